From an optimization exercise on the open Yosys and OpenROAD flow, aimed at small area, a short achievable clock period and few clock cycles; shortcuts taken in it are not production practice. At most, simulation tests tie the RTL to the original design; equivalence was not proved. Order is by start time. A run may have started before the one above it ended, and the first run may already hold edits. Some runs may be left out. An edit can pass the tests and still lose a function that they never use. Function not checked in runs 2 to 9: the RTL went through the layout flow alone.

==> flow/design.v <==
module jfp_csum (
    input             clk,
    input             rst,
    input             bus_valid,
    input             bus_we,
    input      [7:0]  bus_addr,
    input      [3:0]  bus_be,
    input      [31:0] bus_wdata,
    output            bus_ready,
    output reg [31:0] bus_rdata
);
    localparam [16:0] FM_SIZE = 17'd64;
    localparam [7:0] E_OK           = 8'h00;
    localparam [7:0] E_ILLEGAL_CMD  = 8'h01;
    localparam [7:0] E_BOUNDS       = 8'h02;
    localparam [7:0] E_SHORT        = 8'h03;
    localparam [7:0] E_UDP_LEN      = 8'h30;
    localparam [7:0] E_LEN_MISMATCH = 8'h31;
    localparam [7:0] E_ADDR_STATE   = 8'h40;
    localparam [1:0] TAG_NONE     = 2'd0;
    localparam [1:0] TAG_COMPLETE = 2'd1;
    localparam [1:0] TAG_ELIDED   = 2'd2;
    localparam [2:0] S_IDLE = 3'd0;
    localparam [2:0] S_UDP  = 3'd1;    
    localparam [2:0] S_PH   = 3'd2;    
    localparam [2:0] S_SEG  = 3'd3;    
    localparam [2:0] S_FOLD = 3'd4;    
    localparam [2:0] S_DONE = 3'd5;    
    reg [7:0]   fm [0:63];
    reg [31:0]  cmd_r;
    reg [7:0]   err;
    reg         udpv, csv, match;
    reg [15:0]  view_base, view_len, pl_base, pl_len;
    reg [1:0]   src_tag, dst_tag;
    reg [127:0] src_val, dst_val;
    reg [15:0]  udp_sport, udp_dport, udp_len, udp_csum;
    reg [31:0]  csum_acc;
    reg [15:0]  csum_val, csum_stored;
    reg [2:0]   state;
    reg [15:0]  k;           
    reg [4:0]   ph_idx;      
    reg [31:0]  acc;         
    reg [31:0]  raw;         
    reg [7:0]   hi_byte;     
    reg [63:0]  hdr;         
    reg         is_icmp, is_update;
    reg [15:0]  stored;      
    reg [15:0]  lenfield;    
    assign bus_ready = (state == S_IDLE);
    wire acc_en  = bus_valid && bus_ready;
    wire reg_wr  = acc_en && bus_we && !bus_addr[7];
    wire mem_wr  = acc_en && bus_we && (bus_addr[7:4] == 4'b1000);
    wire [7:0]  c_op    = bus_wdata[7:0];
    wire [7:0]  c_rsv   = bus_wdata[15:8];
    wire [15:0] c_imm   = bus_wdata[31:16];
    reg c_legal;
    always @(*) begin
        case (c_op)
            8'h00, 8'h01, 8'h10, 8'h40, 8'h50, 8'h51, 8'h52, 8'h53:
                c_legal = (c_rsv == 8'h00) && (c_imm == 16'h0000);
            8'h11:
                c_legal = (c_rsv == 8'h00);
            default:
                c_legal = 1'b0;
        endcase
    end
    wire [16:0] view_end   = {1'b0, view_base} + {1'b0, view_len};
    wire        out_bounds = view_end > FM_SIZE;
    wire        addrs_ok   = (src_tag == TAG_COMPLETE) && (dst_tag == TAG_COMPLETE);
    wire [15:0] cs_minlen  = c_op[1] ? 16'd4 : 16'd8;
    wire [15:0] foff = is_icmp ? 16'd2 : 16'd6;
    wire [15:0] nh   = is_icmp ? 16'd58 : 16'd17;
    wire [15:0] rd_addr = view_base + k;
    wire [3:0]  fm_widx = bus_ready ? bus_addr[3:0] : rd_addr[5:2];
    wire [31:0] fm_word = {fm[{fm_widx, 2'd0}], fm[{fm_widx, 2'd1}],
                           fm[{fm_widx, 2'd2}], fm[{fm_widx, 2'd3}]};
    reg  [7:0]  rd_byte;
    always @(*) begin
        case (rd_addr[1:0])
            2'd0: rd_byte = fm_word[31:24];
            2'd1: rd_byte = fm_word[23:16];
            2'd2: rd_byte = fm_word[15:8];
            default: rd_byte = fm_word[7:0];
        endcase
    end
    reg [15:0] ph_word;
    always @(*) begin
        case (ph_idx)
            5'd0:  ph_word = src_val[127:112];
            5'd1:  ph_word = src_val[111:96];
            5'd2:  ph_word = src_val[95:80];
            5'd3:  ph_word = src_val[79:64];
            5'd4:  ph_word = src_val[63:48];
            5'd5:  ph_word = src_val[47:32];
            5'd6:  ph_word = src_val[31:16];
            5'd7:  ph_word = src_val[15:0];
            5'd8:  ph_word = dst_val[127:112];
            5'd9:  ph_word = dst_val[111:96];
            5'd10: ph_word = dst_val[95:80];
            5'd11: ph_word = dst_val[79:64];
            5'd12: ph_word = dst_val[63:48];
            5'd13: ph_word = dst_val[47:32];
            5'd14: ph_word = dst_val[31:16];
            5'd15: ph_word = dst_val[15:0];
            5'd16: ph_word = view_len;
            5'd17: ph_word = nh;
            default: ph_word = 16'h0000;
        endcase
    end
    wire        k_odd     = k[0];
    wire        k_last    = (k == view_len - 16'd1);
    wire        in_field  = ((k & 16'hFFFE) == foff);
    wire [15:0] seg_word  = in_field ? 16'h0000 :
                            k_odd    ? {hi_byte, rd_byte} :
                                       {rd_byte, 8'h00};
    wire        seg_add   = k_odd || k_last;
    wire [63:0] hdr_full  = {hdr[55:0], rd_byte};
    wire [15:0] h_len     = hdr_full[31:16];
    wire [15:0] val = ~acc[15:0];
    integer i;
    always @(posedge clk) begin
        if (rst) begin
            state       <= S_IDLE;
            cmd_r       <= 32'h0;
            err         <= E_OK;
            udpv        <= 1'b0;
            csv         <= 1'b0;
            match       <= 1'b0;
            view_base   <= 16'h0;
            view_len    <= 16'h0;
            pl_base     <= 16'h0;
            pl_len      <= 16'h0;
            src_tag     <= TAG_NONE;
            dst_tag     <= TAG_NONE;
            src_val     <= 128'h0;
            dst_val     <= 128'h0;
            udp_sport   <= 16'h0;
            udp_dport   <= 16'h0;
            udp_len     <= 16'h0;
            udp_csum    <= 16'h0;
            csum_acc    <= 32'h0;
            csum_val    <= 16'h0;
            csum_stored <= 16'h0;
            k           <= 16'h0;
            ph_idx      <= 5'd0;
            acc         <= 32'h0;
            raw         <= 32'h0;
            hi_byte     <= 8'h0;
            hdr         <= 64'h0;
            is_icmp     <= 1'b0;
            is_update   <= 1'b0;
            stored      <= 16'h0;
            lenfield    <= 16'h0;
        end else begin
            case (state)
            S_IDLE: begin
                if (reg_wr) begin
                    case (bus_addr)
                    8'h00: begin
                        cmd_r <= bus_wdata;
                        if (!c_legal) begin
                            err <= E_ILLEGAL_CMD;
                        end else begin
                            case (c_op)
                            8'h00: err <= E_OK;                     
                            8'h01: begin                            
                                err         <= E_OK;
                                udpv        <= 1'b0;
                                csv         <= 1'b0;
                                match       <= 1'b0;
                                view_base   <= 16'h0;
                                view_len    <= 16'h0;
                                pl_base     <= 16'h0;
                                pl_len      <= 16'h0;
                                src_tag     <= TAG_NONE;
                                dst_tag     <= TAG_NONE;
                                src_val     <= 128'h0;
                                dst_val     <= 128'h0;
                                udp_sport   <= 16'h0;
                                udp_dport   <= 16'h0;
                                udp_len     <= 16'h0;
                                udp_csum    <= 16'h0;
                                csum_acc    <= 32'h0;
                                csum_val    <= 16'h0;
                                csum_stored <= 16'h0;
                            end
                            8'h10: begin                            
                                err       <= E_OK;
                                view_base <= pl_base;
                                view_len  <= pl_len;
                            end
                            8'h11: begin                            
                                err <= E_OK;
                                if (c_imm < view_len)
                                    view_len <= c_imm;
                            end
                            8'h40: begin                            
                                if (out_bounds) begin
                                    err  <= E_BOUNDS;
                                    udpv <= 1'b0;
                                end else if (view_len < 16'd8) begin
                                    err  <= E_SHORT;
                                    udpv <= 1'b0;
                                end else begin
                                    k     <= 16'h0;
                                    state <= S_UDP;
                                end
                            end
                            default: begin                          
                                is_icmp   <= c_op[1];
                                is_update <= c_op[0];
                                if (out_bounds) begin
                                    err   <= E_BOUNDS;
                                    csv   <= 1'b0;
                                    match <= 1'b0;
                                end else if (view_len < cs_minlen) begin
                                    err   <= E_SHORT;
                                    csv   <= 1'b0;
                                    match <= 1'b0;
                                end else if (c_op[1] && !addrs_ok) begin
                                    err   <= E_ADDR_STATE;
                                    csv   <= 1'b0;
                                    match <= 1'b0;
                                end else begin
                                    acc    <= 32'h0;
                                    ph_idx <= 5'd0;
                                    k      <= 16'h0;
                                    state  <= S_PH;
                                end
                            end
                            endcase
                        end
                    end
                    8'h02: view_base <= bus_wdata[15:0];
                    8'h03: view_len  <= bus_wdata[15:0];
                    8'h25: begin
                        src_tag <= (bus_wdata[1:0] == TAG_COMPLETE) ? TAG_COMPLETE :
                                   (bus_wdata[1:0] == TAG_ELIDED)   ? TAG_ELIDED : TAG_NONE;
                        if (bus_wdata[1:0] != TAG_COMPLETE)
                            src_val <= 128'h0;
                    end
                    8'h26: begin
                        dst_tag <= (bus_wdata[1:0] == TAG_COMPLETE) ? TAG_COMPLETE :
                                   (bus_wdata[1:0] == TAG_ELIDED)   ? TAG_ELIDED : TAG_NONE;
                        if (bus_wdata[1:0] != TAG_COMPLETE)
                            dst_val <= 128'h0;
                    end
                    8'h40: src_val[127:96] <= bus_wdata;
                    8'h41: src_val[95:64]  <= bus_wdata;
                    8'h42: src_val[63:32]  <= bus_wdata;
                    8'h43: src_val[31:0]   <= bus_wdata;
                    8'h44: dst_val[127:96] <= bus_wdata;
                    8'h45: dst_val[95:64]  <= bus_wdata;
                    8'h46: dst_val[63:32]  <= bus_wdata;
                    8'h47: dst_val[31:0]   <= bus_wdata;
                    default: ;
                    endcase
                end
            end
            S_UDP: begin
                hdr <= hdr_full;
                k   <= k + 16'd1;
                if (k == 16'd7) begin
                    state <= S_IDLE;
                    if (h_len < 16'd8 || h_len > view_len) begin
                        err  <= E_UDP_LEN;
                        udpv <= 1'b0;
                    end else begin
                        err       <= E_OK;
                        udpv      <= 1'b1;
                        udp_sport <= hdr_full[63:48];
                        udp_dport <= hdr_full[47:32];
                        udp_len   <= h_len;
                        udp_csum  <= hdr_full[15:0];
                        view_len  <= h_len;
                        pl_base   <= view_base + 16'd8;
                        pl_len    <= h_len - 16'd8;
                    end
                end
            end
            S_PH: begin
                acc    <= acc + {16'h0, ph_word};
                ph_idx <= ph_idx + 5'd1;
                if (ph_idx == 5'd17)
                    state <= S_SEG;
            end
            S_SEG: begin
                hi_byte <= rd_byte;
                if (seg_add)
                    acc <= acc + {16'h0, seg_word};
                if (k_last)
                    raw <= acc + {16'h0, seg_word};
                if (k == foff)          stored[15:8]   <= rd_byte;
                if (k == foff + 16'd1)  stored[7:0]    <= rd_byte;
                if (k == 16'd4)         lenfield[15:8] <= rd_byte;
                if (k == 16'd5)         lenfield[7:0]  <= rd_byte;
                k <= k + 16'd1;
                if (k_last)
                    state <= S_FOLD;
            end
            S_FOLD: begin
                if (acc[31:16] != 16'h0)
                    acc <= {16'h0, acc[15:0]} + {16'h0, acc[31:16]};
                else
                    state <= S_DONE;
            end
            S_DONE: begin
                state <= S_IDLE;
                if (!is_icmp && lenfield != view_len) begin
                    err   <= E_LEN_MISMATCH;
                    csv   <= 1'b0;
                    match <= 1'b0;
                end else if (!addrs_ok) begin
                    err   <= E_ADDR_STATE;
                    csv   <= 1'b0;
                    match <= 1'b0;
                end else begin
                    err         <= E_OK;
                    csv         <= 1'b1;
                    csum_acc    <= raw;
                    csum_val    <= val;
                    if (is_update) begin
                        csum_stored <= val;
                        match       <= 1'b1;
                    end else begin
                        csum_stored <= stored;
                        match       <= (val == stored);
                    end
                end
            end
            default: state <= S_IDLE;
            endcase
        end
    end
    wire [15:0] st_addr = view_base + foff;
    wire        st_en   = (state == S_DONE) && is_update &&
                          (is_icmp || lenfield == view_len) && addrs_ok;
    always @(posedge clk) begin
        for (i = 0; i < 64; i = i + 1) begin
            if (mem_wr && (bus_addr[3:0] == i[5:2]) && bus_be[3 - i[1:0]])
                fm[i] <= bus_wdata[8 * (3 - i[1:0]) +: 8];
            else if (st_en && (st_addr[5:0] == i[5:0]))
                fm[i] <= val[15:8];
            else if (st_en && (st_addr[5:0] + 6'd1 == i[5:0]))
                fm[i] <= val[7:0];
        end
    end
    always @(*) begin
        bus_rdata = 32'h0;
        if (bus_addr[7:4] == 4'b1000) begin
            bus_rdata = fm_word;
        end else begin
            case (bus_addr)
            8'h00: bus_rdata = cmd_r;
            8'h01: bus_rdata = {19'h0, match, csv, udpv, 2'b00, err};
            8'h02: bus_rdata = {16'h0, view_base};
            8'h03: bus_rdata = {16'h0, view_len};
            8'h04: bus_rdata = {16'h0, pl_base};
            8'h05: bus_rdata = {16'h0, pl_len};
            8'h25: bus_rdata = {30'h0, src_tag};
            8'h26: bus_rdata = {30'h0, dst_tag};
            8'h30: bus_rdata = {16'h0, udp_sport};
            8'h31: bus_rdata = {16'h0, udp_dport};
            8'h32: bus_rdata = {16'h0, udp_len};
            8'h33: bus_rdata = {16'h0, udp_csum};
            8'h38: bus_rdata = csum_acc;
            8'h39: bus_rdata = {16'h0, csum_val};
            8'h3A: bus_rdata = {16'h0, csum_stored};
            8'h40: bus_rdata = src_val[127:96];
            8'h41: bus_rdata = src_val[95:64];
            8'h42: bus_rdata = src_val[63:32];
            8'h43: bus_rdata = src_val[31:0];
            8'h44: bus_rdata = dst_val[127:96];
            8'h45: bus_rdata = dst_val[95:64];
            8'h46: bus_rdata = dst_val[63:32];
            8'h47: bus_rdata = dst_val[31:0];
            default: bus_rdata = 32'h0;
            endcase
        end
    end
endmodule
==> flow/run.sh <==
#!/bin/bash
# synth_recipe.tcl (not shown) runs the flow's synth.tcl, then flattens the netlist and writes it again
# the make line also repeats each setting of config.mk as NAME=value (left out here)
make -C /OpenROAD-flow-scripts/flow DESIGN_CONFIG=/design/flow/config.mk WORK_HOME=/design/flow/orfs CLKGATE_MAP_FILE= SYNTH_SCRIPT=/design/flow/synth_recipe.tcl finish
==> flow/config.mk <==
export PLATFORM = sky130hd
export DESIGN_NAME = jfp_csum
export DESIGN_NICKNAME = jfp_csum
export VERILOG_FILES = /design/flow/design.v
export SDC_FILE = /design/flow/constraint.sdc
export NUM_CORES = 4
export LEC_CHECK = 0
export CAP_MARGIN = 20
export CORE_MARGIN = 2
export CORE_UTILIZATION = 30
export PLACE_DENSITY = 0.45
export SLEW_MARGIN = 20
==> flow/constraint.sdc <==
create_clock -name core_clock -period 10.0 [get_ports {clk}]
set_input_delay 2.0000 -clock core_clock [delete_from_list [all_inputs] [get_ports {clk}]]
set_output_delay 2.0000 -clock core_clock [all_outputs]
set_load 0.01 [all_outputs]
==> key figures, run 1 <==
Setup path
  – Setup CP Type: in2out
  – Worst Path Max Fanout: 22
  – Critical Path AT: 7.45 ns
  – Critical Path End Type: output pin
  – Worst EP required: 8.00 ns
  – Kind of start point of the critical path: input port
  – Reg2Reg Depth: 27

Global routing
  – Total track usage: 33.13%
  – GR Layer Usage met3: 8.798%
  – Met1 Track Usage GR: 41.24%
  – Global-route wire length before repair: 546100 um
  – GR met2 Demand/Resource: 48.86%
  – GRT Max-Usage Layer: met2
  – Grt total ovfl: 0
  – Largest net degree at the start of global routing: 173
  – Vias in the first global route: 62970
  – Number of antenna violations at the first check in global routing: 37

Floorplanning
  – Die height: 483.7 um
  – IO Pins: 81
  – Initial Util: 30.08%
  – Die W: 483.7 um
  – Placement Rows: 176
  – Core Box Area: 229500 um2
  – Die ar.: 234000 um2

Clocking
  – # Post-CTS Setup Buffers: 0
  – Clock transition at path regs: 0.05 ns
  – Post-CTS sizing: 0
  – Htree depth: 4
  – Max Root-Sink Buffers: 3
  – CTS tree: done
  – Post-cts hold buffer count: 0
  – Root Buffer Master: clkbuf_16
  – TritonCTS buffer count: 149
  – Clk latency of the worst-skew pair: 0.87 ns
  – CTS Sinks: 1186

Synth
  – Syn Inst Count: 7974
  – Number of synthesized flops with an enable pin: 512
  – Mapped Nets: 8143
  – Xor and xnor fraction of the mapped netlist area: 1.764%
  – Post-synth top area cell: edfxtp_1
  – Post-synthesis simple-gate area fraction: 17.51%
  – Mean Syn Cell Area: 8.657 um2
  – Largest family of logic cells by synthesized area: compound AO/OA/AOI/OAI gates
  – Cell variety after synth: 94
  – Number of synthesis warnings: 2
  – Synth area leaders: edfxtp_1, dfxtp_1, mux2_2, a21oi_1, nor2_1
  – Adder-cell share of the synthesized area: 2.258%
  – Post-synthesis compound-gate area fraction: 22.18%
  – FF+latch count, synth: 1186
  – Post-synth top flop: dfxtp_1
  – Async SR Flop Fraction: 0%
  – Synth top area share: 22.27%
  – Synth Cell Area: 69030 um2
  – Post-synthesis mux area share: 9.786%
  – Sequential element share of the synthesized area: 41.82%

Route
  – DR pass1 iterations: 9
  – Post-route ant nets: 0
  – DRT Wirelength: 404700 um
  – Vias per inst: 6.342
  – DRT iter0 DRCs: 11150
  – DRC Markers: 0
  – Total number of vias: 69210
  – Wire per inst: 37.09 um

STA
  – RSZ-0062 raised after global routing: no
  – Tmin final: 9.450 ns
  – Fmax: 0.1058 GHz
  – Final-report hold violation count: 0
  – Final period utilization: 94.50%
  – Final Max Slew Viols: 0
  – Slew HR: 11.74%
  – Transition time at the pin with the least slew margin: 1.323 ns
  – Setup TNS: 0 ns
  – Setup Skew: 0.05584 ns
  – Final setup fails: 0

Cells and area
  – Nets: 7917
  – Area grow syn2layout: 13.53%
  – FILL cells: 23610
  – Layout cell share with drive strength beyond 1: 14.98%

Run status
  – Status: no timing/DRC/antenna violations

Worst hold path
  – Hold Crit Class: reg2reg
  – Hold Path Stages: 2

Job
  – Max-cap violations: 0

Placement
  – Routability cong.: 1.043
  – Number of I/O port buffers: 80
  – Hpwl dp: 278700 um
==> critical path, cell delays in order <==
cell	delay (ns)
clkdlybuf4s50_1	0.95
buf_4	0.41
nor2b_1	0.53
nand2_1	0.36
nor2_4	0.67
buf_4	0.38
a222oi_1	0.23
nand4_1	0.66
a211o_1	0.55
clkdlybuf4s50_1	0.65
==> per-layer routing <==
| metal | part of all wire [%] | up-vias | wire length, um |
|---|---|---|---|
| met5 | 0.051 | - | 207 |
| met4 | 8.9 | 30 | 36160 |
| met3 | 11 | 1151 | 45380 |
| met2 | 42 | 4990 | 170700 |
| met1 | 38 | 33940 | 152200 |
| li1 | - | 29090 | - |
==> cell families (layout without fill, tap and decap cells) <==
kind of cell               count (synthesis)  after routing
xor gates and xnor gates                 139            139
buffers and inverters                    817            709
and+or+nand+nor                         2774           2774
AOI/OAI and AO/OA                       2327           2327
muxes                                    610            610
DFF                                     1186           1186
other                                      0             20
adders and majority gates                121            121
==> synthesized netlist by cell type, types with 46 or more instances <==
master,instances
o211ai_1,46
nor2_1,1181
nand2_1,782
o21ai_0,192
and3_1,58
mux2_2,485
a222oi_1,71
a21oi_1,909
dfxtp_1,674
a22oi_1,489
nand3_1,287
clkbuf_1,616
xor2_1,71
buf_1,53
edfxtp_1,512
buf_2,65
inv_1,58
mux2i_1,121
a211oi_1,79
nor3_1,135
a221oi_1,91
xnor2_1,68
nand4_1,94
ha_1,115
a22o_1,52
==> through the flow <==
step / setup slack (ns) / instance area, um2 / std cells / util, % / hold slack [ns]
floorplan: 2.734 / 69030 / 7974 / - / 0.4292
global route: 0.7693 / 78330 / 10900 / 34.14 / 0.4626
global placement: 0.6731 / 73160 / 10620 / 31.88 / 0.4377
finish: 0.5498 / 78380 / 10910 / 34.16 / 0.4484
CTS: 0.8135 / 78290 / 10890 / 34.12 / 0.4512
detailed placement: 0.6995 / 73210 / 10620 / 31.91 / 0.4441
==> cells in the final DEF, fill, tap and decap left out, types with 30 or more instances in the layout <==
master and count:
nor2_1 1156, a21oi_1 907, nand2_1 781, dfxtp_1 658, edfxtp_1 512, a22oi_1 489, mux2_2 485, nand3_1 286
buf_4 285, o21ai_0 187, clkbuf_16 152, nor3_1 122, mux2i_1 119, ha_1 115, nand4_1 94, a221oi_1 90
a211oi_1 79, xor2_1 71, a222oi_1 71, xnor2_1 68, inv_1 58, and3_1 55, a22o_1 52, o211ai_1 46
clkdlybuf4s50_1 46, a21o_1 37, a31oi_1 37, nor4_1 35, buf_2 35, clkbuf_1 30
==> area by class of cell <==
cell class	count	area [um2]	share of cell area, %
multi-input cells	5971	37320	47.62
flip-flops and latches	1186	28930	36.91
clock buffers	201	4178	5.330
well taps	3026	3786	4.831
repair buffers	376	2970	3.790
clock inverters	68	902.1	1.151
inverters	64	240.2	0.3065
diodes	20	50.05	0.06386
==> registers in the layout (all words and copies together), names as in the netlist, 32 cells and up <==
| signal | flops |
|---|---|
| src_val | 128 |
| fm | 512 |
| dst_val | 128 |
| csum_acc | 32 |
| raw | 32 |
| cmd_r | 32 |
| hdr | 56 |
| acc | 32 |
==> final timing paths <==
path | from | end | slack [ns]
setup / recovery | bus_addr[0] | bus_rdata[3] | 0.55
hold / removal | csum_stored[11] | csum_stored[11] | 0.45
setup reg to reg | state[2] | acc[24] | 1.20
hold reg to reg | csum_stored[11] | csum_stored[11] | 0.45
Testbench counts, summed over its fixed seeds: cycles 37,503.
Power of run 1 is not shown: the default activity estimate is doubtful for this run.
==> inputs of run 2 (changes only) <==
==> flow/design.v (replaced) <==
module jfp_csum (
    input             clk,
    input             rst,
    input             bus_valid,
    input             bus_we,
    input      [7:0]  bus_addr,
    input      [3:0]  bus_be,
    input      [31:0] bus_wdata,
    output            bus_ready,
    output reg [31:0] bus_rdata
);
    localparam [2:0] EC_OK    = 3'd0;    
    localparam [2:0] EC_ILL   = 3'd1;    
    localparam [2:0] EC_BND   = 3'd2;    
    localparam [2:0] EC_SHORT = 3'd3;    
    localparam [2:0] EC_ULEN  = 3'd4;    
    localparam [2:0] EC_LMIS  = 3'd5;    
    localparam [2:0] EC_ADDR  = 3'd6;    
    reg [7:0]   fm [0:63];
    reg [31:0]  cmd_r;
    reg [2:0]   err;
    reg         udpv, csv, match;
    reg [15:0]  view_base, view_len;
    reg [6:0]   pl_base;             
    reg [6:0]   udp_len;             
    reg [1:0]   src_tag, dst_tag;
    reg [127:0] src_val, dst_val;
    reg [18:0]  src_sum, dst_sum;    
    reg [15:0]  udp_sport, udp_dport, udp_csum;
    reg [21:0]  csum_acc;            
    reg [15:0]  csum_val, csum_stored;
    wire [15:0] pl_len = (udp_len == 7'd0) ? 16'd0 : {9'd0, udp_len - 7'd8};
    reg         busy;
    reg         is_parse, is_icmp, is_update;
    reg [1:0]   t;           
    reg [2:0]   blk;         
    reg [3:0]   pw;          
    reg [21:0]  acc;
    reg [31:0]  s0, s1;      
    assign bus_ready = !busy;
    wire acc_en = bus_valid && !busy;
    wire reg_wr = acc_en && bus_we && !bus_addr[7];
    wire mem_wr = acc_en && bus_we && (bus_addr[7:4] == 4'b1000);
    wire cmd_wr = reg_wr && (bus_addr == 8'h00);
    wire [7:0]  c_op  = bus_wdata[7:0];
    wire [7:0]  c_rsv = bus_wdata[15:8];
    wire [15:0] c_imm = bus_wdata[31:16];
    reg c_legal;
    always @(*) begin
        case (c_op)
            8'h00, 8'h01, 8'h10, 8'h40, 8'h50, 8'h51, 8'h52, 8'h53:
                c_legal = (c_rsv == 8'h00) && (c_imm == 16'h0000);
            8'h11:
                c_legal = (c_rsv == 8'h00);
            default:
                c_legal = 1'b0;
        endcase
    end
    wire [16:0] view_end   = {1'b0, view_base} + {1'b0, view_len};
    wire        out_bounds = view_end > 17'd64;
    wire        addrs_ok   = (src_tag == 2'd1) && (dst_tag == 2'd1);
    wire [5:0]  b6         = view_base[5:0];
    wire [6:0]  n7         = view_len[6:0];      
    wire [5:0]  elast      = view_end[5:0] - 6'd1;
    wire        icmp_c = busy ? is_icmp : c_op[1];
    wire [3:0]  port_sel = busy ? pw : bus_addr[3:0];
    wire [31:0] port_word = {fm[{port_sel, 2'd0}], fm[{port_sel, 2'd1}],
                             fm[{port_sel, 2'd2}], fm[{port_sel, 2'd3}]};
    wire [1:0] bsel = busy ? blk[1:0] : b6[5:4];
    wire       bact = busy ? (blk <= {1'b0, elast[5:4]}) : 1'b1;
    wire [3:0] bstart = (bsel == b6[5:4]) ? b6[3:0] : 4'd0;
    wire [3:0] bend   = (bsel == elast[5:4]) ? elast[3:0] : 4'd15;
    wire [5:0] f0 = b6 + (icmp_c ? 6'd2 : 6'd6);
    wire [5:0] f1 = b6 + (icmp_c ? 6'd3 : 6'd7);
    wire [15:0] th_lo = 16'hFFFF << bstart;           
    wire [15:0] th_hi = 16'hFFFF >> (4'd15 - bend);   
    wire [15:0] fx0 = (bsel == f0[5:4]) ? (16'd1 << f0[3:0]) : 16'd0;
    wire [15:0] fx1 = (bsel == f1[5:4]) ? (16'd1 << f1[3:0]) : 16'd0;
    wire [15:0] bmask = {16{bact}} & th_lo & th_hi & ~fx0 & ~fx1;
    wire [7:0] mb [0:15];
    genvar g;
    generate for (g = 0; g < 16; g = g + 1) begin : g_mb
        assign mb[g] = fm[{bsel, g[3:0]}] & {8{bmask[g]}};
    end endgenerate
    wire [10:0] sum_e = mb[0] + mb[2] + mb[4] + mb[6] + mb[8] + mb[10] + mb[12] + mb[14];
    wire [10:0] sum_o = mb[1] + mb[3] + mb[5] + mb[7] + mb[9] + mb[11] + mb[13] + mb[15];
    wire [10:0] sum_hi = b6[0] ? sum_o : sum_e;
    wire [10:0] sum_lo = b6[0] ? sum_e : sum_o;
    wire [21:0] ph_const = {3'd0, src_sum} + {3'd0, dst_sum} +
                           {15'd0, n7} + (c_op[1] ? 22'd58 : 22'd17);
    wire [95:0] win12 = {s0, s1, port_word};
    wire [1:0]  ob    = b6[1:0];
    wire [2:0]  hsel  = (t == 2'd2) ? 3'd4 : {1'b0, ob};
    wire [63:0] hdr   = win12[95 - 8 * hsel -: 64];
    wire [1:0]  q     = is_icmp ? (ob + 2'd2) : ob;
    wire [63:0] win8  = (h_cs == 2'd1) ? {port_word, 32'h0} : {s1, port_word};
    wire [31:0] w4    = win8[63 - 8 * q -: 32];
    wire [1:0]  h_cs  = is_icmp ? ((ob == 2'd1) ? 2'd2 : 2'd1)
                                : ((ob == 2'd0) ? 2'd1 : 2'd2);
    wire        sum_done = (blk > {1'b0, elast[5:4]});
    wire [15:0] h_len = hdr[31:16];
    wire [15:0] lenf  = w4[31:16];
    wire [15:0] fld   = is_icmp ? w4[31:16] : w4[15:0];
    wire [16:0] fold1 = {1'b0, acc[15:0]} + {11'd0, acc[21:16]};
    wire [15:0] fold2 = fold1[15:0] + {15'd0, fold1[16]};
    wire [15:0] val   = ~fold2;
    wire parse_fin = busy && is_parse && ((t == 2'd3) || (t == 2'd2 && ob == 2'd0));
    wire csum_fin  = busy && !is_parse && sum_done && (t >= h_cs);
    wire csum_ok   = (is_icmp || lenf == view_len) && addrs_ok;
    wire [31:0] old_word = bus_rdata;
    wire [18:0] sel_sum  = bus_addr[2] ? dst_sum : src_sum;
    wire [18:0] new_sum  = sel_sum + {3'd0, bus_wdata[31:16]} + {3'd0, bus_wdata[15:0]}
                         - {3'd0, old_word[31:16]} - {3'd0, old_word[15:0]};
    always @(posedge clk) begin
        if (rst) begin
            busy        <= 1'b0;
            cmd_r       <= 32'h0;
            err         <= EC_OK;
            udpv        <= 1'b0;
            csv         <= 1'b0;
            match       <= 1'b0;
            view_base   <= 16'h0;
            view_len    <= 16'h0;
            pl_base     <= 7'h0;
            udp_len     <= 7'h0;
            src_tag     <= 2'd0;
            dst_tag     <= 2'd0;
            src_val     <= 128'h0;
            dst_val     <= 128'h0;
            src_sum     <= 19'h0;
            dst_sum     <= 19'h0;
            udp_sport   <= 16'h0;
            udp_dport   <= 16'h0;
            udp_csum    <= 16'h0;
            csum_acc    <= 22'h0;
            csum_val    <= 16'h0;
            csum_stored <= 16'h0;
        end else if (!busy) begin
            if (reg_wr) begin
                case (bus_addr)
                8'h00: begin
                    cmd_r <= bus_wdata;
                    if (!c_legal) begin
                        err <= EC_ILL;
                    end else begin
                        case (c_op)
                        8'h00: err <= EC_OK;
                        8'h01: begin
                            err         <= EC_OK;
                            udpv        <= 1'b0;
                            csv         <= 1'b0;
                            match       <= 1'b0;
                            view_base   <= 16'h0;
                            view_len    <= 16'h0;
                            pl_base     <= 7'h0;
                            udp_len     <= 7'h0;
                            src_tag     <= 2'd0;
                            dst_tag     <= 2'd0;
                            src_val     <= 128'h0;
                            dst_val     <= 128'h0;
                            src_sum     <= 19'h0;
                            dst_sum     <= 19'h0;
                            udp_sport   <= 16'h0;
                            udp_dport   <= 16'h0;
                            udp_csum    <= 16'h0;
                            csum_acc    <= 22'h0;
                            csum_val    <= 16'h0;
                            csum_stored <= 16'h0;
                        end
                        8'h10: begin
                            err       <= EC_OK;
                            view_base <= {9'd0, pl_base};
                            view_len  <= pl_len;
                        end
                        8'h11: begin
                            err <= EC_OK;
                            if (c_imm < view_len)
                                view_len <= c_imm;
                        end
                        8'h40: begin
                            if (out_bounds) begin
                                err  <= EC_BND;
                                udpv <= 1'b0;
                            end else if (view_len < 16'd8) begin
                                err  <= EC_SHORT;
                                udpv <= 1'b0;
                            end else begin
                                busy <= 1'b1;
                            end
                        end
                        default: begin
                            if (out_bounds) begin
                                err   <= EC_BND;
                                csv   <= 1'b0;
                                match <= 1'b0;
                            end else if (view_len < (c_op[1] ? 16'd4 : 16'd8)) begin
                                err   <= EC_SHORT;
                                csv   <= 1'b0;
                                match <= 1'b0;
                            end else if (c_op[1] && !addrs_ok) begin
                                err   <= EC_ADDR;
                                csv   <= 1'b0;
                                match <= 1'b0;
                            end else begin
                                busy <= 1'b1;
                            end
                        end
                        endcase
                    end
                end
                8'h02: view_base <= bus_wdata[15:0];
                8'h03: view_len  <= bus_wdata[15:0];
                8'h25: begin
                    src_tag <= (bus_wdata[1:0] == 2'd3) ? 2'd0 : bus_wdata[1:0];
                    if (bus_wdata[1:0] != 2'd1) begin
                        src_val <= 128'h0;
                        src_sum <= 19'h0;
                    end
                end
                8'h26: begin
                    dst_tag <= (bus_wdata[1:0] == 2'd3) ? 2'd0 : bus_wdata[1:0];
                    if (bus_wdata[1:0] != 2'd1) begin
                        dst_val <= 128'h0;
                        dst_sum <= 19'h0;
                    end
                end
                8'h40: begin src_val[127:96] <= bus_wdata; src_sum <= new_sum; end
                8'h41: begin src_val[95:64]  <= bus_wdata; src_sum <= new_sum; end
                8'h42: begin src_val[63:32]  <= bus_wdata; src_sum <= new_sum; end
                8'h43: begin src_val[31:0]   <= bus_wdata; src_sum <= new_sum; end
                8'h44: begin dst_val[127:96] <= bus_wdata; dst_sum <= new_sum; end
                8'h45: begin dst_val[95:64]  <= bus_wdata; dst_sum <= new_sum; end
                8'h46: begin dst_val[63:32]  <= bus_wdata; dst_sum <= new_sum; end
                8'h47: begin dst_val[31:0]   <= bus_wdata; dst_sum <= new_sum; end
                default: ;
                endcase
            end
        end else if (parse_fin) begin
            busy <= 1'b0;
            if (h_len < 16'd8 || h_len > view_len) begin
                err  <= EC_ULEN;
                udpv <= 1'b0;
            end else begin
                err       <= EC_OK;
                udpv      <= 1'b1;
                udp_sport <= hdr[63:48];
                udp_dport <= hdr[47:32];
                udp_len   <= h_len[6:0];
                udp_csum  <= hdr[15:0];
                view_len  <= h_len;
                pl_base   <= b6 + 7'd8;
            end
        end else if (csum_fin) begin
            busy <= 1'b0;
            if (!is_icmp && lenf != view_len) begin
                err   <= EC_LMIS;
                csv   <= 1'b0;
                match <= 1'b0;
            end else if (!addrs_ok) begin
                err   <= EC_ADDR;
                csv   <= 1'b0;
                match <= 1'b0;
            end else begin
                err      <= EC_OK;
                csv      <= 1'b1;
                csum_acc <= acc;
                csum_val <= val;
                if (is_update) begin
                    csum_stored <= val;
                    match       <= 1'b1;
                end else begin
                    csum_stored <= fld;
                    match       <= (val == fld);
                end
            end
        end
    end
    always @(posedge clk) begin
        if (!busy) begin
            is_parse  <= (c_op == 8'h40);
            is_icmp   <= c_op[1];
            is_update <= c_op[0];
            t         <= 2'd1;
            blk       <= {1'b0, b6[5:4]} + 3'd1;
            acc       <= ph_const + {3'd0, sum_hi, 8'd0} + {11'd0, sum_lo};
            pw        <= (c_op == 8'h40) ? b6[5:2] :
                         c_op[1] ? f0[5:2] : b6[5:2] + 4'd1;
        end else begin
            if (t != 2'd3) t <= t + 2'd1;
            blk <= blk + 3'd1;
            if (!sum_done) acc <= acc + {3'd0, sum_hi, 8'd0} + {11'd0, sum_lo};
            if (is_parse || t < h_cs) begin
                s0 <= s1;
                s1 <= port_word;
                pw <= pw + 4'd1;
            end
        end
    end
    wire [5:0] st0 = b6 + (is_icmp ? 6'd2 : 6'd6);
    wire       st_en = csum_fin && is_update && csum_ok;
    reg  [7:0] lane_d [0:3];
    integer l;
    always @(*) begin
        for (l = 0; l < 4; l = l + 1) begin
            if (!busy)
                lane_d[l] = bus_wdata[8 * (3 - l) +: 8];
            else if (st0[1:0] == l[1:0])
                lane_d[l] = val[15:8];
            else
                lane_d[l] = val[7:0];
        end
    end
    integer i;
    always @(posedge clk) begin
        for (i = 0; i < 64; i = i + 1) begin
            if ((mem_wr && (bus_addr[3:0] == i[5:2]) && bus_be[3 - i[1:0]]) ||
                (st_en && ((st0 == i[5:0]) || (st0 + 6'd1 == i[5:0]))))
                fm[i] <= lane_d[i % 4];
        end
    end
    reg [7:0] err8;
    always @(*) begin
        case (err)
            EC_OK:    err8 = 8'h00;
            EC_ILL:   err8 = 8'h01;
            EC_BND:   err8 = 8'h02;
            EC_SHORT: err8 = 8'h03;
            EC_ULEN:  err8 = 8'h30;
            EC_LMIS:  err8 = 8'h31;
            default:  err8 = 8'h40;
        endcase
    end
    always @(*) begin
        bus_rdata = 32'h0;
        if (bus_addr[7:4] == 4'b1000) begin
            bus_rdata = port_word;
        end else begin
            case (bus_addr)
            8'h00: bus_rdata = cmd_r;
            8'h01: bus_rdata = {19'h0, match, csv, udpv, 2'b00, err8};
            8'h02: bus_rdata = {16'h0, view_base};
            8'h03: bus_rdata = {16'h0, view_len};
            8'h04: bus_rdata = {25'h0, pl_base};
            8'h05: bus_rdata = {16'h0, pl_len};
            8'h25: bus_rdata = {30'h0, src_tag};
            8'h26: bus_rdata = {30'h0, dst_tag};
            8'h30: bus_rdata = {16'h0, udp_sport};
            8'h31: bus_rdata = {16'h0, udp_dport};
            8'h32: bus_rdata = {25'h0, udp_len};
            8'h33: bus_rdata = {16'h0, udp_csum};
            8'h38: bus_rdata = {10'h0, csum_acc};
            8'h39: bus_rdata = {16'h0, csum_val};
            8'h3A: bus_rdata = {16'h0, csum_stored};
            8'h40: bus_rdata = src_val[127:96];
            8'h41: bus_rdata = src_val[95:64];
            8'h42: bus_rdata = src_val[63:32];
            8'h43: bus_rdata = src_val[31:0];
            8'h44: bus_rdata = dst_val[127:96];
            8'h45: bus_rdata = dst_val[95:64];
            8'h46: bus_rdata = dst_val[63:32];
            8'h47: bus_rdata = dst_val[31:0];
            default: bus_rdata = 32'h0;
            endcase
        end
    end
endmodule
==> run 2 against run 1 <==
The layout now fails its checks (setup timing). Wire length grew 7.5%. Design area grew 9.4%. Global-route usage grew 2.6 points. Non-clock buffer count grew 692. Synthesized cell count shrank 4.0%. Utilization grew 3.1 points. Sequential share of layout area shrank 4.3 points.
==> key figures, run 2 <==
Clocking
  – Clk latency of the worst-skew pair: 0.85 ns (-0.02 ns)
  – Clock transition at path regs: 0.06 ns (about the same)
  – Post-cts hold buffer count: 0 (unchanged)
  – CTS tree: done
  – TritonCTS buffer count: 137 (-8.1%)
  – Max Root-Sink Buffers: 3 (unchanged)
  – CTS Sinks: 1095 (-7.7%)
  – Root Buffer Master: clkbuf_16
  – Htree depth: 4 (unchanged)

Cells and area
  – FILL cells: 23180 (-1.8%)
  – Most flops, register: fm
  – Layout cell share with drive strength beyond 1: 19.76% (+4.8 points)
  – Most common cell after layout, fill and taps aside: buf_4
  – Nets: 8676 (+9.6%)
  – Largest register FFs: 512 (unchanged)
  – Most frequent cells in the layout: buf_4, nand2_1, nor2_1, edfxtp_1, a22oi_1
  – Area grow syn2layout: 23.34%
  – Largest registers: fm (512), dst_val (128), src_val (128)

Setup path
  – Crit-path most repeated cell: fa_2
  – Slowest stage delay, CP: 0.54 ns (-0.41 ns)
  – Reg2Reg Depth: 46 (+70%)
  – Kind of start point of the critical path: input port
  – Critical-path top delay cell: fa_1
  – Worst EP required: 10.57 ns (+2.57 ns)
  – Setup CP Type: in2reg
  – Critical Path End Type: flop
  – Worst Path Max Fanout: 4 (-82%)
  – Critical Path AT: 10.77 ns (+3.32 ns)

Worst hold path
  – Hold Path Stages: 2 (unchanged)
  – Hold Crit Class: reg2reg

Route
  – Post-route ant nets: 0 (unchanged)
  – DR pass1 iterations: 10 (+1)
  – DRC Markers: 0 (unchanged)
  – Total number of vias: 72990 (+5.5%)
  – DRT Wirelength: 435000 um (+7.5%)
  – Wire per inst: 38.15 um (+2.9%)
  – Vias per inst: 6.401 (+0.92%)
  – DRT iter0 DRCs: 12960 (+16%)

Synth
  – Number of synthesized flops with an enable pin: 604 (+18%)
  – Sequential element share of the synthesized area: 40.25% (-1.6 points)
  – Most frequent cells after synthesis: nand2_1, nor2_1, edfxtp_1
  – Post-synthesis simple-gate area fraction: 16.35% (-1.2 points)
  – Most common cell in the netlist: nand2_1
  – Syn Inst Count: 7655 (-4.0%)
  – Number of synthesis warnings: 5 (+3)
  – Async SR Flop Fraction: 0% (unchanged)
  – Post-synthesis mux area share: 2.494% (-7.3 points)
  – Largest family of logic cells by synthesized area: compound AO/OA/AOI/OAI gates
  – Post-synth top flop: edfxtp_1
  – FF+latch count, synth: 1095 (-7.7%)
  – Synth top area share: 26.10% (+3.8 points)
  – Post-synth top area cell: edfxtp_1
  – Synth Cell Area: 69490 um2 (+0.66%)
  – Xor and xnor fraction of the mapped netlist area: 1.739% (-0.024 points)
  – Adder-cell share of the synthesized area: 8.898% (+6.6 points)
  – Mapped Nets: 8088 (-0.68%)
  – Mean Syn Cell Area: 9.078 um2 (+4.9%)
  – Post-synthesis compound-gate area fraction: 24.90% (+2.7 points)
  – Synth area leaders: edfxtp_1, dfxtp_1, a22oi_1, fa_1, nand2_1
  – Cell variety after synth: 100 (+6.4%)

Global routing
  – GR met2 Demand/Resource: 50.43% (+1.6 points)
  – Vias in the first global route: 67930 (+7.9%)
  – Total track usage: 35.69% (+2.6 points)
  – GR Layer Usage met3: 11.05% (+2.3 points)
  – Number of antenna violations at the first check in global routing: 44 (+19%)
  – Grt total ovfl: 0 (unchanged)
  – GRT Max-Usage Layer: met2
  – Largest net degree at the start of global routing: 195 (+13%)
  – Global-route wire length before repair: 586700 um (+7.4%)
  – Met1 Track Usage GR: 47.56% (+6.3 points)

Placement
  – Routability cong.: 1.067 (+2.3%)
  – Number of I/O port buffers: 80 (unchanged)
  – Hpwl dp: 325100 um (+17%)
  – Setup slack at placement: -1.291 ns (-1.991 ns)

Floorplanning
  – Die height: 485.3 um (+0.33%)
  – Die W: 485.3 um (+0.33%)
  – IO Pins: 81 (unchanged)
  – Die ar.: 235500 um2 (+0.66%)
  – Core Box Area: 230100 um2 (+0.29%)
  – Placement Rows: 176 (unchanged)
  – Initial Util: 30.20% (+0.11 points)

STA
  – RSZ-0062 raised after global routing: yes
  – Final Max Slew Viols: 0 (unchanged)
  – Transition time at the pin with the least slew margin: 1.365 ns (+0.04246 ns)
  – Final period utilization: 102.0% (+7.5 points)
  – Setup Skew: 0.03785 ns (-0.01799 ns)
  – Fmax: 0.09802 GHz (-7.4%)
  – Final-report hold violation count: 0 (unchanged)
  – Final setup fails: 3 (+3)
  – Tmin final: 10.20 ns (+0.7521 ns)
  – Slew HR: 8.663% (-3.1 points)
  – Final worst slack: -0.2023 ns (-0.7521 ns)

Run status
  – Violated Checks: setup timing
  – Status: complete, but fails checks

Job
  – Max-cap violations: 0 (unchanged)
-- run 2: cell type report --
cell class / instances / area (um2) / share of cell area (%)
multi-input cells: 5604 / 39370 / 45.93
repair buffers: 1068 / 8589 / 10.02
clock inverters: 80 / 987.2 / 1.152
diodes: 23 / 57.56 / 0.06715
clock buffers: 170 / 3674 / 4.286
inverters: 337 / 1265 / 1.476
well taps: 3026 / 3786 / 4.417
flip-flops and latches: 1095 / 27980 / 32.65
-- run 2: path summary, 6_finish.rpt --
check	endpoint	startpoint	slack, ns
setup / recovery	acc[19]	bus_wdata[1]	-0.20
hold / removal	udp_csum[5]	udp_csum[5]	0.45
setup reg to reg	acc[19]	view_len[1]	-0.12
hold reg to reg	udp_csum[5]	udp_csum[5]	0.45
-- run 2: critical path: cells and delay by family --
family,cells,cell delay [ns]
xor gates and xnor gates,3,0.53
buffers and inverters,7,0.62
muxes,1,0.20
and+or+nand+nor,11,1.76
adders and majority gates,10,3.78
AOI/OAI and AO/OA,11,1.88
-- run 2: stage by stage --
stage               TNS [ns]  area (um2)  std cells  util (%)  hold slack [ns]
floorplan             -2.075       69710       7655         -           0.4314
global placement      -12.49       79750      11080     34.66           0.4412
detailed placement    -11.76       79790      11090     34.67           0.4461
CTS                  -0.2274       85080      11360     36.97           0.4540
global route          -1.693       85660      11380     37.22           0.4674
finish               -0.4060       85710      11400     37.25           0.4514
-- run 2: logic make-up (layout without fill, tap and decap cells) --
logic type	count (synthesis)	count (layout)
AO/OA/AOI/OAI	2443	2443
XOR/XNOR	138	138
adder cells (fa/ha/maj)	385	385
buffers and inverters	956	1655
flip-flops	1095	1095
multiplexers	146	146
other	0	23
AND/OR/NAND/NOR	2492	2492
-- run 2: what timing repair did --
item | 4_1_cts | 5_1_grt
pin swaps | 69 | 53
gates resized for setup | 108 | 95
hold endpoints to repair | 0 | 0
gates cloned | 0 | 0
setup endpoints to repair | 8 | 10
setup buffers | 23 | 23
-- run 2: layer usage --
layer	up-vias	wire length, um
li1	30030	-
met1	36500	173800
met2	5311	177100
met3	1114	52940
met4	32	31030
met5	-	198
Power of run 2 is not shown: the default activity estimate is doubtful for this run.
==> inputs of run 3 (changes only) <==
==> flow/design.v (replaced) <==
module jfp_csum (
    input             clk,
    input             rst,
    input             bus_valid,
    input             bus_we,
    input      [7:0]  bus_addr,
    input      [3:0]  bus_be,
    input      [31:0] bus_wdata,
    output            bus_ready,
    output reg [31:0] bus_rdata
);
    localparam [2:0] EC_OK    = 3'd0;    
    localparam [2:0] EC_ILL   = 3'd1;    
    localparam [2:0] EC_BND   = 3'd2;    
    localparam [2:0] EC_SHORT = 3'd3;    
    localparam [2:0] EC_ULEN  = 3'd4;    
    localparam [2:0] EC_LMIS  = 3'd5;    
    localparam [2:0] EC_ADDR  = 3'd6;    
    reg [7:0]   fm [0:63];
    reg [31:0]  cmd_r;
    reg [2:0]   err;
    reg         udpv, csv, match;
    reg [15:0]  view_base, view_len;
    reg [6:0]   pl_base;             
    reg [6:0]   udp_len;             
    reg [1:0]   src_tag, dst_tag;
    reg [127:0] src_val, dst_val;
    reg [15:0]  udp_sport, udp_dport, udp_csum;
    reg [21:0]  csum_acc;            
    reg [15:0]  csum_val, csum_stored;
    wire [15:0] pl_len = (udp_len == 7'd0) ? 16'd0 : {9'd0, udp_len - 7'd8};
    reg         busy;
    reg         is_parse, is_icmp, is_update;
    reg         first;       
    reg [21:0]  corr;        
    reg [5:0]   elast;       
    reg         out_bounds;  
    reg [1:0]   blk;         
    reg         blk_ovf;     
    reg [21:0]  acc;
    reg [31:0]  h0, h1, h2;  
    reg [19:0]  ph;          
    reg [1:0]   ph_st;       
    assign bus_ready = !busy;
    wire acc_en = bus_valid && !busy;
    wire reg_wr = acc_en && bus_we && !bus_addr[7];
    wire mem_wr = acc_en && bus_we && (bus_addr[7:4] == 4'b1000);
    wire [7:0]  c_op  = bus_wdata[7:0];
    wire [7:0]  c_rsv = bus_wdata[15:8];
    wire [15:0] c_imm = bus_wdata[31:16];
    reg c_legal;
    always @(*) begin
        case (c_op)
            8'h00, 8'h01, 8'h10, 8'h40, 8'h50, 8'h51, 8'h52, 8'h53:
                c_legal = (c_rsv == 8'h00) && (c_imm == 16'h0000);
            8'h11:
                c_legal = (c_rsv == 8'h00);
            default:
                c_legal = 1'b0;
        endcase
    end
    wire cmd_wr   = reg_wr && (bus_addr == 8'h00);
    wire cmd_ok   = cmd_wr && c_legal;
    wire c_soft   = cmd_ok && (c_op == 8'h01);
    wire c_desc   = cmd_ok && (c_op == 8'h10);
    wire c_trunc  = cmd_ok && (c_op == 8'h11);
    wire c_parse  = cmd_ok && (c_op == 8'h40);
    wire c_csum   = cmd_ok && (c_op[7:2] == 6'b010100);
    wire        addrs_ok   = (src_tag == 2'd1) && (dst_tag == 2'd1);
    wire [5:0]  b6         = view_base[5:0];
    wire [6:0]  n7         = view_len[6:0];      
    wire        short_p    = view_len < 16'd8;
    wire        short_i    = view_len < 16'd4;
    wire        icmp_c     = busy ? is_icmp : c_op[1];
    wire p_err    = out_bounds || short_p;
    wire cs_err   = out_bounds || (c_op[1] ? (short_i || !addrs_ok) : short_p);
    wire p_start  = c_parse && !p_err;
    wire cs_start = c_csum && !cs_err;
    wire [5:0]  fu = b6 + 6'd6;     
    wire [5:0]  fi = b6 + 6'd2;     
    wire [31:0] port_word = {fm[{bus_addr[3:0], 2'd0}], fm[{bus_addr[3:0], 2'd1}],
                             fm[{bus_addr[3:0], 2'd2}], fm[{bus_addr[3:0], 2'd3}]};
    wire        ph_busy  = (ph_st != 2'd0);
    wire        cs_busy  = busy && !is_parse;
    wire        first_c  = !busy || first;
    wire        blk_done = blk_ovf && !first;
    wire        do_blk   = !ph_busy && (!busy || !blk_done);
    wire [1:0]  bsel     = first_c ? b6[5:4] : blk;
    wire [1:0]  k_first  = b6[5:4];
    wire [1:0]  k_last   = elast[5:4];
    wire [3:0]  bstart   = (bsel == k_first) ? b6[3:0] : 4'd0;
    wire [3:0]  bend     = (bsel == k_last) ? elast[3:0] : 4'd15;
    wire [15:0] th_lo    = 16'hFFFF << bstart;           
    wire [15:0] th_hi    = 16'hFFFF >> (4'd15 - bend);   
    wire [15:0] bmask    = ph_busy ? 16'hFFFF : do_blk ? (th_lo & th_hi) : 16'h0;
    wire [127:0] fm_blk;
    genvar g;
    generate for (g = 0; g < 16; g = g + 1) begin : g_blk
        assign fm_blk[127 - 8 * g -: 8] = fm[{bsel, g[3:0]}];
    end endgenerate
    wire [127:0] blk_data = !ph_busy ? fm_blk : (ph_st == 2'd1) ? src_val : dst_val;
    wire [3:0]  w0 = b6[5:2];
    wire [3:0]  w1 = w0 + 4'd1;
    wire [3:0]  w2 = w0 + 4'd2;
    wire        on0 = !ph_busy && (bsel == w0[3:2]);
    wire        on1 = !ph_busy && (bsel == w1[3:2]);
    wire        on2 = !ph_busy && (bsel == w2[3:2]);
    wire [31:0] c0 = fm_blk[127 - 32 * w0[1:0] -: 32];
    wire [31:0] c1 = fm_blk[127 - 32 * w1[1:0] -: 32];
    wire [31:0] c2 = fm_blk[127 - 32 * w2[1:0] -: 32];
    wire [31:0] e0 = on0 ? c0 : h0;
    wire [31:0] e1 = on1 ? c1 : h1;
    wire [31:0] e2 = on2 ? c2 : h2;
    wire [95:0] win12 = {e0, e1, e2};
    wire [1:0]  ob    = b6[1:0];
    wire [63:0] hdr   = win12[95 - 8 * ob -: 64];
    wire [15:0] h_len = hdr[31:16];
    wire [15:0] lenf  = hdr[31:16];
    wire [15:0] fld   = is_icmp ? hdr[47:32] : hdr[15:0];
    wire [15:0] fld_c  = icmp_c ? hdr[47:32] : hdr[15:0];
    wire [21:0] corr_c = {2'd0, ph} + {15'd0, n7} + (icmp_c ? 22'd59 : 22'd18) +
                         {6'h3F, ~fld_c};
    wire [1:0]  k_fl   = icmp_c ? (b6[5:4] + {1'b0, (b6[3:0] > 4'd12)}) :
                                  (b6[5:4] + {1'b0, (b6[3:0] > 4'd8)});
    wire [1:0]  k_hl  = b6[5:4] + {1'b0, (b6[3:0] > 4'd8)};
    wire        swap = b6[0] && !ph_busy;
    wire [15:0] wd [0:7];
    generate for (g = 0; g < 8; g = g + 1) begin : g_wd
        wire [7:0] be_ = blk_data[127 - 16 * g -: 8] & {8{bmask[2 * g]}};
        wire [7:0] bo_ = blk_data[119 - 16 * g -: 8] & {8{bmask[2 * g + 1]}};
        assign wd[g] = swap ? {bo_, be_} : {be_, bo_};
    end endgenerate
    wire [21:0] base = ph_busy ? ((ph_st == 2'd1) ? 22'd0 : {2'd0, ph}) :
                       first_c ? 22'd0 : acc;
    function [43:0] csa;
        input [21:0] x, y, z;
        csa = {(((x & y) | (x & z) | (y & z)) << 1), (x ^ y ^ z)};
    endfunction
    wire [43:0] l1a = csa({6'd0, wd[0]}, {6'd0, wd[1]}, {6'd0, wd[2]});
    wire [43:0] l1b = csa({6'd0, wd[3]}, {6'd0, wd[4]}, {6'd0, wd[5]});
    wire [43:0] l1c = csa({6'd0, wd[6]}, {6'd0, wd[7]}, base);
    wire [43:0] l2a = csa(l1a[21:0], l1a[43:22], l1b[21:0]);
    wire [43:0] l2b = csa(l1b[43:22], l1c[21:0], l1c[43:22]);
    wire [43:0] l3a = csa(l2a[21:0], l2a[43:22], l2b[21:0]);
    wire [43:0] l4a = csa(l3a[21:0], l3a[43:22], l2b[43:22]);
    wire [21:0] bsum = l4a[21:0] + l4a[43:22];
    wire [21:0] raw   = acc + corr;
    wire [16:0] fold0 = {1'b0, raw[15:0]} + {11'd0, raw[21:16]};
    wire [15:0] fold1 = raw[15:0] + {10'd0, raw[21:16]} + 16'd1;
    wire [15:0] fold2 = fold0[16] ? fold1 : fold0[15:0];
    wire [15:0] val   = ~fold2;
    wire p_hdr     = do_blk && (bsel == k_hl);
    wire parse_fin = busy && is_parse && p_hdr;
    wire p_now     = p_start && p_hdr;              
    wire csum_fin  = cs_busy && blk_done;
    wire len_bad   = !is_icmp && (lenf != view_len);
    wire csum_ok   = !len_bad && addrs_ok;
    wire p_ok      = !(h_len < 16'd8 || h_len > view_len);
    wire p_commit  = (parse_fin || p_now) && p_ok;
    wire r0 = rst || c_soft;                  
    wire src_tw = reg_wr && (bus_addr == 8'h25);
    wire dst_tw = reg_wr && (bus_addr == 8'h26);
    wire tclr   = (bus_wdata[1:0] != 2'd1);
    wire [1:0]  tagv = (bus_wdata[1:0] == 2'd3) ? 2'd0 : bus_wdata[1:0];
    wire src_clr = r0 || (src_tw && tclr);
    wire dst_clr = r0 || (dst_tw && tclr);
    wire any_clr = r0 || ((src_tw || dst_tw) && tclr);
    wire [31:0] wd_z = any_clr ? 32'h0 : bus_wdata;
    wire val_wr = reg_wr && (bus_addr[7:3] == 5'b01000);
    wire        vb_we = r0 || (reg_wr && bus_addr == 8'h02) || c_desc;
    wire [15:0] vb_d  = r0 ? 16'h0 : c_desc ? {9'd0, pl_base} : bus_wdata[15:0];
    wire        vl_we = r0 || (reg_wr && bus_addr == 8'h03) || c_desc ||
                        (c_trunc && c_imm < view_len) || p_commit;
    wire [15:0] vl_d  = r0 ? 16'h0 : c_desc ? pl_len : c_trunc ? c_imm :
                        p_commit ? h_len : bus_wdata[15:0];
    wire [15:0] nvb   = vb_we ? vb_d : view_base;
    wire [15:0] nvl   = vl_we ? vl_d : view_len;
    wire [16:0] nend  = {1'b0, nvb} + {1'b0, nvl};
    always @(posedge clk) begin
        if (rst || cmd_wr)
            cmd_r <= rst ? 32'h0 : bus_wdata;
        if (src_clr || (val_wr && !bus_addr[2] && bus_addr[1:0] == 2'd0)) src_val[127:96] <= wd_z;
        if (src_clr || (val_wr && !bus_addr[2] && bus_addr[1:0] == 2'd1)) src_val[95:64]  <= wd_z;
        if (src_clr || (val_wr && !bus_addr[2] && bus_addr[1:0] == 2'd2)) src_val[63:32]  <= wd_z;
        if (src_clr || (val_wr && !bus_addr[2] && bus_addr[1:0] == 2'd3)) src_val[31:0]   <= wd_z;
        if (dst_clr || (val_wr &&  bus_addr[2] && bus_addr[1:0] == 2'd0)) dst_val[127:96] <= wd_z;
        if (dst_clr || (val_wr &&  bus_addr[2] && bus_addr[1:0] == 2'd1)) dst_val[95:64]  <= wd_z;
        if (dst_clr || (val_wr &&  bus_addr[2] && bus_addr[1:0] == 2'd2)) dst_val[63:32]  <= wd_z;
        if (dst_clr || (val_wr &&  bus_addr[2] && bus_addr[1:0] == 2'd3)) dst_val[31:0]   <= wd_z;
        if (r0 || src_tw) src_tag <= r0 ? 2'd0 : tagv;
        if (r0 || dst_tw) dst_tag <= r0 ? 2'd0 : tagv;
        if (vb_we) view_base <= vb_d;
        if (vl_we) view_len  <= vl_d;
        elast      <= nend[5:0] - 6'd1;
        out_bounds <= nend > 17'd64;
        if (r0 || p_commit) begin
            pl_base   <= r0 ? 7'h0 : b6 + 7'd8;
            udp_len   <= r0 ? 7'h0 : h_len[6:0];
            udp_sport <= r0 ? 16'h0 : hdr[63:48];
            udp_dport <= r0 ? 16'h0 : hdr[47:32];
            udp_csum  <= r0 ? 16'h0 : hdr[15:0];
        end
        if (r0 || (csum_fin && csum_ok)) begin
            csum_acc    <= r0 ? 22'h0 : raw;
            csum_val    <= r0 ? 16'h0 : val;
            csum_stored <= r0 ? 16'h0 : is_update ? val : fld;
        end
        if (rst) begin
            err   <= EC_OK;
            udpv  <= 1'b0;
            csv   <= 1'b0;
            match <= 1'b0;
        end else if (cmd_wr) begin
            if (!c_legal)
                err <= EC_ILL;
            else if (c_parse || c_csum)
                err <= out_bounds ? EC_BND :
                       (c_parse ? short_p : c_op[1] ? short_i : short_p) ? EC_SHORT :
                       (c_csum && c_op[1] && !addrs_ok) ? EC_ADDR : EC_OK;
            else
                err <= EC_OK;
            if (p_now) begin
                err  <= p_ok ? EC_OK : EC_ULEN;
                udpv <= p_ok;
            end
            if (c_soft || (c_parse && p_err))
                udpv <= 1'b0;
            if (c_soft || (c_csum && cs_err)) begin
                csv   <= 1'b0;
                match <= 1'b0;
            end
        end else if (parse_fin) begin
            err  <= p_ok ? EC_OK : EC_ULEN;
            udpv <= p_ok;
        end else if (csum_fin) begin
            err   <= len_bad ? EC_LMIS : !addrs_ok ? EC_ADDR : EC_OK;
            csv   <= csum_ok;
            match <= csum_ok && (is_update || val == fld);
        end
    end
    always @(posedge clk) begin
        if (rst)
            busy <= 1'b0;
        else if (!busy)
            busy <= (p_start && !p_now) || cs_start;
        else if (parse_fin || csum_fin)
            busy <= 1'b0;
        if (rst || c_soft) begin
            ph_st <= 2'd0;
            ph    <= 20'd0;
        end else if (val_wr || ((src_tw || dst_tw) && tclr)) begin
            ph_st <= 2'd1;
        end else if (ph_busy) begin
            ph_st <= (ph_st == 2'd1) ? 2'd2 : 2'd0;
            ph    <= bsum[19:0];
        end
        if (!busy) begin
            is_parse  <= !c_op[4];
            is_icmp   <= c_op[1];
            is_update <= c_op[0];
            first     <= ph_busy;
            blk       <= ph_busy ? k_first : k_first + 2'd1;
            blk_ovf   <= !ph_busy && (k_first == k_last);
        end else if (do_blk) begin
            first   <= 1'b0;
            blk     <= bsel + 2'd1;
            blk_ovf <= (bsel == k_last);
        end
        if (on0) h0 <= c0;
        if (on1) h1 <= c1;
        if (on2) h2 <= c2;
        if (do_blk)
            acc <= bsum;
        if (do_blk && bsel == k_fl)
            corr <= corr_c;
    end
    wire [5:0]  st0   = is_icmp ? fi : fu;
    wire        st_en = csum_fin && is_update && csum_ok;
    wire [63:0] st_dec = st_en ? (64'd1 << st0) : 64'd0;
    wire [63:0] st_we  = st_dec | {st_dec[62:0], 1'b0};
    reg  [7:0]  lane_d [0:3];
    integer l;
    always @(*) begin
        for (l = 0; l < 4; l = l + 1) begin
            if (!busy)
                lane_d[l] = bus_wdata[8 * (3 - l) +: 8];
            else if (st0[1:0] == l[1:0])
                lane_d[l] = val[15:8];
            else
                lane_d[l] = val[7:0];
        end
    end
    integer i;
    always @(posedge clk) begin
        for (i = 0; i < 64; i = i + 1) begin
            if ((mem_wr && (bus_addr[3:0] == i[5:2]) && bus_be[3 - i[1:0]]) || st_we[i])
                fm[i] <= lane_d[i % 4];
        end
    end
    reg [7:0] err8;
    always @(*) begin
        case (err)
            EC_OK:    err8 = 8'h00;
            EC_ILL:   err8 = 8'h01;
            EC_BND:   err8 = 8'h02;
            EC_SHORT: err8 = 8'h03;
            EC_ULEN:  err8 = 8'h30;
            EC_LMIS:  err8 = 8'h31;
            default:  err8 = 8'h40;
        endcase
    end
    always @(*) begin
        bus_rdata = 32'h0;
        if (bus_addr[7:4] == 4'b1000) begin
            bus_rdata = port_word;
        end else begin
            case (bus_addr)
            8'h00: bus_rdata = cmd_r;
            8'h01: bus_rdata = {19'h0, match, csv, udpv, 2'b00, err8};
            8'h02: bus_rdata = {16'h0, view_base};
            8'h03: bus_rdata = {16'h0, view_len};
            8'h04: bus_rdata = {25'h0, pl_base};
            8'h05: bus_rdata = {16'h0, pl_len};
            8'h25: bus_rdata = {30'h0, src_tag};
            8'h26: bus_rdata = {30'h0, dst_tag};
            8'h30: bus_rdata = {16'h0, udp_sport};
            8'h31: bus_rdata = {16'h0, udp_dport};
            8'h32: bus_rdata = {25'h0, udp_len};
            8'h33: bus_rdata = {16'h0, udp_csum};
            8'h38: bus_rdata = {10'h0, csum_acc};
            8'h39: bus_rdata = {16'h0, csum_val};
            8'h3A: bus_rdata = {16'h0, csum_stored};
            8'h40: bus_rdata = src_val[127:96];
            8'h41: bus_rdata = src_val[95:64];
            8'h42: bus_rdata = src_val[63:32];
            8'h43: bus_rdata = src_val[31:0];
            8'h44: bus_rdata = dst_val[127:96];
            8'h45: bus_rdata = dst_val[95:64];
            8'h46: bus_rdata = dst_val[63:32];
            8'h47: bus_rdata = dst_val[31:0];
            default: bus_rdata = 32'h0;
            endcase
        end
    end
endmodule
--- a/flow/config.mk
+++ b/flow/config.mk
@@ -6,7 +6,9 @@
 export NUM_CORES = 4
 export LEC_CHECK = 0
+export ABC_CLOCK_PERIOD_IN_PS = 6000
 export CAP_MARGIN = 20
 export CORE_MARGIN = 2
-export CORE_UTILIZATION = 30
-export PLACE_DENSITY = 0.45
+export CORE_UTILIZATION = 35
+export PLACE_DENSITY = 0.5
+export SETUP_SLACK_MARGIN = 1.0
 export SLEW_MARGIN = 20
==> run 3 against run 2 <==
Register-to-register slack better by 1.3 ns. Design area down 5.4%. Via count down 11%. Sequential share of layout area up 7.4 points. The run now finishes clean. Die area down 15%. Fmax up 14%. Non-clock buffer count down 433.
==> key figures, run 3 <==
STA
  – Fmax: 0.1118 GHz (+14%)
  – Tmin final: 8.941 ns (-1.261 ns)
  – Final period utilization: 89.41% (-13 points)
  – Final Max Slew Viols: 0 (unchanged)
  – Transition time at the pin with the least slew margin: 1.267 ns (-0.09843 ns)
  – Setup Skew: 0.04744 ns (+0.009590 ns)
  – Setup TNS: 0 ns (+0.4060 ns)
  – Final worst slack: 1.059 ns (+1.261 ns)
  – Final-report hold violation count: 0 (unchanged)
  – Final setup fails: 0 (-3)
  – Slew HR: 15.36% (+6.7 points)
  – RSZ-0062 raised after global routing: no

Route
  – Post-route ant nets: 0 (unchanged)
  – DRC Markers: 0 (unchanged)
  – DR pass1 iterations: 7 (-3)
  – Total number of vias: 64760 (-11%)
  – DRT iter0 DRCs: 11410 (-12%)
  – Wire per inst: 44.15 um (+16%)
  – Vias per inst: 6.743 (+5.3%)
  – DRT Wirelength: 424000 um (-2.5%)

Setup path
  – Setup CP Type: in2out
  – Critical Path End Type: output pin
  – CP Cell Sequence: clkdlybuf4s50_1 > nor2b_1 > nand2_1 > nor2_2 > a22oi_1 > nand4_1 > a21oi_1 > nand2_1 > clkdlybuf4s50_1
  – Kind of start point of the critical path: input port
  – Worst EP required: 8.00 ns (-2.57 ns)
  – Worst Path Max Fanout: 15 (+11)
  – Slowest stage delay, CP: 0.91 ns (+0.37 ns)
  – Critical Path AT: 6.94 ns (-3.83 ns)
  – Critical-path top delay cell: clkdlybuf4s50_1
  – Crit-path leading delay family: simple AND/OR/NAND/NOR gates
  – Critical path buffers and inverters: 2 (-5)

Synth
  – Number of synthesis warnings: 5 (unchanged)
  – Number of synthesized flops with an enable pin: 970 (+61%)
  – Async SR Flop Fraction: 0% (unchanged)
  – FF+latch count, synth: 1135 (+3.7%)
  – Mean Syn Cell Area: 10.54 um2 (+16%)
  – Most frequent cells after synthesis: edfxtp_1, nand2_1, nor2_1
  – Post-synth top flop: edfxtp_1
  – Most common cell in the netlist: edfxtp_1
  – Synth Cell Area: 68610 um2 (-1.3%)
  – Sequential element share of the synthesized area: 47.27% (+7.0 points)
  – Synth top area share: 42.46% (+16 points)
  – Syn Inst Count: 6509 (-15%)
  – Synth area leaders: edfxtp_1, mux2i_1, dfxtp_1, fa_1, nand2_1
  – Mapped Nets: 6842 (-15%)
  – Cell variety after synth: 114 (+14%)
  – Post-synth top area cell: edfxtp_1

Cells and area
  – Most frequent cells in the layout: edfxtp_1, nand2_1, nor2_1, buf_4, a21oi_1
  – Most common cell after layout, fill and taps aside: edfxtp_1
  – Largest registers: fm (512), dst_val (128), src_val (128)
  – Nets: 7183 (-17%)
  – Area grow syn2layout: 18.16%
  – Layout cell share with drive strength beyond 1: 16.33% (-3.4 points)
  – Most flops, register: fm
  – FILL cells: 18890 (-18%)
  – Largest register FFs: 512 (unchanged)

Global routing
  – Grt total ovfl: 0 (unchanged)
  – Global-route wire length before repair: 550700 um (-6.1%)
  – Number of antenna violations at the first check in global routing: 34 (-23%)
  – Largest net degree at the start of global routing: 157 (-19%)
  – Vias in the first global route: 59830 (-12%)
  – Total track usage: 41.09% (+5.4 points)

Clocking
  – Root Buffer Master: clkbuf_16
  – CTS tree: done
  – TritonCTS buffer count: 136 (-0.73%)
  – Clock transition at path regs: 0.06 ns (about the same)
  – Post-cts hold buffer count: 0 (unchanged)
  – CTS Sinks: 1135 (+3.7%)
  – Clk latency of the worst-skew pair: 0.84 ns (about the same)
  – Htree depth: 4 (unchanged)
  – Max Root-Sink Buffers: 3 (unchanged)

Job
  – Max-cap violations: 0 (unchanged)

Floorplanning
  – IO Pins: 81 (unchanged)
  – Placement Rows: 162 (-8.0%)
  – Core Box Area: 194800 um2 (-15%)
  – Die height: 446.7 um (-7.9%)
  – Die ar.: 199600 um2 (-15%)
  – Die W: 446.7 um (-7.9%)
  – Initial Util: 35.22% (+5.0 points)

Placement
  – Number of I/O port buffers: 80 (unchanged)
  – Hpwl dp: 319700 um (-1.6%)
  – Routability cong.: 1.122 (+5.1%)
  – Setup slack at placement: 0.2014 ns (+1.493 ns)

Run status
  – Status: no timing/DRC/antenna violations

Worst hold path
  – Hold Crit Class: reg2reg
==> run 3: changes by cell type after synthesis, moves of 103 or more <==
cell	before	now
a222oi_1	185	25
a22o_1	41	149
a22oi_1	503	252
and3_1	164	24
clkbuf_1	505	291
dfxtp_1	491	165
edfxtp_1	604	970
inv_1	331	228
mux2i_1	100	400
nand2_1	823	629
nor2_1	806	629
o21ai_0	387	242
==> run 3: worst min-delay path, stage by stage, from the launching register on <==
cell	delay, ns
dfxtp_1	0.32
nand2_1	0.06
a21oi_1	0.05
==> run 3: layer usage <==
layer  GRT usage, %  vias to the layer above  wire, um
met1          53.73                    32750    161700
met4          30.12                       18     37810
li1               -                    25620         -
met3          13.23                     1137     56440
met5              0                        -       239
met2          56.48                     5232    167800
==> run 3: repair_timing <==
action,CTS,global route
pin swaps,0,7
resized for setup,35,130
gates cloned,0,9
endpoints found under the hold margin,0,0
setup endpoints to repair,14,19
setup buffers,5,34
==> run 3: kinds of logic after synthesis <==
logic type | synth area share (%)
and+or+nand+nor | 12.06
muxes | 8.865
adders and majority gates | 6.587
AOI/OAI and AO/OA | 19.60
buffers and inverters | 4.229
xor gates and xnor gates | 1.384
DFF | 47.27
==> run 3: metrics by stage <==
step	area (um2)	util, %	hold slack, ns	instances
2_1_floorplan	68610	-	0.4322	6509
3_3_place_gp	75250	38.63	0.4489	9286
3_5_place_dp	75280	38.65	0.4667	9287
4_1_cts	80030	41.09	0.4749	9537
5_1_grt	81020	41.59	0.4871	9585
6_report	81070	41.62	0.4786	9604
==> run 3: path summary, 6_finish.rpt <==
| check | from | endpoint | slack (ns) | cells past startpoint |
|---|---|---|---|---|
| min | ph[1] | ph[1] | 0.48 | 2 |
| max | bus_addr[3] | bus_rdata[15] | 1.06 | 9 |
| max reg2reg | first | out_bounds | 1.15 | 37 |
| min reg2reg | ph[1] | ph[1] | 0.48 | 2 |
==> run 3: layout make-up <==
cell class / instances / area (um2) / area share, %
antenna: 23 / 57.56 / 0.07100
clock buffer: 171 / 3677 / 4.536
clock inverter: 74 / 895.9 / 1.105
inverter: 236 / 888.4 / 1.096
multi-input combinational: 4706 / 34370 / 42.40
sequential: 1135 / 32450 / 40.03
tap: 2624 / 3283 / 4.050
timing repair buffer: 635 / 5444 / 6.715
Power of run 3 is not shown: the default activity estimate is doubtful for this run.
==> inputs of run 4 (changes only) <==
--- a/flow/design.v
+++ b/flow/design.v
@@ -17,4 +17,48 @@
     localparam [2:0] EC_LMIS  = 3'd5;    
     localparam [2:0] EC_ADDR  = 3'd6;    
+    function [22:0] ks22;
+        input [21:0] a, b;
+        input        cin;
+        reg   [21:0] g, p, p0;
+        integer      i, d;
+        begin
+            g = a & b;
+            p = a ^ b;
+            p0 = p;
+            for (d = 1; d < 22; d = d * 2)
+                for (i = 21; i >= d; i = i - 1) begin
+                    g[i] = g[i] | (p[i] & g[i - d]);
+                    p[i] = p[i] & p[i - d];
+                end
+            ks22[0] = p0[0] ^ cin;
+            for (i = 1; i < 22; i = i + 1)
+                ks22[i] = p0[i] ^ (g[i - 1] | (p[i - 1] & cin));
+            ks22[22] = g[21] | (p[21] & cin);
+        end
+    endfunction
+    function [15:0] eac16;
+        input [15:0] a, b;
+        reg   [15:0] g, p, p0;
+        reg          co;
+        integer      i, d;
+        begin
+            g = a & b;
+            p = a ^ b;
+            p0 = p;
+            for (d = 1; d < 16; d = d * 2)
+                for (i = 15; i >= d; i = i - 1) begin
+                    g[i] = g[i] | (p[i] & g[i - d]);
+                    p[i] = p[i] & p[i - d];
+                end
+            co = g[15];
+            eac16[0] = p0[0] ^ co;
+            for (i = 1; i < 16; i = i + 1)
+                eac16[i] = p0[i] ^ (g[i - 1] | (p[i - 1] & co));
+        end
+    endfunction
+    function [43:0] csa;
+        input [21:0] x, y, z;
+        csa = {(((x & y) | (x & z) | (y & z)) << 1), (x ^ y ^ z)};
+    endfunction
     reg [7:0]   fm [0:63];
     reg [31:0]  cmd_r;
@@ -34,10 +78,11 @@
     reg         first;       
     reg [21:0]  corr;        
-    reg [5:0]   elast;       
-    reg         out_bounds;  
     reg [1:0]   blk;         
     reg         blk_ovf;     
     reg [21:0]  acc;
-    reg [31:0]  h0, h1, h2;  
+    reg [31:0]  h0, h1;      
+    reg [15:0]  fld_r;       
+    reg         lenok_r;     
+    reg [1:0]   bsel;        
     reg [19:0]  ph;          
     reg [1:0]   ph_st;       
@@ -69,4 +114,7 @@
     wire        addrs_ok   = (src_tag == 2'd1) && (dst_tag == 2'd1);
     wire [5:0]  b6         = view_base[5:0];
+    wire [7:0]  vend       = {1'b0, view_base[6:0]} + {1'b0, view_len[6:0]};
+    wire        out_bounds = (|view_base[15:7]) || (|view_len[15:7]) || (vend > 8'd64);
+    wire [5:0]  elast      = vend[5:0] - 6'd1;    
     wire [6:0]  n7         = view_len[6:0];      
     wire        short_p    = view_len < 16'd8;
@@ -86,5 +134,4 @@
     wire        blk_done = blk_ovf && !first;
     wire        do_blk   = !ph_busy && (!busy || !blk_done);
-    wire [1:0]  bsel     = first_c ? b6[5:4] : blk;
     wire [1:0]  k_first  = b6[5:4];
     wire [1:0]  k_last   = elast[5:4];
@@ -105,5 +152,4 @@
     wire        on0 = !ph_busy && (bsel == w0[3:2]);
     wire        on1 = !ph_busy && (bsel == w1[3:2]);
-    wire        on2 = !ph_busy && (bsel == w2[3:2]);
     wire [31:0] c0 = fm_blk[127 - 32 * w0[1:0] -: 32];
     wire [31:0] c1 = fm_blk[127 - 32 * w1[1:0] -: 32];
@@ -111,5 +157,5 @@
     wire [31:0] e0 = on0 ? c0 : h0;
     wire [31:0] e1 = on1 ? c1 : h1;
-    wire [31:0] e2 = on2 ? c2 : h2;
+    wire [31:0] e2 = c2;
     wire [95:0] win12 = {e0, e1, e2};
     wire [1:0]  ob    = b6[1:0];
@@ -117,8 +163,10 @@
     wire [15:0] h_len = hdr[31:16];
     wire [15:0] lenf  = hdr[31:16];
-    wire [15:0] fld   = is_icmp ? hdr[47:32] : hdr[15:0];
+    wire [15:0] fld   = fld_r;
     wire [15:0] fld_c  = icmp_c ? hdr[47:32] : hdr[15:0];
-    wire [21:0] corr_c = {2'd0, ph} + {15'd0, n7} + (icmp_c ? 22'd59 : 22'd18) +
-                         {6'h3F, ~fld_c};
+    wire [43:0] cc1    = csa({2'd0, ph}, {15'd0, n7}, icmp_c ? 22'd59 : 22'd18);
+    wire [43:0] cc2    = csa(cc1[21:0], cc1[43:22], {6'h3F, ~fld_c});
+    wire [22:0] cc3    = ks22(cc2[21:0], cc2[43:22], 1'b0);
+    wire [21:0] corr_c = cc3[21:0];
     wire [1:0]  k_fl   = icmp_c ? (b6[5:4] + {1'b0, (b6[3:0] > 4'd12)}) :
                                   (b6[5:4] + {1'b0, (b6[3:0] > 4'd8)});
@@ -133,8 +181,4 @@
     wire [21:0] base = ph_busy ? ((ph_st == 2'd1) ? 22'd0 : {2'd0, ph}) :
                        first_c ? 22'd0 : acc;
-    function [43:0] csa;
-        input [21:0] x, y, z;
-        csa = {(((x & y) | (x & z) | (y & z)) << 1), (x ^ y ^ z)};
-    endfunction
     wire [43:0] l1a = csa({6'd0, wd[0]}, {6'd0, wd[1]}, {6'd0, wd[2]});
     wire [43:0] l1b = csa({6'd0, wd[3]}, {6'd0, wd[4]}, {6'd0, wd[5]});
@@ -144,9 +188,9 @@
     wire [43:0] l3a = csa(l2a[21:0], l2a[43:22], l2b[21:0]);
     wire [43:0] l4a = csa(l3a[21:0], l3a[43:22], l2b[43:22]);
-    wire [21:0] bsum = l4a[21:0] + l4a[43:22];
-    wire [21:0] raw   = acc + corr;
-    wire [16:0] fold0 = {1'b0, raw[15:0]} + {11'd0, raw[21:16]};
-    wire [15:0] fold1 = raw[15:0] + {10'd0, raw[21:16]} + 16'd1;
-    wire [15:0] fold2 = fold0[16] ? fold1 : fold0[15:0];
+    wire [22:0] bs_  = ks22(l4a[21:0], l4a[43:22], 1'b0);
+    wire [21:0] bsum = bs_[21:0];
+    wire [22:0] raw_  = ks22(acc, corr, 1'b0);
+    wire [21:0] raw   = raw_[21:0];
+    wire [15:0] fold2 = eac16(raw[15:0], {10'd0, raw[21:16]});
     wire [15:0] val   = ~fold2;
     wire p_hdr     = do_blk && (bsel == k_hl);
@@ -154,5 +198,5 @@
     wire p_now     = p_start && p_hdr;              
     wire csum_fin  = cs_busy && blk_done;
-    wire len_bad   = !is_icmp && (lenf != view_len);
+    wire len_bad   = !is_icmp && !lenok_r;
     wire csum_ok   = !len_bad && addrs_ok;
     wire p_ok      = !(h_len < 16'd8 || h_len > view_len);
@@ -176,5 +220,4 @@
     wire [15:0] nvb   = vb_we ? vb_d : view_base;
     wire [15:0] nvl   = vl_we ? vl_d : view_len;
-    wire [16:0] nend  = {1'b0, nvb} + {1'b0, nvl};
     always @(posedge clk) begin
         if (rst || cmd_wr)
@@ -192,6 +235,4 @@
         if (vb_we) view_base <= vb_d;
         if (vl_we) view_len  <= vl_d;
-        elast      <= nend[5:0] - 6'd1;
-        out_bounds <= nend > 17'd64;
         if (r0 || p_commit) begin
             pl_base   <= r0 ? 7'h0 : b6 + 7'd8;
@@ -239,4 +280,10 @@
         end
     end
+    wire       busy_n  = !rst && (!busy ? ((p_start && !p_now) || cs_start)
+                                        : !(parse_fin || csum_fin));
+    wire       first_n = !busy ? ph_busy : (first && !do_blk);
+    wire [1:0] blk_n   = !busy ? (ph_busy ? k_first : k_first + 2'd1) :
+                         do_blk ? bsel + 2'd1 : blk;
+    wire [1:0] bsel_n  = (!busy_n || first_n) ? nvb[5:4] : blk_n;
     always @(posedge clk) begin
         if (rst)
@@ -269,9 +316,12 @@
         if (on0) h0 <= c0;
         if (on1) h1 <= c1;
-        if (on2) h2 <= c2;
         if (do_blk)
             acc <= bsum;
-        if (do_blk && bsel == k_fl)
-            corr <= corr_c;
+        if (do_blk && bsel == k_fl) begin
+            corr    <= corr_c;
+            fld_r   <= fld_c;
+            lenok_r <= (lenf == view_len);
+        end
+        bsel <= bsel_n;
     end
     wire [5:0]  st0   = is_icmp ? fi : fu;
--- a/flow/config.mk
+++ b/flow/config.mk
@@ -6,9 +6,8 @@
 export NUM_CORES = 4
 export LEC_CHECK = 0
-export ABC_CLOCK_PERIOD_IN_PS = 6000
 export CAP_MARGIN = 20
 export CORE_MARGIN = 2
 export CORE_UTILIZATION = 35
 export PLACE_DENSITY = 0.5
-export SETUP_SLACK_MARGIN = 1.0
+export SETUP_SLACK_MARGIN = 3.0
 export SLEW_MARGIN = 20
==> run 4 against run 3 <==
Critical endpoint is now ph[19]. Utilization grew 1.8 points. Synthesized cell count shrank 5.5%. First-iteration DRC count grew 2.9%. Worst setup slack gained 0.60 ns. Still clean on timing, DRC and antenna. Non-clock buffer count grew 90. Via count shrank 3.6%. Sequential share of layout area grew 0.80 points. Register-to-register slack gained 0.51 ns. Die area shrank 5.5%. Wire length shrank 3.2%. Fmax grew 7.3%. Flip-flop and latch count shrank 20.
==> key figures, run 4 <==
Run status
  – Status: no timing/DRC/antenna violations

Synth
  – Most common cell in the netlist: edfxtp_1
  – Sequential element share of the synthesized area: 50.10% (+2.8 points)
  – FF+latch count, synth: 1115 (-1.8%)
  – Syn Inst Count: 6148 (-5.5%)
  – Synth Cell Area: 64830 um2 (-5.5%)
  – Number of synthesized flops with an enable pin: 1015 (+4.6%)
  – Synth area leaders: edfxtp_1, a22oi_1, fa_1, nor2_1, a21oi_1
  – Post-synth top area cell: edfxtp_1
  – Synth top area share: 47.01% (+4.6 points)
  – Cell variety after synth: 95 (-17%)
  – Async SR Flop Fraction: 0% (unchanged)
  – Mapped Nets: 6462 (-5.6%)
  – Post-synth top flop: edfxtp_1
  – Most frequent cells after synthesis: edfxtp_1, nor2_1, a21oi_1
  – Number of synthesis warnings: 5 (unchanged)
  – Mean Syn Cell Area: 10.55 um2 (about the same)

Setup path
  – Setup CP Type: reg2reg
  – Critical Path AT: 9.07 ns (+2.13 ns)
  – Slowest stage delay, CP: 0.56 ns (-0.35 ns)
  – Worst Path Max Fanout: 6 (-9)
  – Crit-path most repeated cell: fa_1
  – Critical-path top delay cell: fa_1
  – Kind of start point of the critical path: flop
  – Worst EP required: 10.74 ns (+2.74 ns)
  – Critical Path End Type: flop
  – Reg2Reg Depth: 36 (-2.7%)

Placement
  – Setup slack at placement: 0.7096 ns (+0.5082 ns)
  – Routability cong.: 1.097 (-2.2%)
  – Number of I/O port buffers: 80 (unchanged)
  – Hpwl dp: 308300 um (-3.6%)

Cells and area
  – Nets: 6896 (-4.0%)
  – Layout cell share with drive strength beyond 1: 20.26% (+3.9 points)
  – Largest register FFs: 512 (unchanged)
  – Largest registers: fm (512), dst_val (128), src_val (128)
  – Most common cell after layout, fill and taps aside: edfxtp_1
  – Area grow syn2layout: 22.78%
  – Most frequent cells in the layout: edfxtp_1, buf_4, nor2_1, a22oi_1, nand2_1
  – Most flops, register: fm

Floorplanning
  – Initial Util: 35.34% (+0.11 points)
  – Die height: 434.4 um (-2.8%)
  – Core Box Area: 183500 um2 (-5.8%)
  – Die ar.: 188700 um2 (-5.5%)
  – Placement Rows: 157 (-3.1%)
  – IO Pins: 81 (unchanged)
  – Die W: 434.4 um (-2.8%)

Clocking
  – Max Root-Sink Buffers: 3 (unchanged)
  – Clk latency of the worst-skew pair: 0.86 ns (+0.02 ns)
  – Htree depth: 4 (unchanged)
  – CTS tree: done
  – CTS Sinks: 1115 (-1.8%)
  – Clock transition at path regs: 0.06 ns (about the same)
  – Post-cts hold buffer count: 0 (unchanged)
  – TritonCTS buffer count: 136 (unchanged)
  – Root Buffer Master: clkbuf_16

Route
  – DRT Wirelength: 410500 um (-3.2%)
  – Wire per inst: 44.68 um (+1.2%)
  – DRC Markers: 0 (unchanged)
  – Total number of vias: 62420 (-3.6%)
  – DR pass1 iterations: 9 (+2)
  – Post-route ant nets: 0 (unchanged)
  – Vias per inst: 6.794 (+0.77%)
  – DRT iter0 DRCs: 11740 (+2.9%)

Global routing
  – Largest net degree at the start of global routing: 146 (-7.0%)
  – Number of antenna violations at the first check in global routing: 33 (-2.9%)
  – Global-route wire length before repair: 535300 um (-2.8%)
  – Vias in the first global route: 57340 (-4.2%)
  – Grt total ovfl: 0 (unchanged)
  – Total track usage: 42.53% (+1.4 points)

STA
  – Tmin final: 8.337 ns (-0.6046 ns)
  – Final period utilization: 83.37% (-6.0 points)
  – Fmax: 0.1200 GHz (+7.3%)
  – Setup Skew: 0.04368 ns (-0.003755 ns)
  – Final-report hold violation count: 0 (unchanged)
  – Final setup fails: 0 (unchanged)
  – Setup TNS: 0 ns (unchanged)
  – Final worst slack: 1.663 ns (+0.6046 ns)
  – RSZ-0062 raised after global routing: yes
  – Final Max Slew Viols: 0 (unchanged)
  – Transition time at the pin with the least slew margin: 1.372 ns (+0.1051 ns)
  – Slew HR: 8.554% (-6.8 points)

Worst hold path
  – Hold Path Stages: 2 (unchanged)
  – Hold Crit Class: reg2reg

Job
  – Max-cap violations: 0 (unchanged)
==> run 4: cell count changes in the layout (fill, tap and decap cells not counted), moves of 55 or more <==
cell / change
dfxtp_1: -64
buf_4: +55
mux2i_1: -211
o22ai_1: -85
a22oi_1: +150
a21oi_1: -61
o22a_1: +97
nand2_1: -231
==> run 4: routing by layer <==
layer / track usage [%] / routed length, um
met5: 0 / 339
met3: 14.68 / 54950
met1: 56.76 / 160500
met4: 25.50 / 30690
met2: 59.09 / 164000
==> run 4: cell type report <==
class	instances	area [um2]
fill	17600	103900
antenna	29	72.57
timing repair buffer	725	6266
inverter	255	968.4
multi-input combinational	4349	32290
sequential	1115	32490
tap	2464	3083
clock inverter	77	710.7
clock buffer	173	3712
==> run 4: critical path, delay by kind of cell, from the launching register on <==
kind            cells  cell delay (ns)
fa+ha+maj           7             2.89
compound gates     14             2.53
simple gates        5             1.06
buf+inv             6             0.68
xor+xnor            4             0.66
flops               1             0.41
==> run 4: final timing paths <==
kind / startpoint / endpoint / slack, ns
setup / recovery: view_len[0] / ph[19] / 1.66
hold / removal: h0[31] / h0[31] / 0.45
setup reg to reg: view_len[0] / ph[19] / 1.66
hold reg to reg: h0[31] / h0[31] / 0.45
==> run 4: logic make-up (layout without fill, tap and decap cells) <==
group                    count (synthesis)  count (layout)  share of synthesized area [%]
AO/OA/AOI/OAI                         2114            2115                          22.75
XOR/XNOR                               109             109                          1.484
adder cells (fa/ha/maj)                266             266                          6.604
buffers and inverters                  692            1230                          4.138
flip-flops                            1115            1115                          50.10
multiplexers                           177             177                          2.989
other                                    0              29                              0
AND/OR/NAND/NOR                       1675            1682                          11.94
==> run 4: stage by stage <==
step / utilization [%] / hold slack (ns) / cells / cell area [um2]
6_report: 43.39 / 0.4523 / 9187 / 79600
5_1_grt: 43.35 / 0.4934 / 9158 / 79530
3_3_place_gp: 38.77 / 0.4606 / 8676 / 71140
2_1_floorplan: - / 0.4290 / 6148 / 65100
3_5_place_dp: 38.79 / 0.4638 / 8679 / 71180
4_1_cts: 42.98 / 0.4591 / 9123 / 78860
==> run 4: timing repair <==
item                                    4_1_cts  5_1_grt
resized for setup                           460       77
setup buffers                               187       29
pin swaps                                   166       66
hold endpoints to repair                      0        0
endpoints found under the setup margin      618      427
gates cloned                                  7        2
Power of run 4 is not shown: the default activity estimate is doubtful for this run.
==> inputs of run 5 (changes only) <==
--- a/flow/design.v
+++ b/flow/design.v
@@ -81,4 +81,5 @@
     reg         blk_ovf;     
     reg [21:0]  acc;
+    reg [5:0]   elast;       
     reg [31:0]  h0, h1;      
     reg [15:0]  fld_r;       
@@ -116,5 +117,4 @@
     wire [7:0]  vend       = {1'b0, view_base[6:0]} + {1'b0, view_len[6:0]};
     wire        out_bounds = (|view_base[15:7]) || (|view_len[15:7]) || (vend > 8'd64);
-    wire [5:0]  elast      = vend[5:0] - 6'd1;    
     wire [6:0]  n7         = view_len[6:0];      
     wire        short_p    = view_len < 16'd8;
@@ -214,10 +214,14 @@
     wire        vb_we = r0 || (reg_wr && bus_addr == 8'h02) || c_desc;
     wire [15:0] vb_d  = r0 ? 16'h0 : c_desc ? {9'd0, pl_base} : bus_wdata[15:0];
-    wire        vl_we = r0 || (reg_wr && bus_addr == 8'h03) || c_desc ||
-                        (c_trunc && c_imm < view_len) || p_commit;
+    wire        vl_we_np = r0 || (reg_wr && bus_addr == 8'h03) || c_desc ||
+                           (c_trunc && c_imm < view_len);
+    wire        vl_we = vl_we_np || p_commit;
     wire [15:0] vl_d  = r0 ? 16'h0 : c_desc ? pl_len : c_trunc ? c_imm :
                         p_commit ? h_len : bus_wdata[15:0];
     wire [15:0] nvb   = vb_we ? vb_d : view_base;
-    wire [15:0] nvl   = vl_we ? vl_d : view_len;
+    wire [15:0] nvl_np = !vl_we_np ? view_len : r0 ? 16'h0 : c_desc ? pl_len :
+                         c_trunc ? c_imm : bus_wdata[15:0];
+    wire [5:0]  elast_np = nvb[5:0] + nvl_np[5:0] - 6'd1;
+    wire [5:0]  elast_pc = b6 + h_len[5:0] - 6'd1;
     always @(posedge clk) begin
         if (rst || cmd_wr)
@@ -235,4 +239,5 @@
         if (vb_we) view_base <= vb_d;
         if (vl_we) view_len  <= vl_d;
+        elast <= p_commit ? elast_pc : elast_np;
         if (r0 || p_commit) begin
             pl_base   <= r0 ? 7'h0 : b6 + 7'd8;
--- a/flow/config.mk
+++ b/flow/config.mk
@@ -10,4 +10,4 @@
 export CORE_UTILIZATION = 35
 export PLACE_DENSITY = 0.5
-export SETUP_SLACK_MARGIN = 3.0
+export SETUP_SLACK_MARGIN = 4.0
 export SLEW_MARGIN = 20
==> run 5 against run 4 <==
Still clean on timing, DRC and antenna. Flip-flop and latch count increased by 6. Sequential share of layout area decreased by 4.8 points. Cell count increased by 7.1%. Utilization increased by 4.7 points. Via count increased by 8.9%. Clock skew decreased by 0.0072 ns. Synthesized cell count increased by 4.5%. Global-route usage increased by 1.5 points. Synthesized area increased by 2.4%. Critical endpoint is now acc[21].
==> key figures, run 5 <==
Run status
  – Status: no timing/DRC/antenna violations

Clocking
  – Clk latency of the worst-skew pair: 0.85 ns (about the same)
  – TritonCTS buffer count: 138 (+1.5%)
  – Htree depth: 4 (unchanged)
  – Max Root-Sink Buffers: 3 (unchanged)
  – CTS tree: done
  – Clock transition at path regs: 0.06 ns (about the same)
  – Root Buffer Master: clkbuf_16
  – Post-cts hold buffer count: 0 (unchanged)
  – CTS Sinks: 1121 (+0.54%)

STA
  – Tmin final: 7.612 ns (-0.7251 ns)
  – Final-report hold violation count: 0 (unchanged)
  – Setup TNS: 0 ns (unchanged)
  – Final period utilization: 76.12% (-7.3 points)
  – Final Max Slew Viols: 0 (unchanged)
  – Fmax: 0.1314 GHz (+9.5%)
  – RSZ-0062 raised after global routing: yes
  – Slew HR: 15.22% (+6.7 points)
  – Final setup fails: 0 (unchanged)
  – Setup Skew: 0.03651 ns (-0.007176 ns)
  – Transition time at the pin with the least slew margin: 1.258 ns (-0.1133 ns)

Placement
  – Hpwl dp: 313900 um (+1.8%)
  – Routability cong.: 1.087 (-0.89%)
  – Number of I/O port buffers: 80 (unchanged)

Setup path
  – Slowest stage delay, CP: 0.77 ns (+0.21 ns)
  – Crit-path most repeated cell: fa_1
  – Critical Path AT: 8.19 ns (-0.88 ns)
  – Worst R2R Setup Slack: 2.39 ns (+0.73 ns)
  – Kind of start point of the critical path: flop
  – Worst Path Max Fanout: 20 (+14)
  – Crit-path leading delay family: compound AO/OA/AOI/OAI gates
  – Critical Path End Type: flop
  – WP depth: 30 (-17%)
  – Reg2Reg Depth: 30 (-17%)
  – Critical-path top delay cell: a222oi_1
  – Critical path buffers and inverters: 7 (+1)
  – Setup CP Type: reg2reg
  – Worst EP required: 10.57 ns (-0.17 ns)

Synth
  – Post-synthesis simple-gate area fraction: 12.76% (+0.82 points)
  – Synth top area share: 45.73% (-1.3 points)
  – Mapped Nets: 6759 (+4.6%)
  – Adder-cell share of the synthesized area: 6.830% (+0.23 points)
  – Post-synth top flop: edfxtp_1
  – Synth Cell Area: 66390 um2 (+2.4%)
  – Most frequent cells after synthesis: edfxtp_1, nor2_1, nand2_1
  – Post-synthesis compound-gate area fraction: 21.96% (-0.78 points)
  – Most common cell in the netlist: edfxtp_1
  – Largest family of logic cells by synthesized area: compound AO/OA/AOI/OAI gates
  – Post-synth top area cell: edfxtp_1
  – Synth area leaders: edfxtp_1, a22oi_1, fa_1, nor2_1, a21oi_1
  – Mean Syn Cell Area: 10.33 um2 (-2.0%)
  – Post-synthesis mux area share: 3.537% (+0.55 points)
  – Cell variety after synth: 105 (+11%)
  – FF+latch count, synth: 1121 (+0.54%)
  – Xor and xnor fraction of the mapped netlist area: 1.532% (+0.048 points)
  – Syn Inst Count: 6426 (+4.5%)
  – Sequential element share of the synthesized area: 49.04% (-1.1 points)
  – Number of synthesized flops with an enable pin: 1011 (-0.39%)
  – Number of synthesis warnings: 5 (unchanged)
  – Async SR Flop Fraction: 0% (unchanged)

Route
  – DRC Markers: 0 (unchanged)
  – DRT iter0 DRCs: 11850 (+0.95%)
  – Vias per inst: 6.909 (+1.7%)
  – Post-route ant nets: 0 (unchanged)
  – DRT Wirelength: 450100 um (+9.6%)
  – DR pass1 iterations: 9 (unchanged)
  – Wire per inst: 45.75 um (+2.4%)
  – Total number of vias: 67960 (+8.9%)

Floorplanning
  – Initial Util: 35.28% (-0.059 points)
  – Core Box Area: 188200 um2 (+2.6%)
  – IO Pins: 81 (unchanged)
  – Placement Rows: 159 (+1.3%)
  – Die ar.: 193200 um2 (+2.4%)
  – Die W: 439.5 um (+1.2%)
  – Die height: 439.5 um (+1.2%)

Global routing
  – Vias in the first global route: 61250 (+6.8%)
  – Largest net degree at the start of global routing: 160 (+9.6%)
  – Global-route wire length before repair: 569900 um (+6.5%)
  – Grt total ovfl: 0 (unchanged)
  – Number of antenna violations at the first check in global routing: 46 (+39%)
  – Total track usage: 44.05% (+1.5 points)

Cells and area
  – Layout cell share with drive strength beyond 1: 32.28% (+12 points)
  – Nets: 7528 (+9.2%)
  – Most common cell after layout, fill and taps aside: edfxtp_1
  – Most flops, register: fm
  – Area grow syn2layout: 36.35%
  – Most frequent cells in the layout: edfxtp_1, buf_4, nor2_1, nand2_1, a22oi_1
  – Largest registers: fm (512), dst_val (128), src_val (128)
  – Largest register FFs: 512 (unchanged)

Worst hold path
  – Hold Crit Class: reg2reg
  – Hold Path Stages: 2 (unchanged)

Job
  – Max-cap violations: 0 (unchanged)
[run 5: changes by cell type in the layout (fill, tap and decap cells not counted), sizes merged, moves of 18 or more]
cell,change
a221oi,-18
nand3,+21
clkdlybuf4s50,-22
mux2,+19
inv,+28
nand2,+103
o21ai,+35
o22a,-88
a22oi,+51
and3,+30
buf,+344
nor2,+57
a31oi,+37
[run 5: what timing repair did]
action,4_1_cts,5_1_grt
gates cloned,43,27
setup endpoints to repair,1029,742
gates resized for setup,1217,706
pin swaps,285,334
setup buffers,347,184
[run 5: path summary, 6_finish.rpt]
kind,from,to
setup / recovery,bsel[0],acc[21]
hold / removal,ph[15],ph[15]
setup reg to reg,bsel[0],acc[21]
hold reg to reg,ph[15],ph[15]
[run 5: kinds of logic (layout without fill, tap and decap cells)]
family	count (synthesis)	after routing
buffers and inverters	729	1579
adders and majority gates	285	285
DFF	1121	1121
other	0	35
muxes	202	210
and+or+nand+nor	1849	1869
AOI/OAI and AO/OA	2129	2132
xor gates and xnor gates	111	111
[run 5: routing by layer]
metal | global-route usage (%) | routed length, um
met5 | 0.02481 | 502
met4 | 32.77 | 42380
met3 | 16.60 | 66220
met2 | 58.40 | 171800
met1 | 57.71 | 169200
[run 5: through the flow]
step | instances | area (um2) | hold WS [ns] | util (%) | worst slack (ns)
finish | 9837 | 90520 | 0.4806 | 48.10 | 2.388
CTS | 9590 | 85450 | 0.4771 | 45.40 | 2.460
global route | 9807 | 90450 | 0.4969 | 48.06 | 2.272
global placement | 8948 | 72660 | 0.4561 | 38.61 | 1.286
floorplan | 6426 | 67080 | 0.4336 | - | 2.910
detailed placement | 8948 | 72670 | 0.4612 | 38.61 | 1.196
[run 5: worst reg2reg max path, delay by kind of cell, from the launching register on]
| family | cells | cell delay, ns |
|---|---|---|
| multiplexers | 1 | 0.40 |
| AO/OA/AOI/OAI | 10 | 2.76 |
| buffers and inverters | 7 | 0.67 |
| AND/OR/NAND/NOR | 5 | 0.55 |
| adder cells (fa/ha/maj) | 6 | 2.40 |
| XOR/XNOR | 1 | 0.15 |
| flip-flops | 1 | 0.42 |
[run 5: cell type report]
type,instances,area [um2]
Sequential cell,1121,32590
Clock inverter,84,894.6
Clock buffer,168,3647
Multi-Input combinational cell,4607,37790
Inverter,269,1060
Antenna cell,35,87.58
Fill cell,17270,97670
Timing Repair Buffer,1058,11340
Tap cell,2495,3122
Power of run 5 is not shown: the default activity estimate is doubtful for this run.
==> inputs of run 6 (changes only) <==
--- a/flow/design.v
+++ b/flow/design.v
@@ -77,8 +77,9 @@
     reg         is_parse, is_icmp, is_update;
     reg         first;       
-    reg [21:0]  corr;        
+    reg [21:0]  corr_s, corr_c;  
     reg [1:0]   blk;         
     reg         blk_ovf;     
-    reg [21:0]  acc;
+    reg [21:0]  acc_s, acc_c;    
+    reg [15:0]  rmask;           
     reg [5:0]   elast;       
     reg [31:0]  h0, h1;      
@@ -87,4 +88,5 @@
     reg [1:0]   bsel;        
     reg [19:0]  ph;          
+    reg [21:0]  ph_s, ph_c;  
     reg [1:0]   ph_st;       
     assign bus_ready = !busy;
@@ -136,9 +138,5 @@
     wire [1:0]  k_first  = b6[5:4];
     wire [1:0]  k_last   = elast[5:4];
-    wire [3:0]  bstart   = (bsel == k_first) ? b6[3:0] : 4'd0;
-    wire [3:0]  bend     = (bsel == k_last) ? elast[3:0] : 4'd15;
-    wire [15:0] th_lo    = 16'hFFFF << bstart;           
-    wire [15:0] th_hi    = 16'hFFFF >> (4'd15 - bend);   
-    wire [15:0] bmask    = ph_busy ? 16'hFFFF : do_blk ? (th_lo & th_hi) : 16'h0;
+    wire [15:0] bmask    = ph_busy ? 16'hFFFF : rmask;
     wire [127:0] fm_blk;
     genvar g;
@@ -167,6 +165,4 @@
     wire [43:0] cc1    = csa({2'd0, ph}, {15'd0, n7}, icmp_c ? 22'd59 : 22'd18);
     wire [43:0] cc2    = csa(cc1[21:0], cc1[43:22], {6'h3F, ~fld_c});
-    wire [22:0] cc3    = ks22(cc2[21:0], cc2[43:22], 1'b0);
-    wire [21:0] corr_c = cc3[21:0];
     wire [1:0]  k_fl   = icmp_c ? (b6[5:4] + {1'b0, (b6[3:0] > 4'd12)}) :
                                   (b6[5:4] + {1'b0, (b6[3:0] > 4'd8)});
@@ -179,16 +175,20 @@
         assign wd[g] = swap ? {bo_, be_} : {be_, bo_};
     end endgenerate
-    wire [21:0] base = ph_busy ? ((ph_st == 2'd1) ? 22'd0 : {2'd0, ph}) :
-                       first_c ? 22'd0 : acc;
+    wire [21:0] base_s = ph_busy ? ((ph_st == 2'd1) ? 22'd0 : ph_s) :
+                         first_c ? 22'd0 : acc_s;
+    wire [21:0] base_c = ph_busy ? ((ph_st == 2'd1) ? 22'd0 : ph_c) :
+                         first_c ? 22'd0 : acc_c;
     wire [43:0] l1a = csa({6'd0, wd[0]}, {6'd0, wd[1]}, {6'd0, wd[2]});
     wire [43:0] l1b = csa({6'd0, wd[3]}, {6'd0, wd[4]}, {6'd0, wd[5]});
-    wire [43:0] l1c = csa({6'd0, wd[6]}, {6'd0, wd[7]}, base);
+    wire [43:0] l1c = csa({6'd0, wd[6]}, {6'd0, wd[7]}, base_s);
     wire [43:0] l2a = csa(l1a[21:0], l1a[43:22], l1b[21:0]);
     wire [43:0] l2b = csa(l1b[43:22], l1c[21:0], l1c[43:22]);
     wire [43:0] l3a = csa(l2a[21:0], l2a[43:22], l2b[21:0]);
     wire [43:0] l4a = csa(l3a[21:0], l3a[43:22], l2b[43:22]);
-    wire [22:0] bs_  = ks22(l4a[21:0], l4a[43:22], 1'b0);
-    wire [21:0] bsum = bs_[21:0];
-    wire [22:0] raw_  = ks22(acc, corr, 1'b0);
+    wire [43:0] l5a = csa(l4a[21:0], l4a[43:22], base_c);
+    wire [22:0] ph_  = ks22(ph_s, ph_c, 1'b0);
+    wire [43:0] rw1   = csa(acc_s, acc_c, corr_s);
+    wire [43:0] rw2   = csa(rw1[21:0], rw1[43:22], corr_c);
+    wire [22:0] raw_  = ks22(rw2[21:0], rw2[43:22], 1'b0);
     wire [21:0] raw   = raw_[21:0];
     wire [15:0] fold2 = eac16(raw[15:0], {10'd0, raw[21:16]});
@@ -200,5 +200,5 @@
     wire len_bad   = !is_icmp && !lenok_r;
     wire csum_ok   = !len_bad && addrs_ok;
-    wire p_ok      = !(h_len < 16'd8 || h_len > view_len);
+    wire p_ok      = (h_len[15:7] == 9'd0) && (h_len[6:3] != 4'd0) && (h_len[6:0] <= n7);
     wire p_commit  = (parse_fin || p_now) && p_ok;
     wire r0 = rst || c_soft;                  
@@ -239,5 +239,5 @@
         if (vb_we) view_base <= vb_d;
         if (vl_we) view_len  <= vl_d;
-        elast <= p_commit ? elast_pc : elast_np;
+        elast <= elast_n;
         if (r0 || p_commit) begin
             pl_base   <= r0 ? 7'h0 : b6 + 7'd8;
@@ -291,4 +291,8 @@
                          do_blk ? bsel + 2'd1 : blk;
     wire [1:0] bsel_n  = (!busy_n || first_n) ? nvb[5:4] : blk_n;
+    wire [5:0] elast_n = p_commit ? elast_pc : elast_np;
+    wire [3:0] bstart_n = (bsel_n == nvb[5:4]) ? nvb[3:0] : 4'd0;
+    wire [3:0] bend_n   = (bsel_n == elast_n[5:4]) ? elast_n[3:0] : 4'd15;
+    wire [15:0] rmask_n = (16'hFFFF << bstart_n) & (16'hFFFF >> (4'd15 - bend_n));
     always @(posedge clk) begin
         if (rst)
@@ -304,6 +308,9 @@
             ph_st <= 2'd1;
         end else if (ph_busy) begin
-            ph_st <= (ph_st == 2'd1) ? 2'd2 : 2'd0;
-            ph    <= bsum[19:0];
+            ph_st <= ph_st + 2'd1;
+            if (ph_st == 2'd3)
+                ph <= ph_[19:0];
+            ph_s  <= l5a[21:0];
+            ph_c  <= l5a[43:22];
         end
         if (!busy) begin
@@ -322,11 +329,16 @@
         if (on1) h1 <= c1;
         if (do_blk)
-            acc <= bsum;
+        begin
+            acc_s <= l5a[21:0];
+            acc_c <= l5a[43:22];
+        end
         if (do_blk && bsel == k_fl) begin
-            corr    <= corr_c;
+            corr_s  <= cc2[21:0];
+            corr_c  <= cc2[43:22];
             fld_r   <= fld_c;
             lenok_r <= (lenf == view_len);
         end
-        bsel <= bsel_n;
+        bsel  <= bsel_n;
+        rmask <= rmask_n;
     end
     wire [5:0]  st0   = is_icmp ? fi : fu;
--- a/flow/config.mk
+++ b/flow/config.mk
@@ -10,4 +10,4 @@
 export CORE_UTILIZATION = 35
 export PLACE_DENSITY = 0.5
-export SETUP_SLACK_MARGIN = 4.0
+export SETUP_SLACK_MARGIN = 3.0
 export SLEW_MARGIN = 20
==> run 6 against run 5 <==
Design area is 7.8% lower. Flip-flop and latch count rose by 90. Hold slack got worse by 0.025 ns.
==> key figures, run 6 <==
Route
  – Post-Route M1 WL: 151300 um (-11%)
  – DRT iter0 DRCs: 11770 (-0.67%)
  – DR top layer: met5
  – Total number of vias: 63540 (-6.5%)
  – DRT Wirelength: 411300 um (-8.6%)
  – Post-route ant nets: 0 (unchanged)
  – Met3 routed WL: 59100 um (-11%)
  – Metal2 WL: 163700 um (-4.7%)
  – Wire per inst: 44.82 um (-2.0%)
  – Vias per inst: 6.924 (+0.22%)
  – DRC Markers: 0 (unchanged)
  – DR pass1 iterations: 9 (unchanged)

STA
  – Final-report hold violation count: 0 (unchanged)
  – RSZ-0062 raised after global routing: yes
  – Final Max Slew Viols: 0 (unchanged)
  – Transition time at the pin with the least slew margin: 1.282 ns (+0.02365 ns)
  – Tmin final: 7.845 ns (+0.2333 ns)
  – Final worst slack: 2.155 ns (-0.2333 ns)
  – Final period utilization: 78.45% (+2.3 points)
  – Worst hold margin: 0.4558 ns (-0.02485 ns)
  – Final setup fails: 0 (unchanged)
  – Setup Skew: 0.04659 ns (+0.01008 ns)
  – Setup TNS: 0 ns (unchanged)
  – Fmax: 0.1275 GHz (-3.0%)
  – Slew HR: 12.08% (-3.1 points)

Cells and area
  – Most flops, register: fm
  – Nets: 6788 (-9.8%)
  – Final std cells w/o fill: 9177 (-6.7%)
  – Area grow syn2layout: 21.73%
  – Largest register FFs: 512 (unchanged)
  – Layout cell share with drive strength beyond 1: 19.79% (-12 points)
  – Largest registers: fm (512), dst_val (128), src_val (128)
  – Most common cell after layout, fill and taps aside: edfxtp_1
  – Most frequent cells in the layout: edfxtp_1, a22oi_1, nor2_1, buf_4, nand2_1
  – FILL cells: 18270 (+5.8%)

Floorplanning
  – Core Box Area: 194800 um2 (+3.5%)
  – Die W: 446.7 um (+1.6%)
  – IO Pins: 81 (unchanged)
  – Die ar.: 199500 um2 (+3.3%)
  – Initial Util: 35.21% (-0.068 points)
  – Die height: 446.7 um (+1.6%)
  – Placement Rows: 162 (+1.9%)

Setup path
  – Crit-path most repeated cell: buf_4
  – Crit-path leading delay family: buffers and inverters
  – Critical Path AT: 8.62 ns (+0.43 ns)
  – Worst R2R Setup Slack: 2.16 ns (-0.23 ns)
  – Critical path buffers and inverters: 17 (+10)
  – Kind of start point of the critical path: flop
  – Reg2Reg Depth: 43 (+43%)
  – R2R Path Start: acc_s[3]
  – Worst Path Max Fanout: 3 (-85%)
  – Critical-path top delay cell: fa_1
  – R2R Path End: match
  – Worst EP required: 10.77 ns (+0.20 ns)
  – Setup CP Type: reg2reg
  – Critical Path End Type: flop
  – Slowest stage delay, CP: 0.52 ns (-0.25 ns)

Clocking
  – CTS tree: done
  – TritonCTS buffer count: 144 (+4.3%)
  – CTS Sinks: 1211 (+8.0%)
  – Htree depth: 4 (unchanged)
  – Max Root-Sink Buffers: 3 (unchanged)
  – Root Buffer Master: clkbuf_16
  – Clk latency of the worst-skew pair: 0.87 ns (+0.02 ns)
  – Clock transition at path regs: 0.06 ns (about the same)

Synth
  – Cell variety after synth: 106 (+0.95%)
  – Synth area leaders: edfxtp_1, fa_1, a22oi_1, dfxtp_1, a22o_1
  – Post-synth top area cell: edfxtp_1
  – Most common cell in the netlist: edfxtp_1
  – FF+latch count, synth: 1211 (+8.0%)
  – Synth top area share: 47.68% (+2.0 points)
  – Number of synthesis warnings: 5 (unchanged)
  – Sequential element share of the synthesized area: 51.24% (+2.2 points)
  – Async SR Flop Fraction: 0% (unchanged)
  – Number of synthesized flops with an enable pin: 1089 (+7.7%)
  – Synth Cell Area: 68580 um2 (+3.3%)
  – Mapped Nets: 6453 (-4.5%)
  – Syn Inst Count: 6092 (-5.2%)
  – Mean Syn Cell Area: 11.26 um2 (+9.0%)
  – Post-synth top flop: edfxtp_1
  – Most frequent cells after synthesis: edfxtp_1, nor2_1, a22oi_1

Job
  – Max-cap violations: 0 (unchanged)

Placement
  – Post-Place Cells: 8648 (-3.4%)
  – Setup slack at placement: 1.100 ns (-0.09585 ns)
  – Routability cong.: 1.081 (-0.59%)
  – Hpwl dp: 294000 um (-6.3%)
  – Number of I/O port buffers: 80 (unchanged)

Global routing
  – Largest net degree at the start of global routing: 91 (-43%)
  – Number of antenna violations at the first check in global routing: 32 (-30%)
  – Vias in the first global route: 58440 (-4.6%)
  – Total track usage: 39.89% (-4.2 points)
  – Grt total ovfl: 0 (unchanged)
  – Global-route wire length before repair: 535200 um (-6.1%)

Run status
  – Status: no timing/DRC/antenna violations

Worst hold path
  – Hold_sp: ph[1]
  – Hold Crit Class: reg2reg
  – Hold Path Stages: 2 (unchanged)
  – Hold endpoint: ph[1]
run 6: cell types whose count changed in the layout (fill, tap and decap cells not counted), sizes merged, moves of 35 or more:
cell / previous run / this run
o21ai: 341 / 273
a22oi: 461 / 426
buf: 999 / 546
edfxtp: 1011 / 1089
nand2: 528 / 413
a21oi: 457 / 284
a22o: 135 / 212
o221ai: 24 / 74
fa: 129 / 181
nor2: 663 / 468
nand3: 186 / 129
a221oi: 132 / 213
run 6: worst max-delay path by stage:
stage | endpoint | cells after the start | startpoint | slack (ns)
2_1_floorplan | match | 35 | corr_s[7] | 2.79
3_3_place_gp | match | 38 | acc_s[2] | 1.10
3_5_place_dp | match | 38 | acc_s[2] | 1.10
4_1_cts | match | 34 | acc_c[7] | 2.14
5_1_grt | match | 36 | acc_c[8] | 1.86
6_report | match | 43 | acc_s[3] | 2.16
run 6: worst reg2reg max path: cells and delay by family, from the launching register on:
| family | cells | cell delay, ns |
|---|---|---|
| fa+ha+maj | 4 | 1.71 |
| compound gates | 12 | 1.91 |
| xor+xnor | 3 | 0.55 |
| buf+inv | 17 | 2.10 |
| simple gates | 7 | 1.14 |
| flops | 1 | 0.41 |
run 6: cell families (layout without fill, tap and decap cells):
group | Yosys count | in the layout | share of synthesized area, %
multiplexers | 249 | 249 | 4.110
adder cells (fa/ha/maj) | 313 | 313 | 7.691
AO/OA/AOI/OAI | 2008 | 2013 | 21.19
other | 0 | 13 | 0
XOR/XNOR | 102 | 102 | 1.368
flip-flops | 1211 | 1211 | 51.24
AND/OR/NAND/NOR | 1474 | 1477 | 10.10
buffers and inverters | 735 | 1175 | 4.296
run 6: layout make-up:
type                       count  area (um2)  share of cell area (%)
inverter                     288        1092                   1.308
clock inverter                67       680.7                  0.8152
antenna                       13       32.53                 0.03896
timing repair buffer         628        6168                   7.388
tap                         2624        3283                   3.932
multi-input combinational   4154       33110                   39.66
clock buffer                 192        3960                   4.743
sequential                  1211       35160                   42.11
run 6: timing repair:
action	4_1_cts	5_1_grt
hold buffers	0	0
setup buffers	158	74
setup endpoints to repair	705	698
cloned	14	9
gates resized for setup	332	232
pin swaps	98	98
run 6: through the flow:
stage	area [um2]	utilization, %
final	83490	42.86
after global routing	83460	42.85
after CTS	81690	41.94
after detailed placement	74080	38.03
after global placement	73980	37.98
after floorplan	68720	-
run 6: per-layer routing:
layer  GRT usage (%)  vias to the layer above
li1                -                    24470
met5          0.6838                        -
met4           27.75                       22
met1           51.01                    32000
met3           15.11                     1321
met2           55.18                     5730
Power of run 6 is not shown: the default activity estimate is doubtful for this run.
==> inputs of run 7 (changes only) <==
--- a/flow/config.mk
+++ b/flow/config.mk
@@ -10,4 +10,4 @@
 export CORE_UTILIZATION = 35
 export PLACE_DENSITY = 0.5
-export SETUP_SLACK_MARGIN = 3.0
+export SETUP_SLACK_MARGIN = 4.5
 export SLEW_MARGIN = 20
==> run 7 against run 6 <==
Register-to-register slack worse by 0.11 ns. Hold slack hardly changed. Wire length is 8.6% higher. First-iteration DRC count is 2.6% higher. Clock skew is 0.00077 ns lower. Synthesized area stayed put. Fmax is 1.4% lower. Non-clock buffer count is 445 higher. Design area is 12% higher. Utilization is 5.2 points higher. Critical path type unchanged.
==> key figures, run 7 <==
Cells and area
  – Cell area after layout: 93690 um2 (+12%)
  – Most frequent cells in the layout: edfxtp_1, buf_4, nor2_1, a22oi_1, nand2_1
  – Largest register FFs: 512 (unchanged)
  – Most common cell after layout, fill and taps aside: edfxtp_1
  – Largest registers: fm (512), dst_val (128), src_val (128)
  – Area grow syn2layout: 36.61%
  – Layout cell share with drive strength beyond 1: 33.24% (+13 points)
  – Most flops, register: fm
  – Nets: 7254 (+6.9%)

STA
  – Final setup fails: 0 (unchanged)
  – Setup TNS: 0 ns (unchanged)
  – Final-report hold violation count: 0 (unchanged)
  – Slew HR: 14.37% (+2.3 points)
  – Fmax: 0.1256 GHz (-1.4%)
  – Tmin final: 7.960 ns (+0.1149 ns)
  – Final period utilization: 79.60% (+1.1 points)
  – Transition time at the pin with the least slew margin: 1.284 ns (+0.002343 ns)
  – Setup Skew: 0.04581 ns (-0.0007711 ns)
  – Final Max Slew Viols: 0 (unchanged)
  – RSZ-0062 raised after global routing: yes

Synth
  – Number of synthesized flops with an enable pin: 1089 (unchanged)
  – FF+latch count, synth: 1211 (unchanged)
  – Cell variety after synth: 106 (unchanged)
  – Post-synth top flop: edfxtp_1
  – Mapped Nets: 6453 (unchanged)
  – Synth area leaders: edfxtp_1, fa_1, a22oi_1, dfxtp_1, a22o_1
  – Mean Syn Cell Area: 11.26 um2 (unchanged)
  – Post-synth top area cell: edfxtp_1
  – Most common cell in the netlist: edfxtp_1
  – Number of synthesis warnings: 5 (unchanged)
  – Synth top area share: 47.68% (unchanged)
  – Most frequent cells after synthesis: edfxtp_1, nor2_1, a22oi_1
  – Sequential element share of the synthesized area: 51.24% (unchanged)
  – Async SR Flop Fraction: 0% (unchanged)
  – Synth Cell Area: 68580 um2 (unchanged)
  – Syn Inst Count: 6092 (unchanged)

Global routing
  – Total track usage: 43.00% (+3.1 points)
  – Largest net degree at the start of global routing: 97 (+6.6%)
  – Number of antenna violations at the first check in global routing: 30 (-6.3%)
  – Vias in the first global route: 61470 (+5.2%)
  – Global-route wire length before repair: 572300 um (+6.9%)
  – Grt total ovfl: 0 (unchanged)

Route
  – DR pass1 iterations: 9 (unchanged)
  – DRC Markers: 0 (unchanged)
  – Wire per inst: 46.23 um (+3.2%)
  – Vias per inst: 6.978 (+0.79%)
  – DRT iter0 DRCs: 12080 (+2.6%)
  – Post-route ant nets: 0 (unchanged)
  – DRT Wirelength: 446700 um (+8.6%)
  – Total number of vias: 67430 (+6.1%)

Setup path
  – Critical Path AT: 8.75 ns (+0.13 ns)
  – Crit-path leading delay family: compound AO/OA/AOI/OAI gates
  – Slowest stage delay, CP: 0.59 ns (+0.07 ns)
  – Kind of start point of the critical path: flop
  – Critical Path End Type: flop
  – Worst EP required: 10.79 ns (+0.02 ns)
  – Critical path buffers and inverters: 2 (-15)
  – Worst Path Max Fanout: 6 (+3)
  – Critical-path top delay cell: fa_1
  – Setup CP Type: reg2reg

Placement
  – Hpwl dp: 297200 um (+1.1%)
  – Routability cong.: 1.066 (-1.4%)
  – Number of I/O port buffers: 80 (unchanged)
  – Placed cell area: 74590 um2 (+0.70%)

Clocking
  – Clock transition at path regs: 0.06 ns (about the same)
  – Clk latency of the worst-skew pair: 0.87 ns (about the same)
  – Root Buffer Master: clkbuf_16
  – TritonCTS buffer count: 147 (+2.1%)
  – CTS Sinks: 1211 (unchanged)
  – CTS tree: done
  – Max Root-Sink Buffers: 3 (unchanged)
  – Post-cts hold buffer count: 0 (unchanged)
  – Htree depth: 4 (unchanged)

Floorplanning
  – Core Box Area: 194800 um2 (unchanged)
  – Die W: 446.7 um (unchanged)
  – Initial Util: 35.21% (unchanged)
  – IO Pins: 81 (unchanged)
  – Placement Rows: 162 (unchanged)
  – Die ar.: 199500 um2 (unchanged)
  – Die height: 446.7 um (unchanged)

Worst hold path
  – Hold Crit Class: reg2reg

Job
  – Max-cap violations: 0 (unchanged)

Run status
  – Status: no timing/DRC/antenna violations
[run 7: changes by cell type in the layout (fill, tap and decap cells not counted), moves of 51 or more]
| cell | previous run | this run |
|---|---|---|
| a221oi_2 | 26 | 96 |
| a22oi_2 | 6 | 58 |
| o21ai_0 | 215 | 137 |
| a221oi_1 | 185 | 83 |
| o21ai_2 | 8 | 59 |
| buf_4 | 409 | 548 |
| a21oi_1 | 239 | 183 |
| buf_12 | 53 | 153 |
| a22oi_1 | 420 | 368 |
| buf_6 | 54 | 214 |
[run 7: path summary, 6_finish.rpt]
check                               start         end  slack, ns  depth (start not counted)
worst min-delay path               ph[16]  corr_c[17]       0.46                          0
worst max-delay path            corr_s[4]       match       2.04                         32
worst min register to register     ph[16]  corr_c[17]       0.46                          0
worst max register to register  corr_s[4]       match       2.04                         32
[run 7: layer usage]
layer | vias to the layer above | part of all wire, % | track usage, %
met5 | - | 0.24 | 1.050
met4 | 36 | 9.5 | 30.16
met3 | 1634 | 15 | 17.79
met2 | 6159 | 39 | 59.07
met1 | 34070 | 36 | 54.23
li1 | 25530 | - | -
[run 7: cell families after synthesis]
kind of cell,count (synthesis),synth area share (%)
flops,1211,51.24
buf+inv,735,4.296
compound gates,2008,21.19
fa+ha+maj,313,7.691
xor+xnor,102,1.368
simple gates,1474,10.10
mux,249,4.110
[run 7: what timing repair did]
| action | in CTS | in global routing |
|---|---|---|
| setup endpoints to repair | 1147 | 876 |
| setup buffers | 456 | 207 |
| pin swaps | 274 | 277 |
| gates cloned | 57 | 14 |
| gates resized for setup | 1245 | 472 |
[run 7: area by class of cell]
class / count / area, um2
Clock buffer: 183 / 3884
Multi-Input combinational cell: 4172 / 37120
Clock inverter: 85 / 808.3
Inverter: 288 / 1114
Sequential cell: 1211 / 35160
Fill cell: 17360 / 101100
Antenna cell: 27 / 67.56
Tap cell: 2624 / 3283
Timing Repair Buffer: 1073 / 12260
[run 7: stage by stage]
step | instances | setup slack [ns] | utilization (%) | hold WS [ns]
6_report | 9663 | 2.040 | 48.10 | 0.4557
5_1_grt | 9637 | 1.764 | 48.07 | 0.4824
4_1_cts | 9414 | 2.328 | 45.92 | 0.4576
3_5_place_dp | 8633 | 1.059 | 38.29 | 0.4449
3_3_place_gp | 8630 | 1.172 | 38.26 | 0.4448
2_1_floorplan | 6092 | 2.804 | - | 0.4300
Power of run 7 is not shown: the default activity estimate is doubtful for this run.
==> inputs of run 8 (changes only) <==
--- a/flow/design.v
+++ b/flow/design.v
@@ -57,4 +57,12 @@
         end
     endfunction
+    function [31:0] ecsa;
+        input [15:0] x, y, z;
+        reg   [15:0] c;
+        begin
+            c = (x & y) | (x & z) | (y & z);
+            ecsa = {c[14:0], c[15], x ^ y ^ z};
+        end
+    endfunction
     function [43:0] csa;
         input [21:0] x, y, z;
@@ -163,6 +171,6 @@
     wire [15:0] fld   = fld_r;
     wire [15:0] fld_c  = icmp_c ? hdr[47:32] : hdr[15:0];
-    wire [43:0] cc1    = csa({2'd0, ph}, {15'd0, n7}, icmp_c ? 22'd59 : 22'd18);
-    wire [43:0] cc2    = csa(cc1[21:0], cc1[43:22], {6'h3F, ~fld_c});
+    wire [43:0] cc1    = csa({2'd0, ph}, {15'd0, n7}, icmp_c ? 22'd58 : 22'd17);
+    wire [43:0] cc2    = csa(cc1[21:0], cc1[43:22], {6'd0, ~fld_c});
     wire [1:0]  k_fl   = icmp_c ? (b6[5:4] + {1'b0, (b6[3:0] > 4'd12)}) :
                                   (b6[5:4] + {1'b0, (b6[3:0] > 4'd8)});
@@ -190,8 +198,11 @@
     wire [43:0] rw1   = csa(acc_s, acc_c, corr_s);
     wire [43:0] rw2   = csa(rw1[21:0], rw1[43:22], corr_c);
-    wire [22:0] raw_  = ks22(rw2[21:0], rw2[43:22], 1'b0);
+    wire [43:0] rw3   = csa(rw2[21:0], rw2[43:22], 22'h3F0001);    
+    wire [22:0] raw_  = ks22(rw3[21:0], rw3[43:22], 1'b0);
     wire [21:0] raw   = raw_[21:0];
-    wire [15:0] fold2 = eac16(raw[15:0], {10'd0, raw[21:16]});
-    wire [15:0] val   = ~fold2;
+    wire [31:0] ea1   = ecsa(rw2[15:0], rw2[37:22], {10'd0, rw2[21:16]});
+    wire [31:0] ea2   = ecsa(ea1[15:0], ea1[31:16], {10'd0, rw2[43:38]});
+    wire [15:0] fold2 = eac16(ea2[15:0], ea2[31:16]);
+    wire [15:0] val   = (fold2 == 16'h0) ? 16'h0 : ~fold2;
     wire p_hdr     = do_blk && (bsel == k_hl);
     wire parse_fin = busy && is_parse && p_hdr;
@@ -282,5 +293,5 @@
             err   <= len_bad ? EC_LMIS : !addrs_ok ? EC_ADDR : EC_OK;
             csv   <= csum_ok;
-            match <= csum_ok && (is_update || val == fld);
+            match <= csum_ok;
         end
     end
@@ -384,5 +395,5 @@
             case (bus_addr)
             8'h00: bus_rdata = cmd_r;
-            8'h01: bus_rdata = {19'h0, match, csv, udpv, 2'b00, err8};
+            8'h01: bus_rdata = {19'h0, match && (csum_val == csum_stored), csv, udpv, 2'b00, err8};
             8'h02: bus_rdata = {16'h0, view_base};
             8'h03: bus_rdata = {16'h0, view_len};
--- a/flow/config.mk
+++ b/flow/config.mk
@@ -10,4 +10,4 @@
 export CORE_UTILIZATION = 35
 export PLACE_DENSITY = 0.5
-export SETUP_SLACK_MARGIN = 4.5
+export SETUP_SLACK_MARGIN = 3.0
 export SLEW_MARGIN = 20
==> run 8 against run 7 <==
Synthesized cell count is essentially flat. Still clean. Design area shrank 12%. Largest cell class is now flip-flops and latches. Synthesized area grew 0.30%. First-iteration DRC count shrank 1.0%. Sequential share of layout area grew 4.8 points. Critical path depth shrank 7. Clock-buffer cell count grew 3. Flip-flop and latch count shrank 5. Hold slack lost 0.018 ns. Via count shrank 6.5%. Die area grew 0.30%. Worst setup slack gained 0.77 ns.
==> key figures, run 8 <==
Worst hold path
  – Hold Crit Class: reg2reg

Cells and area
  – Most common cell after layout, fill and taps aside: edfxtp_1
  – Area grow syn2layout: 20.22%
  – Largest register FFs: 512 (unchanged)
  – FILL cells: 18500 (+6.6%)
  – Nets: 6793 (-6.4%)
  – Cell area after layout: 82700 um2 (-12%)
  – Most frequent cells in the layout: edfxtp_1, a22oi_1, nand2_1, nor2_1, buf_4
  – Most flops, register: fm
  – Largest registers: fm (512), dst_val (128), src_val (128)
  – Layout cell share with drive strength beyond 1: 17.84% (-15 points)

Global routing
  – Global-route wire length before repair: 523800 um (-8.5%)
  – Grt total ovfl: 0 (unchanged)
  – Vias in the first global route: 58100 (-5.5%)
  – Total track usage: 38.91% (-4.1 points)
  – Number of antenna violations at the first check in global routing: 33 (+10%)
  – Largest net degree at the start of global routing: 108 (+11%)

Synth
  – Mapped Nets: 6506 (+0.82%)
  – Synth area leaders: edfxtp_1, fa_1, a22oi_1, dfxtp_1, ha_1
  – Number of synthesis warnings: 5 (unchanged)
  – Mean Syn Cell Area: 11.29 um2 (+0.27%)
  – Synth top area share: 47.36% (-0.32 points)
  – Number of synthesized flops with an enable pin: 1085 (-0.37%)
  – Post-synth top area cell: edfxtp_1
  – Most common cell in the netlist: edfxtp_1
  – Post-synth top flop: edfxtp_1
  – Syn Inst Count: 6094 (+0.033%)
  – Synth Cell Area: 68790 um2 (+0.30%)
  – Sequential element share of the synthesized area: 50.88% (-0.36 points)
  – Cell variety after synth: 92 (-13%)
  – Most frequent cells after synthesis: edfxtp_1, a22oi_1, nor2_1
  – FF+latch count, synth: 1206 (-0.41%)
  – Async SR Flop Fraction: 0% (unchanged)

Placement
  – Hpwl dp: 290500 um (-2.3%)
  – Setup slack at placement: 1.059 ns (-0.0007800 ns)
  – Placed cell area: 74450 um2 (-0.19%)
  – Number of I/O port buffers: 80 (unchanged)
  – Routability cong.: 1.117 (+4.8%)

STA
  – Final worst slack: 2.814 ns (+0.7736 ns)
  – Setup TNS: 0 ns (unchanged)
  – Transition time at the pin with the least slew margin: 1.316 ns (+0.03198 ns)
  – Slew HR: 11.31% (-3.1 points)
  – Fmax: 0.1392 GHz (+11%)
  – RSZ-0062 raised after global routing: yes
  – Setup Skew: 0.05362 ns (+0.007802 ns)
  – Final period utilization: 71.86% (-7.7 points)
  – Tmin final: 7.186 ns (-0.7736 ns)
  – Final-report hold violation count: 0 (unchanged)
  – Final Max Slew Viols: 0 (unchanged)
  – Final setup fails: 0 (unchanged)

Setup path
  – Critical Path End Type: flop
  – Critical-path top delay cell: fa_1
  – Slowest stage delay, CP: 0.60 ns (about the same)
  – Worst Path Max Fanout: 8 (+2)
  – Worst EP required: 10.60 ns (-0.19 ns)
  – Critical path buffers and inverters: 8 (+6)
  – Crit-path leading delay family: adder cells
  – Critical Path AT: 7.78 ns (-0.97 ns)
  – Kind of start point of the critical path: flop
  – Setup CP Type: reg2reg

Clocking
  – Clock transition at path regs: 0.06 ns (about the same)
  – Root Buffer Master: clkbuf_16
  – Max Root-Sink Buffers: 3 (unchanged)
  – Post-cts hold buffer count: 0 (unchanged)
  – Clk latency of the worst-skew pair: 0.88 ns (about the same)
  – CTS tree: done
  – CTS Sinks: 1206 (-0.41%)
  – TritonCTS buffer count: 146 (-0.68%)
  – Htree depth: 4 (unchanged)

Floorplanning
  – Die ar.: 200100 um2 (+0.30%)
  – Placement Rows: 162 (unchanged)
  – IO Pins: 81 (unchanged)
  – Core Box Area: 195200 um2 (+0.21%)
  – Initial Util: 35.24% (about the same)
  – Die W: 447.3 um (+0.15%)
  – Die height: 447.3 um (+0.15%)

Route
  – DRC Markers: 0 (unchanged)
  – DRT Wirelength: 402000 um (-10%)
  – Wire per inst: 43.99 um (-4.8%)
  – DRT iter0 DRCs: 11950 (-1.0%)
  – DR pass1 iterations: 9 (unchanged)
  – Vias per inst: 6.898 (-1.1%)
  – Total number of vias: 63050 (-6.5%)
  – Post-route ant nets: 0 (unchanged)

Job
  – Max-cap violations: 0 (unchanged)

Run status
  – Status: no timing/DRC/antenna violations
[run 8: worst register-to-register path, stage by stage (launching register included)]
cell and delay (ns):
edfxtp_1 0.52, fa_1 0.61, inv_2 0.06, fa_2 0.55, inv_2 0.06, fa_1 0.55, fa_2 0.47, ha_4 0.28
and3_4 0.18, and3_4 0.22, a311oi_4 0.11, a2111oi_4 0.40, buf_4 0.21, a21bo_4 0.20, a41oi_2 0.15, xnor2_1 0.16
buf_4 0.21, or4_1 0.58, nor4b_4 0.25, nand4_1 0.17, buf_6 0.17, buf_12 0.15, buf_16 0.17, nand3_4 0.12
o21ai_4 0.16, buf_8 0.23
[run 8: cell type report]
| cell class | count | area [um2] | share of cell area [%] |
|---|---|---|---|
| antenna | 15 | 37.54 | 0.04539 |
| clock buffer | 186 | 3897 | 4.713 |
| clock inverter | 82 | 760.7 | 0.9199 |
| inverter | 334 | 1254 | 1.516 |
| multi-input combinational | 4138 | 33150 | 40.08 |
| sequential | 1206 | 35020 | 42.34 |
| tap | 2624 | 3283 | 3.970 |
| timing repair buffer | 555 | 5301 | 6.410 |
[run 8: cell families (layout without fill, tap and decap cells)]
| family | count (synthesis) | after routing | share of synthesized area, % |
|---|---|---|---|
| compound gates | 1976 | 1979 | 20.61 |
| xor+xnor | 111 | 111 | 1.433 |
| fa+ha+maj | 364 | 364 | 8.749 |
| buf+inv | 762 | 1157 | 4.320 |
| flops | 1206 | 1206 | 50.88 |
| mux | 268 | 268 | 4.444 |
| other cells | 0 | 15 | 0 |
| simple gates | 1407 | 1416 | 9.560 |
[run 8: worst paths after layout]
kind,from,endpoint,slack (ns),depth (start not counted)
setup / recovery,acc_s[4],fm[4][0],2.81,25
hold / removal,ph[16],corr_s[16],0.44,0
setup reg to reg,acc_s[4],fm[4][0],2.81,25
hold reg to reg,ph[16],corr_s[16],0.44,0
[run 8: what timing repair did]
item / in CTS / in global routing
setup buffers: 76 / 59
resized for setup: 279 / 151
pin swaps: 48 / 42
cloned: 20 / 6
setup endpoints to repair: 711 / 679
[run 8: stage by stage]
stage               hold slack [ns]  utilization [%]  cells
finish                       0.4374            42.37   9140
global route                 0.4499            42.35   9127
CTS                          0.4332            41.66   9056
detailed placement           0.4198            38.14   8692
global placement             0.4132            38.13   8692
floorplan                    0.4081                -   6094
[run 8: routing by layer]
metal / part of all wire [%] / track usage [%] / vias up
li1: - / - / 24340
met1: 37 / 50.35 / 31750
met2: 40 / 54.02 / 5602
met3: 14 / 14.38 / 1333
met4: 8.8 / 25.91 / 24
met5: 0.040 / 0 / -
Power of run 8 is not shown: the default activity estimate is doubtful for this run.
==> inputs of run 9 (changes only) <==
--- a/flow/config.mk
+++ b/flow/config.mk
@@ -9,4 +9,6 @@
 export CORE_MARGIN = 2
 export CORE_UTILIZATION = 35
+export CTS_BUF_LIST = sky130_fd_sc_hd__clkbuf_8
+export CTS_CLUSTER_SIZE = 30
 export PLACE_DENSITY = 0.5
 export SETUP_SLACK_MARGIN = 3.0
==> run 9 against run 8 <==
Still clean on timing, DRC and antenna. Global-route usage shrank 0.066 points. Fmax grew 0.42%. Die area is the same. Cell count grew 1.7%. Critical path depth is the same. Flip-flop and latch count is the same. Via count grew 0.32%. Sequential share of layout area is essentially flat. Synthesized area is the same. Highest routed layer unchanged.
==> key figures, run 9 <==
Floorplanning
  – Core Box Area: 195200 um2 (unchanged)
  – IO Pins: 81 (unchanged)
  – Initial Util: 35.24% (unchanged)
  – Placement Rows: 162 (unchanged)
  – Die W: 447.3 um (unchanged)
  – Die height: 447.3 um (unchanged)
  – Die ar.: 200100 um2 (unchanged)

Clocking
  – Max Root-Sink Buffers: 3 (unchanged)
  – CTS Sinks: 1206 (unchanged)
  – Post-cts hold buffer count: 0 (unchanged)
  – Clock transition at path regs: 0.06 ns (about the same)
  – Clk latency of the worst-skew pair: 1.08 ns (+0.20 ns)
  – Htree depth: 4 (unchanged)
  – Root Buffer Master: clkbuf_8
  – TritonCTS buffer count: 214 (+47%)
  – CTS tree: done

Synth
  – Synth top area share: 47.36% (unchanged)
  – Sequential element share of the synthesized area: 50.88% (unchanged)
  – Most common cell in the netlist: edfxtp_1
  – Post-synth top flop: edfxtp_1
  – Post-synth top area cell: edfxtp_1
  – Syn Inst Count: 6094 (unchanged)
  – Synth Cell Area: 68790 um2 (unchanged)
  – Cell variety after synth: 92 (unchanged)
  – Async SR Flop Fraction: 0% (unchanged)
  – Synth area leaders: edfxtp_1, fa_1, a22oi_1, dfxtp_1, ha_1
  – FF+latch count, synth: 1206 (unchanged)
  – Mean Syn Cell Area: 11.29 um2 (unchanged)
  – Most frequent cells after synthesis: edfxtp_1, a22oi_1, nor2_1
  – Number of synthesized flops with an enable pin: 1085 (unchanged)
  – Number of synthesis warnings: 5 (unchanged)
  – Mapped Nets: 6506 (unchanged)

Placement
  – Number of I/O port buffers: 80 (unchanged)
  – Setup slack at placement: 1.059 ns (unchanged)
  – Hpwl dp: 290500 um (unchanged)
  – Routability cong.: 1.117 (unchanged)

Setup path
  – Crit-path most repeated cell: o21a_1
  – Critical Path AT: 8.07 ns (+0.29 ns)
  – Critical Path End Type: flop
  – Slowest stage delay, CP: 1.03 ns (+0.43 ns)
  – Worst Path Max Fanout: 12 (+4)
  – R2R Path Start: bsel[1]
  – Worst R2R Setup Slack: 2.84 ns (+0.03 ns)
  – Critical path buffers and inverters: 6 (-2)
  – Kind of start point of the critical path: flop
  – Worst EP required: 10.91 ns (+0.31 ns)
  – Setup CP Type: reg2reg
  – Crit-path leading delay family: compound AO/OA/AOI/OAI gates
  – Critical-path top delay cell: a2111oi_1
  – Reg2Reg Depth: 25 (unchanged)
  – R2R Path End: rmask[9]

Cells and area
  – Most flops, register: fm
  – Area grow syn2layout: 20.33% (about the same)
  – Layout cell share with drive strength beyond 1: 19.26% (+1.4 points)
  – Largest registers: fm (512), dst_val (128), src_val (128)
  – Most frequent cells in the layout: edfxtp_1, a22oi_1, buf_4, nand2_1, inv_1
  – Largest register FFs: 512 (unchanged)
  – Nets: 6893 (+1.5%)
  – Most common cell after layout, fill and taps aside: edfxtp_1

Global routing
  – Vias in the first global route: 58520 (+0.73%)
  – Global-route wire length before repair: 523500 um (about the same)
  – Largest net degree at the start of global routing: 108 (unchanged)
  – Number of antenna violations at the first check in global routing: 31 (-6.1%)
  – Total track usage: 38.84% (-0.066 points)
  – Grt total ovfl: 0 (unchanged)

STA
  – Tmin final: 7.156 ns (-0.03025 ns)
  – Final-report hold violation count: 0 (unchanged)
  – Setup Skew: 0.08402 ns (+0.03040 ns)
  – Transition time at the pin with the least slew margin: 1.386 ns (+0.06921 ns)
  – Slew HR: 7.625% (-3.7 points)
  – RSZ-0062 raised after global routing: yes
  – Final period utilization: 71.56% (-0.30 points)
  – Worst hold margin: 0.4358 ns (-0.001649 ns)
  – Fmax: 0.1397 GHz (+0.42%)
  – Setup TNS: 0 ns (unchanged)
  – Final setup fails: 0 (unchanged)
  – Final worst slack: 2.844 ns (+0.03025 ns)
  – Final Max Slew Viols: 0 (unchanged)

Route
  – DRC Markers: 0 (unchanged)
  – Total number of vias: 63250 (+0.32%)
  – Wire per inst: 43.40 um (-1.3%)
  – Post-route ant nets: 0 (unchanged)
  – Vias per inst: 6.804 (-1.4%)
  – DRT iter0 DRCs: 11480 (-3.9%)
  – DRT Wirelength: 403400 um (+0.35%)
  – DR pass1 iterations: 10 (+1)

Run status
  – Status: no timing/DRC/antenna violations

Worst hold path
  – Hold endpoint: corr_s[17]
  – Hold Crit Class: reg2reg
  – Hold Path Stages: 0 (unchanged)
  – Hold_sp: ph[17]

Job
  – Max-cap violations: 0 (unchanged)
[run 9: changes by cell type in the layout (fill, tap and decap cells not counted), sizes merged, moves of 3 or more]
cell,previous run,this run
buf,477,504
clkbuf,188,225
clkinv,58,89
diode,15,12
dlymetal6s2s,11,8
inv,345,404
o21ai,303,306
[run 9: final cells by class]
cell class / count / area, um2
fillers: 18560 / 112400
clock inverters: 175 / 1105
multi-input cells: 4140 / 33470
repair buffers: 585 / 5588
well taps: 2624 / 3283
diodes: 12 / 30.03
clock buffers: 220 / 3028
flip-flops and latches: 1206 / 35020
inverters: 334 / 1261
[run 9: kinds of logic after synthesis]
logic type               after synthesis  synth area share (%)
AO/OA/AOI/OAI                       1976                 20.61
XOR/XNOR                             111                 1.433
adder cells (fa/ha/maj)              364                 8.749
buffers and inverters                762                 4.320
flip-flops                          1206                 50.88
multiplexers                         268                 4.444
AND/OR/NAND/NOR                     1407                 9.560
[run 9: repair_timing]
item / in CTS / in global routing
endpoints found under the setup margin: 711 / 675
pin swaps: 48 / 63
gates resized for setup: 243 / 266
cloned: 14 / 24
setup buffers: 79 / 76
[run 9: worst max-delay path by stage]
stage	startpoint	endpoint	slack (ns)	cells after the start
after floorplan	view_base[2]	pl_base[0]	3.00	34
after CTS	acc_s[4]	fm[51][3]	2.97	23
after detailed placement	bus_addr[3]	rmask[15]	1.06	22
after global placement	bus_addr[3]	rmask[15]	1.14	22
final	bsel[1]	rmask[9]	2.84	25
after global routing	acc_s[4]	fm[18][5]	2.81	23
[run 9: per-layer routing]
layer  up-vias  wire, um  track usage [%]
li1      24570         -                -
met4        18     35560            25.99
met1     31810    149400            50.22
met2      5562    160100            53.80
met5         -       115                0
met3      1302     58240            14.52
[run 9: metrics by stage]
step	cells	area, um2	utilization, %
floorplan	6094	68870	-
global placement	8692	74430	38.13
detailed placement	8692	74450	38.14
CTS	9180	80560	41.27
global route	9286	82750	42.40
finish	9296	82780	42.41
Power of run 9 is not shown: the default activity estimate is doubtful for this run.
==> inputs of run 10 (changes only) <==
--- a/flow/design.v
+++ b/flow/design.v
@@ -96,5 +96,4 @@
     reg [1:0]   bsel;        
     reg [19:0]  ph;          
-    reg [21:0]  ph_s, ph_c;  
     reg [1:0]   ph_st;       
     assign bus_ready = !busy;
@@ -183,8 +182,7 @@
         assign wd[g] = swap ? {bo_, be_} : {be_, bo_};
     end endgenerate
-    wire [21:0] base_s = ph_busy ? ((ph_st == 2'd1) ? 22'd0 : ph_s) :
-                         first_c ? 22'd0 : acc_s;
-    wire [21:0] base_c = ph_busy ? ((ph_st == 2'd1) ? 22'd0 : ph_c) :
-                         first_c ? 22'd0 : acc_c;
+    wire        base0  = ph_busy ? (ph_st == 2'd1) : first_c;
+    wire [21:0] base_s = base0 ? 22'd0 : acc_s;
+    wire [21:0] base_c = base0 ? 22'd0 : acc_c;
     wire [43:0] l1a = csa({6'd0, wd[0]}, {6'd0, wd[1]}, {6'd0, wd[2]});
     wire [43:0] l1b = csa({6'd0, wd[3]}, {6'd0, wd[4]}, {6'd0, wd[5]});
@@ -195,5 +193,5 @@
     wire [43:0] l4a = csa(l3a[21:0], l3a[43:22], l2b[43:22]);
     wire [43:0] l5a = csa(l4a[21:0], l4a[43:22], base_c);
-    wire [22:0] ph_  = ks22(ph_s, ph_c, 1'b0);
+    wire [22:0] ph_  = ks22(acc_s, acc_c, 1'b0);
     wire [43:0] rw1   = csa(acc_s, acc_c, corr_s);
     wire [43:0] rw2   = csa(rw1[21:0], rw1[43:22], corr_c);
@@ -322,6 +320,4 @@
             if (ph_st == 2'd3)
                 ph <= ph_[19:0];
-            ph_s  <= l5a[21:0];
-            ph_c  <= l5a[43:22];
         end
         if (!busy) begin
@@ -339,9 +335,6 @@
         if (on0) h0 <= c0;
         if (on1) h1 <= c1;
-        if (do_blk)
-        begin
-            acc_s <= l5a[21:0];
-            acc_c <= l5a[43:22];
-        end
+        acc_s <= l5a[21:0];
+        acc_c <= l5a[43:22];
         if (do_blk && bsel == k_fl) begin
             corr_s  <= cc2[21:0];
==> run 10 against run 9 <==
Utilization up 0.69 points. Fmax up 0.68%. Design area about the same.
==> key figures, run 10 <==
Route
  – DRT iter0 DRCs: 11660 (+1.6%)
  – Wire per inst: 47.11 um (+8.5%)
  – Post-route ant nets: 0 (unchanged)
  – Total number of vias: 64970 (+2.7%)
  – DRC Markers: 0 (unchanged)
  – DR pass1 iterations: 10 (unchanged)
  – DRT Wirelength: 442500 um (+9.7%)
  – Vias per inst: 6.916 (+1.6%)

Clocking
  – Clk latency of the worst-skew pair: 1.06 ns (-0.02 ns)
  – Htree depth: 4 (unchanged)
  – Root Buffer Master: clkbuf_8
  – CTS tree: done
  – TritonCTS buffer count: 208 (-2.8%)
  – Max Root-Sink Buffers: 3 (unchanged)
  – CTS Sinks: 1165 (-3.4%)
  – Clock transition at path regs: 0.06 ns (about the same)
  – Post-cts hold buffer count: 0 (unchanged)

Cells and area
  – Most frequent cells in the layout: edfxtp_1, buf_4, a22oi_1, nand2_1, inv_1
  – Largest registers: fm (512), dst_val (128), src_val (128)
  – FILL cells: 18340 (-1.2%)
  – Cell area after layout: 82830 um2 (about the same)
  – Nets: 7076 (+2.7%)
  – Final std cells w/o fill: 9394 (+1.1%)
  – Area grow syn2layout: 22.69%
  – Most common cell after layout, fill and taps aside: edfxtp_1
  – Layout cell share with drive strength beyond 1: 22.37% (+3.1 points)
  – Largest register FFs: 512 (unchanged)
  – Most flops, register: fm

Synth
  – Mapped Nets: 6568 (+0.95%)
  – Most common cell in the netlist: edfxtp_1
  – Synth area leaders: edfxtp_1, fa_1, a22oi_1, dfxtp_1, ha_1
  – Sequential element share of the synthesized area: 49.42% (-1.5 points)
  – FF+latch count, synth: 1165 (-3.4%)
  – Post-synth top area cell: edfxtp_1
  – Number of synthesis warnings: 5 (unchanged)
  – Synth top area share: 44.61% (-2.8 points)
  – Synth Cell Area: 67510 um2 (-1.9%)
  – Number of synthesized flops with an enable pin: 1003 (-7.6%)
  – Cell variety after synth: 107 (+16%)
  – Syn Inst Count: 6155 (+1.0%)
  – Most frequent cells after synthesis: edfxtp_1, a22oi_1, nand2_1
  – Mean Syn Cell Area: 10.97 um2 (-2.8%)
  – Async SR Flop Fraction: 0% (unchanged)
  – Post-synth top flop: edfxtp_1

STA
  – Final period utilization: 71.08% (-0.48 points)
  – Setup Skew: 0.08272 ns (-0.001294 ns)
  – Final-report hold violation count: 0 (unchanged)
  – Final setup fails: 0 (unchanged)
  – Final Max Slew Viols: 0 (unchanged)
  – Fmax: 0.1407 GHz (+0.68%)
  – Transition time at the pin with the least slew margin: 1.417 ns (+0.03139 ns)
  – Setup TNS: 0 ns (unchanged)
  – Tmin final: 7.108 ns (-0.04818 ns)
  – Slew HR: 4.899% (-2.7 points)
  – RSZ-0062 raised after global routing: yes

Floorplanning
  – Core Box Area: 192200 um2 (-1.5%)
  – Die ar.: 196400 um2 (-1.8%)
  – Initial Util: 35.13% (-0.11 points)
  – Die W: 443.2 um (-0.92%)
  – Die height: 443.2 um (-0.92%)
  – IO Pins: 81 (unchanged)
  – Placement Rows: 161 (-0.62%)

Global routing
  – Total track usage: 43.31% (+4.5 points)
  – Number of antenna violations at the first check in global routing: 43 (+39%)
  – Grt total ovfl: 0 (unchanged)
  – Global-route wire length before repair: 569800 um (+8.8%)
  – Largest net degree at the start of global routing: 102 (-5.6%)
  – Vias in the first global route: 59260 (+1.3%)

Setup path
  – Worst Path Max Fanout: 36 (+24)
  – Crit-path most repeated cell: fa_1
  – Critical Path AT: 8.05 ns (-0.02 ns)
  – Critical-path top delay cell: o21ai_0
  – Setup CP Type: reg2reg
  – Worst EP required: 10.94 ns (+0.03 ns)
  – Critical Path End Type: flop
  – CP Cell Sequence: clkinvlp_4 > ha_4 > buf_4 > buf_6 > buf_4 > a22oi_1 > nand2_1 > o21ai_0 > o22ai_1 > a21oi_1 > fa_1 > fa_1 > fa_1 > fa_1 > fa_1 > inv_1
  – Slowest stage delay, CP: 1.01 ns (-0.02 ns)
  – Kind of start point of the critical path: flop

Worst hold path
  – Hold Crit Class: reg2reg

Run status
  – Status: no timing/DRC/antenna violations

Placement
  – Hpwl dp: 330700 um (+14%)
  – Placed cell area: 74050 um2 (-0.53%)
  – Post-Place Cells: 8766 (+0.85%)
  – Routability cong.: 1.116 (about the same)
  – Number of I/O port buffers: 80 (unchanged)

Job
  – Max-cap violations: 0 (unchanged)
-- run 10: cell count changes in the layout (fill, tap and decap cells not counted), sizes merged, moves of 57 or more --
cell,change
buf,+108
edfxtp,-82
a221oi,-57
a22o,-82
nand3,+78
nand2,+60
-- run 10: per-stage QoR --
stage / util [%] / setup slack, ns / hold WS, ns
floorplan: - / 3.021 / 0.4081
global placement: 38.46 / 1.122 / 0.4119
detailed placement: 38.53 / 1.087 / 0.4139
CTS: 42.22 / 2.888 / 0.4234
global route: 43.08 / 2.863 / 0.4298
finish: 43.10 / 2.892 / 0.4223
-- run 10: routing by layer --
metal	vias up	global-route usage, %	share of wire [%]
met2	5722	59.42	39
met3	1240	15.08	14
met4	34	25.32	7.8
li1	25010	-	-
met5	-	0.3663	0.064
met1	32960	58.58	39
-- run 10: logic make-up (layout without fill, tap and decap cells) --
| group | Yosys count | after routing | synth area share [%] |
|---|---|---|---|
| compound gates | 1979 | 1994 | 20.66 |
| mux | 261 | 261 | 4.470 |
| xor+xnor | 104 | 104 | 1.371 |
| buf+inv | 737 | 1408 | 4.348 |
| simple gates | 1544 | 1547 | 10.80 |
| fa+ha+maj | 365 | 365 | 8.933 |
| flops | 1165 | 1165 | 49.42 |
| other cells | 0 | 24 | 0 |
-- run 10: cell type report --
class	instances	area [um2]	share of cell area (%)
timing repair buffer	697	6619	7.991
inverter	320	1224	1.477
antenna	24	60.06	0.07251
clock inverter	172	1246	1.505
tap	2526	3161	3.816
sequential	1165	33390	40.31
clock buffer	219	3014	3.639
multi-input combinational	4271	34120	41.19
-- run 10: repair_timing --
item                                    CTS  global route
resized for setup                       333           244
setup buffers                           140            35
cloned                                   21            15
pin swaps                               102            50
hold endpoints to repair                  0             0
endpoints found under the setup margin  689           675
-- run 10: worst paths after layout --
check,startpoint,endpoint,slack [ns],cells past startpoint
max,bsel[1],acc_s[14],2.89,16
min,ph[17],corr_s[17],0.42,0
max reg2reg,bsel[1],acc_s[14],2.89,16
min reg2reg,ph[17],corr_s[17],0.42,0
-- run 10: critical path: cells and delay by family (launching register included) --
family,cells,cell delay (ns)
buffers and inverters,5,0.94
AO/OA/AOI/OAI,4,2.05
adder cells (fa/ha/maj),6,3.37
flip-flops,1,0.37
AND/OR/NAND/NOR,1,0.22
Testbench counts for the RTL of run 10, summed over its fixed seeds: cycles 11,786.
Power of run 10 is not shown: the default activity estimate is doubtful for this run.
==> inputs of run 11 (changes only) <==
--- a/flow/design.v
+++ b/flow/design.v
@@ -91,4 +91,5 @@
     reg [15:0]  rmask;           
     reg [5:0]   elast;       
+    reg         vstale;      
     reg [31:0]  h0, h1;      
     reg [15:0]  fld_r;       
@@ -139,8 +140,9 @@
                              fm[{bus_addr[3:0], 2'd2}], fm[{bus_addr[3:0], 2'd3}]};
     wire        ph_busy  = (ph_st != 2'd0);
+    wire        hold     = ph_busy || vstale;
     wire        cs_busy  = busy && !is_parse;
     wire        first_c  = !busy || first;
     wire        blk_done = blk_ovf && !first;
-    wire        do_blk   = !ph_busy && (!busy || !blk_done);
+    wire        do_blk   = !hold && (!busy || !blk_done);
     wire [1:0]  k_first  = b6[5:4];
     wire [1:0]  k_last   = elast[5:4];
@@ -232,5 +234,4 @@
                          c_trunc ? c_imm : bus_wdata[15:0];
     wire [5:0]  elast_np = nvb[5:0] + nvl_np[5:0] - 6'd1;
-    wire [5:0]  elast_pc = b6 + h_len[5:0] - 6'd1;
     always @(posedge clk) begin
         if (rst || cmd_wr)
@@ -248,5 +249,6 @@
         if (vb_we) view_base <= vb_d;
         if (vl_we) view_len  <= vl_d;
-        elast <= elast_n;
+        elast  <= elast_n;
+        vstale <= p_commit;
         if (r0 || p_commit) begin
             pl_base   <= r0 ? 7'h0 : b6 + 7'd8;
@@ -296,9 +298,9 @@
     wire       busy_n  = !rst && (!busy ? ((p_start && !p_now) || cs_start)
                                         : !(parse_fin || csum_fin));
-    wire       first_n = !busy ? ph_busy : (first && !do_blk);
-    wire [1:0] blk_n   = !busy ? (ph_busy ? k_first : k_first + 2'd1) :
+    wire       first_n = !busy ? hold : (first && !do_blk);
+    wire [1:0] blk_n   = !busy ? (hold ? k_first : k_first + 2'd1) :
                          do_blk ? bsel + 2'd1 : blk;
     wire [1:0] bsel_n  = (!busy_n || first_n) ? nvb[5:4] : blk_n;
-    wire [5:0] elast_n = p_commit ? elast_pc : elast_np;
+    wire [5:0] elast_n = elast_np;
     wire [3:0] bstart_n = (bsel_n == nvb[5:4]) ? nvb[3:0] : 4'd0;
     wire [3:0] bend_n   = (bsel_n == elast_n[5:4]) ? elast_n[3:0] : 4'd15;
@@ -325,7 +327,7 @@
             is_icmp   <= c_op[1];
             is_update <= c_op[0];
-            first     <= ph_busy;
-            blk       <= ph_busy ? k_first : k_first + 2'd1;
-            blk_ovf   <= !ph_busy && (k_first == k_last);
+            first     <= hold;
+            blk       <= hold ? k_first : k_first + 2'd1;
+            blk_ovf   <= !hold && (k_first == k_last);
         end else if (do_blk) begin
             first   <= 1'b0;
--- a/flow/config.mk
+++ b/flow/config.mk
@@ -12,4 +12,4 @@
 export CTS_CLUSTER_SIZE = 30
 export PLACE_DENSITY = 0.5
-export SETUP_SLACK_MARGIN = 3.0
+export SETUP_SLACK_MARGIN = 4.0
 export SLEW_MARGIN = 20
==> run 11 against run 10 <==
Synthesized cell count fell by 0.52%. Critical path depth down 5. First-iteration DRC count down 0.11%. Global-route usage rose by 1.7 points. Via count increased by 2.2%. Hold slack gained 0.012 ns. Flip-flop and latch count rose by 1. Fmax is 6.4% higher. Utilization increased by 3.2 points. Cell count increased by 2.5%. Design area rose by 7.4%.
==> key figures, run 11 <==
Route
  – Wire per inst: 47.50 um (+0.84%)
  – DRC Markers: 0 (unchanged)
  – Vias per inst: 6.894 (-0.32%)
  – DRT Wirelength: 457300 um (+3.3%)
  – DRT iter0 DRCs: 11650 (-0.11%)
  – DR pass1 iterations: 9 (-1)
  – Total number of vias: 66370 (+2.2%)
  – Post-route ant nets: 0 (unchanged)

STA
  – Tmin final: 6.683 ns (-0.4247 ns)
  – Setup Skew: 0.09138 ns (+0.008655 ns)
  – Fmax: 0.1496 GHz (+6.4%)
  – Final Max Slew Viols: 0 (unchanged)
  – Final setup fails: 0 (unchanged)
  – Final worst slack: 3.317 ns (+0.4247 ns)
  – Final-report hold violation count: 0 (unchanged)
  – Transition time at the pin with the least slew margin: 1.261 ns (-0.1560 ns)
  – Setup TNS: 0 ns (unchanged)
  – RSZ-0062 raised after global routing: yes
  – Slew HR: 15.04% (+10 points)
  – Final period utilization: 66.83% (-4.2 points)

Cells and area
  – Multi-input gate area: 36200 um2 (+6.1%)
  – Layout cell share with drive strength beyond 1: 29.84% (+7.5 points)
  – Largest register FFs: 512 (unchanged)
  – Area grow syn2layout: 31.81%
  – Nets: 7298 (+3.1%)
  – Most flops, register: fm
  – Register area: 33410 um2 (about the same)
  – Final std cells w/o fill: 9628 (+2.5%)
  – Most frequent cells in the layout: edfxtp_1, buf_4, nand2_1, a22oi_1, nor2_1
  – FILL cells: 17930 (-2.3%)
  – Layout Utilization: 46.30% (+3.2 points)
  – Largest registers: fm (512), dst_val (128), src_val (128)
  – Most common cell after layout, fill and taps aside: edfxtp_1

Setup path
  – R2R Path Start: bsel[0]
  – Worst R2R Setup Slack: 3.38 ns (+0.49 ns)
  – Worst Path Max Fanout: 6 (-83%)
  – Reg2Reg Depth: 41 (+25)
  – Worst EP required: 8.00 ns (-2.94 ns)
  – Kind of start point of the critical path: input port
  – Critical Path End Type: output pin
  – Setup CP Type: in2out
  – Setup crit start: bus_addr[1]
  – Critical Path AT: 4.68 ns (-3.37 ns)

Floorplanning
  – Die ar.: 196400 um2 (about the same)
  – Placement Rows: 161 (unchanged)
  – Core Box Area: 192200 um2 (unchanged)
  – Die W: 443.2 um (about the same)
  – Initial Util: 35.13% (about the same)
  – IO Pins: 81 (unchanged)
  – Die height: 443.2 um (about the same)

Placement
  – Post-Place Cells: 8675 (-1.0%)
  – Setup slack at placement: 1.333 ns (+0.2464 ns)
  – Routability cong.: 1.094 (-2.0%)
  – Number of I/O port buffers: 80 (unchanged)
  – Hpwl dp: 328400 um (-0.69%)

Job
  – Max-cap violations: 0 (unchanged)

Synth
  – Most frequent cells after synthesis: edfxtp_1, nor2_1, nand2_1
  – Post-synth top flop: edfxtp_1
  – Synth Cell Area: 67510 um2 (about the same)
  – Number of synthesis warnings: 5 (unchanged)
  – Sequential element share of the synthesized area: 49.45% (about the same)
  – Number of synthesized flops with an enable pin: 1003 (unchanged)
  – Mapped Nets: 6525 (-0.65%)
  – Post-synth top area cell: edfxtp_1
  – Syn Inst Count: 6123 (-0.52%)
  – Most common cell in the netlist: edfxtp_1
  – Synth top area share: 44.62% (about the same)
  – Synth area leaders: edfxtp_1, fa_1, dfxtp_1, a22oi_1, ha_1
  – Async SR Flop Fraction: 0% (unchanged)
  – Cell variety after synth: 100 (-6.5%)
  – Mean Syn Cell Area: 11.03 um2 (+0.52%)
  – FF+latch count, synth: 1166 (+0.086%)

Global routing
  – Total track usage: 44.98% (+1.7 points)
  – Number of antenna violations at the first check in global routing: 39 (-9.3%)
  – Vias in the first global route: 61660 (+4.0%)
  – Largest net degree at the start of global routing: 105 (+2.9%)
  – Global-route wire length before repair: 590000 um (+3.5%)
  – Grt total ovfl: 0 (unchanged)

Worst hold path
  – Hold_sp: ph[17]
  – Hold Crit Class: reg2reg
  – Hold Path Stages: 0 (unchanged)

Clocking
  – Clock transition at path regs: 0.05 ns (about the same)
  – Clk latency of the worst-skew pair: 1.11 ns (+0.05 ns)
  – Root Buffer Master: clkbuf_8
  – CTS tree: done
  – Max Root-Sink Buffers: 3 (unchanged)
  – TritonCTS buffer count: 208 (unchanged)
  – Htree depth: 4 (unchanged)
  – CTS Sinks: 1166 (+0.086%)

Run status
  – Status: no timing/DRC/antenna violations
==> run 11: metal layers <==
layer	GRT usage, %	routed length [um]	up-vias
met5	0	323	-
met4	29.30	39650	26
met3	17.91	64750	1444
met2	61.04	177000	5779
met1	58.84	175600	33610
li1	-	-	25520
==> run 11: logic make-up after synthesis <==
group           synth area share (%)
mux                            4.604
compound gates                 20.95
simple gates                   10.82
xor+xnor                       1.290
buf+inv                        4.166
fa+ha+maj                      8.719
flops                          49.45
==> run 11: final cells by class <==
cell class,instances,area share (%)
multi-input combinational,4243,40.68
sequential,1166,37.55
timing repair buffer,972,11.98
tap,2526,3.552
clock buffer,219,3.387
clock inverter,173,1.469
inverter,305,1.311
antenna,24,0.06750
==> run 11: through the flow <==
stage	hold slack, ns	area [um2]
CTS	0.4345	85760
finish	0.4346	88980
global route	0.4421	88950
global placement	0.4184	73690
detailed placement	0.4271	73740
floorplan	0.4080	67660
==> run 11: timing repair <==
action / 4_1_cts / 5_1_grt
resized for setup: 982 / 441
hold buffers: 0 / 0
gates cloned: 53 / 9
endpoints found under the hold margin: 0 / 0
setup buffers: 338 / 135
pin swaps: 222 / 186
endpoints found under the setup margin: 809 / 716
==> run 11: worst paths after layout <==
check	endpoint
worst max-delay path	bus_rdata[2]
worst min register to register	corr_s[17]
worst min-delay path	corr_s[17]
worst max register to register	udp_sport[1]
==> run 11: worst max-delay path, cell delays in order <==
cell      delay, ns
buf_12         0.11
nand2b_4       0.22
nor2_4         0.07
buf_12         0.14
buf_8          0.13
a22o_1         0.25
a221oi_2       0.20
nand4_1        0.60
a21oi_2        0.33
nand4_1        0.33
buf_2          0.29
Testbench counts for the RTL of run 11, summed over its fixed seeds: cycles 11,786.
Power of run 11 is not shown: the default activity estimate is doubtful for this run.
==> inputs of run 12 (changes only) <==
--- a/flow/config.mk
+++ b/flow/config.mk
@@ -12,4 +12,4 @@
 export CTS_CLUSTER_SIZE = 30
 export PLACE_DENSITY = 0.5
-export SETUP_SLACK_MARGIN = 4.0
+export SETUP_SLACK_MARGIN = 3.0
 export SLEW_MARGIN = 20
==> run 12 against run 11 <==
Clock skew decreased by 0.016 ns. Fmax decreased by 5.8%. Largest cell class is now flip-flops and latches. Synthesized area unchanged. Critical endpoint unchanged. Sequential share of layout area increased by 4.2 points. Hold slack got worse by 0.0080 ns. Utilization decreased by 4.7 points. Register-to-register slack got worse by 0.37 ns. Die area unchanged.
==> key figures, run 12 <==
Placement
  – Routability cong.: 1.102 (+0.71%)
  – Hpwl dp: 318100 um (-3.1%)
  – Number of I/O port buffers: 80 (unchanged)

Synth
  – Cell variety after synth: 100 (unchanged)
  – Synth Cell Area: 67510 um2 (unchanged)
  – Sequential element share of the synthesized area: 49.45% (unchanged)
  – Synth top area share: 44.62% (unchanged)
  – FF+latch count, synth: 1166 (unchanged)
  – Post-synth top flop: edfxtp_1
  – Async SR Flop Fraction: 0% (unchanged)
  – Post-synth top area cell: edfxtp_1
  – Number of synthesized flops with an enable pin: 1003 (unchanged)
  – Syn Inst Count: 6123 (unchanged)
  – Most frequent cells after synthesis: edfxtp_1, nor2_1, nand2_1
  – Most common cell in the netlist: edfxtp_1
  – Synth area leaders: edfxtp_1, fa_1, dfxtp_1, a22oi_1, ha_1
  – Number of synthesis warnings: 5 (unchanged)
  – Mapped Nets: 6525 (unchanged)
  – Mean Syn Cell Area: 11.03 um2 (unchanged)

Cells and area
  – Most common cell after layout, fill and taps aside: edfxtp_1
  – Multi-input gate area: 33180 um2 (-8.3%)
  – Most flops, register: fm
  – Area grow syn2layout: 18.45%
  – Nets: 6870 (-5.9%)
  – FILL cells: 18660 (+4.1%)
  – Largest registers: fm (512), dst_val (128), src_val (128)
  – Most frequent cells in the layout: edfxtp_1, nand2_1, nor2_1, buf_4, a22oi_1
  – Layout cell share with drive strength beyond 1: 18.10% (-12 points)
  – Largest register FFs: 512 (unchanged)
  – Register area: 33400 um2 (about the same)

STA
  – Tmin final: 7.098 ns (+0.4146 ns)
  – Final setup fails: 0 (unchanged)
  – Final Max Slew Viols: 0 (unchanged)
  – RSZ-0062 raised after global routing: yes
  – Slew HR: 12.71% (-2.3 points)
  – Fmax: 0.1409 GHz (-5.8%)
  – Final-report hold violation count: 0 (unchanged)
  – Final period utilization: 70.98% (+4.1 points)
  – Setup Skew: 0.07540 ns (-0.01597 ns)
  – Transition time at the pin with the least slew margin: 1.298 ns (+0.03726 ns)
  – Setup TNS: 0 ns (unchanged)

Floorplanning
  – IO Pins: 81 (unchanged)
  – Die height: 443.2 um (unchanged)
  – Die ar.: 196400 um2 (unchanged)
  – Core Box Area: 192200 um2 (unchanged)
  – Initial Util: 35.13% (unchanged)
  – Die W: 443.2 um (unchanged)
  – Placement Rows: 161 (unchanged)

Global routing
  – Vias in the first global route: 58300 (-5.4%)
  – Number of antenna violations at the first check in global routing: 33 (-15%)
  – Largest net degree at the start of global routing: 109 (+3.8%)
  – GR met2 Demand/Resource: 58.48% (-2.6 points)
  – Met1 Track Usage GR: 56.42% (-2.4 points)
  – GR Layer Usage met3: 13.81% (-4.1 points)
  – Grt total ovfl: 0 (unchanged)
  – Total track usage: 41.92% (-3.1 points)
  – GRT Max-Usage Layer: met2
  – Global-route wire length before repair: 552200 um (-6.4%)

Setup path
  – Critical Path End Type: output pin
  – Critical Path AT: 5.10 ns (+0.42 ns)
  – Worst Path Max Fanout: 19 (+13)
  – Worst R2R Setup Slack: 3.01 ns (-0.37 ns)
  – Worst EP required: 8.00 ns (about the same)
  – Setup CP Type: in2out
  – Kind of start point of the critical path: input port

Route
  – DRT Wirelength: 426900 um (-6.6%)
  – DRC Markers: 0 (unchanged)
  – Total number of vias: 63070 (-5.0%)
  – DR pass1 iterations: 8 (-1)
  – DRT iter0 DRCs: 10930 (-6.2%)
  – Post-route ant nets: 0 (unchanged)
  – Wire per inst: 46.50 um (-2.1%)
  – Vias per inst: 6.869 (-0.37%)

Clocking
  – CTS Sinks: 1166 (unchanged)
  – Root Buffer Master: clkbuf_8
  – Clk latency of the worst-skew pair: 1.04 ns (-0.07 ns)
  – TritonCTS buffer count: 207 (-0.48%)
  – CTS tree: done
  – Clock transition at path regs: 0.06 ns (about the same)
  – Htree depth: 4 (unchanged)
  – Max Root-Sink Buffers: 3 (unchanged)

Run status
  – Status: no timing/DRC/antenna violations

Worst hold path
  – Hold Crit Class: reg2reg

Job
  – Max-cap violations: 0 (unchanged)
run 12: cell counts after synthesis:
Identical to the previous run, type by type.
run 12: stage by stage:
| step | utilization, % | setup WS [ns] | hold slack, ns | instance area [um2] | std cells |
|---|---|---|---|---|---|
| 2_1_floorplan | - | 3.029 | 0.4080 | 67510 | 6123 |
| 3_3_place_gp | 38.20 | 1.166 | 0.4172 | 73420 | 8647 |
| 3_5_place_dp | 38.22 | 1.195 | 0.4197 | 73460 | 8649 |
| 4_1_cts | 41.12 | 2.934 | 0.4318 | 79020 | 9119 |
| 5_1_grt | 41.59 | 2.974 | 0.4507 | 79930 | 9171 |
| 6_report | 41.61 | 2.902 | 0.4266 | 79960 | 9182 |
run 12: area by class of cell:
cell class                      instances  share of cell area (%)
Clock inverter                        166                   1.374
Multi-Input combinational cell       4240                   41.49
Tap cell                             2526                   3.953
Antenna cell                           16                 0.05007
Clock buffer                          215                   3.701
Sequential cell                      1166                   41.77
Inverter                              305                   1.446
Timing Repair Buffer                  548                   6.212
run 12: critical path, stage by stage:
cell,delay (ns)
buf_4,0.20
nand2b_4,0.23
buf_4,0.16
nor2_4,0.12
buf_6,0.23
a221oi_1,0.37
nand4_1,0.68
a21oi_2,0.38
nand4_1,0.29
dlygate4sd2_1,0.41
run 12: per-layer routing:
layer / part of all wire, % / vias up / routed length, um
li1: - / 24600 / -
met1: 39 / 32050 / 168300
met2: 40 / 5315 / 171100
met3: 13 / 1079 / 55210
met4: 7.5 / 24 / 31940
met5: 0.10 / - / 428
run 12: path summary, 6_finish.rpt:
path | startpoint | to | cells past startpoint
min | ph[19] | corr_s[19] | 0
max | bus_addr[1] | bus_rdata[2] | 10
max reg2reg | bsel[1] | view_len[1] | 27
min reg2reg | ph[19] | corr_s[19] | 0
run 12: cells by family after synthesis:
group	Yosys count	share of synthesized area, %
DFF	1166	49.45
and+or+nand+nor	1551	10.82
buffers and inverters	723	4.166
AOI/OAI and AO/OA	1955	20.95
xor gates and xnor gates	97	1.290
adders and majority gates	354	8.719
muxes	277	4.604
run 12: timing repair:
| action | 4_1_cts | 5_1_grt |
|---|---|---|
| gates resized for setup | 182 | 100 |
| pin swaps | 52 | 26 |
| endpoints found under the setup margin | 708 | 639 |
| cloned | 6 | 7 |
| hold buffers | 0 | 0 |
| endpoints found under the hold margin | 0 | 0 |
| setup buffers | 83 | 39 |
Power of run 12 is not shown: the default activity estimate is doubtful for this run.
==> inputs of run 13 (changes only) <==
--- a/flow/config.mk
+++ b/flow/config.mk
@@ -12,4 +12,4 @@
 export CTS_CLUSTER_SIZE = 30
 export PLACE_DENSITY = 0.5
-export SETUP_SLACK_MARGIN = 3.0
+export SETUP_SLACK_MARGIN = 2.5
 export SLEW_MARGIN = 20
==> run 13 against run 12 <==
Synthesized area did not move. Worst setup slack worse by 0.63 ns. Clock skew grew 0.0097 ns. Hold slack gained 0.0072 ns. Clock-buffer cell count is 2 higher. Cell count fell by 0.85%. Utilization is 0.98 points lower. Global-route usage shrank 2.0 points. Synthesized cell count did not move. First-iteration DRC count up 14%. Largest cell class unchanged. Highest routed layer unchanged.
==> key figures, run 13 <==
Run status
  – Status: no timing/DRC/antenna violations

STA
  – Final Max Slew Viols: 0 (unchanged)
  – Setup Skew: 0.08509 ns (+0.009688 ns)
  – Final period utilization: 77.26% (+6.3 points)
  – Final setup fails: 0 (unchanged)
  – Transition time at the pin with the least slew margin: 1.369 ns (+0.07102 ns)
  – Fmax: 0.1294 GHz (-8.1%)
  – Slew HR: 8.377% (-4.3 points)
  – Tmin final: 7.726 ns (+0.6279 ns)
  – Final-report hold violation count: 0 (unchanged)
  – RSZ-0062 raised after global routing: yes
  – Setup TNS: 0 ns (unchanged)

Synth
  – Post-synth top flop: edfxtp_1
  – Synth Cell Area: 67510 um2 (unchanged)
  – Most common cell in the netlist: edfxtp_1
  – Sequential element share of the synthesized area: 49.45% (unchanged)
  – Cell variety after synth: 100 (unchanged)
  – Mapped Nets: 6525 (unchanged)
  – FF+latch count, synth: 1166 (unchanged)
  – Most frequent cells after synthesis: edfxtp_1, nor2_1, nand2_1
  – Async SR Flop Fraction: 0% (unchanged)
  – Synth area leaders: edfxtp_1, fa_1, dfxtp_1, a22oi_1, ha_1
  – Synth top area share: 44.62% (unchanged)
  – Mean Syn Cell Area: 11.03 um2 (unchanged)
  – Number of synthesized flops with an enable pin: 1003 (unchanged)
  – Number of synthesis warnings: 5 (unchanged)
  – Syn Inst Count: 6123 (unchanged)
  – Post-synth top area cell: edfxtp_1

Global routing
  – Total track usage: 39.91% (-2.0 points)
  – Global-route wire length before repair: 531000 um (-3.9%)
  – Largest net degree at the start of global routing: 114 (+4.6%)
  – Grt total ovfl: 0 (unchanged)
  – Number of antenna violations at the first check in global routing: 45 (+36%)
  – Vias in the first global route: 58110 (-0.32%)

Clocking
  – Clock transition at path regs: 0.06 ns (about the same)
  – TritonCTS buffer count: 206 (-0.48%)
  – Root Buffer Master: clkbuf_8
  – Clk latency of the worst-skew pair: 1.08 ns (+0.04 ns)
  – Post-cts hold buffer count: 0 (unchanged)
  – Max Root-Sink Buffers: 3 (unchanged)
  – CTS tree: done
  – CTS Sinks: 1166 (unchanged)
  – Htree depth: 4 (unchanged)

Setup path
  – Critical Path AT: 8.44 ns (+3.34 ns)
  – Worst Path Max Fanout: 21 (+2)
  – Worst EP required: 10.72 ns (+2.72 ns)
  – Setup CP Type: reg2reg
  – Kind of start point of the critical path: flop
  – Critical Path End Type: flop

Floorplanning
  – Core Box Area: 192200 um2 (unchanged)
  – Die height: 443.2 um (unchanged)
  – Die ar.: 196400 um2 (unchanged)
  – IO Pins: 81 (unchanged)
  – Placement Rows: 161 (unchanged)
  – Die W: 443.2 um (unchanged)
  – Initial Util: 35.13% (unchanged)

Cells and area
  – Largest register FFs: 512 (unchanged)
  – Nets: 6760 (-1.6%)
  – Multi-input gate area: 32340 um2 (-2.5%)
  – Area grow syn2layout: 15.67%
  – FILL cells: 18860 (+1.1%)
  – Register area: 33390 um2 (about the same)
  – Most flops, register: fm
  – Most frequent cells in the layout: edfxtp_1, nand2_1, nor2_1, a22oi_1, inv_1
  – Layout cell share with drive strength beyond 1: 15.16% (-2.9 points)
  – Most common cell after layout, fill and taps aside: edfxtp_1
  – Final std cells w/o fill: 9104 (-0.85%)
  – Largest registers: fm (512), dst_val (128), src_val (128)

Route
  – DRT Wirelength: 405200 um (-5.1%)
  – DR pass1 iterations: 9 (+1)
  – DRT iter0 DRCs: 12490 (+14%)
  – Wire per inst: 44.51 um (-4.3%)
  – Total number of vias: 63100 (+0.046%)
  – DRC Markers: 0 (unchanged)
  – Post-route ant nets: 0 (unchanged)
  – Vias per inst: 6.931 (+0.90%)

Placement
  – Routability cong.: 1.145 (+3.9%)
  – Number of I/O port buffers: 80 (unchanged)
  – Post-Place Cells: 8637 (-0.14%)
  – Hpwl dp: 305200 um (-4.1%)

Job
  – Max-cap violations: 0 (unchanged)

Worst hold path
  – Hold Crit Class: reg2reg
-- run 13: routing by layer --
layer | wire length [um] | share of wire [%] | global-route usage [%] | vias to the layer above
li1 | - | - | - | 24380
met1 | 156200 | 39 | 53.00 | 31860
met2 | 161400 | 40 | 55.00 | 5651
met3 | 55000 | 14 | 13.61 | 1186
met4 | 32340 | 8.0 | 25.81 | 22
met5 | 264 | 0.065 | 0.4884 | -
-- run 13: timing repair --
action | 4_1_cts | 5_1_grt
gates cloned | 0 | 1
endpoints found under the hold margin | 0 | 0
pin swaps | 18 | 9
setup buffers | 15 | 20
resized for setup | 49 | 28
setup endpoints to repair | 270 | 572
-- run 13: path summary, 6_finish.rpt --
kind / startpoint / slack [ns] / to / cells past startpoint
max: bsel[1] / 2.27 / udp_dport[13] / 23
min: ph[18] / 0.43 / corr_s[18] / 0
max reg2reg: bsel[1] / 2.27 / udp_dport[13] / 23
min reg2reg: ph[18] / 0.43 / corr_s[18] / 0
-- run 13: area by class of cell --
cell class	count	share of cell area, %
flip-flops and latches	1166	42.77
multi-input cells	4235	41.42
repair buffers	444	5.052
well taps	2526	4.048
clock buffers	217	3.825
inverters	305	1.466
clock inverters	172	1.295
diodes	39	0.1250
-- run 13: per-stage QoR --
step                util (%)  area, um2  hold WS, ns  worst slack [ns]
CTS                    40.38      77600       0.4349             2.490
finish                 40.63      78080       0.4338             2.274
detailed placement     38.15      73310       0.4184             1.368
global route           40.59      78000       0.4570             2.368
global placement       38.14      73290       0.4160             1.303
floorplan                  -      67510       0.4080             2.785
-- run 13: worst max-delay path: stages (launching register included) --
cell and delay, ns:
dfxtp_1 0.55, inv_1 0.18, ha_4 0.31, or4_4 0.76, buf_4 0.25, buf_4 0.20, and3_1 0.40, nor2_1 0.63
a21oi_1 0.18, a31oi_1 0.59, mux4_2 0.55, nor2_1 0.07, a21oi_1 0.16, buf_4 0.19, ha_1 0.26, nand2_1 0.08
o21ai_0 0.10, o31ai_2 0.37, nand4_1 0.15, nor4_1 0.38, nand4b_1 0.17, buf_4 0.27, nand2_4 0.23, buf_12 0.22
-- run 13: kinds of logic after synthesis --
logic type	synth area share [%]
flops	49.45
compound gates	20.95
xor+xnor	1.290
buf+inv	4.166
fa+ha+maj	8.719
mux	4.604
simple gates	10.82
Power of run 13 is not shown: the default activity estimate is doubtful for this run.
==> inputs of run 14 (changes only) <==
--- a/flow/design.v
+++ b/flow/design.v
@@ -85,5 +85,4 @@
     reg         is_parse, is_icmp, is_update;
     reg         first;       
-    reg [21:0]  corr_s, corr_c;  
     reg [1:0]   blk;         
     reg         blk_ovf;     
@@ -172,6 +171,4 @@
     wire [15:0] fld   = fld_r;
     wire [15:0] fld_c  = icmp_c ? hdr[47:32] : hdr[15:0];
-    wire [43:0] cc1    = csa({2'd0, ph}, {15'd0, n7}, icmp_c ? 22'd58 : 22'd17);
-    wire [43:0] cc2    = csa(cc1[21:0], cc1[43:22], {6'd0, ~fld_c});
     wire [1:0]  k_fl   = icmp_c ? (b6[5:4] + {1'b0, (b6[3:0] > 4'd12)}) :
                                   (b6[5:4] + {1'b0, (b6[3:0] > 4'd8)});
@@ -196,6 +193,8 @@
     wire [43:0] l5a = csa(l4a[21:0], l4a[43:22], base_c);
     wire [22:0] ph_  = ks22(acc_s, acc_c, 1'b0);
-    wire [43:0] rw1   = csa(acc_s, acc_c, corr_s);
-    wire [43:0] rw2   = csa(rw1[21:0], rw1[43:22], corr_c);
+    wire [43:0] cc1   = csa({2'd0, ph}, {15'd0, n7}, is_icmp ? 22'd58 : 22'd17);
+    wire [43:0] rw1   = csa(acc_s, acc_c, cc1[21:0]);
+    wire [43:0] rw1b  = csa(rw1[21:0], rw1[43:22], cc1[43:22]);
+    wire [43:0] rw2   = csa(rw1b[21:0], rw1b[43:22], {6'd0, ~fld_r});
     wire [43:0] rw3   = csa(rw2[21:0], rw2[43:22], 22'h3F0001);    
     wire [22:0] raw_  = ks22(rw3[21:0], rw3[43:22], 1'b0);
@@ -340,6 +339,4 @@
         acc_c <= l5a[43:22];
         if (do_blk && bsel == k_fl) begin
-            corr_s  <= cc2[21:0];
-            corr_c  <= cc2[43:22];
             fld_r   <= fld_c;
             lenok_r <= (lenf == view_len);
--- a/flow/config.mk
+++ b/flow/config.mk
@@ -8,8 +8,8 @@
 export CAP_MARGIN = 20
 export CORE_MARGIN = 2
-export CORE_UTILIZATION = 35
+export CORE_UTILIZATION = 45
 export CTS_BUF_LIST = sky130_fd_sc_hd__clkbuf_8
 export CTS_CLUSTER_SIZE = 30
-export PLACE_DENSITY = 0.5
-export SETUP_SLACK_MARGIN = 2.5
+export PLACE_DENSITY = 0.6
+export SETUP_SLACK_MARGIN = 3.0
 export SLEW_MARGIN = 20
==> run 14 against run 13 <==
First-iteration DRC count increased by 9.9%. Via count increased by 4.1%. Highest routed layer unchanged. Still clean on timing, DRC and antenna. Critical path depth increased by 4. Critical endpoint is now fm[5][2]. Hold slack improved by 0.030 ns.
==> key figures, run 14 <==
Route
  – DRT iter0 DRCs: 13730 (+9.9%)
  – Metal2 WL: 157300 um (-2.5%)
  – Post-route ant nets: 0 (unchanged)
  – DRT Wirelength: 417600 um (+3.1%)
  – DR pass1 iterations: 11 (+2)
  – Vias per inst: 7.620 (+9.9%)
  – Wire per inst: 48.47 um (+8.9%)
  – DRC Markers: 0 (unchanged)
  – DR top layer: met5
  – Post-Route M1 WL: 143700 um (-8.0%)
  – Total number of vias: 65650 (+4.1%)
  – Met3 routed WL: 74120 um (+35%)

Synth
  – Most common cell in the netlist: edfxtp_1
  – Most frequent cells after synthesis: edfxtp_1, nand2_1, nor2_1
  – Synth top area share: 43.80% (-0.81 points)
  – Post-synthesis mux area share: 3.973% (-0.63 points)
  – Async SR Flop Fraction: 0% (unchanged)
  – Mean Syn Cell Area: 10.81 um2 (-2.0%)
  – Number of synthesized flops with an enable pin: 967 (-3.6%)
  – FF+latch count, synth: 1130 (-3.1%)
  – Post-synth top flop: edfxtp_1
  – Number of synthesis warnings: 5 (unchanged)
  – Synth area leaders: edfxtp_1, fa_1, dfxtp_1, a22oi_1, ha_1
  – Sequential element share of the synthesized area: 48.73% (-0.72 points)
  – Largest family of logic cells by synthesized area: compound AO/OA/AOI/OAI gates
  – Mapped Nets: 6543 (+0.28%)
  – Cell variety after synth: 94 (-6.0%)
  – Syn Inst Count: 6134 (+0.18%)
  – Xor and xnor fraction of the mapped netlist area: 1.484% (+0.19 points)
  – Post-synthesis simple-gate area fraction: 11.20% (+0.38 points)
  – Adder-cell share of the synthesized area: 9.011% (+0.29 points)
  – Synth Cell Area: 66290 um2 (-1.8%)
  – Post-synth top area cell: edfxtp_1
  – Post-synthesis compound-gate area fraction: 21.19% (+0.24 points)

Global routing
  – Grt total ovfl: 0 (unchanged)
  – Total track usage: 53.56% (+14 points)
  – Global-route wire length before repair: 540400 um (+1.8%)
  – Number of antenna violations at the first check in global routing: 34 (-24%)
  – Vias in the first global route: 59750 (+2.8%)
  – Largest net degree at the start of global routing: 114 (unchanged)

Cells and area
  – Largest registers: fm (512), dst_val (128), src_val (128)
  – FILL cells: 12720 (-33%)
  – Multi-input gate area: 34150 um2 (+5.6%)
  – Most flops, register: fm
  – Layout cell share with drive strength beyond 1: 19.99% (+4.8 points)
  – Most frequent cells in the layout: edfxtp_1, nand2_1, buf_4, a22oi_1, nor2_1
  – Most common cell after layout, fill and taps aside: edfxtp_1
  – Area grow syn2layout: 20.44%
  – Nets: 6935 (+2.6%)
  – Final std cells w/o fill: 8616 (-5.4%)
  – Largest register FFs: 512 (unchanged)
  – Register area: 32320 um2 (-3.2%)

Floorplanning
  – Core Box Area: 145900 um2 (-24%)
  – Die ar.: 150400 um2 (-23%)
  – Die W: 387.8 um (-12%)
  – IO Pins: 81 (unchanged)
  – Initial Util: 45.43% (+10 points)
  – Die height: 387.8 um (-12%)
  – Placement Rows: 140 (-13%)

STA
  – Final worst slack: 2.340 ns (+0.06505 ns)
  – Worst hold margin: 0.4635 ns (+0.02969 ns)
  – Final setup fails: 0 (unchanged)
  – Transition time at the pin with the least slew margin: 1.385 ns (+0.01620 ns)
  – Final Max Slew Viols: 0 (unchanged)
  – Setup TNS: 0 ns (unchanged)
  – Final-report hold violation count: 0 (unchanged)
  – Slew HR: 7.634% (-0.74 points)
  – Tmin final: 7.661 ns (-0.06505 ns)
  – Final period utilization: 76.61% (-0.65 points)
  – Fmax: 0.1305 GHz (+0.85%)
  – Setup Skew: 0.05365 ns (-0.03144 ns)
  – RSZ-0062 raised after global routing: yes

Clocking
  – Root Buffer Master: clkbuf_8
  – CTS Sinks: 1130 (-3.1%)
  – CTS tree: done
  – Clk latency of the worst-skew pair: 1.04 ns (-0.04 ns)
  – TritonCTS buffer count: 192 (-6.8%)
  – Htree depth: 4 (unchanged)
  – Max Root-Sink Buffers: 3 (unchanged)
  – Post-cts hold buffer count: 0 (unchanged)
  – Clock transition at path regs: 0.07 ns (about the same)

Placement
  – Setup slack at placement: 1.376 ns (+0.007710 ns)
  – Number of I/O port buffers: 80 (unchanged)
  – Routability cong.: 1.154 (+0.86%)
  – Hpwl dp: 304300 um (-0.29%)
  – Post-Place Cells: 8002 (-7.4%)

Setup path
  – Crit-path leading delay family: adder cells
  – Critical Path AT: 8.33 ns (-0.11 ns)
  – Critical Path End Type: flop
  – Critical-path top delay cell: fa_1
  – Kind of start point of the critical path: flop
  – Setup CP Type: reg2reg
  – Crit-path most repeated cell: fa_1
  – Slowest stage delay, CP: 0.50 ns (-0.26 ns)
  – Critical path buffers and inverters: 9 (+3)
  – Worst EP required: 10.67 ns (-0.05 ns)
  – Worst Path Max Fanout: 8 (-62%)

Worst hold path
  – Hold Crit Class: reg2reg

Job
  – Max-cap violations: 0 (unchanged)

Run status
  – Status: no timing/DRC/antenna violations
run 14: cell count changes after synthesis, sizes merged, moves of 19 or more:
cell    delta
nand2     +25
nor3      -24
clkbuf    +45
o211ai    +19
buf       -20
mux2i     -35
edfxtp    -36
nand3     +53
a21o      -21
run 14: cells by family (layout without fill, tap and decap cells):
kind of cell,Yosys count,count (layout)
buffers and inverters,761,1278
adders and majority gates,361,361
AOI/OAI and AO/OA,1956,1985
muxes,233,233
and+or+nand+nor,1584,1588
xor gates and xnor gates,109,109
DFF,1130,1130
other,0,15
run 14: area by class of cell:
type                       instances  area share [%]
clock inverter                   152           1.497
clock buffer                     200           3.448
multi-input combinational       4276           42.78
timing repair buffer             608           7.228
sequential                      1130           40.49
inverter                         318           1.515
tap                             1917           3.004
antenna                           15         0.04702
run 14: worst reg2reg max path, cell delays in order, from the launching register on:
cell and delay [ns]:
edfxtp_1 0.45, fa_1 0.48, fa_1 0.49, inv_1 0.05
fa_1 0.50, inv_2 0.04, fa_1 0.49, inv_1 0.05
fa_1 0.47, inv_1 0.05, fa_1 0.42, ha_4 0.35
nand2_1 0.12, o211ai_1 0.28, a221oi_2 0.12, o211ai_1 0.26
buf_4 0.20, buf_4 0.12, a31oi_4 0.11, nor2_2 0.19
a311oi_4 0.08, or4b_4 0.49, or4_4 0.50, nor4_4 0.22
buf_12 0.24, buf_12 0.20, buf_16 0.19, o22ai_4 0.14
run 14: path summary, 6_finish.rpt:
check / from / end / slack [ns] / cells after the start
setup reg to reg: view_len[5] / fm[5][2] / 2.34 / 27
hold reg to reg: ph[6] / ph[6] / 0.46 / 2
setup / recovery: view_len[5] / fm[5][2] / 2.34 / 27
hold / removal: ph[6] / ph[6] / 0.46 / 2
run 14: through the flow:
stage / cell area (um2) / util, %
finish: 79840 / 54.71
global route: 79800 / 54.69
CTS: 78290 / 53.65
detailed placement: 71480 / 48.99
global placement: 71450 / 48.97
floorplan: 66650 / -
run 14: per-layer routing:
metal,up-vias,global-route usage [%]
met3,1674,28.03
met4,40,40.29
met2,6818,70.09
met5,-,0.7337
met1,32390,65.96
li1,24730,-
run 14: what timing repair did:
action / in CTS / in global routing
gates resized for setup: 248 / 167
setup endpoints to repair: 697 / 683
pin swaps: 94 / 72
cloned: 32 / 17
setup buffers: 139 / 44
Testbench counts for the RTL of run 14, summed over its fixed seeds: cycles 11,786.
Power of run 14 is not shown: the default activity estimate is doubtful for this run.
==> inputs of run 15 (changes only) <==
--- a/flow/config.mk
+++ b/flow/config.mk
@@ -12,4 +12,4 @@
 export CTS_CLUSTER_SIZE = 30
 export PLACE_DENSITY = 0.6
-export SETUP_SLACK_MARGIN = 3.0
+export SETUP_SLACK_MARGIN = 3.5
 export SLEW_MARGIN = 20
==> run 15 against run 14 <==
Wire length up 0.65%. Largest cell class unchanged. First-iteration DRC count grew 0.30%. Synthesized cell count unchanged. Highest routed layer unchanged.
==> key figures, run 15 <==
Run status
  – Status: no timing/DRC/antenna violations

STA
  – Final Max Slew Viols: 0 (unchanged)
  – Final setup fails: 0 (unchanged)
  – RSZ-0062 raised after global routing: yes
  – Final-report hold violation count: 0 (unchanged)
  – Final period utilization: 78.73% (+2.1 points)
  – Slew HR: 6.661% (-0.97 points)
  – Setup Skew: 0.05543 ns (+0.001777 ns)
  – Setup TNS: 0 ns (unchanged)
  – Tmin final: 7.873 ns (+0.2123 ns)
  – Fmax: 0.1270 GHz (-2.7%)
  – Transition time at the pin with the least slew margin: 1.394 ns (+0.008468 ns)

Synth
  – Synth area leaders: edfxtp_1, fa_1, dfxtp_1, a22oi_1, ha_1
  – Synth top area share: 43.80% (unchanged)
  – Most common cell in the netlist: edfxtp_1
  – Synth Cell Area: 66290 um2 (unchanged)
  – Most frequent cells after synthesis: edfxtp_1, nand2_1, nor2_1
  – Sequential element share of the synthesized area: 48.73% (unchanged)
  – Number of synthesized flops with an enable pin: 967 (unchanged)
  – Syn Inst Count: 6134 (unchanged)
  – FF+latch count, synth: 1130 (unchanged)
  – Mapped Nets: 6543 (unchanged)
  – Async SR Flop Fraction: 0% (unchanged)
  – Number of synthesis warnings: 5 (unchanged)
  – Cell variety after synth: 94 (unchanged)
  – Post-synth top flop: edfxtp_1
  – Mean Syn Cell Area: 10.81 um2 (unchanged)
  – Post-synth top area cell: edfxtp_1

Route
  – Post-route ant nets: 0 (unchanged)
  – DR pass1 iterations: 10 (-1)
  – DRT iter0 DRCs: 13770 (+0.30%)
  – Wire per inst: 48.11 um (-0.74%)
  – DRC Markers: 0 (unchanged)
  – Total number of vias: 66450 (+1.2%)
  – DRT Wirelength: 420400 um (+0.65%)
  – Vias per inst: 7.606 (-0.19%)

Worst hold path
  – Hold Crit Class: reg2reg
  – Hold_sp: ph[0]
  – Hold endpoint: ph[0]
  – Hold Path Stages: 2 (unchanged)

Setup path
  – Worst R2R Setup Slack: 2.13 ns (-0.21 ns)
  – Critical Path AT: 8.54 ns (+0.21 ns)
  – Worst EP required: 10.67 ns (about the same)
  – Slowest stage delay, CP: 0.54 ns (+0.04 ns)
  – Kind of start point of the critical path: flop
  – Setup CP Type: reg2reg
  – R2R Path Start: view_len[5]
  – Worst Path Max Fanout: 8 (unchanged)
  – R2R Path End: fm[25][3]
  – Reg2Reg Depth: 28 (+3.7%)
  – Critical Path End Type: flop
  – Critical-path top delay cell: fa_2
  – Crit-path most repeated cell: fa_1

Clocking
  – Post-cts hold buffer count: 0 (unchanged)
  – Htree depth: 4 (unchanged)
  – CTS Sinks: 1130 (unchanged)
  – TritonCTS buffer count: 196 (+2.1%)
  – Root Buffer Master: clkbuf_8
  – Clk latency of the worst-skew pair: 1.02 ns (-0.02 ns)
  – Clock transition at path regs: 0.06 ns (about the same)
  – Max Root-Sink Buffers: 3 (unchanged)
  – CTS tree: done

Floorplanning
  – Die ar.: 150400 um2 (unchanged)
  – Initial Util: 45.43% (unchanged)
  – Die height: 387.8 um (unchanged)
  – IO Pins: 81 (unchanged)
  – Placement Rows: 140 (unchanged)
  – Die W: 387.8 um (unchanged)
  – Core Box Area: 145900 um2 (unchanged)

Global routing
  – Vias in the first global route: 60590 (+1.4%)
  – Total track usage: 53.95% (+0.39 points)
  – Number of antenna violations at the first check in global routing: 27 (-21%)
  – Grt total ovfl: 0 (unchanged)
  – Largest net degree at the start of global routing: 112 (-1.8%)
  – Global-route wire length before repair: 545800 um (+0.99%)

Placement
  – Hpwl dp: 299600 um (-1.5%)
  – Number of I/O port buffers: 80 (unchanged)
  – Routability cong.: 1.168 (+1.1%)

Cells and area
  – FILL cells: 12480 (-1.8%)
  – Most common cell after layout, fill and taps aside: edfxtp_1
  – Area grow syn2layout: 23.61%
  – Largest registers: fm (512), dst_val (128), src_val (128)
  – Layout cell share with drive strength beyond 1: 22.41% (+2.4 points)
  – Most flops, register: fm
  – Largest register FFs: 512 (unchanged)
  – Most frequent cells in the layout: edfxtp_1, buf_4, nand2_1, a22oi_1, nor2_1
  – Nets: 7041 (+1.5%)

Job
  – Max-cap violations: 0 (unchanged)
run 15: cell types whose count changed in the layout (fill, tap and decap cells not counted), moves of 11 or more:
cell,delta
a22oi_1,-11
buf_6,+18
clkdlybuf4s50_1,-21
buf_12,+27
a22oi_2,+11
clkinv_1,+15
buf_8,+16
a221oi_2,+28
buf_4,+29
a221oi_1,-31
run 15: logic make-up (layout without fill, tap and decap cells):
| group | after synthesis | count (layout) | share of synthesized area (%) |
|---|---|---|---|
| DFF | 1130 | 1130 | 48.73 |
| adders and majority gates | 361 | 361 | 9.011 |
| AOI/OAI and AO/OA | 1956 | 1988 | 21.19 |
| and+or+nand+nor | 1584 | 1591 | 11.20 |
| muxes | 233 | 233 | 3.973 |
| buffers and inverters | 761 | 1387 | 4.415 |
| other | 0 | 20 | 0 |
| xor gates and xnor gates | 109 | 110 | 1.484 |
run 15: repair_timing:
item / 4_1_cts / 5_1_grt
setup buffers: 201 / 88
resized for setup: 446 / 218
endpoints found under the setup margin: 976 / 701
gates cloned: 53 / 10
endpoints found under the hold margin: 0 / 0
pin swaps: 134 / 112
run 15: worst max-delay path, delay by kind of cell, from the launching register on:
| family | cells | cell delay, ns |
|---|---|---|
| simple gates | 3 | 1.13 |
| flops | 1 | 0.43 |
| fa+ha+maj | 7 | 3.26 |
| compound gates | 7 | 1.12 |
| buf+inv | 10 | 1.19 |
| xor+xnor | 1 | 0.26 |
run 15: cell type report:
cell class | instances | area (um2) | share of cell area, %
Antenna cell | 20 | 50.05 | 0.06108
Clock buffer | 207 | 2849 | 3.477
Clock inverter | 159 | 1002 | 1.223
Inverter | 318 | 1220 | 1.489
Multi-Input combinational cell | 4283 | 34840 | 42.52
Sequential cell | 1130 | 32320 | 39.45
Tap cell | 1917 | 2399 | 2.927
Timing Repair Buffer | 703 | 7259 | 8.859
run 15: worst max path at each step:
stage / start / endpoint / slack (ns) / cells after the start
finish: view_len[5] / fm[25][3] / 2.13 / 28
global route: view_len[5] / fm[29][7] / 1.97 / 28
CTS: view_len[5] / fm[25][3] / 2.23 / 28
detailed placement: bus_addr[3] / rmask[6] / 1.51 / 18
global placement: view_len[5] / fm[25][4] / 1.55 / 25
floorplan: view_len[5] / fm[13][3] / 2.81 / 25
run 15: through the flow:
stage / util, % / area, um2 / hold slack (ns) / setup slack (ns) / cells
finish: 56.16 / 81940 / 0.4669 / 2.127 / 8737
global route: 56.13 / 81910 / 0.4783 / 1.973 / 8722
CTS: 54.72 / 79840 / 0.4605 / 2.229 / 8610
detailed placement: 49.08 / 71620 / 0.4523 / 1.507 / 7990
global placement: 49.05 / 71570 / 0.4422 / 1.553 / 7987
floorplan: - / 66960 / 0.4319 / 2.805 / 6134
run 15: metal layers:
metal	routed length [um]	track usage, %	vias up
li1	-	-	25030
met1	143000	66.22	32690
met2	158100	70.91	6910
met3	74610	27.80	1805
met4	43370	40.54	26
met5	1289	3.636	-
Power of run 15 is not shown: the default activity estimate is doubtful for this run.
==> inputs of run 16 (changes only) <==
--- a/flow/design.v
+++ b/flow/design.v
@@ -85,4 +85,5 @@
     reg         is_parse, is_icmp, is_update;
     reg         first;       
+    reg [21:0]  corr_s, corr_c;  
     reg [1:0]   blk;         
     reg         blk_ovf;     
@@ -171,4 +172,6 @@
     wire [15:0] fld   = fld_r;
     wire [15:0] fld_c  = icmp_c ? hdr[47:32] : hdr[15:0];
+    wire [43:0] cc1    = csa({2'd0, ph}, {15'd0, n7}, icmp_c ? 22'd58 : 22'd17);
+    wire [43:0] cc2    = csa(cc1[21:0], cc1[43:22], {6'd0, ~fld_c});
     wire [1:0]  k_fl   = icmp_c ? (b6[5:4] + {1'b0, (b6[3:0] > 4'd12)}) :
                                   (b6[5:4] + {1'b0, (b6[3:0] > 4'd8)});
@@ -193,8 +196,6 @@
     wire [43:0] l5a = csa(l4a[21:0], l4a[43:22], base_c);
     wire [22:0] ph_  = ks22(acc_s, acc_c, 1'b0);
-    wire [43:0] cc1   = csa({2'd0, ph}, {15'd0, n7}, is_icmp ? 22'd58 : 22'd17);
-    wire [43:0] rw1   = csa(acc_s, acc_c, cc1[21:0]);
-    wire [43:0] rw1b  = csa(rw1[21:0], rw1[43:22], cc1[43:22]);
-    wire [43:0] rw2   = csa(rw1b[21:0], rw1b[43:22], {6'd0, ~fld_r});
+    wire [43:0] rw1   = csa(acc_s, acc_c, corr_s);
+    wire [43:0] rw2   = csa(rw1[21:0], rw1[43:22], corr_c);
     wire [43:0] rw3   = csa(rw2[21:0], rw2[43:22], 22'h3F0001);    
     wire [22:0] raw_  = ks22(rw3[21:0], rw3[43:22], 1'b0);
@@ -339,4 +340,6 @@
         acc_c <= l5a[43:22];
         if (do_blk && bsel == k_fl) begin
+            corr_s  <= cc2[21:0];
+            corr_c  <= cc2[43:22];
             fld_r   <= fld_c;
             lenok_r <= (lenf == view_len);
--- a/flow/config.mk
+++ b/flow/config.mk
@@ -12,4 +12,4 @@
 export CTS_CLUSTER_SIZE = 30
 export PLACE_DENSITY = 0.6
-export SETUP_SLACK_MARGIN = 3.5
+export SETUP_SLACK_MARGIN = 3.0
 export SLEW_MARGIN = 20
==> run 16 against run 15 <==
Largest cell class is now flip-flops and latches. Worst setup slack improved by 0.76 ns. Still clean. Sequential share of layout area increased by 3.2 points. Global-route usage fell by 3.1 points. Critical endpoint is now bus_rdata[30]. Utilization decreased by 3.7 points.
==> key figures, run 16 <==
STA
  – Setup TNS: 0 ns (unchanged)
  – Final setup fails: 0 (unchanged)
  – Final-report hold violation count: 0 (unchanged)
  – RSZ-0062 raised after global routing: yes
  – Fmax: 0.1406 GHz (+11%)
  – Tmin final: 7.114 ns (-0.7588 ns)
  – Transition time at the pin with the least slew margin: 1.334 ns (-0.05969 ns)
  – Setup Skew: 0.06690 ns (+0.01148 ns)
  – Final Max Slew Viols: 0 (unchanged)
  – Slew HR: 11.05% (+4.4 points)
  – Final period utilization: 71.14% (-7.6 points)

Setup path
  – Worst Path Max Fanout: 16 (+8)
  – Kind of start point of the critical path: input port
  – WP depth: 11 (-61%)
  – CP Cell Sequence: buf_4 > nand2b_4 > buf_4 > nor2_4 > buf_4 > buf_4 > a22oi_1 > nand4_1 > o221ai_1 > nand3_1 > clkdlybuf4s50_1
  – Crit-path leading delay family: buffers and inverters
  – Critical Path End Type: output pin
  – Critical path buffers and inverters: 5 (-5)
  – Worst EP required: 8.00 ns (-2.67 ns)
  – Critical Path AT: 5.11 ns (-3.43 ns)
  – Setup CP Type: in2out
  – Crit-path most repeated cell: buf_4
  – Reg2Reg Depth: 23 (-18%)
  – Slowest stage delay, CP: 0.56 ns (+0.02 ns)
  – Critical-path top delay cell: clkdlybuf4s50_1

Job
  – Max-cap violations: 0 (unchanged)

Cells and area
  – Largest register FFs: 512 (unchanged)
  – Largest registers: fm (512), dst_val (128), src_val (128)
  – Layout cell share with drive strength beyond 1: 16.71% (-5.7 points)
  – FILL cells: 13350 (+6.9%)
  – Register area: 33400 um2 (+3.3%)
  – Multi-input gate area: 32890 um2 (-5.6%)
  – Area grow syn2layout: 16.07%
  – Nets: 6802 (-3.4%)
  – Most flops, register: fm
  – Most frequent cells in the layout: edfxtp_1, nand2_1, a22oi_1, nor2_1, buf_4
  – Most common cell after layout, fill and taps aside: edfxtp_1

Synth
  – Cell variety after synth: 100 (+6.4%)
  – Sequential element share of the synthesized area: 49.45% (+0.72 points)
  – Post-synthesis simple-gate area fraction: 10.82% (-0.38 points)
  – Synth Cell Area: 67510 um2 (+1.8%)
  – Async SR Flop Fraction: 0% (unchanged)
  – Syn Inst Count: 6123 (-0.18%)
  – Synth area leaders: edfxtp_1, fa_1, dfxtp_1, a22oi_1, ha_1
  – Post-synthesis mux area share: 4.604% (+0.63 points)
  – Synth top area share: 44.62% (+0.81 points)
  – Post-synth top area cell: edfxtp_1
  – Mean Syn Cell Area: 11.03 um2 (+2.0%)
  – FF+latch count, synth: 1166 (+3.2%)
  – Adder-cell share of the synthesized area: 8.719% (-0.29 points)
  – Most common cell in the netlist: edfxtp_1
  – Post-synth top flop: edfxtp_1
  – Number of synthesized flops with an enable pin: 1003 (+3.7%)
  – Xor and xnor fraction of the mapped netlist area: 1.290% (-0.19 points)
  – Largest family of logic cells by synthesized area: compound AO/OA/AOI/OAI gates
  – Most frequent cells after synthesis: edfxtp_1, nor2_1, nand2_1
  – Mapped Nets: 6525 (-0.28%)
  – Number of synthesis warnings: 5 (unchanged)
  – Post-synthesis compound-gate area fraction: 20.95% (-0.24 points)

Floorplanning
  – IO Pins: 81 (unchanged)
  – Die ar.: 153100 um2 (+1.8%)
  – Core Box Area: 149400 um2 (+2.4%)
  – Die W: 391.3 um (+0.91%)
  – Die height: 391.3 um (+0.91%)
  – Initial Util: 45.18% (-0.25 points)
  – Placement Rows: 142 (+1.4%)

Worst hold path
  – Hold Crit Class: reg2reg
  – Hold Path Stages: 0 (-2)

Route
  – DRT Wirelength: 401800 um (-4.4%)
  – Vias per inst: 7.402 (-2.7%)
  – DRT iter0 DRCs: 12910 (-6.3%)
  – DRC Markers: 0 (unchanged)
  – DR pass1 iterations: 9 (-1)
  – Total number of vias: 63690 (-4.2%)
  – Post-route ant nets: 0 (unchanged)
  – Wire per inst: 46.70 um (-2.9%)

Global routing
  – Number of antenna violations at the first check in global routing: 36 (+33%)
  – Vias in the first global route: 58520 (-3.4%)
  – Largest net degree at the start of global routing: 109 (-2.7%)
  – Grt total ovfl: 0 (unchanged)
  – Total track usage: 50.89% (-3.1 points)
  – Global-route wire length before repair: 521500 um (-4.4%)

Run status
  – Status: no timing/DRC/antenna violations

Clocking
  – Htree depth: 4 (unchanged)
  – CTS Sinks: 1166 (+3.2%)
  – Post-cts hold buffer count: 0 (unchanged)
  – CTS tree: done
  – Clk latency of the worst-skew pair: 1.00 ns (-0.02 ns)
  – Clock transition at path regs: 0.06 ns (about the same)
  – Max Root-Sink Buffers: 3 (unchanged)
  – TritonCTS buffer count: 200 (+2.0%)
  – Root Buffer Master: clkbuf_8

Placement
  – Routability cong.: 1.161 (-0.54%)
  – Hpwl dp: 298900 um (-0.25%)
  – Number of I/O port buffers: 80 (unchanged)
==> run 16: cell count changes in the layout (fill, tap and decap cells not counted), moves of 36 or more <==
cell      previous run  this run
nand3_1            185       139
buf_6               59        10
o22ai_4             59         8
buf_4              448       360
mux2i_1            115       153
a221oi_1           146       195
edfxtp_1           967      1003
==> run 16: final cells by class <==
class	instances	share of cell area [%]
multi-input cells	4240	41.97
well taps	2016	3.219
repair buffers	487	5.593
clock buffers	207	3.636
clock inverters	160	1.413
diodes	23	0.07345
flip-flops and latches	1166	42.62
inverters	305	1.474
==> run 16: logic make-up after synthesis <==
family | count (synthesis)
XOR/XNOR | 97
flip-flops | 1166
buffers and inverters | 723
multiplexers | 277
adder cells (fa/ha/maj) | 354
AND/OR/NAND/NOR | 1551
AO/OA/AOI/OAI | 1955
==> run 16: what timing repair did <==
item | in CTS | in global routing
resized for setup | 147 | 82
pin swaps | 44 | 25
cloned | 2 | 6
setup buffers | 66 | 23
endpoints found under the setup margin | 672 | 639
==> run 16: worst paths after layout <==
path | startpoint | endpoint | slack, ns
worst max-delay path | bus_addr[2] | bus_rdata[30] | 2.89
worst min-delay path | ph[17] | corr_s[17] | 0.44
worst max register to register | bsel[0] | pl_base[3] | 2.94
worst min register to register | ph[17] | corr_s[17] | 0.44
==> run 16: layer usage <==
metal	track usage (%)	wire length (um)	vias to the layer above
li1	-	-	24450
met1	64.32	143200	31530
met2	67.34	153400	6154
met3	24.21	67380	1521
met4	36.12	37470	34
met5	1.786	359	-
==> run 16: stage by stage <==
step | worst slack (ns) | hold slack (ns) | util [%] | cell area, um2 | cells
finish | 2.886 | 0.4381 | 52.44 | 78360 | 8604
global route | 2.961 | 0.4468 | 52.41 | 78320 | 8587
CTS | 2.939 | 0.4389 | 51.96 | 77640 | 8548
detailed placement | 1.440 | 0.4272 | 48.53 | 72510 | 8113
global placement | 1.532 | 0.4138 | 48.51 | 72480 | 8112
floorplan | 3.029 | 0.4080 | - | 67510 | 6123
==> run 16: worst register-to-register path, delay by kind of cell, from the launching register on <==
kind | cells | cell delay [ns]
fa+ha+maj | 2 | 0.60
compound gates | 5 | 1.36
flops | 1 | 0.44
simple gates | 9 | 2.58
mux | 1 | 0.49
buf+inv | 6 | 1.26
Testbench counts for the RTL of run 16, summed over its fixed seeds: cycles 11,786.
Power of run 16 is not shown: the default activity estimate is doubtful for this run.
==> inputs of run 17 (changes only) <==
--- a/flow/config.mk
+++ b/flow/config.mk
@@ -8,8 +8,8 @@
 export CAP_MARGIN = 20
 export CORE_MARGIN = 2
-export CORE_UTILIZATION = 45
+export CORE_UTILIZATION = 50
 export CTS_BUF_LIST = sky130_fd_sc_hd__clkbuf_8
 export CTS_CLUSTER_SIZE = 30
-export PLACE_DENSITY = 0.6
+export PLACE_DENSITY = 0.65
 export SETUP_SLACK_MARGIN = 3.0
 export SLEW_MARGIN = 20
==> run 17 against run 16 <==
Still clean on timing, DRC and antenna. Clock skew is 0.031 ns higher. Flip-flop and latch count stayed put. Fmax is 2.0% lower. Global-route usage is 4.4 points higher. Worst setup slack worse by 0.14 ns. Utilization is 5.9 points higher. Die area is 9.9% lower. Hold slack better by 0.0043 ns. Non-clock buffer count is 24 lower. Sequential share of layout area is 0.15 points higher. Cell count is 3.1% lower. Largest cell class unchanged.
==> key figures, run 17 <==
Route
  – Post-route ant nets: 0 (unchanged)
  – DRT iter0 DRCs: 14620 (+13%)
  – DRT Wirelength: 393600 um (-2.0%)
  – Vias per inst: 7.864 (+6.2%)
  – Wire per inst: 47.20 um (+1.1%)
  – DR pass1 iterations: 14 (+5)
  – Total number of vias: 65580 (+3.0%)
  – DRC Markers: 0 (unchanged)

Clocking
  – Clk latency of the worst-skew pair: 1.00 ns (about the same)
  – Htree depth: 4 (unchanged)
  – TritonCTS buffer count: 196 (-2.0%)
  – Post-cts hold buffer count: 0 (unchanged)
  – Clock transition at path regs: 0.06 ns (about the same)
  – Max Root-Sink Buffers: 3 (unchanged)
  – CTS tree: done
  – Root Buffer Master: clkbuf_8
  – CTS Sinks: 1166 (unchanged)

Floorplanning
  – Die height: 371.4 um (-5.1%)
  – Initial Util: 50.46% (+5.3 points)
  – Die W: 371.4 um (-5.1%)
  – IO Pins: 81 (unchanged)
  – Die ar.: 138000 um2 (-9.9%)
  – Core Box Area: 133800 um2 (-10%)
  – Placement Rows: 134 (-5.6%)

STA
  – Final period utilization: 72.56% (+1.4 points)
  – Tmin final: 7.256 ns (+0.1415 ns)
  – Final Max Slew Viols: 0 (unchanged)
  – Final setup fails: 0 (unchanged)
  – Slew HR: 3.635% (-7.4 points)
  – Setup Skew: 0.09785 ns (+0.03095 ns)
  – Fmax: 0.1378 GHz (-2.0%)
  – Transition time at the pin with the least slew margin: 1.430 ns (+0.09609 ns)
  – RSZ-0062 raised after global routing: yes
  – Setup TNS: 0 ns (unchanged)
  – Final-report hold violation count: 0 (unchanged)

Job
  – Max-cap violations: 0 (unchanged)

Synth
  – FF+latch count, synth: 1166 (unchanged)
  – Number of synthesis warnings: 5 (unchanged)
  – Synth top area share: 44.62% (unchanged)
  – Number of synthesized flops with an enable pin: 1003 (unchanged)
  – Syn Inst Count: 6123 (unchanged)
  – Mean Syn Cell Area: 11.03 um2 (unchanged)
  – Async SR Flop Fraction: 0% (unchanged)
  – Post-synth top area cell: edfxtp_1
  – Most frequent cells after synthesis: edfxtp_1, nor2_1, nand2_1
  – Sequential element share of the synthesized area: 49.45% (unchanged)
  – Synth Cell Area: 67510 um2 (unchanged)
  – Post-synth top flop: edfxtp_1
  – Most common cell in the netlist: edfxtp_1
  – Mapped Nets: 6525 (unchanged)
  – Cell variety after synth: 100 (unchanged)
  – Synth area leaders: edfxtp_1, fa_1, dfxtp_1, a22oi_1, ha_1

Global routing
  – Vias in the first global route: 59650 (+1.9%)
  – Total track usage: 55.34% (+4.4 points)
  – Grt total ovfl: 0 (unchanged)
  – Number of antenna violations at the first check in global routing: 36 (unchanged)
  – Largest net degree at the start of global routing: 112 (+2.8%)
  – Global-route wire length before repair: 514100 um (-1.4%)

Worst hold path
  – Hold Crit Class: reg2reg

Cells and area
  – Largest registers: fm (512), dst_val (128), src_val (128)
  – Most flops, register: fm
  – Most common cell after layout, fill and taps aside: edfxtp_1
  – Multi-input gate area: 33060 um2 (+0.51%)
  – Layout cell share with drive strength beyond 1: 16.62% (-0.086 points)
  – Largest register FFs: 512 (unchanged)
  – FILL cells: 11180 (-16%)
  – Most frequent cells in the layout: edfxtp_1, nand2_1, a22oi_1, nor2_1, inv_1
  – Nets: 6779 (-0.34%)
  – Register area: 33400 um2 (about the same)
  – Area grow syn2layout: 15.66%

Setup path
  – Setup CP Type: reg2reg
  – Reg2Reg Depth: 24 (+4.3%)
  – Worst R2R Setup Slack: 2.74 ns (-0.20 ns)
  – Worst Path Max Fanout: 20 (+4)
  – Critical Path AT: 7.89 ns (+2.78 ns)
  – R2R Path Start: bsel[0]
  – Worst setup path end: pl_base[6]
  – Worst EP required: 10.63 ns (+2.63 ns)
  – Kind of start point of the critical path: flop
  – Critical Path End Type: flop
  – R2R Path End: pl_base[6]
  – Setup crit start: bsel[0]

Placement
  – Hpwl dp: 287800 um (-3.7%)
  – Routability cong.: 1.164 (+0.27%)
  – Number of I/O port buffers: 80 (unchanged)

Run status
  – Status: no timing/DRC/antenna violations
-- run 17: area by class of cell --
type                    count  area share [%]
clock buffers             209           3.684
multi-input cells        4245           42.34
clock inverters           157           1.418
repair buffers            463           5.396
diodes                     26         0.08333
inverters                 305           1.476
flip-flops and latches   1166           42.77
well taps                1768           2.833
-- run 17: how the worst min path moves through the flow --
| stage | startpoint | end | depth (start not counted) |
|---|---|---|---|
| 6_report | ph[18] | corr_s[18] | 0 |
| 5_1_grt | ph[18] | corr_s[18] | 0 |
| 4_1_cts | ph[17] | corr_s[17] | 0 |
| 2_1_floorplan | ph[18] | corr_s[18] | 0 |
| 3_5_place_dp | ph[17] | corr_s[17] | 0 |
| 3_3_place_gp | ph[19] | corr_s[19] | 0 |
-- run 17: kinds of logic after synthesis --
| family | share of synthesized area [%] |
|---|---|
| buf+inv | 4.166 |
| mux | 4.604 |
| simple gates | 10.82 |
| xor+xnor | 1.290 |
| fa+ha+maj | 8.719 |
| compound gates | 20.95 |
| flops | 49.45 |
-- run 17: repair_timing --
action,CTS,global route
gates resized for setup,137,99
cloned,7,7
pin swaps,38,36
setup buffers,64,28
endpoints found under the setup margin,656,685
-- run 17: worst max-delay path, stage by stage (launching register included) --
cell      delay, ns
dfxtp_4        0.40
inv_1          0.18
ha_4           0.46
or4_2          0.76
nand3_1        0.99
a31oi_1        0.48
a311oi_1       0.09
buf_4          0.19
a21oi_1        0.35
mux2_2         0.28
o21ba_2        0.32
inv_1          0.09
ha_1           0.29
nand3_1        0.07
nor2_1         0.09
buf_4          0.18
nor2_1         0.06
o31ai_1        0.06
buf_4          0.22
nand4_1        0.11
nor4_2         0.23
nand4b_1       0.19
buf_4          0.29
nand2_4        0.23
buf_4          0.26
-- run 17: layer usage --
metal  up-vias  routed length [um]  part of all wire [%]  GRT usage (%)
met2      7531              147600                    38          72.17
met3      2028               74080                    19          31.62
li1      24430                   -                     -              -
met1     31560              130800                    33          66.70
met5         -                1069                  0.27          5.105
met4        38               40080                    10          40.79
-- run 17: stage by stage --
stage / setup slack, ns / std cells / cell area [um2] / utilization [%] / hold WS, ns
2_1_floorplan: 3.029 / 6123 / 67510 / - / 0.4080
3_3_place_gp: 1.533 / 7837 / 71910 / 53.75 / 0.4166
3_5_place_dp: 1.483 / 7837 / 71920 / 53.75 / 0.4166
4_1_cts: 2.764 / 8274 / 77070 / 57.60 / 0.4423
5_1_grt: 2.910 / 8318 / 78020 / 58.32 / 0.4550
6_report: 2.744 / 8339 / 78080 / 58.36 / 0.4423
Power of run 17 is not shown: the default activity estimate is doubtful for this run.
==> inputs of run 18 (changes only) <==
--- a/flow/config.mk
+++ b/flow/config.mk
@@ -8,8 +8,8 @@
 export CAP_MARGIN = 20
 export CORE_MARGIN = 2
-export CORE_UTILIZATION = 50
+export CORE_UTILIZATION = 45
 export CTS_BUF_LIST = sky130_fd_sc_hd__clkbuf_8
 export CTS_CLUSTER_SIZE = 30
-export PLACE_DENSITY = 0.65
-export SETUP_SLACK_MARGIN = 3.0
+export PLACE_DENSITY = 0.6
+export SETUP_SLACK_MARGIN = 3.25
 export SLEW_MARGIN = 20
==> run 18 against run 17 <==
Flip-flop and latch count unchanged. Hold slack got worse by 0.0070 ns. Worst setup slack improved by 0.32 ns. Clock-buffer cell count is 5 higher. Via count decreased by 0.56%. Clock skew down 0.045 ns. Sequential share of layout area decreased by 1.4 points. Largest cell class is now multi-input gates.
==> key figures, run 18 <==
Run status
  – Status: no timing/DRC/antenna violations

Synth
  – Synth area leaders: edfxtp_1, fa_1, dfxtp_1, a22oi_1, ha_1
  – Most frequent cells after synthesis: edfxtp_1, nor2_1, nand2_1
  – Post-synth top flop: edfxtp_1
  – Mapped Nets: 6525 (unchanged)
  – Syn Inst Count: 6123 (unchanged)
  – Mean Syn Cell Area: 11.03 um2 (unchanged)
  – Async SR Flop Fraction: 0% (unchanged)
  – Number of synthesis warnings: 5 (unchanged)
  – FF+latch count, synth: 1166 (unchanged)
  – Number of synthesized flops with an enable pin: 1003 (unchanged)
  – Post-synth top area cell: edfxtp_1
  – Synth top area share: 44.62% (unchanged)
  – Most common cell in the netlist: edfxtp_1
  – Cell variety after synth: 100 (unchanged)
  – Synth Cell Area: 67510 um2 (unchanged)
  – Sequential element share of the synthesized area: 49.45% (unchanged)

Setup path
  – R2R Path Start: view_base[3]
  – Worst Path Max Fanout: 12 (-40%)
  – Kind of start point of the critical path: input port
  – R2R Path End: view_len[5]
  – Critical Path End Type: output pin
  – Worst R2R Setup Slack: 3.17 ns (+0.43 ns)
  – Worst EP required: 8.00 ns (-2.63 ns)
  – Reg2Reg Depth: 23 (-4.2%)
  – Critical Path AT: 4.94 ns (-2.95 ns)
  – Setup CP Type: in2out

Placement
  – Number of I/O port buffers: 80 (unchanged)
  – Routability cong.: 1.170 (+0.46%)
  – Setup slack at placement: 1.406 ns (-0.07704 ns)
  – Hpwl dp: 300200 um (+4.3%)
  – Placed cell area: 72620 um2 (+0.97%)

Cells and area
  – Cell area after layout: 80710 um2 (+3.4%)
  – Largest register FFs: 512 (unchanged)
  – Layout cell share with drive strength beyond 1: 20.01% (+3.4 points)
  – FILL cells: 13180 (+18%)
  – Most flops, register: fm
  – Area grow syn2layout: 19.56%
  – Largest registers: fm (512), dst_val (128), src_val (128)
  – Most frequent cells in the layout: edfxtp_1, buf_4, nand2_1, a22oi_1, nor2_1
  – Most common cell after layout, fill and taps aside: edfxtp_1
  – Nets: 6933 (+2.3%)

Worst hold path
  – Hold Path Stages: 0 (unchanged)
  – Hold_sp: ph[17]
  – Hold Crit Class: reg2reg
  – Hold endpoint: corr_s[17]

Global routing
  – Largest net degree at the start of global routing: 120 (+7.1%)
  – Grt total ovfl: 0 (unchanged)
  – Number of antenna violations at the first check in global routing: 37 (+2.8%)
  – Vias in the first global route: 58870 (-1.3%)
  – Total track usage: 51.96% (-3.4 points)
  – Global-route wire length before repair: 531300 um (+3.3%)

Floorplanning
  – Placement Rows: 142 (+6.0%)
  – Core Box Area: 149400 um2 (+12%)
  – Die height: 391.3 um (+5.4%)
  – Die ar.: 153100 um2 (+11%)
  – Die W: 391.3 um (+5.4%)
  – IO Pins: 81 (unchanged)
  – Initial Util: 45.18% (-5.3 points)

Clocking
  – Max Root-Sink Buffers: 3 (unchanged)
  – Clk latency of the worst-skew pair: 0.99 ns (about the same)
  – Post-cts hold buffer count: 0 (unchanged)
  – TritonCTS buffer count: 201 (+2.6%)
  – CTS tree: done
  – Root Buffer Master: clkbuf_8
  – Htree depth: 4 (unchanged)
  – CTS Sinks: 1166 (unchanged)
  – Clock transition at path regs: 0.06 ns (about the same)

STA
  – RSZ-0062 raised after global routing: yes
  – Final period utilization: 69.36% (-3.2 points)
  – Tmin final: 6.936 ns (-0.3200 ns)
  – Final Max Slew Viols: 0 (unchanged)
  – Setup Skew: 0.05296 ns (-0.04489 ns)
  – Transition time at the pin with the least slew margin: 1.319 ns (-0.1109 ns)
  – Final setup fails: 0 (unchanged)
  – Setup TNS: 0 ns (unchanged)
  – Final worst slack: 3.064 ns (+0.3200 ns)
  – Final-report hold violation count: 0 (unchanged)
  – Slew HR: 9.760% (+6.1 points)
  – Fmax: 0.1442 GHz (+4.6%)

Route
  – Post-route ant nets: 0 (unchanged)
  – Total number of vias: 65220 (-0.56%)
  – DRC Markers: 0 (unchanged)
  – Vias per inst: 7.458 (-5.2%)
  – DR pass1 iterations: 8 (-6)
  – Wire per inst: 46.99 um (-0.45%)
  – DRT Wirelength: 410900 um (+4.4%)
  – DRT iter0 DRCs: 13470 (-7.9%)

Job
  – Max-cap violations: 0 (unchanged)
==> run 18: metal layers <==
metal	wire (um)	share of wire, %	vias up	track usage (%)
met4	37110	9.0	22	34.85
met1	147300	36	32240	65.84
met5	302	0.073	-	0
li1	-	-	24740	-
met3	71520	17	1654	27.01
met2	154700	38	6568	67.91
==> run 18: logic make-up (layout without fill, tap and decap cells) <==
| family | Yosys count | count (layout) | synth area share [%] |
|---|---|---|---|
| buffers and inverters | 723 | 1292 | 4.166 |
| other | 0 | 26 | 0 |
| XOR/XNOR | 97 | 97 | 1.290 |
| multiplexers | 277 | 277 | 4.604 |
| flip-flops | 1166 | 1166 | 49.45 |
| AO/OA/AOI/OAI | 1955 | 1957 | 20.95 |
| adder cells (fa/ha/maj) | 354 | 354 | 8.719 |
| AND/OR/NAND/NOR | 1551 | 1559 | 10.82 |
==> run 18: what timing repair did <==
action,4_1_cts,5_1_grt
resized for setup,240,232
setup buffers,99,91
gates cloned,11,11
pin swaps,61,55
setup endpoints to repair,718,698
==> run 18: critical path, stage by stage <==
cell and delay [ns]:
buf_6 0.14, nor2_1 0.39, nand2_2 0.43, nor2_4 0.81
a22oi_1 0.22, nand2_1 0.11, a221oi_1 0.05, nand4_1 0.18
clkdlybuf4s50_1 0.56
==> run 18: area by class of cell <==
cell class / count / area (um2) / share of cell area, %
antenna: 26 / 65.06 / 0.08061
clock buffer: 214 / 2945 / 3.649
clock inverter: 160 / 1134 / 1.405
inverter: 305 / 1160 / 1.437
multi-input combinational: 4244 / 33580 / 41.60
sequential: 1166 / 33400 / 41.38
tap: 2016 / 2522 / 3.125
timing repair buffer: 613 / 5908 / 7.320
==> run 18: worst max-delay path by stage <==
stage / startpoint / endpoint / slack (ns)
final: bus_addr[1] / bus_rdata[16] / 3.06
after floorplan: bus_wdata[7] / rmask[10] / 3.27
after global placement: bus_addr[3] / rmask[1] / 1.56
after global routing: view_base[2] / view_len[5] / 3.16
after detailed placement: bus_addr[3] / rmask[1] / 1.41
after CTS: bus_addr[0] / bus_rdata[11] / 3.19
==> run 18: stage by stage <==
| stage | std cells | util (%) | hold slack, ns |
|---|---|---|---|
| 2_1_floorplan | 6123 | - | 0.4080 |
| 3_3_place_gp | 8126 | 48.59 | 0.4143 |
| 3_5_place_dp | 8128 | 48.60 | 0.4187 |
| 4_1_cts | 8612 | 52.55 | 0.4403 |
| 5_1_grt | 8722 | 53.98 | 0.4500 |
| 6_report | 8744 | 54.02 | 0.4353 |
Power of run 18 is not shown: the default activity estimate is doubtful for this run.

[static timing again, ports no longer ideal]
How much do the figures lean on ideal ports? The routed layouts below were timed once more, with nothing changed but the port constraints. Step 1 sets driving cells, clkbuf_16 on the clock port and buf_2 on the other inputs (assumed; they add their load-dependent delay and slew). Step 2 adds t to the input delays and takes it off the output delays; t is the mean of the earliest and latest rising clock arrival at the registers after step 1. Input paths then give back, and output paths get back, about the clock's delay inside the block. Slacks: no drivers / after step 1 / after step 2; pairs: no drivers / after step 1.
| run | t, ns | setup slack, ns | slew at the worst register clock pin (ns) | worst data-port slew with drivers (ns) |
|---|---|---|---|---|
| run 1 | 0.936 | 0.550 / 0.528 / 0.376 | 0.07 / 0.07 | 0.23 |
| run 2 | 0.939 | -0.202 / -0.123 / -1.062 | 0.08 / 0.08 | 0.12 |
| run 3 | 0.918 | 1.059 / 1.002 / 0.949 | 0.07 / 0.07 | 0.07 |
| run 4 | 0.921 | 1.663 / 1.663 / 1.661 | 0.07 / 0.07 | 0.05 |
| run 5 | 0.920 | 2.388 / 2.388 / 2.181 | 0.07 / 0.07 | 0.25 |
| run 6 | 0.940 | 2.155 / 2.155 / 2.155 | 0.07 / 0.07 | 0.08 |
| run 7 | 0.938 | 2.040 / 2.040 / 2.040 | 0.07 / 0.07 | 0.06 |
| run 8 | 0.940 | 2.814 / 2.814 / 2.071 | 0.07 / 0.07 | 0.06 |
| run 9 | 1.139 | 2.844 / 2.818 / 2.249 | 0.07 / 0.07 | 0.06 |
| run 10 | 1.110 | 2.892 / 2.811 / 2.188 | 0.10 / 0.10 | 0.13 |
| run 11 | 1.157 | 3.317 / 3.120 / 2.970 | 0.08 / 0.08 | 0.21 |
| run 12 | 1.099 | 2.902 / 2.803 / 2.206 | 0.08 / 0.08 | 0.15 |
| run 13 | 1.121 | 2.274 / 2.274 / 1.704 | 0.08 / 0.08 | 0.11 |
| run 14 | 1.102 | 2.339 / 2.339 / 2.322 | 0.08 / 0.08 | 0.07 |
| run 15 | 1.079 | 2.127 / 2.127 / 2.127 | 0.08 / 0.08 | 0.20 |
| run 16 | 1.063 | 2.886 / 2.829 / 2.239 | 0.07 / 0.07 | 0.08 |
| run 17 | 1.047 | 2.744 / 2.684 / 2.183 | 0.08 / 0.08 | 0.07 |
| run 18 | 1.042 | 3.064 / 2.987 / 2.385 | 0.08 / 0.08 | 0.08 |
The setup slack of run 2, which loses most, moves by +0.079 ns with the drivers and by -0.860 ns with both steps.
